Context: an optimization exercise on an open-source flow, tuned for small area, a short achievable clock period and few clock cycles. The choices shown serve that exercise and are no tape-out recipe.
At most, simulation tests tie the RTL to the original design; equivalence was not proved.
Order is by start time. A run may have started before the one above it ended, and the first run may already hold edits.
The series may have gaps, and a smaller design here may also do less where the tests do not look.
No functional check of the RTL was part of runs 2 to 4, 7 to 9, 11 and 12.
No activity file was given, so power comes from the tool's default toggle rates.

## flow/design.v

```verilog
module lz4i_pixser (
    input  wire        clk,
    input  wire        rst,           
    input  wire        cmd_valid,
    output wire        cmd_ready,
    input  wire [7:0]  cmd_word,      
    input  wire [31:0] cmd_width,     
    input  wire [31:0] cmd_height,    
    input  wire [7:0]  cmd_bpp,
    input  wire [7:0]  cmd_planes,
    input  wire        in_valid,
    output wire        in_ready,
    input  wire [7:0]  in_data,
    output wire        out_valid,
    input  wire        out_ready,
    output wire [7:0]  out_data,
    output wire        done,
    output wire [7:0]  done_err,
    output wire [31:0] done_stride,
    output wire [63:0] done_psize
);
    localparam [7:0] CMD_STRIDE = 8'h01;
    localparam [7:0] CMD_PACK   = 8'h02;
    localparam [7:0] CMD_UNPACK = 8'h03;
    localparam [7:0] E_OK      = 8'd0;
    localparam [7:0] E_DIM     = 8'd1;
    localparam [7:0] E_DEPTH   = 8'd2;
    localparam [7:0] E_ILLEGAL = 8'd7;
    localparam [7:0] E_RANGE   = 8'd9;
    localparam [2:0] S_IDLE  = 3'd0;
    localparam [2:0] S_CHECK = 3'd1;
    localparam [2:0] S_SIZE  = 3'd2;
    localparam [2:0] S_RUN   = 3'd3;
    localparam [2:0] S_FLUSH = 3'd4;
    localparam [2:0] S_DONE  = 3'd5;
    reg [2:0]  state;
    reg [7:0]  op;
    reg [31:0] w;
    reg [31:0] h;
    reg [7:0]  bpp;
    reg [7:0]  planes;
    reg [4:0]  dep;        
    reg [7:0]  err;
    reg [31:0] stride;
    reg [33:0] rowb;
    reg [63:0] psize;
    wire d1  = (dep == 5'd1);
    wire d2  = (dep == 5'd2);
    wire d4  = (dep == 5'd4);
    wire d16 = (dep == 5'd16);
    wire d24 = (dep == 5'd24);
    wire sub = d1 | d2 | d4;
    wire [15:0] d_full = bpp * planes;
    wire        d_ok   = (d_full == 16'd1) || (d_full == 16'd2) || (d_full == 16'd4) ||
                         (d_full == 16'd8) || (d_full == 16'd16) || (d_full == 16'd24);
    wire        dim_bad = w[31] || (w == 32'd0) || h[31] || (h == 32'd0);
    reg [7:0]  chk_err;
    reg [31:0] chk_stride;
    reg [33:0] chk_rowb;
    always @(*) begin
        if (op != CMD_STRIDE && op != CMD_PACK && op != CMD_UNPACK)
            chk_err = E_ILLEGAL;
        else if (dim_bad)
            chk_err = E_DIM;
        else if (!d_ok)
            chk_err = E_DEPTH;
        else if (op == CMD_PACK && d_full == 16'd16)
            chk_err = E_DEPTH;
        else
            chk_err = E_OK;
        case (d_full)
            16'd1: begin
                chk_stride = (w + 32'd7) & ~32'd7;
                chk_rowb   = {2'b00, (w + 32'd7) >> 3};
            end
            16'd2: begin
                chk_stride = (w + 32'd3) & ~32'd3;
                chk_rowb   = {2'b00, (w + 32'd3) >> 2};
            end
            16'd4: begin
                chk_stride = (w + 32'd1) & ~32'd1;
                chk_rowb   = {2'b00, (w + 32'd1) >> 1};
            end
            16'd16: begin
                chk_stride = w;
                chk_rowb   = {2'b00, w} * 34'd2;
            end
            16'd24: begin
                chk_stride = w;
                chk_rowb   = {2'b00, w} * 34'd3;
            end
            default: begin
                chk_stride = w;
                chk_rowb   = {2'b00, w};
            end
        endcase
    end
    reg [31:0] x;          
    reg [31:0] y;          
    reg [1:0]  c;          
    reg [7:0]  acc;        
    reg [7:0]  hi;         
    reg        have;       
    reg        bad;        
    reg        ov;         
    reg [7:0]  od;         
    reg        done_r;
    wire is_pack   = (op == CMD_PACK);
    wire out_free  = !ov || out_ready;
    wire last_col  = (x == w - 32'd1);
    wire last_row  = (y == h - 32'd1);
    wire last_samp = d24 ? (c == 2'd2) : 1'b1;
    wire [2:0] bitpos = d1 ? x[2:0] : d2 ? {x[1:0], 1'b0} : {x[0], 2'b00};
    wire       grp_end = d1 ? (x[2:0] == 3'd7) : d2 ? (x[1:0] == 2'd3) : x[0];
    wire [7:0] dmask = d1 ? 8'h01 : d2 ? 8'h03 : 8'h0F;
    wire [7:0] samp_sh = (in_data & dmask) << bitpos;
    wire       samp_bad = (in_data & ~dmask) != 8'h00;
    wire [7:0] unp_px = (acc >> bitpos) & dmask;
    wire [4:0]  g5 = acc[4:0];
    wire [5:0]  b6 = {hi[2:0], acc[7:5]};
    wire [4:0]  r5 = hi[7:3];
    wire [12:0] r_mul = r5 * 8'd255;
    wire [13:0] b_mul = b6 * 8'd255;
    wire [12:0] g_mul = g5 * 8'd255;
    wire [7:0]  r8 = r_mul / 13'd31;
    wire [7:0]  b8 = b_mul / 14'd63;
    wire [7:0]  g8 = g_mul / 13'd31;
    reg in_rdy;
    always @(*) begin
        in_rdy = 1'b0;
        if (state == S_RUN) begin
            if (is_pack)
                in_rdy = out_free;
            else if (sub || d16)
                in_rdy = !have;
            else
                in_rdy = out_free;
        end
    end
    wire take = in_valid && in_rdy;
    wire [31:0] x_nx = last_col ? 32'd0 : x + 32'd1;
    wire [31:0] y_nx = last_col ? y + 32'd1 : y;
    always @(posedge clk) begin
        if (rst) begin
            state  <= S_IDLE;
            ov     <= 1'b0;
            done_r <= 1'b0;
            have   <= 1'b0;
        end else begin
            done_r <= 1'b0;
            if (ov && out_ready)
                ov <= 1'b0;
            case (state)
                S_IDLE: begin
                    if (cmd_valid) begin
                        op     <= cmd_word;
                        w      <= cmd_width;
                        h      <= cmd_height;
                        bpp    <= cmd_bpp;
                        planes <= cmd_planes;
                        state  <= S_CHECK;
                    end
                end
                S_CHECK: begin
                    err    <= chk_err;
                    stride <= chk_stride;
                    rowb   <= chk_rowb;
                    dep    <= d_full[4:0];
                    state  <= S_SIZE;
                end
                S_SIZE: begin
                    psize <= rowb * h;
                    x     <= 32'd0;
                    y     <= 32'd0;
                    c     <= 2'd0;
                    acc   <= 8'd0;
                    have  <= 1'b0;
                    bad   <= 1'b0;
                    if (err != E_OK || op == CMD_STRIDE)
                        state <= S_DONE;
                    else
                        state <= S_RUN;
                end
                S_RUN: begin
                    if (is_pack) begin
                        if (take) begin
                            if (sub) begin
                                if (samp_bad)
                                    bad <= 1'b1;
                                if (grp_end || last_col) begin
                                    ov  <= 1'b1;
                                    od  <= acc | samp_sh;
                                    acc <= 8'd0;
                                end else begin
                                    acc <= acc | samp_sh;
                                end
                            end else begin
                                ov <= 1'b1;
                                od <= in_data;
                            end
                            if (last_samp) begin
                                c <= 2'd0;
                                x <= x_nx;
                                y <= y_nx;
                                if (last_col && last_row)
                                    state <= S_FLUSH;
                            end else begin
                                c <= c + 2'd1;
                            end
                        end
                    end else if (sub) begin
                        if (take) begin
                            acc  <= in_data;
                            have <= 1'b1;
                        end else if (have && out_free) begin
                            ov <= 1'b1;
                            od <= unp_px;
                            if (grp_end || last_col)
                                have <= 1'b0;
                            x <= x_nx;
                                y <= y_nx;
                            if (last_col && last_row)
                                state <= S_FLUSH;
                        end
                    end else if (d16) begin
                        if (take) begin
                            if (c == 2'd0) begin
                                acc <= in_data;
                                c   <= 2'd1;
                            end else begin
                                hi   <= in_data;
                                c    <= 2'd0;
                                have <= 1'b1;
                            end
                        end else if (have && out_free) begin
                            ov <= 1'b1;
                            if (c == 2'd0) begin
                                od <= r8;
                                c  <= 2'd1;
                            end else if (c == 2'd1) begin
                                od <= b8;
                                c  <= 2'd2;
                            end else begin
                                od   <= g8;
                                c    <= 2'd0;
                                have <= 1'b0;
                                x <= x_nx;
                                y <= y_nx;
                                if (last_col && last_row)
                                    state <= S_FLUSH;
                            end
                        end
                    end else begin
                        if (take) begin
                            ov <= 1'b1;
                            od <= in_data;
                            if (last_samp) begin
                                c <= 2'd0;
                                x <= x_nx;
                                y <= y_nx;
                                if (last_col && last_row)
                                    state <= S_FLUSH;
                            end else begin
                                c <= c + 2'd1;
                            end
                        end
                    end
                end
                S_FLUSH: begin
                    if (!ov || out_ready) begin
                        if (is_pack && bad)
                            err <= E_RANGE;
                        state <= S_DONE;
                    end
                end
                S_DONE: begin
                    done_r <= 1'b1;
                    state  <= S_IDLE;
                end
                default: state <= S_IDLE;
            endcase
        end
    end
    assign cmd_ready   = (state == S_IDLE);
    assign in_ready    = in_rdy;
    assign out_valid   = ov;
    assign out_data    = od;
    assign done        = done_r;
    assign done_err    = err;
    assign done_stride = stride;
    assign done_psize  = psize;
endmodule
```

## flow/run.sh

```bash
#!/bin/bash
# synth_recipe.tcl (not shown) runs the flow's synth.tcl, then flattens the netlist and writes it again
# the make line also repeats each setting of config.mk as NAME=value (left out here)
make -C /OpenROAD-flow-scripts/flow DESIGN_CONFIG=/design/flow/config.mk WORK_HOME=/design/flow/orfs CLKGATE_MAP_FILE= SYNTH_SCRIPT=/design/flow/synth_recipe.tcl finish
```

## flow/constraint.sdc

```tcl
create_clock -name core_clock -period 11.0 [get_ports {clk}]
set_input_delay 2.2000 -clock core_clock [delete_from_list [all_inputs] [get_ports {clk}]]
set_output_delay 2.2000 -clock core_clock [all_outputs]
set_load 0.01 [all_outputs]
```

## flow/config.mk

```make
export PLATFORM = sky130hd
export DESIGN_NAME = lz4i_pixser
export DESIGN_NICKNAME = lz4i_pixser
export VERILOG_FILES = /design/flow/design.v
export SDC_FILE = /design/flow/constraint.sdc
export NUM_CORES = 4
export LEC_CHECK = 0
export CAP_MARGIN = 20
export CORE_MARGIN = 2
export CORE_UTILIZATION = 40
export PLACE_DENSITY = 0.6
export SLEW_MARGIN = 20
```

==> results_dict.tcl, run 1 <==
set metrics [dict create \
    status "complete, no violations" \
    die_area_mm2 0.159 \
    pin_count 217 \
    maxCapViolations 0 \
    drt_iter0_markers 4058 \
    drive_gt1_share_pct 3.99 \
    worstSkewPairLatency_ns 0.67 \
    post-route-period-util_pct 94.9 \
    antenna_found_initial 9 \
    first_pass_iters 8 \
    synth-edff-count 318 \
    grt_pass1_wl_um 304000 \
    area_delta_synth_final_pct 9.66 \
    row_count 144 \
    layout_commonest_cell "inv_1" \
    cpMaxStageDelayCell "a211oi_1" \
    synth.top_cell.area_share_pct 33.1 \
    fin_nets 8622 \
    cp-end-kind "register" \
    dp_cells 9040 \
    worstPathRequired_ns 11.39 \
    critical_path_buf_inv_count 9 \
    overflow 0 \
    slew_viol_final 0 \
    finalNonFillerCells 9134 \
    num_vias 49700 \
    cts_num_sinks 324 \
    die_h_um 398 \
    grt_max_degree 65 \
    start_util_pct 40.3 \
    critPathKind "register to register" \
    dp_slack_ns 0.484 \
    worstSetupStartpointType "register" \
    synth_ff_type "edfxtp_1" \
    netlist_instances 7002 \
    ys.warnings.count 1 \
    grt_pass1_vias 51400 \
    place.gp.congestion 0.946 \
    cts_tree "built" \
    wire_per_inst_um 21.2 \
    synth_area_leaders "fa_1 33%, edfxtp_1 15%, ha_1 8.9%" \
    ys_seq_area_share_pct 15.5 \
    rsz0062_at_grt "false" \
    finalWirelength_um 194000 \
    tns_ns 0 \
    die_x_um 398 \
    synth_area_per_cell_um2 8.89 \
    ys_async_sr_fraction_pct 0 \
    setup_viol 0 \
    path_max_fanout 41 \
    fin_ws_ns 0.561 \
    drc_errors 0 \
    max_stage_delay_ns 0.59 \
    crit_family "adder cells" \
    post-route-min-period_ns 10.44 \
    path_clk_slew_ns 0.06 \
    root_buffer "clkbuf_16" \
    core_mm2 0.154 \
    vias_per_cell 5.44 \
    clockBufferDepth 3 \
    cts_buffers 47 \
    hold_viol 0 \
    maxSlewHeadroom_pct 23.3 \
    worstHoldPathType "register to register" \
    skew_ns 0.0419 \
    syn_area_mm2 0.0622 \
    ys_types 106 \
    synth_top_cell_by_area "fa_1" \
    crit_arrival_ns 10.83 \
    htree_levels 2 \
    cts_hold_buf 0 \
    clock.fmax_mhz 95.8 \
    portBuffers 212 \
    dp_hpwl_um 154000 \
    ys_seq_elements 324 \
    layout_common_cells "1205 x inv_1, 1133 x nand2_1, 1029 x fa_1" \
    fill_cells 15200 \
    worst_pin_slew_ns 1.14 \
    grt_usage_pct 24.8 \
    drtAntennaViolNets 0 \
]
final cells by class:
class	instances	area, µm²	area share [%]
multi-input combinational	5127	46800	68.6
antenna	1	2.50	0.00367
tap	2044	2560	3.75
clock inverter	30	319	0.468
sequential	324	9670	14.2
timing repair buffer	340	3120	4.57
clock buffer	57	1230	1.81
inverter	1211	4550	6.66
sequential cells by signal, indices dropped and copies added (netlist names), 32 cells and up:
name / flops
h: 32
psize: 64
y: 32
x: 32
stride: 32
rowb: 34
w: 32
layer usage:
metal	routed length, µm	GRT usage (%)	share of wire (%)
met5	34	0	0.018
met4	7570	8.54	3.9
met2	88100	39.4	45
met1	81900	33.5	42
met3	16400	5.29	8.4
worst register-to-register path, delay by kind of cell (launching register included):
family          cells  cell delay [ns]
compound gates     12             3.85
xor+xnor            1             0.13
fa+ha+maj           9             4.16
buf+inv             9             0.78
flops               1             0.37
simple gates        5             0.86
final timing paths:
kind	startpoint	cells after the start	slack, ns	endpoint
max	h[3]	36	0.56	psize[63]
min	have	2	0.55	have
max reg2reg	h[3]	36	0.56	psize[63]
min reg2reg	have	2	0.55	have
synthesized netlist by cell type (all sizes together), types with 46 or more instances:
master / number
clkbuf: 284
nand3: 110
nor2: 358
nand4: 46
and3: 67
inv: 1205
o21ai: 192
nand2: 1133
xnor2: 271
a21oi: 211
fa: 1029
edfxtp: 318
nor3: 95
ha: 441
xor2: 99
a21o: 47
and2: 310
buf: 59
stage by stage:
| stage | utilization [%] | area (µm²) | hold slack [ns] |
|---|---|---|---|
| finish | 44.2 | 68200 | 0.551 |
| global route | 44.2 | 68200 | 0.626 |
| global placement | 43.2 | 66600 | 0.517 |
| CTS | 44.2 | 68200 | 0.544 |
| floorplan | - | 62200 | 0.487 |
| detailed placement | 43.2 | 66600 | 0.524 |
timing repair:
action | 4_1_cts | 5_1_grt
setup endpoints to repair | 0 | 9
setup buffers | 0 | 4
resized for setup | 0 | 1
endpoints found under the hold margin | 0 | 0
cell families after synthesis:
kind of cell	count (synthesis)	share of synthesized area [%]
buf+inv	1554	9.43
mux	36	0.609
fa+ha+maj	1477	42.1
other cells	1	0.00603
compound gates	876	9.46
simple gates	2364	17.6
flops	324	15.5
xor+xnor	370	5.23
Testbench counts, summed over its fixed seeds: cycles 119,159.
Power of run 1 is not shown: default switching activity piles up to over one toggle a cycle in this logic, so the estimate is an artifact.
==> run 2: changes to the inputs <==
==> flow/design.v (replaced) <==
module lz4i_pixser (
    input  wire        clk,
    input  wire        rst,           
    input  wire        cmd_valid,
    output wire        cmd_ready,
    input  wire [7:0]  cmd_word,      
    input  wire [31:0] cmd_width,     
    input  wire [31:0] cmd_height,    
    input  wire [7:0]  cmd_bpp,
    input  wire [7:0]  cmd_planes,
    input  wire        in_valid,
    output wire        in_ready,
    input  wire [7:0]  in_data,
    output wire        out_valid,
    input  wire        out_ready,
    output wire [7:0]  out_data,
    output wire        done,
    output wire [7:0]  done_err,
    output wire [31:0] done_stride,
    output wire [63:0] done_psize
);
    function [4:0] fcls(input [7:0] v);
        case (v)
            8'd1:  fcls = 5'b10_000;
            8'd2:  fcls = 5'b10_001;
            8'd4:  fcls = 5'b10_010;
            8'd8:  fcls = 5'b10_011;
            8'd16: fcls = 5'b10_100;
            8'd3:  fcls = 5'b11_000;
            8'd6:  fcls = 5'b11_001;
            8'd12: fcls = 5'b11_010;
            8'd24: fcls = 5'b11_011;
            default: fcls = 5'b00_000;
        endcase
    endfunction
    function [2:0] f5(input [4:0] v);
        case (v)
            5'd0, 5'd1, 5'd2, 5'd3, 5'd4:             f5 = 3'd0;
            5'd5, 5'd6, 5'd7, 5'd8:                   f5 = 3'd1;
            5'd9, 5'd10, 5'd11, 5'd12, 5'd13:         f5 = 3'd2;
            5'd14, 5'd15, 5'd16, 5'd17:               f5 = 3'd3;
            5'd18, 5'd19, 5'd20, 5'd21, 5'd22:        f5 = 3'd4;
            5'd23, 5'd24, 5'd25, 5'd26:               f5 = 3'd5;
            5'd27, 5'd28, 5'd29, 5'd30:               f5 = 3'd6;
            default:                                  f5 = 3'd7;
        endcase
    endfunction
    function [1:0] f6(input [5:0] v);
        f6 = (v >= 6'd63) ? 2'd3 : (v >= 6'd42) ? 2'd2 : (v >= 6'd21) ? 2'd1 : 2'd0;
    endfunction
    reg        s_idle;       
    reg        s_setup;
    reg        s_run;
    reg        pend;         
    reg        done_r;
    reg [31:0] X;            
    reg [31:0] Y;            
    reg [31:0] S;            
    reg [63:0] P;            
    reg [1:0]  op;           
    reg [4:0]  ca, cb;       
    reg [3:0]  e;            
    reg        rd1, rd2, rd4, rd16, rd24;
    reg        pk;           
    reg [3:0]  pad1;         
    reg [1:0]  c;            
    reg [10:0] W;            
    reg        mbusy;
    reg [5:0]  mcnt;
    reg        mprev, mcy;
    reg [7:0]  fa, fb;
    reg        av;
    reg        in_rdy;       
    wire       bv = ~in_rdy;
    reg [7:0]  od0, od1;
    reg        ov0, ov1;
    wire        ta = ca[3], tb = cb[3];
    wire [3:0]  esum = {1'b0, ca[2:0]} + {1'b0, cb[2:0]};
    wire        both = ca[4] & cb[4];
    wire        p2   = both & ~ta & ~tb & (esum <= 4'd4);
    wire        n1   = p2 & (esum == 4'd0);
    wire        n2   = p2 & (esum == 4'd1);
    wire        n4   = p2 & (esum == 4'd2);
    wire        n16  = p2 & (esum == 4'd4);
    wire        n24  = both & (ta ^ tb) & (esum == 4'd3);
    wire        dok  = p2 | n24;
    wire        dim_bad = X[31] | (X == 32'd0) | Y[31] | (Y == 32'd0);
    reg  [3:0]  e_new;
    always @(*) begin
        if (op == 2'd0)                   e_new = 4'd7;
        else if (dim_bad)                 e_new = 4'd1;
        else if (!dok || (op == 2'd2 && n16)) e_new = 4'd2;
        else                              e_new = 4'd0;
    end
    wire [2:0]  m      = n1 ? 3'd7 : n2 ? 3'd3 : n4 ? 3'd1 : 3'd0;
    wire [31:0] s_new  = (X + {29'd0, m}) & ~{29'd0, m};
    wire [3:0]  pad1_new = {1'b0, (~X[2:0] + 3'd1) & m} + 4'd1;
    wire        go_setup = s_setup & ~pend;
    wire sub  = rd1 | rd2 | rd4;
    wire pass = ~sub & ~rd16;
    wire [7:0] dmask = rd1 ? 8'h01 : rd2 ? 8'h03 : 8'h0F;
    wire lastcol = (X[31:4] == 28'd0) && (X[3:0] == pad1);
    wire lastrow = (Y == 32'd1);
    wire grp_end = rd1 ? (X[2:0] == 3'd1) : rd2 ? (X[1:0] == 2'd1) : X[0];
    wire [2:0] negx = ~X[2:0] + 3'd1;
    wire [2:0] bitpos = rd1 ? negx : rd2 ? {negx[1:0], 1'b0} : {negx[0], 2'b00};
    wire [7:0] samp   = fa & dmask;
    wire [7:0] lowm   = ~(8'hFF << bitpos);
    wire [7:0] pkd = (W[7:0] & lowm) | (samp << bitpos);
    wire [7:0] unpx   = (fa >> bitpos) & dmask;
    wire [4:0] r5 = fb[7:3];
    wire [5:0] b6 = W[10:5];
    wire [4:0] g5 = W[4:0];
    wire [7:0] r8 = {r5, f5(r5)};
    wire [7:0] b8 = {b6, f6(b6)};
    wire [7:0] g8 = {g5, f5(g5)};
    wire [31:0] xydec = (lastcol ? Y : X) - 32'd1;
    wire c0 = (c == 2'd0);
    wire c2 = (c == 2'd2);
    reg       go, pb, pop1, pop2, push;
    reg [7:0] cdata;
    always @(*) begin
        go = 1'b0; pb = 1'b0; pop1 = 1'b0; pop2 = 1'b0; push = 1'b0;
        cdata = fa;
        if (s_run && !ov1) begin
            if (rd16) begin
                go    = c0 ? (av & bv) : 1'b1;
                pb    = go & c2;
                pop2  = go & c0;
                push  = go;
                cdata = c0 ? r8 : (c == 2'd1) ? b8 : g8;
            end else if (sub) begin
                go = av;
                pb = go;
                if (pk) begin
                    pop1  = go;
                    push  = go & (grp_end | lastcol);
                    cdata = pkd;
                end else begin
                    pop1  = go & (grp_end | lastcol);
                    push  = go;
                    cdata = unpx;
                end
            end else begin
                go    = av;
                pb    = go & (~rd24 | c2);
                pop1  = go;
                push  = go;
                cdata = fa;
            end
        end
    end
    wire take  = in_valid & in_rdy;
    wire opop  = ov0 & out_ready;
    wire ofree = ~ov0 | (out_ready & ~ov1);
    wire hb   = P[0] & ~mcnt[5];
    wire mbit = rd24 ? (hb ^ mprev ^ mcy) : hb;
    wire [32:0] msum = {2'b00, P[63:33]} + (mbit ? {1'b0, S} : 33'd0);
    wire [5:0]  mlast = rd1 ? 6'd35 : rd2 ? 6'd34 : rd4 ? 6'd33 : rd16 ? 6'd31 : 6'd32;
    always @(posedge clk) begin
        if (s_idle) begin
            X  <= cmd_width;
            Y  <= cmd_height;
            op <= (cmd_word[7:2] == 6'd0) ? cmd_word[1:0] : 2'd0;
            ca <= fcls(cmd_bpp);
            cb <= fcls(cmd_planes);
        end
        if (go_setup) begin
            e    <= e_new;
            S    <= s_new;
            X    <= s_new;
            pad1 <= pad1_new;
            P    <= {33'd0, Y[30:0]};
            rd1  <= n1;
            rd2  <= n2;
            rd4  <= n4;
            rd16 <= n16;
            rd24 <= n24;
            pk   <= op[1] & ~op[0];
            c    <= 2'd0;
            mcnt <= 6'd0;
            mprev <= 1'b0;
            mcy   <= 1'b0;
        end
        if (mbusy) begin
            P     <= {msum, P[32:1]};
            mcnt  <= mcnt + 6'd1;
            mprev <= hb;
            mcy   <= (hb & mprev) | (hb & mcy) | (mprev & mcy);
        end
        if (go) begin
            if (sub) W[7:0] <= pkd;
            if (rd16) begin
                if (c0) W <= {fb[2:0], fa};
                c <= c2 ? 2'd0 : c + 2'd1;
            end else if (rd24) begin
                c <= c2 ? 2'd0 : c + 2'd1;
            end
            if (pk & sub & |(fa & ~dmask))
                e <= 4'd9;
        end
        if (pb) begin
            if (lastcol) begin
                X <= S;
                Y <= xydec;
            end else begin
                X <= xydec;
            end
        end
        if (~av | pop1 | pop2)
            fa <= (pop1 & bv) ? fb : in_data;
        if (~bv | pop1 | pop2)
            fb <= in_data;
        if (~ov0 | out_ready)
            od0 <= ov1 ? od1 : cdata;
        if (~ov1 | out_ready)
            od1 <= cdata;
        if (rst) begin
            s_idle  <= 1'b1;
            s_setup <= 1'b0;
            s_run   <= 1'b0;
            pend    <= 1'b0;
            done_r  <= 1'b0;
            mbusy   <= 1'b0;
            av      <= 1'b0;
            in_rdy  <= 1'b1;
            ov0     <= 1'b0;
            ov1     <= 1'b0;
        end else begin
            case ({av, bv})
                2'b00: begin av <= take; end
                2'b10: begin
                    if (pop1 | pop2) av <= take;
                    else in_rdy <= ~take;
                end
                default: begin  
                    if (pop2) begin av <= take; in_rdy <= 1'b1; end
                    else if (pop1) begin in_rdy <= ~take; end
                end
            endcase
            if (opop) begin
                ov0 <= ov1 | push;
                ov1 <= ov1 & push;
            end else begin
                ov0 <= ov0 | push;
                ov1 <= ov1 | (ov0 & push);
            end
            if (s_idle & cmd_valid) begin
                s_idle  <= 1'b0;
                s_setup <= 1'b1;
            end
            if (go_setup) begin
                s_setup <= 1'b0;
                pend    <= 1'b1;
                if (e_new == 4'd0 && op[1]) s_run <= 1'b1;
                else                        s_idle <= 1'b1;
                mbusy <= (e_new == 4'd0);
            end
            if (pb & lastcol & lastrow) begin
                s_run  <= 1'b0;
                s_idle <= 1'b1;
            end
            if (mbusy && mcnt == mlast)
                mbusy <= 1'b0;
            done_r <= pend & ~mbusy & ~s_run & ofree;
            if (pend & ~mbusy & ~s_run & ofree)
                pend <= 1'b0;
        end
    end
    assign cmd_ready   = s_idle;
    assign in_ready    = in_rdy;
    assign out_valid   = ov0;
    assign out_data    = od0;
    assign done        = done_r;
    assign done_err    = {4'd0, e};
    assign done_stride = S;
    assign done_psize  = P;
endmodule
==> results_dict.tcl, run 2 <==
set metrics [dict create \
    status "complete, no violations" \
    first_pass_iters 6 \
    clockBufferDepth 3 \
    p_total_uw 2900 \
    hp-start "e[3]" \
    r2r_cells 13 \
    worstPathCellList "or4_1 -> nor3_1 -> nand4_2 -> buf_4 -> nand2_1 -> a21boi_0 -> ha_1 -> inv_1 -> a2111o_1 -> or2_1 -> or3_1 -> xor2_1 -> o21ai_1" \
    place.gp.congestion 0.952 \
    syn_area_mm2 0.0162 \
    r2r_setup_slack_ns 5.96 \
    synth_area_leaders "edfxtp_1 37%, dfxtp_1 6.7%, nor2_1 4.8%" \
    ir_worst_vdd_mv 0.117 \
    path_max_fanout 21 \
    clock.fmax_mhz 198 \
    cts_tree "built" \
    cts_buffers 29 \
    cpMaxStageDelayCell "or4_1" \
    postLayoutCellArea_mm2 0.0197 \
    largest_register_ffs 64 \
    portBuffers 212 \
    cts_num_sinks 255 \
    path_clk_slew_ns 0.06 \
    dr_wl_met2_um 21900 \
    ys.warnings.count 1 \
    slew_viol_final 0 \
    synth-edff-count 201 \
    place_area_mm2 0.0187 \
    maxSlewHeadroom_pct 27.6 \
    grt_usage_pct 24.5 \
    crit_family "simple AND/OR/NAND/NOR gates" \
    grt_pass1_wl_um 79800 \
    die_h_um 205 \
    critPathKind "register to register" \
    ys_types 93 \
    row_count 73 \
    pin_count 217 \
    r2r_start "X[18]" \
    layout_common_cells "212 x clkdlybuf4s50_1, 206 x nor2_1, 201 x edfxtp_1" \
    netlist_instances 1700 \
    overflow 0 \
    drc_errors 0 \
    vias_per_cell 5.92 \
    wl_met3_um 4560 \
    synth.most_common_cell "nor2_1" \
    drive_gt1_share_pct 7.80 \
    met1Wirelength_um 24700 \
    post-route-period-util_pct 45.8 \
    layout_commonest_cell "clkdlybuf4s50_1" \
    r2r_end "X[20]" \
    worstSetupStartpointType "register" \
    synth_area_per_cell_um2 9.53 \
    drt_iter0_markers 1310 \
    area_delta_synth_final_pct 21.4 \
    worstPathRequired_ns 11.31 \
    cts_hold_buf 0 \
    worst_pin_slew_ns 1.08 \
    grt_pass1_vias 13300 \
    skew_ns 0.0371 \
    wire_per_inst_um 21.7 \
    hold_path_depth 1 \
    p_per_area_mw_per_mm2 148 \
    grt_max_degree 73 \
    tns_ns 0 \
    core_mm2 0.0398 \
    maxCapViolations 0 \
    worstSkewPairLatency_ns 0.59 \
    die_area_mm2 0.0421 \
    ys_async_sr_fraction_pct 0 \
    synth.top_cell.area_share_pct 37.3 \
    setup_viol 0 \
    root_buffer "clkbuf_16" \
    diodes 0 \
    top_layer "met4" \
    antenna_found_initial 1 \
    synth_top_cells_by_count "207 x nor2_1, 201 x edfxtp_1, 129 x nand2_1" \
    synth_top_cell_by_area "edfxtp_1" \
    worstHoldPathType "register to register" \
    ys_seq_elements 255 \
    die_x_um 205 \
    critical_path_buf_inv_count 2 \
    finalWirelength_um 52400 \
    post-cts-setup-buffers 0 \
    dp_hpwl_um 38600 \
    min_to "e[3]" \
    max_stage_delay_ns 0.73 \
    fin_nets 2008 \
    rsz0062_at_grt "false" \
    drtAntennaViolNets 0 \
    htree_levels 1 \
    ys_seq_area_share_pct 43.9 \
    post-route-min-period_ns 5.04 \
    crit_arrival_ns 5.35 \
    regMostFlops "P" \
    num_vias 14300 \
    hold_viol 0 \
    leakage_uw 0.00705 \
    ctsResizeCount 0 \
    start_util_pct 40.7 \
    cp-end-kind "register" \
    synth_ff_type "edfxtp_1" \
]
==> run 2: how the worst max path moves through the flow <==
stage | from | to | slack, ns | cells after the start
6_report | X[18] | X[20] | 5.96 | 13
3_5_place_dp | X[18] | X[20] | 6.06 | 13
2_1_floorplan | X[26] | X[20] | 6.35 | 18
4_1_cts | X[18] | X[20] | 6.04 | 13
5_1_grt | mcnt[5] | P[62] | 5.64 | 16
3_3_place_gp | X[18] | X[20] | 6.13 | 13
==> run 2: power breakdown <==
| part | switching (µW) | internal [µW] | total [µW] |
|---|---|---|---|
| clock | 417 | 559 | 976 |
| combinational | 358 | 300 | 659 |
| sequential | 117 | 1150 | 1270 |
| total | 893 | 2010 | 2900 |
==> run 2: cell type report <==
type / count / area, µm²
fill: 3805 / 20200
multi-input combinational: 1291 / 8480
sequential: 255 / 7120
timing repair buffer: 231 / 2260
clock buffer: 33 / 751
tap: 525 / 657
inverter: 54 / 203
clock inverter: 21 / 185
==> run 2: cell families after synthesis <==
kind of cell,share of synthesized area [%]
DFF,43.9
adders and majority gates,3.72
xor gates and xnor gates,4.81
AOI/OAI and AO/OA,18.3
and+or+nand+nor,19.1
buffers and inverters,3.90
muxes,6.22
other,0.0231
==> run 2: through the flow <==
step	util (%)	setup slack (ns)	hold WS [ns]	std cells
global route	49.4	5.64	0.468	2410
CTS	49.4	6.04	0.452	2410
global placement	47.0	6.13	0.431	2356
detailed placement	47.0	6.06	0.436	2356
floorplan	-	6.35	0.420	1703
finish	49.4	5.96	0.448	2410
==> run 2: layer usage <==
layer / vias up / track usage [%]
met5: - / 0
li1: 6692 / -
met3: 73 / 4.28
met4: 0 / 6.71
met1: 6849 / 37.5
met2: 648 / 35.2
==> run 3: changes to the inputs <==
==> flow/design.v (replaced) <==
module lz4i_pixser (
    input  wire        clk,
    input  wire        rst,           
    input  wire        cmd_valid,
    output wire        cmd_ready,
    input  wire [7:0]  cmd_word,      
    input  wire [31:0] cmd_width,     
    input  wire [31:0] cmd_height,    
    input  wire [7:0]  cmd_bpp,
    input  wire [7:0]  cmd_planes,
    input  wire        in_valid,
    output wire        in_ready,
    input  wire [7:0]  in_data,
    output wire        out_valid,
    input  wire        out_ready,
    output wire [7:0]  out_data,
    output wire        done,
    output wire [7:0]  done_err,
    output wire [31:0] done_stride,
    output wire [63:0] done_psize
);
    function [4:0] fcls(input [7:0] v);
        fcls = (v == 8'd1)  ? 5'b10_000 :
               (v == 8'd2)  ? 5'b10_001 :
               (v == 8'd4)  ? 5'b10_010 :
               (v == 8'd8)  ? 5'b10_011 :
               (v == 8'd16) ? 5'b10_100 :
               (v == 8'd3)  ? 5'b11_000 :
               (v == 8'd6)  ? 5'b11_001 :
               (v == 8'd12) ? 5'b11_010 :
               (v == 8'd24) ? 5'b11_011 : 5'b00_000;
    endfunction
    function [2:0] f5(input [4:0] v);
        f5 = (v == 5'd31) ? 3'd7 : (v >= 5'd27) ? 3'd6 : (v >= 5'd23) ? 3'd5 :
             (v >= 5'd18) ? 3'd4 : (v >= 5'd14) ? 3'd3 : (v >= 5'd9)  ? 3'd2 :
             (v >= 5'd5)  ? 3'd1 : 3'd0;
    endfunction
    function [1:0] f6(input [5:0] v);
        f6 = (v == 6'd63) ? 2'd3 : (v >= 6'd42) ? 2'd2 : (v >= 6'd21) ? 2'd1 : 2'd0;
    endfunction
    reg        s_idle;
    reg        cmd_rdy;      
    reg        s_setup;
    reg        s_run;
    reg        pend;         
    reg        done_r;
    reg [31:0] X;            
    reg [31:0] Y;            
    reg [31:0] S;            
    reg [63:0] P;            
    reg [1:0]  op;           
    reg [4:0]  ca, cb;       
    reg [3:0]  e;            
    reg        rd1, rd2, rd4, rd16, rd24, pk;
    reg [2:0]  pad;          
    reg        fr;           
    reg        w1;           
    reg        lc, lr;       
    reg [7:0]  slot;         
    reg [1:0]  c;            
    reg [10:0] W;            
    reg        mbusy, sstep;
    reg [5:0]  mcnt;
    reg        mbs;          
    reg        mprev, mcy;
    reg [2:0]  orm;          
    reg        cin;          
    reg [7:0]  fa, fb;       
    reg        av;
    reg        in_rdy;       
    reg        bv;           
    reg [7:0]  od0, od1;     
    reg        ov0, ov1;
    wire        ta = ca[3], tb = cb[3];
    wire [3:0]  esum = {1'b0, ca[2:0]} + {1'b0, cb[2:0]};
    wire        both = ca[4] & cb[4];
    wire        p2   = both & ~ta & ~tb & (esum <= 4'd4);
    wire        n1   = p2 & (esum == 4'd0);
    wire        n2   = p2 & (esum == 4'd1);
    wire        n4   = p2 & (esum == 4'd2);
    wire        n16  = p2 & (esum == 4'd4);
    wire        n24  = both & (ta ^ tb) & (esum == 4'd3);
    wire        dok  = p2 | n24;
    wire        x1 = (X == 32'd1);
    wire        dim_bad = X[31] | (X == 32'd0) | Y[31] | (Y == 32'd0);
    reg  [3:0]  e_new;
    always @(*) begin
        if (op == 2'd0)                        e_new = 4'd7;
        else if (dim_bad)                      e_new = 4'd1;
        else if (!dok || (op == 2'd2 && n16))  e_new = 4'd2;
        else                                   e_new = 4'd0;
    end
    wire [2:0]  m_new    = n1 ? 3'd7 : n2 ? 3'd3 : n4 ? 3'd1 : 3'd0;
    wire [2:0]  pad_new  = (~X[2:0] + 3'd1) & m_new;
    wire        inc_new  = |(X[2:0] & m_new);
    wire [7:0]  slot0_new = n1 ? 8'h01 : n2 ? 8'h03 : 8'h0F;
    wire        go_setup = s_setup & ~pend;
    wire sub  = rd1 | rd2 | rd4;
    wire [7:0] dmask = rd1 ? 8'h01 : rd2 ? 8'h03 : 8'h0F;
    wire [7:0] slot0 = rd1 ? 8'h01 : rd2 ? 8'h03 : 8'h0F;
    wire [7:0] slot_rot = rd1 ? {slot[6:0], slot[7]} :
                          rd2 ? {slot[5:0], slot[7:6]} : {slot[3:0], slot[7:4]};
    wire grp_end = slot[7];
    wire [7:0] inb = rd1 ? {8{fa[0]}} : rd2 ? {4{fa[1:0]}} : {2{fa[3:0]}};
    wire [7:0] pkd = W[7:0] | (slot & inb);
    wire [7:0] t   = slot & fa;
    wire [7:0] unpx;
    assign unpx[0] = rd1 ? (|t) : rd2 ? (t[0] | t[2] | t[4] | t[6]) : (t[0] | t[4]);
    assign unpx[1] = rd1 ? 1'b0 : rd2 ? (t[1] | t[3] | t[5] | t[7]) : (t[1] | t[5]);
    assign unpx[2] = rd4 & (t[2] | t[6]);
    assign unpx[3] = rd4 & (t[3] | t[7]);
    assign unpx[7:4] = 4'd0;
    wire [4:0] r5 = fb[7:3];
    wire [5:0] b6 = W[10:5];
    wire [4:0] g5 = W[4:0];
    wire [7:0] r8 = {r5, f5(r5)};
    wire [7:0] b8 = {b6, f6(b6)};
    wire [7:0] g8 = {g5, f5(g5)};
    wire c0 = (c == 2'd0);
    wire c2 = (c == 2'd2);
    reg       go, pb, pop1, pop2, push;
    reg [7:0] cdata;
    always @(*) begin
        go = 1'b0; pb = 1'b0; pop1 = 1'b0; pop2 = 1'b0; push = 1'b0;
        cdata = fa;
        if (s_run && !sstep && !ov1) begin
            if (rd16) begin
                go    = c0 ? (av & bv) : 1'b1;
                pb    = go & c2;
                pop2  = go & c0;
                push  = go;
                cdata = c0 ? r8 : c2 ? g8 : b8;
            end else if (sub) begin
                go = av;
                pb = go;
                if (pk) begin
                    pop1  = go;
                    push  = go & (grp_end | lc);
                    cdata = pkd;
                end else begin
                    pop1  = go & (grp_end | lc);
                    push  = go;
                    cdata = unpx;
                end
            end else begin
                go    = av;
                pb    = go & (~rd24 | c2);
                pop1  = go;
                push  = go;
                cdata = fa;
            end
        end
    end
    wire [31:0] xdec = X - 32'd1;
    wire [31:0] ydec = Y - 32'd1;
    wire take  = in_valid & ~bv;
    wire av_n = pop2 ? take : (av & ~(pop1 & ~bv)) | take;
    wire bv_n = ~pop2 & ~pop1 & av & (bv | take);
    wire idle_n = (s_idle & ~cmd_valid) | (go_setup & ~(e_new == 4'd0 && op[1])) |
                  (pb & lc & lr);
    wire opop  = ov0 & out_ready;
    wire ofree = ~ov0 | (out_ready & ~ov1);
    wire [31:0] mop  = mbs ? (S | {29'd0, orm}) : 32'd0;
    wire [32:0] msum = {2'b00, P[63:34], P[33] | cin} + {1'b0, mop};
    wire [5:0]  mlast = rd1 ? 6'd35 : rd2 ? 6'd34 : rd4 ? 6'd33 : rd16 ? 6'd31 : 6'd32;
    wire        h_i  = P[0] & ~mcnt[5];
    wire        h_n  = P[1] & ~(mcnt[5] | (mcnt == 6'd31));
    wire        cy_n = (h_i & mprev) | (h_i & mcy) | (mprev & mcy);
    wire        mb_n = rd24 ? (h_n ^ h_i ^ cy_n) : h_n;
    wire        mstep = mbusy & ~sstep;
    always @(posedge clk) begin
        if (s_idle) begin
            X  <= cmd_width;
            Y  <= cmd_height;
            op <= (cmd_word[7:2] == 6'd0) ? cmd_word[1:0] : 2'd0;
            ca <= fcls(cmd_bpp);
            cb <= fcls(cmd_planes);
        end else begin
            if (pb)
                X <= lc ? S : xdec;
            if (pb & lc)
                Y <= ydec;
        end
        if (go_setup) begin
            e     <= e_new;
            S     <= X;
            P     <= {33'd0, Y[30:0]};
            rd1   <= n1;
            rd2   <= n2;
            rd4   <= n4;
            rd16  <= n16;
            rd24  <= n24;
            pk    <= op[1] & ~op[0];
            pad   <= pad_new;
            fr    <= 1'b1;
            orm   <= m_new & {3{inc_new}};
            cin   <= inc_new;
            mbs   <= 1'b1;
            w1    <= x1;
            lc    <= x1;
            lr    <= (Y == 32'd1);
            slot  <= slot0_new;
            W[7:0] <= 8'd0;
            c     <= 2'd0;
            mcnt  <= 6'd0;
            sstep <= 1'b1;
        end
        if (mbusy & sstep) begin
            S     <= msum[31:0];
            sstep <= 1'b0;
            mbs   <= P[0];
            orm   <= 3'd0;
            cin   <= 1'b0;
            mprev <= 1'b0;
            mcy   <= 1'b0;
        end
        if (mstep) begin
            P     <= {msum, P[32:1]};
            mcnt  <= mcnt + 6'd1;
            mbs   <= mb_n;
            mprev <= h_i;
            mcy   <= cy_n;
        end
        if (go) begin
            if (rd16) begin
                if (c0) W <= {fb[2:0], fa};
                c <= c2 ? 2'd0 : c + 2'd1;
            end else if (rd24) begin
                c <= c2 ? 2'd0 : c + 2'd1;
            end else if (sub) begin
                W[7:0] <= (grp_end | lc) ? 8'd0 : pkd;
                if (pk & |(fa & ~dmask))
                    e <= 4'd9;
            end
        end
        if (pb) begin
            if (lc) begin
                lc   <= w1;
                fr   <= 1'b0;
                lr   <= (Y == 32'd2);
                slot <= slot0;
            end else begin
                lc   <= (X[31:4] == 28'd0) && (X[3:0] == (fr ? 4'd2 : {1'b0, pad} + 4'd2));
                slot <= slot_rot;
            end
        end
        if (~av | pop1 | pop2)
            fa <= (pop1 & bv) ? fb : in_data;
        if (~bv | pop1 | pop2)
            fb <= in_data;
        if (~ov0 | out_ready)
            od0 <= ov1 ? od1 : cdata;
        if (~ov1 | out_ready)
            od1 <= cdata;
        if (rst) begin
            s_idle  <= 1'b1;
            cmd_rdy <= 1'b1;
            s_setup <= 1'b0;
            s_run   <= 1'b0;
            pend    <= 1'b0;
            done_r  <= 1'b0;
            mbusy   <= 1'b0;
            av      <= 1'b0;
            bv      <= 1'b0;
            in_rdy  <= 1'b1;
            ov0     <= 1'b0;
            ov1     <= 1'b0;
        end else begin
            av     <= av_n;
            bv     <= bv_n;
            in_rdy <= ~bv_n;
            if (opop) begin
                ov0 <= ov1 | push;
                ov1 <= ov1 & push;
            end else begin
                ov0 <= ov0 | push;
                ov1 <= ov1 | (ov0 & push);
            end
            s_idle  <= idle_n;
            cmd_rdy <= idle_n;
            if (s_idle & cmd_valid)
                s_setup <= 1'b1;
            if (go_setup) begin
                s_setup <= 1'b0;
                pend    <= 1'b1;
                if (e_new == 4'd0 && op[1]) s_run <= 1'b1;
                mbusy <= (e_new == 4'd0);
            end
            if (pb & lc & lr)
                s_run  <= 1'b0;
            if (mstep && mcnt == mlast)
                mbusy <= 1'b0;
            done_r <= pend & ~mbusy & ~s_run & ofree;
            if (pend & ~mbusy & ~s_run & ofree)
                pend <= 1'b0;
        end
    end
    assign cmd_ready   = cmd_rdy;
    assign in_ready    = in_rdy;
    assign out_valid   = ov0;
    assign out_data    = od0;
    assign done        = done_r;
    assign done_err    = {4'd0, e};
    assign done_stride = S;
    assign done_psize  = P;
endmodule
==> flow/flow/run.sh (new file) <==
#!/bin/bash
set -euo pipefail
export BUFFER_PORTS_ARGS="-buffer_cell sky130_fd_sc_hd__buf_2"
bash standard.sh > standard.log 2>&1
==> flow/standard.sh (new file) <==
#!/bin/bash
# synth_recipe.tcl (not shown) runs the flow's synth.tcl, then flattens the netlist and writes it again
# the make line also repeats each setting of config.mk as NAME=value (left out here)
make -C /OpenROAD-flow-scripts/flow DESIGN_CONFIG=/design/flow/config.mk WORK_HOME=/design/flow/orfs CLKGATE_MAP_FILE= SYNTH_SCRIPT=/design/flow/synth_recipe.tcl "${@:-finish}"
removed: flow/run.sh
==> results_dict.tcl, run 3 <==
set metrics [dict create \
    grt_max_degree 88 \
    cts_num_sinks 267 \
    regMostFlops "P" \
    synth_area_per_cell_um2 9.51 \
    start_util_pct 40.7 \
    synth-edff-count 235 \
    clockBufferDepth 3 \
    root_buffer "clkbuf_16" \
    ir_worst_vdd_mv 0.114 \
    cts_buffers 30 \
    synth_top_cells_by_count "271 x nand2_1, 235 x edfxtp_1, 149 x o21ai_0" \
    cp-end-kind "register" \
    dp_slack_ns 6.79 \
    htree_levels 1 \
    first_pass_iters 6 \
    crit_arrival_ns 4.50 \
    drc_errors 0 \
    drt_iter0_markers 1063 \
    hold_path_depth 1 \
    path_clk_slew_ns 0.07 \
    netlist_instances 1622 \
    cts_tree "built" \
    worstSetupStartpointType "register" \
    grt_pass1_vias 12000 \
    drive_gt1_share_pct 17.7 \
    place.gp.congestion 0.893 \
    maxSlewHeadroom_pct 30.2 \
    ys_async_sr_fraction_pct 0 \
    grt_usage_pct 21.0 \
    pin_count 217 \
    path_max_fanout 32 \
    vias_per_cell 5.45 \
    critPathKind "register to register" \
    post-route-min-period_ns 4.20 \
    rsz0062_at_grt "false" \
    worstSkewPairLatency_ns 0.57 \
    ys_seq_area_share_pct 49.9 \
    status "complete, no violations" \
    cts_hold_buf 0 \
    slew_viol_final 0 \
    ys_seq_elements 267 \
    num_vias 12700 \
    largest_register_ffs 64 \
    tns_ns 0 \
    grt_pass1_wl_um 67700 \
    worstHoldPathType "register to register" \
    p_per_area_mw_per_mm2 153 \
    finalWirelength_um 43500 \
    ys_types 80 \
    setup_viol 0 \
    synth.top_cell.area_share_pct 45.8 \
    wire_per_inst_um 18.7 \
    post-cts-setup-buffers 0 \
    syn_area_mm2 0.0154 \
    overflow 0 \
    fin_nets 1941 \
    core_mm2 0.0378 \
    synth.most_common_cell "nand2_1" \
    clock.fmax_mhz 238 \
    maxCapViolations 0 \
    worstPathRequired_ns 11.30 \
    fin_ws_ns 6.80 \
    synth_ff_type "edfxtp_1" \
    skew_ns 0.00876 \
    layout_common_cells "270 x nand2_1, 235 x edfxtp_1, 212 x buf_2" \
    row_count 71 \
    worst_pin_slew_ns 1.05 \
    die_h_um 200 \
    synth_top_cell_by_area "edfxtp_1" \
    die_area_mm2 0.0401 \
    ctsResizeCount 0 \
    post-route-period-util_pct 38.2 \
    antenna_found_initial 3 \
    hold_viol 0 \
    layout_commonest_cell "nand2_1" \
    synth_area_leaders "edfxtp_1 46%, nand2_1 6.6%, o21ai_0 4.8%" \
    drtAntennaViolNets 0 \
    portBuffers 212 \
    area_delta_synth_final_pct 16.5 \
    die_x_um 200 \
    leakage_uw 0.00701 \
    dp_hpwl_um 31200 \
    ys.warnings.count 1 \
    r2r_cells 12 \
]
[run 3: cell type report]
cell class / instances / area [µm²]
Sequential cell: 267 / 7700
Inverter: 33 / 124
Multi-Input combinational cell: 1237 / 7270
Timing Repair Buffer: 226 / 1170
Clock buffer: 42 / 918
Fill cell: 3662 / 19900
Clock inverter: 14 / 150
Antenna cell: 2 / 5.00
Tap cell: 511 / 639
[run 3: final timing paths]
kind | from | to | slack, ns
min | orm[0] | orm[0] | 0.46
max reg2reg | mbs | S[27] | 6.80
max | mbs | S[27] | 6.80
min reg2reg | orm[0] | orm[0] | 0.46
[run 3: where the power goes]
group / total (µW) / switching, µW / internal (µW)
combinational: 380 / 225 / 155
sequential: 1290 / 85.8 / 1200
clock: 1080 / 426 / 649
total: 2740 / 737 / 2000
[run 3: logic make-up (layout without fill, tap and decap cells)]
kind of cell	count (synthesis)	in the layout	synth area share, %
AO/OA/AOI/OAI	413	413	16.0
XOR/XNOR	86	86	4.88
adder cells (fa/ha/maj)	45	45	3.75
buffers and inverters	121	315	3.12
flip-flops	267	267	49.9
multiplexers	36	36	2.47
other	1	6	0.0243
AND/OR/NAND/NOR	653	653	19.8
[run 3: stage by stage]
stage               cell area, µm²  instances  hold slack, ns  util (%)  power, µW
global placement             16900       2274           0.433      44.7       1680
finish                       18000       2332           0.459      47.5       2740
CTS                          18000       2330           0.460      47.5       2770
detailed placement           16900       2274           0.446      44.7       1680
floorplan                    15400       1625           0.419         -       1540
global route                 18000       2331           0.479      47.5       2860
[run 3: layer usage]
| layer | track usage (%) | share of wire (%) | vias up |
|---|---|---|---|
| met4 | 5.42 | 2.4 | 0 |
| met2 | 32.9 | 45 | 374 |
| met1 | 30.1 | 47 | 6035 |
| met5 | 0 | 0 | - |
| met3 | 3.42 | 5.5 | 67 |
| li1 | - | - | 6238 |
[run 3: worst max-delay path: stages, from the launching register on]
cell and delay, ns:
edfxtp_1 0.91, o21ai_0 0.34, inv_1 0.14, ha_1 0.23, a21oi_1 0.20, nor2_1 0.08
o21a_1 0.22, a311o_1 0.38, a31oi_1 0.42, a211oi_1 0.28, a211oi_1 0.42, xor2_1 0.21
o21ai_0 0.09
==> run 4: changes to the inputs <==
--- a/flow/config.mk
+++ b/flow/config.mk
@@ -5,8 +5,8 @@
 export SDC_FILE = /design/flow/constraint.sdc
 export NUM_CORES = 4
 export LEC_CHECK = 0
-export CAP_MARGIN = 20
+export CAP_MARGIN = 80
 export CORE_MARGIN = 2
 export CORE_UTILIZATION = 40
 export PLACE_DENSITY = 0.6
-export SLEW_MARGIN = 20
+export SLEW_MARGIN = 80
==> results_dict.tcl, run 4 <==
set metrics [dict create \
    row_count 71 \
    clockBufferDepth 3 \
    die_x_um 200 \
    post-cts-setup-buffers 0 \
    overflow 0 \
    synth.top_cell.area_share_pct 45.8 \
    grt_pass1_vias 12400 \
    hold_path_depth 1 \
    leakage_uw 0.00745 \
    core_mm2 0.0378 \
    crit_path_frequent_cell "clkdlybuf4s50_1" \
    synth-edff-count 235 \
    r2r_start "mbs" \
    largest_register_ffs 64 \
    num_vias 13000 \
    cts_num_sinks 267 \
    finalWirelength_um 44700 \
    ys_seq_elements 267 \
    synth_top_cell_by_area "edfxtp_1" \
    cts_buffers 31 \
    ys_seq_area_share_pct 49.9 \
    worstSkewPairLatency_ns 0.59 \
    worstSetupStartpointType "register" \
    synthAdderAreaFrac_pct 3.75 \
    cts_tree "built" \
    ys.warnings.count 1 \
    maxCapViolations 0 \
    setup_viol 0 \
    post-route-min-period_ns 4.99 \
    die_h_um 200 \
    fill_cells 3473 \
    grt_max_degree 37 \
    path_clk_slew_ns 0.06 \
    worstPathRequired_ns 11.33 \
    ys_types 80 \
    synth_top_cells_by_count "271 x nand2_1, 235 x edfxtp_1, 149 x o21ai_0" \
    syn_area_mm2 0.0154 \
    ys_async_sr_fraction_pct 0 \
    layout_common_cells "259 x nand2_1, 235 x edfxtp_1, 222 x buf_2" \
    synth.most_common_cell "nand2_1" \
    fin_nets 2010 \
    status "complete, no violations" \
    regMostFlops "P" \
    r2r_setup_slack_ns 6.01 \
    synth_ff_type "edfxtp_1" \
    ir_worst_vdd_mv 0.131 \
    pin_count 217 \
    slew_viol_final 0 \
    area_delta_synth_final_pct 25.0 \
    htree_levels 1 \
    post-route-period-util_pct 45.3 \
    min_to "cin" \
    path_max_fanout 8 \
    synth_area_leaders "edfxtp_1 46%, nand2_1 6.6%, o21ai_0 4.8%" \
    wire_per_inst_um 18.6 \
    portBuffers 212 \
    cp-end-kind "register" \
    grt_pass1_wl_um 70000 \
    tns_ns 0 \
    synth_comb_area_leader "simple AND/OR/NAND/NOR gates" \
    dp_hpwl_um 33100 \
    crit_arrival_ns 5.31 \
    synth_area_per_cell_um2 9.51 \
    synth_compound_area_share_pct 16.0 \
    drtAntennaViolNets 0 \
    max_stage_delay_ns 0.55 \
    cts_hold_buf 0 \
    drive_gt1_share_pct 24.5 \
    skew_ns 0.0225 \
    synth_xor_area_share_pct 4.88 \
    vias_per_cell 5.41 \
    drt_iter0_markers 868 \
    hold_viol 0 \
    crit_start "mbs" \
    die_area_mm2 0.0401 \
    synth.area.mux_share_pct 2.47 \
    r2r_cells 15 \
    r2r_end "S[24]" \
    layout_commonest_cell "nand2_1" \
    root_buffer "clkbuf_16" \
    p_total_uw 2760 \
    synth-simple-area-share_pct 19.8 \
    antenna_found_initial 3 \
    place.gp.congestion 0.893 \
    grt_usage_pct 21.6 \
    cpMaxStageDelayCell "clkdlybuf4s50_1" \
    start_util_pct 40.7 \
    hp-start "cin" \
    first_pass_iters 7 \
    p_per_area_mw_per_mm2 143 \
    holdWs_ns 0.458 \
    ctsResizeCount 0 \
    drc_errors 0 \
    rsz0062_at_grt "false" \
    worstHoldPathType "register to register" \
    worstPathCellList "clkdlybuf4s15_2 -> clkdlybuf4s18_2 -> and2_1 -> ha_1 -> a21oi_1 -> o21bai_1 -> a2111oi_4 -> clkdlybuf4s50_1 -> clkdlybuf4s50_1 -> clkdlybuf4s50_1 -> o41ai_4 -> a21oi_1 -> o21ai_1 -> xnor2_1 -> o21ai_0" \
    clock.fmax_mhz 201 \
    netlist_instances 1622 \
    critPathKind "register to register" \
]
run 4: worst max path at each step:
| stage | endpoint | slack [ns] |
|---|---|---|
| after global routing | S[24] | 5.80 |
| after global placement | S[28] | 6.92 |
| after detailed placement | S[24] | 6.27 |
| final | S[24] | 6.01 |
| after floorplan | X[25] | 7.70 |
| after CTS | S[24] | 6.22 |
run 4: cell type report:
class / instances / area, µm² / share of cell area, %
diodes: 2 / 5.00 / 0.0260
flip-flops and latches: 267 / 7710 / 40.0
repair buffers: 294 / 1940 / 10.1
clock buffers: 38 / 842 / 4.37
clock inverters: 20 / 178 / 0.921
well taps: 511 / 639 / 3.32
multi-input cells: 1237 / 7830 / 40.6
inverters: 33 / 131 / 0.681
run 4: worst max-delay path, delay by kind of cell, from the launching register on:
kind                     cells  cell delay (ns)
XOR/XNOR                     1             0.23
AND/OR/NAND/NOR              1             0.16
buffers and inverters        5             2.19
flip-flops                   1             0.48
AO/OA/AOI/OAI                7             1.32
adder cells (fa/ha/maj)      1             0.34
run 4: through the flow:
stage / utilization (%) / cell area (µm²) / cells / setup WS (ns)
final: 50.9 / 19300 / 2402 / 6.01
after global routing: 50.9 / 19300 / 2401 / 5.80
after CTS: 50.2 / 19000 / 2393 / 6.22
after detailed placement: 47.5 / 18000 / 2335 / 6.27
after global placement: 44.7 / 16900 / 2274 / 6.92
after floorplan: - / 15400 / 1625 / 7.70
run 4: cell families (layout without fill, tap and decap cells):
group                      after synthesis  in the layout
AOI/OAI and AO/OA                      413            413
xor gates and xnor gates                86             86
DFF                                    267            267
other                                    1              6
muxes                                   36             36
adders and majority gates               45             45
buffers and inverters                  121            385
and+or+nand+nor                        653            653
run 4: where the power goes:
group	internal, µW	total (µW)	switching [µW]
Combinational	192	452	261
Clock	593	1040	445
Sequential	1200	1270	75.8
run 4: routing by layer:
metal / share of wire (%) / vias to the layer above / track usage, %
met2: 45 / 339 / 34.4
met5: 0 / - / 0
met1: 47 / 6202 / 31.0
met4: 2.3 / 0 / 5.74
li1: - / 6378 / -
met3: 4.8 / 67 / 2.81
==> run 5: changes to the inputs <==
--- a/flow/design.v
+++ b/flow/design.v
@@ -38,7 +38,8 @@
     function [1:0] f6(input [5:0] v);
         f6 = (v == 6'd63) ? 2'd3 : (v >= 6'd42) ? 2'd2 : (v >= 6'd21) ? 2'd1 : 2'd0;
     endfunction
-    reg        s_idle;
+    reg        s_busy;       
+    wire       s_idle = ~s_busy;
     reg        cmd_rdy;      
     reg        s_setup;
     reg        s_run;
@@ -48,8 +49,6 @@
     reg [31:0] Y;            
     reg [31:0] S;            
     reg [63:0] P;            
-    reg [1:0]  op;           
-    reg [4:0]  ca, cb;       
     reg [3:0]  e;            
     reg        rd1, rd2, rd4, rd16, rd24, pk;
     reg [2:0]  pad;          
@@ -59,9 +58,13 @@
     reg [7:0]  slot;         
     reg [1:0]  c;            
     reg [10:0] W;            
+    wire [1:0] op = c;       
+    wire [4:0] ca = W[9:5];
+    wire [4:0] cb = W[4:0];
     reg        mbusy, sstep;
     reg [5:0]  mcnt;
     reg        mbs;          
+    reg        nmbs;         
     reg        mprev, mcy;
     reg [2:0]  orm;          
     reg        cin;          
@@ -160,7 +163,7 @@
                   (pb & lc & lr);
     wire opop  = ov0 & out_ready;
     wire ofree = ~ov0 | (out_ready & ~ov1);
-    wire [31:0] mop  = mbs ? (S | {29'd0, orm}) : 32'd0;
+    wire [31:0] mop  = {~nmbs ? S[31:16] : 16'd0, mbs ? (S[15:0] | {13'd0, orm}) : 16'd0};
     wire [32:0] msum = {2'b00, P[63:34], P[33] | cin} + {1'b0, mop};
     wire [5:0]  mlast = rd1 ? 6'd35 : rd2 ? 6'd34 : rd4 ? 6'd33 : rd16 ? 6'd31 : 6'd32;
     wire        h_i  = P[0] & ~mcnt[5];
@@ -172,9 +175,8 @@
         if (s_idle) begin
             X  <= cmd_width;
             Y  <= cmd_height;
-            op <= (cmd_word[7:2] == 6'd0) ? cmd_word[1:0] : 2'd0;
-            ca <= fcls(cmd_bpp);
-            cb <= fcls(cmd_planes);
+            c  <= (cmd_word[7:2] == 6'd0) ? cmd_word[1:0] : 2'd0;
+            W[9:0] <= {fcls(cmd_bpp), fcls(cmd_planes)};
         end else begin
             if (pb)
                 X <= lc ? S : xdec;
@@ -196,6 +198,7 @@
             orm   <= m_new & {3{inc_new}};
             cin   <= inc_new;
             mbs   <= 1'b1;
+            nmbs  <= 1'b0;
             w1    <= x1;
             lc    <= x1;
             lr    <= (Y == 32'd1);
@@ -209,6 +212,7 @@
             S     <= msum[31:0];
             sstep <= 1'b0;
             mbs   <= P[0];
+            nmbs  <= ~P[0];
             orm   <= 3'd0;
             cin   <= 1'b0;
             mprev <= 1'b0;
@@ -218,6 +222,7 @@
             P     <= {msum, P[32:1]};
             mcnt  <= mcnt + 6'd1;
             mbs   <= mb_n;
+            nmbs  <= ~mb_n;
             mprev <= h_i;
             mcy   <= cy_n;
         end
@@ -253,7 +258,7 @@
         if (~ov1 | out_ready)
             od1 <= cdata;
         if (rst) begin
-            s_idle  <= 1'b1;
+            s_busy  <= 1'b0;
             cmd_rdy <= 1'b1;
             s_setup <= 1'b0;
             s_run   <= 1'b0;
@@ -276,7 +281,7 @@
                 ov0 <= ov0 | push;
                 ov1 <= ov1 | (ov0 & push);
             end
-            s_idle  <= idle_n;
+            s_busy  <= ~idle_n;
             cmd_rdy <= idle_n;
             if (s_idle & cmd_valid)
                 s_setup <= 1'b1;
--- a/flow/config.mk
+++ b/flow/config.mk
@@ -5,8 +5,8 @@
 export SDC_FILE = /design/flow/constraint.sdc
 export NUM_CORES = 4
 export LEC_CHECK = 0
-export CAP_MARGIN = 80
+export CAP_MARGIN = 20
 export CORE_MARGIN = 2
 export CORE_UTILIZATION = 40
 export PLACE_DENSITY = 0.6
-export SLEW_MARGIN = 80
+export SLEW_MARGIN = 20
==> results_dict.tcl, run 5 <==
set metrics [dict create \
    status "complete, no violations" \
    netlist_instances 1611 \
    core_mm2 0.0377 \
    synth.top_cell.area_share_pct 43.5 \
    num_vias 12800 \
    ys_async_sr_fraction_pct 0 \
    htree_levels 1 \
    ys_seq_area_share_pct 48.1 \
    rsz0062_at_grt "false" \
    drc_errors 0 \
    clockBufferDepth 3 \
    grt_pass1_vias 12200 \
    worstSkewPairLatency_ns 0.58 \
    ys.warnings.count 1 \
    place.gp.congestion 0.921 \
    p_per_area_mw_per_mm2 158 \
    r2r_start "mbs" \
    grt_usage_pct 21.4 \
    place_area_mm2 0.0168 \
    cts_hold_buf 0 \
    diodes 0 \
    ys_types 81 \
    ir_worst_vdd_mv 0.112 \
    maxCapViolations 0 \
    drt_iter0_markers 1046 \
    setup_viol 0 \
    skew_ns 0.0203 \
    postLayoutCellArea_mm2 0.0179 \
    hp-start "cin" \
    synth_area_per_cell_um2 9.51 \
    cpMaxStageDelayCell "edfxtp_1" \
    cts_buffers 31 \
    die_area_mm2 0.0399 \
    grt_pass1_wl_um 67300 \
    first_pass_iters 5 \
    hold_viol 0 \
    dp_slack_ns 7.36 \
    start_util_pct 40.7 \
    grt_max_degree 71 \
    maxSlewHeadroom_pct 33.2 \
    synth-edff-count 222 \
    critPathKind "register to register" \
    final_util_pct 47.4 \
    post-route-period-util_pct 33.1 \
    finalWirelength_um 43500 \
    worstPathCellList "o21a_1 -> ha_1 -> fa_1 -> a21o_1 -> a221oi_2 -> nor3_1 -> o21ai_0 -> nand3_1 -> a221oi_2 -> mux2i_1 -> o21ai_0" \
    slew_viol_final 0 \
    regMostFlops "P" \
    synth_ff_type "edfxtp_1" \
    ys_seq_elements 257 \
    vias_per_cell 5.51 \
    clock.fmax_mhz 275 \
    fin_ws_ns 7.36 \
    root_buffer "clkbuf_16" \
    dp_hpwl_um 30800 \
    cp-end-kind "register" \
    synth.most_common_cell "nand2_1" \
    pin_count 217 \
    antenna_found_initial 1 \
    synth_top_cell_by_area "edfxtp_1" \
    worstPathRequired_ns 11.31 \
    layout_commonest_cell "nand2_1" \
    worstSetupStartpointType "register" \
    synth_area_leaders "edfxtp_1 43%, nand2_1 5.8%, dfxtp_1 4.6%" \
    post-cts-setup-buffers 0 \
    area_delta_synth_final_pct 16.5 \
    worst_pin_slew_ns 1.00 \
    die_x_um 200 \
    overflow 0 \
    crit_start "mbs" \
    path_max_fanout 16 \
    fin_nets 1927 \
    layout_common_cells "236 x nand2_1, 222 x edfxtp_1, 212 x buf_2" \
    path_clk_slew_ns 0.06 \
    die_h_um 200 \
    synth_top_cells_by_count "238 x nand2_1, 222 x edfxtp_1, 171 x nor2_1" \
    wire_per_inst_um 18.8 \
    max_stage_delay_ns 0.61 \
    drive_gt1_share_pct 18.7 \
    ctsResizeCount 0 \
    cts_tree "built" \
    drtAntennaViolNets 0 \
    cts_num_sinks 257 \
    row_count 71 \
    largest_register_ffs 64 \
    holdWs_ns 0.434 \
    tns_ns 0 \
    portBuffers 212 \
    crit_arrival_ns 3.95 \
    worstHoldPathType "register to register" \
    leakage_uw 0.00695 \
    post-route-min-period_ns 3.64 \
    syn_area_mm2 0.0153 \
]
run 5: changes by cell type after synthesis, moves of 12 or more:
cell,delta
and2_1,-12
edfxtp_1,-13
mux2_2,+25
nand2_1,-33
nor2_1,+24
nor2b_1,+18
o21ai_0,-35
run 5: cell families (layout without fill, tap and decap cells):
group                      Yosys count  count (layout)  synth area share [%]
DFF                                257             257                  48.1
and+or+nand+nor                    650             650                  20.0
AOI/OAI and AO/OA                  383             383                  15.6
xor gates and xnor gates            90              90                  5.14
buffers and inverters              127             319                  3.28
muxes                               58              58                  4.12
adders and majority gates           45              45                  3.77
other                                1               4                0.0245
run 5: worst max-delay path: cells and delay by family, from the launching register on:
family / cells / cell delay, ns
AO/OA/AOI/OAI: 6 / 1.48
adder cells (fa/ha/maj): 2 / 0.59
flip-flops: 1 / 0.61
multiplexers: 1 / 0.22
AND/OR/NAND/NOR: 2 / 0.46
run 5: final cells by class:
cell class	instances	area, µm²
Sequential cell	257	7370
Clock buffer	50	947
Multi-Input combinational cell	1230	7500
Fill cell	3697	19800
Inverter	39	146
Tap cell	511	639
Clock inverter	8	95.1
Timing Repair Buffer	222	1160
run 5: worst paths after layout:
check | to | slack [ns] | cells after the start
worst min register to register | cin | 0.43 | 2
worst max register to register | S[28] | 7.36 | 11
worst min-delay path | cin | 0.43 | 2
worst max-delay path | S[28] | 7.36 | 11
run 5: routing by layer:
metal | global-route usage [%] | part of all wire, % | vias up
li1 | - | - | 6193
met1 | 30.3 | 46 | 6066
met5 | 0 | 0.030 | -
met3 | 4.28 | 7.4 | 66
met2 | 33.5 | 44 | 440
met4 | 5.51 | 2.4 | 2
run 5: where the power goes:
group / internal (µW) / switching (µW) / total (µW)
Combinational: 205 / 294 / 500
Clock: 631 / 413 / 1040
Sequential: 1180 / 104 / 1280
Total: 2010 / 812 / 2830
run 5: metrics by stage:
step           cells  power (µW)
2_1_floorplan   1614        1620
3_3_place_gp    2258        1790
3_5_place_dp    2258        1800
4_1_cts         2316        2850
5_1_grt         2317        2960
6_report        2317        2830
Testbench counts for the RTL of run 5, summed over its fixed seeds: cycles 106,702.
==> run 6: changes to the inputs <==
--- a/flow/config.mk
+++ b/flow/config.mk
@@ -8,5 +8,7 @@
 export CAP_MARGIN = 20
 export CORE_MARGIN = 2
 export CORE_UTILIZATION = 40
+export CTS_CLUSTER_DIAMETER = 60
+export CTS_CLUSTER_SIZE = 30
 export PLACE_DENSITY = 0.6
 export SLEW_MARGIN = 20
==> results_dict.tcl, run 6 <==
set metrics [dict create \
    hold_viol 0 \
    path_max_fanout 16 \
    htree_levels 1 \
    synth_ff_type "edfxtp_1" \
    synth_area_leaders "edfxtp_1 43%, nand2_1 5.8%, dfxtp_1 4.6%" \
    status "complete, no violations" \
    regMostFlops "P" \
    num_vias 12700 \
    fin_nets 1923 \
    worstPathRequired_ns 11.29 \
    synth.area.mux_share_pct 4.12 \
    layout_commonest_cell "nand2_1" \
    syn_area_mm2 0.0153 \
    critPathKind "register to register" \
    worstSkewPairLatency_ns 0.57 \
    synth_xor_area_share_pct 5.14 \
    setup_viol 0 \
    maxSlewHeadroom_pct 33.7 \
    grt_pass1_wl_um 67100 \
    ir_worst_vdd_mv 0.137 \
    slew_viol_final 0 \
    clockBufferDepth 3 \
    worstHoldPathType "register to register" \
    grt_usage_pct 21.3 \
    synth_compound_area_share_pct 15.6 \
    post-route-period-util_pct 33.0 \
    ys_seq_elements 257 \
    layout_common_cells "236 x nand2_1, 222 x edfxtp_1, 212 x buf_2" \
    area_delta_synth_final_pct 15.6 \
    path_clk_slew_ns 0.08 \
    finalWirelength_um 43400 \
    root_buffer "clkbuf_16" \
    core_mm2 0.0377 \
    drt_iter0_markers 895 \
    leakage_uw 0.00687 \
    synth.top_cell.area_share_pct 43.5 \
    die_x_um 200 \
    synth_top_cells_by_count "238 x nand2_1, 222 x edfxtp_1, 171 x nor2_1" \
    fill_cells 3696 \
    p_per_area_mw_per_mm2 154 \
    cts_hold_buf 0 \
    post-cts-setup-buffers 0 \
    grtUsageMet3_pct 4.05 \
    die_area_mm2 0.0399 \
    post-route-min-period_ns 3.62 \
    maxCapViolations 0 \
    start_util_pct 40.7 \
    overflow 0 \
    cts_tree "built" \
    synth_comb_area_leader "simple AND/OR/NAND/NOR gates" \
    vias_per_cell 5.50 \
    cts_num_sinks 257 \
    use_met1_pct 30.3 \
    ys_seq_area_share_pct 48.1 \
    drtAntennaViolNets 0 \
    tns_ns 0 \
    ys_types 81 \
    ys_async_sr_fraction_pct 0 \
    grt_pass1_vias 12100 \
    wire_per_inst_um 18.8 \
    cp-end-kind "register" \
    skew_ns 0.0269 \
    drc_errors 0 \
    cts_buffers 27 \
    synth-simple-area-share_pct 20.0 \
    grt_max_degree 71 \
    rsz0062_at_grt "false" \
    ctsResizeCount 0 \
    first_pass_iters 7 \
    die_h_um 200 \
    use_met2_pct 33.6 \
    antenna_found_initial 1 \
    synth.most_common_cell "nand2_1" \
    crit_arrival_ns 3.92 \
    worstSetupStartpointType "register" \
    synth-edff-count 222 \
    synth_top_cell_by_area "edfxtp_1" \
    worst_pin_slew_ns 0.994 \
    ys.warnings.count 1 \
    largest_register_ffs 64 \
    pin_count 217 \
    place.gp.congestion 0.921 \
    clock.fmax_mhz 276 \
    synthAdderAreaFrac_pct 3.77 \
    drive_gt1_share_pct 18.7 \
    grt.busiest_layer "met2" \
    dp_hpwl_um 30800 \
    portBuffers 212 \
    final_util_pct 47.1 \
    netlist_instances 1611 \
    synth_area_per_cell_um2 9.51 \
    row_count 71 \
    diodes 0 \
]
==> run 6: layer usage <==
layer  wire length [µm]  vias up
li1                   -     6186
met4                961        2
met5                 13        -
met1              20000     5999
met3               3150       64
met2              19200      442
==> run 6: report_power, final <==
group	total (µW)	switching [µW]	internal (µW)	leakage [µW]
sequential	1280	104	1180	0.00244
combinational	500	294	205	0.00399
clock	943	452	491	0.000440
==> run 6: critical path, cell delays in order, from the launching register on <==
cell	delay, ns
edfxtp_1	0.61
o21a_1	0.20
ha_1	0.19
fa_1	0.40
a21o_1	0.20
a221oi_2	0.37
nor3_1	0.19
o21ai_0	0.21
nand3_1	0.26
a221oi_2	0.40
mux2i_1	0.22
o21ai_0	0.10
==> run 6: kinds of logic after synthesis <==
family / count (synthesis)
and+or+nand+nor: 650
buffers and inverters: 127
xor gates and xnor gates: 90
DFF: 257
AOI/OAI and AO/OA: 383
other: 1
muxes: 58
adders and majority gates: 45
==> run 6: cell type report <==
class                   instances  area [µm²]  share of cell area, %
clock inverters                19         205                   1.16
repair buffers                222        1160                   6.52
flip-flops and latches        257        7370                   41.6
multi-input cells            1230        7500                   42.3
inverters                      39         146                  0.826
clock buffers                  30         708                   4.00
well taps                     511         639                   3.61
==> run 6: path summary, 6_finish.rpt <==
check / start / end / slack (ns) / cells after the start
worst min register to register: cin / cin / 0.44 / 2
worst min-delay path: cin / cin / 0.44 / 2
worst max register to register: mbs / S[28] / 7.38 / 11
worst max-delay path: mbs / S[28] / 7.38 / 11
==> run 6: stage by stage <==
stage               cells  hold slack (ns)  area, µm²  worst slack (ns)  total power, µW
finish               2308            0.437      17700              7.38             2720
global route         2308            0.470      17700              7.06             2850
CTS                  2307            0.441      17700              7.36             2740
detailed placement   2258            0.431      16800              7.36             1800
global placement     2258            0.427      16800              7.51             1790
floorplan            1614            0.416      15300              7.68             1620
==> run 7: changes to the inputs <==
--- a/flow/design.v
+++ b/flow/design.v
@@ -63,11 +63,8 @@
     wire [4:0] cb = W[4:0];
     reg        mbusy, sstep;
     reg [5:0]  mcnt;
-    reg        mbs;          
-    reg        nmbs;         
+    reg        mbs0, nmbs1, mbs2, nmbs3;
     reg        mprev, mcy;
-    reg [2:0]  orm;          
-    reg        cin;          
     reg [7:0]  fa, fb;       
     reg        av;
     reg        in_rdy;       
@@ -95,7 +92,6 @@
     end
     wire [2:0]  m_new    = n1 ? 3'd7 : n2 ? 3'd3 : n4 ? 3'd1 : 3'd0;
     wire [2:0]  pad_new  = (~X[2:0] + 3'd1) & m_new;
-    wire        inc_new  = |(X[2:0] & m_new);
     wire [7:0]  slot0_new = n1 ? 8'h01 : n2 ? 8'h03 : 8'h0F;
     wire        go_setup = s_setup & ~pend;
     wire sub  = rd1 | rd2 | rd4;
@@ -163,8 +159,10 @@
                   (pb & lc & lr);
     wire opop  = ov0 & out_ready;
     wire ofree = ~ov0 | (out_ready & ~ov1);
-    wire [31:0] mop  = {~nmbs ? S[31:16] : 16'd0, mbs ? (S[15:0] | {13'd0, orm}) : 16'd0};
-    wire [32:0] msum = {2'b00, P[63:34], P[33] | cin} + {1'b0, mop};
+    wire [2:0]  rm   = rd1 ? 3'd7 : rd2 ? 3'd3 : rd4 ? 3'd1 : 3'd0;
+    wire [31:0] mop  = {nmbs3 ? 8'd0 : S[31:24], mbs2 ? S[23:16] : 8'd0,
+                        nmbs1 ? 8'd0 : S[15:8],  mbs0 ? S[7:0] : 8'd0};
+    wire [32:0] msum = {2'b00, P[63:33]} + {1'b0, mop};
     wire [5:0]  mlast = rd1 ? 6'd35 : rd2 ? 6'd34 : rd4 ? 6'd33 : rd16 ? 6'd31 : 6'd32;
     wire        h_i  = P[0] & ~mcnt[5];
     wire        h_n  = P[1] & ~(mcnt[5] | (mcnt == 6'd31));
@@ -186,7 +184,7 @@
         if (go_setup) begin
             e     <= e_new;
             S     <= X;
-            P     <= {33'd0, Y[30:0]};
+            P     <= {28'd0, m_new, 2'd0, Y[30:0]};
             rd1   <= n1;
             rd2   <= n2;
             rd4   <= n4;
@@ -195,10 +193,10 @@
             pk    <= op[1] & ~op[0];
             pad   <= pad_new;
             fr    <= 1'b1;
-            orm   <= m_new & {3{inc_new}};
-            cin   <= inc_new;
-            mbs   <= 1'b1;
-            nmbs  <= 1'b0;
+            mbs0  <= 1'b1;
+            nmbs1 <= 1'b0;
+            mbs2  <= 1'b1;
+            nmbs3 <= 1'b0;
             w1    <= x1;
             lc    <= x1;
             lr    <= (Y == 32'd1);
@@ -209,20 +207,23 @@
             sstep <= 1'b1;
         end
         if (mbusy & sstep) begin
-            S     <= msum[31:0];
+            S     <= {msum[31:3], msum[2:0] & ~rm};
+            P[35:33] <= 3'd0;
             sstep <= 1'b0;
-            mbs   <= P[0];
-            nmbs  <= ~P[0];
-            orm   <= 3'd0;
-            cin   <= 1'b0;
+            mbs0  <= P[0];
+            nmbs1 <= ~P[0];
+            mbs2  <= P[0];
+            nmbs3 <= ~P[0];
             mprev <= 1'b0;
             mcy   <= 1'b0;
         end
         if (mstep) begin
             P     <= {msum, P[32:1]};
             mcnt  <= mcnt + 6'd1;
-            mbs   <= mb_n;
-            nmbs  <= ~mb_n;
+            mbs0  <= mb_n;
+            nmbs1 <= ~mb_n;
+            mbs2  <= mb_n;
+            nmbs3 <= ~mb_n;
             mprev <= h_i;
             mcy   <= cy_n;
         end
@@ -265,6 +266,8 @@
             pend    <= 1'b0;
             done_r  <= 1'b0;
             mbusy   <= 1'b0;
+            mbs2    <= 1'b0;
+            nmbs3   <= 1'b1;
             av      <= 1'b0;
             bv      <= 1'b0;
             in_rdy  <= 1'b1;
--- a/flow/config.mk
+++ b/flow/config.mk
@@ -8,7 +8,5 @@
 export CAP_MARGIN = 20
 export CORE_MARGIN = 2
 export CORE_UTILIZATION = 40
-export CTS_CLUSTER_DIAMETER = 60
-export CTS_CLUSTER_SIZE = 30
 export PLACE_DENSITY = 0.6
 export SLEW_MARGIN = 20
==> results_dict.tcl, run 7 <==
set metrics [dict create \
    status "complete, no violations" \
    synth_xor_area_share_pct 5.66 \
    worstSkewPairLatency_ns 0.58 \
    layout_commonest_cell "nand2_1" \
    crit_arrival_ns 4.07 \
    postLayoutCellArea_mm2 0.0174 \
    synth.top_cell.area_share_pct 44.4 \
    finalWirelength_um 42900 \
    drt_iter0_markers 935 \
    critPathKind "register to register" \
    ctsResizeCount 0 \
    overflow 0 \
    ys_seq_elements 255 \
    worstHoldPathType "register to register" \
    ys_async_sr_fraction_pct 0 \
    num_vias 12400 \
    area_delta_synth_final_pct 16.3 \
    skew_ns 0.0281 \
    leakage_uw 0.00676 \
    setup_viol 0 \
    die_area_mm2 0.0391 \
    top_layer "met5" \
    dp_hpwl_um 30500 \
    layout_common_cells "243 x nand2_1, 222 x edfxtp_1, 212 x buf_2" \
    wl_met3_um 2940 \
    first_pass_iters 5 \
    drtAntennaViolNets 0 \
    path_max_fanout 8 \
    start_util_pct 40.8 \
    row_count 70 \
    rsz0062_at_grt "false" \
    synth-simple-area-share_pct 19.6 \
    grt_usage_pct 21.7 \
    path_clk_slew_ns 0.06 \
    synth_area_per_cell_um2 9.57 \
    drc_errors 0 \
    die_x_um 198 \
    post-cts-setup-buffers 0 \
    grt_pass1_wl_um 67200 \
    wire_per_inst_um 19.1 \
    synth_ff_type "edfxtp_1" \
    grt_pass1_vias 12000 \
    ys_types 70 \
    portBuffers 212 \
    netlist_instances 1568 \
    htree_levels 1 \
    synth_comb_area_leader "simple AND/OR/NAND/NOR gates" \
    worstSetupStartpointType "register" \
    vias_per_cell 5.53 \
    post-route-period-util_pct 34.2 \
    root_buffer "clkbuf_16" \
    synth_top_cells_by_count "244 x nand2_1, 222 x edfxtp_1, 182 x nor2_1" \
    tns_ns 0 \
    ys.warnings.count 1 \
    ir_worst_vdd_mv 0.120 \
    pin_count 217 \
    syn_area_mm2 0.0150 \
    cp-end-kind "register" \
    ys_seq_area_share_pct 48.8 \
    grt_max_degree 89 \
    cts_hold_buf 0 \
    synthAdderAreaFrac_pct 3.85 \
    worst_pin_slew_ns 1.04 \
    synth_area_leaders "edfxtp_1 44%, nand2_1 6.1%, nor2_1 4.6%" \
    synth.most_common_cell "nand2_1" \
    synth_compound_area_share_pct 14.3 \
    regMostFlops "P" \
    drive_gt1_share_pct 18.7 \
    synth_top_cell_by_area "edfxtp_1" \
    dr_wl_met2_um 19400 \
    post-route-min-period_ns 3.76 \
    p_per_area_mw_per_mm2 157 \
    synth-edff-count 222 \
    maxSlewHeadroom_pct 30.8 \
    holdWs_ns 0.454 \
    clockBufferDepth 3 \
    die_h_um 198 \
    hold_viol 0 \
    slew_viol_final 0 \
    cts_tree "built" \
    cts_buffers 30 \
    place_area_mm2 0.0165 \
    core_mm2 0.0368 \
    met1Wirelength_um 19600 \
    largest_register_ffs 64 \
    maxCapViolations 0 \
    synth.area.mux_share_pct 4.76 \
    worstPathRequired_ns 11.31 \
    antenna_found_initial 3 \
    cts_num_sinks 255 \
    fin_nets 1895 \
    place.gp.congestion 0.876 \
    clock.fmax_mhz 266 \
]
==> run 7: logic make-up (layout without fill, tap and decap cells) <==
group	Yosys count	in the layout
xor gates and xnor gates	97	97
other	1	5
and+or+nand+nor	641	641
AOI/OAI and AO/OA	352	352
buffers and inverters	112	313
muxes	65	65
adders and majority gates	45	45
DFF	255	255
==> run 7: path summary, 6_finish.rpt <==
| kind | from | end | slack (ns) | depth (start not counted) |
|---|---|---|---|---|
| worst max-delay path | mbs0 | S[30] | 7.24 | 13 |
| worst min-delay path | fb[2] | W[10] | 0.45 | 0 |
| worst max register to register | mbs0 | S[30] | 7.24 | 13 |
| worst min register to register | fb[2] | W[10] | 0.45 | 0 |
==> run 7: per-layer routing <==
| metal | GRT usage, % | up-vias |
|---|---|---|
| met3 | 4.81 | 64 |
| met2 | 34.5 | 383 |
| met4 | 5.29 | 4 |
| met1 | 30.1 | 5896 |
| li1 | - | 6036 |
| met5 | 0 | - |
==> run 7: report_power, final <==
group | switching, µW | internal [µW]
sequential | 103 | 1170
clock | 398 | 600
combinational | 274 | 189
total | 775 | 1960
==> run 7: critical path, stage by stage, from the launching register on <==
cell and delay (ns):
edfxtp_1 0.51, and2_1 0.20, ha_1 0.21, inv_1 0.07, fa_1 0.20, nor2b_1 0.06
o31ai_1 0.41, a211oi_1 0.16, o21ai_0 0.39, a31oi_1 0.19, a311oi_1 0.58, o31ai_1 0.19
xnor2_1 0.24, o21ai_0 0.10
==> run 7: cell type report <==
cell class	instances	area [µm²]
Antenna cell	1	2.50
Sequential cell	255	7330
Multi-Input combinational cell	1204	7280
Tap cell	468	586
Clock inverter	8	115
Timing Repair Buffer	225	1160
Inverter	33	124
Clock buffer	47	856
Fill cell	3565	19300
==> run 7: per-stage QoR <==
stage	instances	utilization [%]	setup WS, ns	total power (µW)
after floorplan	1571	-	7.65	1580
after global placement	2185	44.8	7.40	1750
after detailed placement	2185	44.8	7.32	1750
after CTS	2240	47.4	7.27	2760
after global routing	2241	47.4	6.96	2860
final	2241	47.4	7.24	2730
==> run 8: changes to the inputs <==
--- a/flow/config.mk
+++ b/flow/config.mk
@@ -7,6 +7,6 @@
 export LEC_CHECK = 0
 export CAP_MARGIN = 20
 export CORE_MARGIN = 2
-export CORE_UTILIZATION = 40
-export PLACE_DENSITY = 0.6
+export CORE_UTILIZATION = 65
+export PLACE_DENSITY = 0.75
 export SLEW_MARGIN = 20
==> results_dict.tcl, run 8 <==
set metrics [dict create \
    start_util_pct 66.3 \
    worstSkewPairLatency_ns 0.55 \
    hold_path_depth 0 \
    row_count 55 \
    ir_worst_vdd_mv 0.127 \
    worstPathRequired_ns 11.27 \
    fin_ws_ns 7.07 \
    layout_common_cells "243 x nand2_1, 222 x edfxtp_1, 212 x buf_2" \
    post-route-period-util_pct 35.7 \
    grtUsageMet3_pct 4.22 \
    core_mm2 0.0226 \
    worstSetupStartpointType "register" \
    vias_per_cell 6.23 \
    setup_viol 0 \
    slew_viol_final 0 \
    largest_register_ffs 64 \
    netlist_instances 1568 \
    dp_hpwl_um 27900 \
    cts_num_sinks 255 \
    use_met1_pct 41.5 \
    maxCapViolations 0 \
    r2r_start "mbs0" \
    grt_pass1_vias 12500 \
    die_h_um 156 \
    status "complete, no violations" \
    hp-start "fb[2]" \
    cts_tree "built" \
    grt.busiest_layer "met2" \
    r2r_setup_slack_ns 7.07 \
    drtAntennaViolNets 0 \
    maxSlewHeadroom_pct 29.4 \
    drc_errors 0 \
    ys.warnings.count 1 \
    path_clk_slew_ns 0.06 \
    root_buffer "clkbuf_16" \
    cts_hold_buf 0 \
    regMostFlops "P" \
    ys_seq_elements 255 \
    r2r_end "S[28]" \
    pin_count 217 \
    grt_max_degree 97 \
    synth-edff-count 222 \
    hold_viol 0 \
    p_per_area_mw_per_mm2 156 \
    worstHoldPathType "register to register" \
    synth_area_per_cell_um2 9.57 \
    finalWirelength_um 40200 \
    num_vias 12800 \
    ctsResizeCount 0 \
    leakage_uw 0.00673 \
    critPathKind "register to register" \
    skew_ns 0.0110 \
    first_pass_iters 5 \
    grt_pass1_wl_um 63000 \
    cts_buffers 29 \
    grt_usage_pct 32.5 \
    path_max_fanout 8 \
    synth.most_common_cell "nand2_1" \
    synth_top_cells_by_count "244 x nand2_1, 222 x edfxtp_1, 182 x nor2_1" \
    crit_arrival_ns 4.20 \
    layout_commonest_cell "nand2_1" \
    tns_ns 0 \
    wire_per_inst_um 19.6 \
    drive_gt1_share_pct 18.8 \
    place_area_mm2 0.0162 \
    synth_ff_type "edfxtp_1" \
    place.gp.congestion 0.932 \
    fin_nets 1893 \
    dp_slack_ns 7.25 \
    die_x_um 156 \
    use_met2_pct 56.7 \
    overflow 0 \
    r2r_cells 13 \
    clock.fmax_mhz 255 \
    area_delta_synth_final_pct 14.4 \
    ys_seq_area_share_pct 48.8 \
    antenna_found_initial 1 \
    worst_pin_slew_ns 1.06 \
    post-route-min-period_ns 3.93 \
    portBuffers 212 \
    drt_iter0_markers 1063 \
    htree_levels 1 \
    syn_area_mm2 0.0150 \
    ys_async_sr_fraction_pct 0 \
    ys_types 70 \
    clockBufferDepth 3 \
    min_to "W[10]" \
    rsz0062_at_grt "false" \
    synth_area_leaders "edfxtp_1 44%, nand2_1 6.1%, nor2_1 4.6%" \
    cp-end-kind "register" \
    synth_top_cell_by_area "edfxtp_1" \
    postLayoutCellArea_mm2 0.0172 \
    synth.top_cell.area_share_pct 44.4 \
    post-cts-setup-buffers 0 \
    die_area_mm2 0.0243 \
]
run 8: critical path, stage by stage (launching register included):
cell and delay (ns):
edfxtp_1 0.50, and2_1 0.19, ha_1 0.22, inv_1 0.08, fa_1 0.21, nor2b_1 0.08
o31ai_1 0.43, a211oi_1 0.15, o21ai_0 0.53, a31oi_1 0.25, a311oi_1 0.53, o31ai_1 0.18
xnor2_1 0.20, o21ai_0 0.11
run 8: how the worst max path moves through the flow:
stage | from | to | slack (ns) | cells past startpoint
final | mbs0 | S[28] | 7.07 | 13
after global routing | mbs0 | S[28] | 6.80 | 13
after CTS | mbs0 | S[28] | 7.24 | 13
after detailed placement | mbs0 | S[28] | 7.25 | 13
after global placement | cmd_planes[1] | W[3] | 7.42 | 10
after floorplan | cmd_planes[3] | W[3] | 7.65 | 8
run 8: through the flow:
step	power [µW]	hold WS, ns	utilization (%)	cells
after global placement	1730	0.432	71.7	2001
after floorplan	1580	0.422	-	1571
final	2680	0.454	75.8	2055
after CTS	2680	0.464	75.7	2054
after detailed placement	1750	0.451	71.7	2001
after global routing	2780	0.488	75.8	2054
run 8: routing by layer:
layer  wire (µm)  up-vias
li1            -     6024
met1       16200     6084
met2       19500      589
met3        2890      111
met4        1610        0
met5           0        -
run 8: cell families (layout without fill, tap and decap cells):
logic type | after synthesis | in the layout | synth area share [%]
simple gates | 641 | 641 | 19.6
fa+ha+maj | 45 | 45 | 3.85
xor+xnor | 97 | 97 | 5.66
other cells | 1 | 5 | 0.0250
mux | 65 | 65 | 4.76
flops | 255 | 255 | 48.8
buf+inv | 112 | 310 | 2.90
compound gates | 352 | 352 | 14.3
run 8: report_power, final:
group | switching [µW] | internal [µW]
registers | 101 | 1170
clock network | 386 | 560
logic | 276 | 190
total | 762 | 1920
run 8: area by class of cell:
type	count	area (µm²)
diodes	1	2.50
clock buffers	39	773
clock inverters	14	148
fillers	1646	5480
inverters	33	124
multi-input cells	1204	7270
flip-flops and latches	255	7330
well taps	285	357
repair buffers	224	1150
==> run 9: changes to the inputs <==
--- a/flow/config.mk
+++ b/flow/config.mk
@@ -8,5 +8,6 @@
 export CAP_MARGIN = 20
 export CORE_MARGIN = 2
 export CORE_UTILIZATION = 65
+export GPL_TIMING_DRIVEN = 1
 export PLACE_DENSITY = 0.75
 export SLEW_MARGIN = 20
==> results_dict.tcl, run 9 <==
set metrics [dict create \
    cts_buffers 29 \
    drc_errors 0 \
    maxSlewHeadroom_pct 29.4 \
    vias_per_cell 6.23 \
    r2r_setup_slack_ns 7.07 \
    p_total_uw 2680 \
    worstPathRequired_ns 11.27 \
    final_util_pct 75.8 \
    cp.depth 13 \
    die_h_um 156 \
    cts_num_sinks 255 \
    place.gp.congestion 0.932 \
    layout_common_cells "243 x nand2_1, 222 x edfxtp_1, 212 x buf_2" \
    root_buffer "clkbuf_16" \
    synth_area_leaders "edfxtp_1 44%, nand2_1 6.1%, nor2_1 4.6%" \
    critPathKind "register to register" \
    grt_pass1_wl_um 63000 \
    worstSetupStartpointType "register" \
    portBuffers 212 \
    grt_pass1_vias 12500 \
    critical_path_buf_inv_count 1 \
    antenna_found_initial 1 \
    first_pass_iters 5 \
    netlist_instances 1568 \
    worstSkewPairLatency_ns 0.55 \
    r2r_start "mbs0" \
    die_x_um 156 \
    synth_top_cell_by_area "edfxtp_1" \
    drt_iter0_markers 1063 \
    multi_input_area_mm2 0.00727 \
    finalWirelength_um 40200 \
    worstPathCellList "and2_1 -> ha_1 -> inv_1 -> fa_1 -> nor2b_1 -> o31ai_1 -> a211oi_1 -> o21ai_0 -> a31oi_1 -> a311oi_1 -> o31ai_1 -> xnor2_1 -> o21ai_0" \
    cts_hold_buf 0 \
    cpMaxStageDelayCell "o21ai_0" \
    tns_ns 0 \
    path_clk_slew_ns 0.06 \
    wire_per_inst_um 19.6 \
    finalNonFillerCells 2055 \
    ys_seq_area_share_pct 48.8 \
    layout_commonest_cell "nand2_1" \
    status "complete, no violations" \
    ctsResizeCount 0 \
    path_max_fanout 8 \
    start_util_pct 66.3 \
    place_area_mm2 0.0162 \
    dp_hpwl_um 27900 \
    cts_tree "built" \
    pin_count 217 \
    grt_max_degree 97 \
    skew_ns 0.0110 \
    cp-end-kind "register" \
    cp-endpoint "S[28]" \
    slew_viol_final 0 \
    rsz0062_at_grt "false" \
    crit_start "mbs0" \
    drtAntennaViolNets 0 \
    area_delta_synth_final_pct 14.4 \
    clock.fmax_mhz 255 \
    htree_levels 1 \
    grt_usage_pct 32.5 \
    crit_arrival_ns 4.20 \
    die_area_mm2 0.0243 \
    max_stage_delay_ns 0.53 \
    leakage_uw 0.00673 \
    ys.warnings.count 1 \
    ys_seq_elements 255 \
    core_mm2 0.0226 \
    maxCapViolations 0 \
    hp-start "fb[2]" \
    largest_register_ffs 64 \
    synth_ff_type "edfxtp_1" \
    fill_cells 1646 \
    synth_top_cells_by_count "244 x nand2_1, 222 x edfxtp_1, 182 x nor2_1" \
    postLayoutCellArea_mm2 0.0172 \
    fin_nets 1893 \
    setup_viol 0 \
    crit_family "compound AO/OA/AOI/OAI gates" \
    syn_area_mm2 0.0150 \
    p_per_area_mw_per_mm2 156 \
    ys_types 70 \
    clockBufferDepth 3 \
    regMostFlops "P" \
    synth_area_per_cell_um2 9.57 \
    worst_pin_slew_ns 1.06 \
    dp_cells 2001 \
    synth-edff-count 222 \
    ir_worst_vdd_mv 0.127 \
    num_vias 12800 \
    overflow 0 \
    r2r_end "S[28]" \
    drive_gt1_share_pct 18.8 \
    post-route-min-period_ns 3.93 \
    post-route-period-util_pct 35.7 \
    seqCellArea_mm2 0.00733 \
    synth.most_common_cell "nand2_1" \
    synth.top_cell.area_share_pct 44.4 \
    ys_async_sr_fraction_pct 0 \
    worstHoldPathType "register to register" \
    row_count 55 \
    hold_viol 0 \
    r2r_cells 13 \
    post-cts-setup-buffers 0 \
]
run 9: cell counts after synthesis:
No cell type changed its count.
run 9: worst min path at each step:
| stage | end | cells after the start |
|---|---|---|
| 4_1_cts | W[10] | 0 |
| 5_1_grt | W[10] | 0 |
| 3_5_place_dp | W[10] | 0 |
| 3_3_place_gp | W[10] | 0 |
| 6_report | W[10] | 0 |
| 2_1_floorplan | W[10] | 0 |
run 9: power breakdown:
group	switching, µW	internal [µW]
combinational	276	190
clock	386	560
sequential	101	1170
run 9: per-layer routing:
layer	share of wire, %	up-vias	global-route usage (%)
met5	0	-	0
met4	4.0	0	12.6
met3	7.2	111	4.22
met2	49	589	56.7
met1	40	6084	41.5
li1	-	6024	-
run 9: logic make-up after synthesis:
kind of cell / count (synthesis) / share of synthesized area [%]
xor+xnor: 97 / 5.66
flops: 255 / 48.8
fa+ha+maj: 45 / 3.85
compound gates: 352 / 14.3
other cells: 1 / 0.0250
mux: 65 / 4.76
buf+inv: 112 / 2.90
simple gates: 641 / 19.6
run 9: per-stage QoR:
stage	setup WS, ns	hold WS, ns
after floorplan	7.65	0.422
after global placement	7.42	0.432
after detailed placement	7.25	0.451
after CTS	7.24	0.464
after global routing	6.80	0.488
final	7.07	0.454
run 9: worst reg2reg max path, delay by kind of cell, from the launching register on:
family                     cells  cell delay, ns
AOI/OAI and AO/OA              7            2.18
and+or+nand+nor                2            0.27
xor gates and xnor gates       1            0.20
adders and majority gates      2            0.43
DFF                            1            0.50
buffers and inverters          1            0.08
run 9: final cells by class:
cell class / count / share of cell area [%]
antenna: 1 / 0.0146
timing repair buffer: 224 / 6.71
clock inverter: 14 / 0.861
tap: 285 / 2.08
multi-input combinational: 1204 / 42.4
inverter: 33 / 0.722
clock buffer: 39 / 4.51
sequential: 255 / 42.7
==> run 10: changes to the inputs <==
--- a/flow/design.v
+++ b/flow/design.v
@@ -61,9 +61,11 @@
     wire [1:0] op = c;       
     wire [4:0] ca = W[9:5];
     wire [4:0] cb = W[4:0];
-    reg        mbusy, sstep;
+    reg        sstep, sstep2;    
+    reg        mlo, mtail;       
     reg [5:0]  mcnt;
-    reg        mbs0, nmbs1, mbs2, nmbs3;
+    reg        mbs0, nmbs1, mh2, nmh3;
+    reg        mc;
     reg        mprev, mcy;
     reg [7:0]  fa, fb;       
     reg        av;
@@ -122,7 +124,7 @@
     always @(*) begin
         go = 1'b0; pb = 1'b0; pop1 = 1'b0; pop2 = 1'b0; push = 1'b0;
         cdata = fa;
-        if (s_run && !sstep && !ov1) begin
+        if (s_run && !((sstep | sstep2) && lc) && !ov1) begin
             if (rd16) begin
                 go    = c0 ? (av & bv) : 1'b1;
                 pb    = go & c2;
@@ -160,15 +162,18 @@
     wire opop  = ov0 & out_ready;
     wire ofree = ~ov0 | (out_ready & ~ov1);
     wire [2:0]  rm   = rd1 ? 3'd7 : rd2 ? 3'd3 : rd4 ? 3'd1 : 3'd0;
-    wire [31:0] mop  = {nmbs3 ? 8'd0 : S[31:24], mbs2 ? S[23:16] : 8'd0,
-                        nmbs1 ? 8'd0 : S[15:8],  mbs0 ? S[7:0] : 8'd0};
-    wire [32:0] msum = {2'b00, P[63:33]} + {1'b0, mop};
+    wire [15:0] mopl = {nmbs1 ? 8'd0 : S[15:8], mbs0 ? S[7:0] : 8'd0};
+    wire [15:0] moph = {nmh3 ? 8'd0 : S[31:24], mh2 ? S[23:16] : 8'd0};
+    wire        hb   = P[49] ^ (mh2 & S[16]) ^ mc;
+    wire [16:0] tl   = {1'b0, hb, P[47:33]} + {1'b0, mopl};
+    wire [17:0] th2  = {2'b00, P[63:49], 1'b1} + {1'b0, moph, mc};
+    wire [16:0] th   = th2[17:1];           
+    wire        mbusy = sstep | sstep2 | mlo | mtail;
     wire [5:0]  mlast = rd1 ? 6'd35 : rd2 ? 6'd34 : rd4 ? 6'd33 : rd16 ? 6'd31 : 6'd32;
     wire        h_i  = P[0] & ~mcnt[5];
     wire        h_n  = P[1] & ~(mcnt[5] | (mcnt == 6'd31));
     wire        cy_n = (h_i & mprev) | (h_i & mcy) | (mprev & mcy);
     wire        mb_n = rd24 ? (h_n ^ h_i ^ cy_n) : h_n;
-    wire        mstep = mbusy & ~sstep;
     always @(posedge clk) begin
         if (s_idle) begin
             X  <= cmd_width;
@@ -193,10 +198,13 @@
             pk    <= op[1] & ~op[0];
             pad   <= pad_new;
             fr    <= 1'b1;
-            mbs0  <= 1'b1;
-            nmbs1 <= 1'b0;
-            mbs2  <= 1'b1;
-            nmbs3 <= 1'b0;
+            mbs0  <= (m_new != 3'd0) | Y[0];
+            nmbs1 <= ~((m_new != 3'd0) | Y[0]);
+            mh2   <= 1'b0;
+            nmh3  <= 1'b1;
+            mc    <= 1'b0;
+            mprev <= 1'b0;
+            mcy   <= 1'b0;
             w1    <= x1;
             lc    <= x1;
             lr    <= (Y == 32'd1);
@@ -204,29 +212,47 @@
             W[7:0] <= 8'd0;
             c     <= 2'd0;
             mcnt  <= 6'd0;
-            sstep <= 1'b1;
+            sstep <= (m_new != 3'd0) && (e_new == 4'd0);
+            mlo   <= (m_new == 3'd0) && (e_new == 4'd0);
         end
-        if (mbusy & sstep) begin
-            S     <= {msum[31:3], msum[2:0] & ~rm};
+        if (sstep) begin
+            S[15:0]  <= {tl[15:3], tl[2:0] & ~rm};
             P[35:33] <= 3'd0;
+            mc    <= tl[16];
+            mh2   <= 1'b1;
+            nmh3  <= 1'b0;
             sstep <= 1'b0;
+            sstep2 <= 1'b1;
+        end
+        if (sstep2) begin
+            S[31:16] <= th[15:0];
+            mc    <= 1'b0;
+            mh2   <= 1'b0;
+            nmh3  <= 1'b1;
             mbs0  <= P[0];
             nmbs1 <= ~P[0];
-            mbs2  <= P[0];
-            nmbs3 <= ~P[0];
-            mprev <= 1'b0;
-            mcy   <= 1'b0;
+            sstep2 <= 1'b0;
+            mlo   <= 1'b1;
         end
-        if (mstep) begin
-            P     <= {msum, P[32:1]};
+        if (mlo | mtail)
+            P[63:48] <= th[15:0];
+        if (mlo) begin
+            P[47:0] <= {tl[15:0], P[32:1]};
+            mc    <= tl[16];
+            mh2   <= mbs0;
+            nmh3  <= ~mbs0;
             mcnt  <= mcnt + 6'd1;
             mbs0  <= mb_n;
             nmbs1 <= ~mb_n;
-            mbs2  <= mb_n;
-            nmbs3 <= ~mb_n;
             mprev <= h_i;
             mcy   <= cy_n;
+            if (mcnt == mlast) begin
+                mlo   <= 1'b0;
+                mtail <= 1'b1;
+            end
         end
+        if (mtail)
+            mtail <= 1'b0;
         if (go) begin
             if (rd16) begin
                 if (c0) W <= {fb[2:0], fa};
@@ -265,9 +291,10 @@
             s_run   <= 1'b0;
             pend    <= 1'b0;
             done_r  <= 1'b0;
-            mbusy   <= 1'b0;
-            mbs2    <= 1'b0;
-            nmbs3   <= 1'b1;
+            sstep   <= 1'b0;
+            sstep2  <= 1'b0;
+            mlo     <= 1'b0;
+            mtail   <= 1'b0;
             av      <= 1'b0;
             bv      <= 1'b0;
             in_rdy  <= 1'b1;
@@ -292,12 +319,9 @@
                 s_setup <= 1'b0;
                 pend    <= 1'b1;
                 if (e_new == 4'd0 && op[1]) s_run <= 1'b1;
-                mbusy <= (e_new == 4'd0);
             end
             if (pb & lc & lr)
                 s_run  <= 1'b0;
-            if (mstep && mcnt == mlast)
-                mbusy <= 1'b0;
             done_r <= pend & ~mbusy & ~s_run & ofree;
             if (pend & ~mbusy & ~s_run & ofree)
                 pend <= 1'b0;
--- a/flow/config.mk
+++ b/flow/config.mk
@@ -7,7 +7,6 @@
 export LEC_CHECK = 0
 export CAP_MARGIN = 20
 export CORE_MARGIN = 2
-export CORE_UTILIZATION = 65
-export GPL_TIMING_DRIVEN = 1
-export PLACE_DENSITY = 0.75
+export CORE_UTILIZATION = 40
+export PLACE_DENSITY = 0.6
 export SLEW_MARGIN = 20
==> results_dict.tcl, run 10 <==
set metrics [dict create \
    ys.warnings.count 1 \
    antenna_found_initial 5 \
    cts_hold_buf 0 \
    maxSlewHeadroom_pct 36.5 \
    portBuffers 212 \
    maxCapViolations 0 \
    critPathKind "register to output port" \
    synth-simple-area-share_pct 17.3 \
    drc_errors 0 \
    path_clk_slew_ns 0.06 \
    leakage_uw 0.00672 \
    drtAntennaViolNets 0 \
    worstSkewPairLatency_ns 0.58 \
    ys_seq_elements 258 \
    area_delta_synth_final_pct 16.3 \
    place.gp.congestion 0.945 \
    post-cts-setup-buffers 0 \
    p_total_uw 2710 \
    status "complete, no violations" \
    die_h_um 200 \
    multi_input_area_mm2 0.00745 \
    synth.most_common_cell "edfxtp_1" \
    start_util_pct 40.8 \
    worstHoldPathType "register to register" \
    slew_viol_final 0 \
    grt_pass1_vias 12100 \
    finalWirelength_um 43700 \
    num_vias 12600 \
    worstPathCellList "buf_2" \
    synth_xor_area_share_pct 4.95 \
    cp-end-kind "output port" \
    htree_levels 1 \
    synth.top_cell.area_share_pct 43.9 \
    vias_per_cell 5.61 \
    synth_comb_area_leader "simple AND/OR/NAND/NOR gates" \
    skew_ns 0.0206 \
    fin_ws_ns 7.54 \
    synth_ff_type "edfxtp_1" \
    ys_async_sr_fraction_pct 0 \
    tns_ns 0 \
    crit_family "flip-flops" \
    synthAdderAreaFrac_pct 3.95 \
    cts_num_sinks 258 \
    worstSetupStartpointType "register" \
    synth.area.mux_share_pct 6.80 \
    root_buffer "clkbuf_16" \
    clockBufferDepth 3 \
    max_stage_delay_ns 0.49 \
    wire_per_inst_um 19.5 \
    synth_top_cell_by_area "edfxtp_1" \
    ys_types 81 \
    synth_top_cells_by_count "225 x edfxtp_1, 150 x nor2_1, 109 x a21oi_1" \
    regMostFlops "P" \
    clock.fmax_mhz 289 \
    first_pass_iters 5 \
    critical_path_buf_inv_count 1 \
    synth_area_leaders "edfxtp_1 44%, mux2_2 5.9%, dfxtp_1 4.3%" \
    die_x_um 200 \
    post-route-min-period_ns 3.46 \
    cts_tree "built" \
    fin_nets 1848 \
    layout_common_cells "225 x edfxtp_1, 212 x buf_2, 150 x nor2_1" \
    row_count 71 \
    p_per_area_mw_per_mm2 152 \
    dp_slack_ns 7.39 \
    die_area_mm2 0.0401 \
    post-route-period-util_pct 31.5 \
    worst_pin_slew_ns 0.949 \
    synth-edff-count 225 \
    dp_hpwl_um 31400 \
    ctsResizeCount 0 \
    netlist_instances 1514 \
    cts_buffers 30 \
    layout_commonest_cell "edfxtp_1" \
    fill_cells 3591 \
    hold_viol 0 \
    synth_compound_area_share_pct 15.4 \
    core_mm2 0.0378 \
    grt_pass1_wl_um 69000 \
    seqCellArea_mm2 0.00742 \
    pin_count 217 \
    setup_viol 0 \
    largest_register_ffs 64 \
    ys_seq_area_share_pct 48.2 \
    overflow 0 \
    grt_max_degree 89 \
    grt_usage_pct 21.2 \
    ir_worst_vdd_mv 0.120 \
    drt_iter0_markers 850 \
    crit_arrival_ns 1.26 \
    rsz0062_at_grt "false" \
    path_max_fanout 2 \
    cpMaxStageDelayCell "edfxtp_1" \
    syn_area_mm2 0.0154 \
    worstPathRequired_ns 8.80 \
    drive_gt1_share_pct 21.9 \
    synth_area_per_cell_um2 10.2 \
]
run 10: worst paths after layout:
path                            startpoint             end  slack (ns)  cells after the start
worst max-delay path                 P[31]  done_psize[31]        7.54                      1
worst min-delay path                 fb[2]           W[10]        0.45                      0
worst max register to register         mh2           S[31]        7.65                      8
worst min register to register       fb[2]           W[10]        0.45                      0
run 10: cells by family after synthesis:
| family | Yosys count |
|---|---|
| multiplexers | 94 |
| AND/OR/NAND/NOR | 522 |
| flip-flops | 258 |
| AO/OA/AOI/OAI | 370 |
| other | 1 |
| XOR/XNOR | 87 |
| buffers and inverters | 135 |
| adder cells (fa/ha/maj) | 47 |
run 10: area by class of cell:
| class | count | share of cell area, % |
|---|---|---|
| multi-input combinational | 1124 | 41.6 |
| sequential | 258 | 41.4 |
| timing repair buffer | 227 | 6.55 |
| clock buffer | 38 | 4.53 |
| tap | 511 | 3.57 |
| inverter | 60 | 1.26 |
| clock inverter | 18 | 0.999 |
| antenna | 1 | 0.0140 |
run 10: layer usage:
layer | GRT usage, % | up-vias | part of all wire (%)
met4 | 4.74 | 8 | 2.1
li1 | - | 6035 | -
met1 | 29.6 | 6031 | 45
met2 | 34.4 | 403 | 46
met3 | 3.60 | 73 | 6.2
met5 | 0 | - | 0.12
run 10: report_power, final:
part	switching (µW)	internal, µW
sequential	94.8	1180
clock	421	590
combinational	245	187
run 10: worst register-to-register path, stage by stage (launching register included):
cell and delay (ns):
edfxtp_1 0.50, and2_1 0.22, fa_1 0.42, a211o_1 0.32, a21o_1 0.22, a2111oi_0 0.77
o31ai_1 0.19, xnor2_1 0.18, mux2_2 0.27
run 10: stage by stage:
stage,instances,instance area [µm²],utilization (%),hold slack [ns]
floorplan,1517,15400,-,0.420
global placement,2180,16900,44.8,0.433
detailed placement,2180,16900,44.8,0.434
CTS,2236,17900,47.4,0.453
global route,2237,17900,47.4,0.460
finish,2237,17900,47.4,0.452
Testbench counts for the RTL of run 10, summed over its fixed seeds: cycles 106,632.
==> run 11: changes to the inputs <==
--- a/flow/design.v
+++ b/flow/design.v
@@ -71,8 +71,9 @@
     reg        av;
     reg        in_rdy;       
     reg        bv;           
-    reg [7:0]  od0, od1;     
-    reg        ov0, ov1;
+    reg [7:0]  od0;          
+    reg        ov0;
+    wire       ofree = ~ov0 | out_ready;    
     wire        ta = ca[3], tb = cb[3];
     wire [3:0]  esum = {1'b0, ca[2:0]} + {1'b0, cb[2:0]};
     wire        both = ca[4] & cb[4];
@@ -124,7 +125,7 @@
     always @(*) begin
         go = 1'b0; pb = 1'b0; pop1 = 1'b0; pop2 = 1'b0; push = 1'b0;
         cdata = fa;
-        if (s_run && !((sstep | sstep2) && lc) && !ov1) begin
+        if (s_run && !((sstep | sstep2) && lc) && ofree) begin
             if (rd16) begin
                 go    = c0 ? (av & bv) : 1'b1;
                 pb    = go & c2;
@@ -159,8 +160,6 @@
     wire bv_n = ~pop2 & ~pop1 & av & (bv | take);
     wire idle_n = (s_idle & ~cmd_valid) | (go_setup & ~(e_new == 4'd0 && op[1])) |
                   (pb & lc & lr);
-    wire opop  = ov0 & out_ready;
-    wire ofree = ~ov0 | (out_ready & ~ov1);
     wire [2:0]  rm   = rd1 ? 3'd7 : rd2 ? 3'd3 : rd4 ? 3'd1 : 3'd0;
     wire [15:0] mopl = {nmbs1 ? 8'd0 : S[15:8], mbs0 ? S[7:0] : 8'd0};
     wire [15:0] moph = {nmh3 ? 8'd0 : S[31:24], mh2 ? S[23:16] : 8'd0};
@@ -280,10 +279,8 @@
             fa <= (pop1 & bv) ? fb : in_data;
         if (~bv | pop1 | pop2)
             fb <= in_data;
-        if (~ov0 | out_ready)
-            od0 <= ov1 ? od1 : cdata;
-        if (~ov1 | out_ready)
-            od1 <= cdata;
+        if (push)
+            od0 <= cdata;
         if (rst) begin
             s_busy  <= 1'b0;
             cmd_rdy <= 1'b1;
@@ -299,18 +296,11 @@
             bv      <= 1'b0;
             in_rdy  <= 1'b1;
             ov0     <= 1'b0;
-            ov1     <= 1'b0;
         end else begin
             av     <= av_n;
             bv     <= bv_n;
             in_rdy <= ~bv_n;
-            if (opop) begin
-                ov0 <= ov1 | push;
-                ov1 <= ov1 & push;
-            end else begin
-                ov0 <= ov0 | push;
-                ov1 <= ov1 | (ov0 & push);
-            end
+            ov0 <= push | (ov0 & ~out_ready);
             s_busy  <= ~idle_n;
             cmd_rdy <= idle_n;
             if (s_idle & cmd_valid)
==> results_dict.tcl, run 11 <==
set metrics [dict create \
    status "complete, no violations" \
    ys_async_sr_fraction_pct 0 \
    synth_area_leaders "edfxtp_1 44%, mux2_2 6.3%, dfxtp_1 4.3%" \
    synth_area_per_cell_um2 10.2 \
    synth.most_common_cell "edfxtp_1" \
    setup_viol 0 \
    largest_register_ffs 64 \
    holdWs_ns 0.449 \
    max_stage_delay_ns 0.57 \
    fin_ws_ns 7.12 \
    worstSetupStartpointType "input pin" \
    cts_hold_buf 0 \
    worstHoldPathType "register to register" \
    num_vias 11900 \
    p_sw_share_pct 25.4 \
    grt_pass1_wl_um 65100 \
    netlist_instances 1452 \
    path_clk_slew_ns 0.06 \
    synth_ff_type "edfxtp_1" \
    dp_hpwl_um 29700 \
    wire_per_inst_um 19.4 \
    r2r_setup_slack_ns 7.75 \
    ys_types 80 \
    crit_start "out_ready" \
    cts_buffers 30 \
    drt_iter0_markers 746 \
    fin_nets 1787 \
    leakage_uw 0.00652 \
    r2r_end "S[30]" \
    overflow 0 \
    cts_tree "built" \
    ys_seq_area_share_pct 48.4 \
    synth.top_cell.area_share_pct 44.1 \
    diodes 0 \
    drtAntennaViolNets 0 \
    critPathKind "input pin to register" \
    r2r_start "mh2" \
    synth_top_cells_by_count "217 x edfxtp_1, 157 x nor2_1, 121 x a21oi_1" \
    place.gp.congestion 0.891 \
    drc_errors 0 \
    start_util_pct 40.5 \
    post-route-period-util_pct 35.3 \
    pwr-share-comb_pct 12.2 \
    slew_viol_final 0 \
    ir_worst_vdd_mv 0.140 \
    first_pass_iters 5 \
    p_per_area_mw_per_mm2 153 \
    worst_pin_slew_ns 1.01 \
    row_count 70 \
    p_total_uw 2660 \
    drive_gt1_share_pct 23.0 \
    area_delta_synth_final_pct 17.4 \
    syn_area_mm2 0.0148 \
    maxCapViolations 0 \
    core_mm2 0.0365 \
    ctsResizeCount 0 \
    regMostFlops "P" \
    finalNonFillerCells 2132 \
    portBuffers 212 \
    layout_common_cells "217 x edfxtp_1, 212 x buf_2, 157 x nor2_1" \
    clock.fmax_mhz 258 \
    cp.depth 6 \
    worstSkewPairLatency_ns 0.57 \
    synth_top_cell_by_area "edfxtp_1" \
    cp-end-kind "register" \
    clockBufferDepth 3 \
    synth-edff-count 217 \
    htree_levels 1 \
    ys_seq_elements 249 \
    p_seq_share_pct 45.0 \
    root_buffer "clkbuf_16" \
    grt_usage_pct 21.2 \
    cts_num_sinks 249 \
    grt_max_degree 74 \
    path_max_fanout 10 \
    worstPathRequired_ns 11.21 \
    p_clk_share_pct 42.8 \
    p_switching_uw 676 \
    vias_per_cell 5.57 \
    layout_commonest_cell "edfxtp_1" \
    rsz0062_at_grt "false" \
    worstPathCellList "buf_2 -> nand2b_1 -> and3_1 -> nand2_1 -> or3_1 -> nand3_1" \
    critical_path_buf_inv_count 1 \
    die_area_mm2 0.0385 \
    hold_viol 0 \
    crit_family "simple AND/OR/NAND/NOR gates" \
    intPower_uw 1980 \
    post-route-min-period_ns 3.88 \
    ys.warnings.count 1 \
    die_x_um 196 \
    cp-endpoint "fa[6]" \
    antenna_found_initial 0 \
    die_h_um 196 \
    post-cts-setup-buffers 0 \
    finalWirelength_um 41300 \
    r2r_cells 10 \
    crit_arrival_ns 4.10 \
    dp_slack_ns 6.56 \
    tns_ns 0 \
    maxSlewHeadroom_pct 32.9 \
    skew_ns 0.0167 \
    grt_pass1_vias 11800 \
    dp_cells 2076 \
    cpMaxStageDelayCell "or3_1" \
    pin_count 217 \
]
[run 11: cell types whose count changed in the layout (fill, tap and decap cells not counted), sizes merged, moves of 8 or more]
cell | previous run | this run
o22ai | 29 | 21
xor2 | 31 | 43
nand2 | 96 | 110
nor2b | 29 | 41
and2 | 40 | 32
or3 | 22 | 10
edfxtp | 225 | 217
inv | 58 | 44
nor3 | 55 | 44
xnor2 | 56 | 48
o21ai | 79 | 88
a21oi | 109 | 121
[run 11: final cells by class]
class | count | area [µm²]
well taps | 468 | 586
fillers | 3469 | 19200
clock inverters | 20 | 327
flip-flops and latches | 249 | 7160
multi-input cells | 1090 | 7170
clock buffers | 36 | 795
repair buffers | 223 | 1140
inverters | 46 | 173
[run 11: worst min path at each step]
stage	from	end	slack, ns	cells after the start
2_1_floorplan	mtail	mtail	0.42	1
3_3_place_gp	e[3]	e[3]	0.44	1
3_5_place_dp	e[3]	e[3]	0.44	1
4_1_cts	mtail	mtail	0.45	1
5_1_grt	mtail	mtail	0.46	1
6_report	mtail	mtail	0.45	1
[run 11: stage by stage]
step           utilization, %  area (µm²)
2_1_floorplan               -       14800
3_3_place_gp             44.5       16200
3_5_place_dp             44.5       16200
4_1_cts                  47.5       17400
5_1_grt                  47.5       17400
6_report                 47.5       17400
[run 11: cell families (layout without fill, tap and decap cells)]
family / after synthesis / count (layout) / synth area share, %
simple gates: 500 / 500 / 16.9
mux: 99 / 99 / 7.41
xor+xnor: 91 / 91 / 5.39
compound gates: 350 / 350 / 14.7
other cells: 1 / 4 / 0.0254
buf+inv: 116 / 325 / 3.14
fa+ha+maj: 46 / 46 / 4.05
flops: 249 / 249 / 48.4
[run 11: metal layers]
layer	track usage, %	wire length (µm)
met5	0	0
met4	4.57	839
met3	3.58	2680
met2	35.3	19200
met1	29.2	18600
[run 11: power by group through the flow]
stage / Clock [µW] / Sequential (µW) / Combinational [µW]
finish: 1140 / 1200 / 323
detailed placement: 0 / 1220 / 322
CTS: 1160 / 1200 / 325
global route: 1190 / 1210 / 360
floorplan: 0 / 1190 / 225
global placement: 0 / 1220 / 317
==> run 12: changes to the inputs <==
--- a/flow/config.mk
+++ b/flow/config.mk
@@ -8,5 +8,7 @@
 export CAP_MARGIN = 20
 export CORE_MARGIN = 2
 export CORE_UTILIZATION = 40
+export CTS_CLUSTER_DIAMETER = 150
+export CTS_CLUSTER_SIZE = 22
 export PLACE_DENSITY = 0.6
 export SLEW_MARGIN = 20
==> results_dict.tcl, run 12 <==
set metrics [dict create \
    tns_ns 0 \
    synth.top_cell.area_share_pct 44.1 \
    crit_arrival_ns 4.08 \
    slew_viol_final 0 \
    ys_seq_elements 249 \
    synth_area_per_cell_um2 10.2 \
    area_delta_synth_final_pct 12.8 \
    die_area_mm2 0.0385 \
    root_buffer "clkbuf_16" \
    rsz0062_at_grt "false" \
    drtAntennaViolNets 0 \
    drt_iter0_markers 701 \
    synth_top_cell_by_area "edfxtp_1" \
    die_h_um 196 \
    post-route-min-period_ns 3.93 \
    wire_per_inst_um 19.4 \
    leakage_uw 0.00618 \
    cts_tree "built" \
    ir_worst_vdd_mv 0.0974 \
    path_clk_slew_ns 0.09 \
    critPathKind "input pin to register" \
    grt_pass1_wl_um 64500 \
    status "complete, no violations" \
    synth_area_leaders "edfxtp_1 44%, mux2_2 6.3%, dfxtp_1 4.3%" \
    worstHoldPathType "register to register" \
    skew_ns 0.0298 \
    worstSetupStartpointType "input pin" \
    clockBufferDepth 3 \
    holdWs_ns 0.457 \
    ys_types 80 \
    grt_max_degree 74 \
    finalWirelength_um 40700 \
    ctsResizeCount 0 \
    met1Wirelength_um 18500 \
    p_total_uw 2120 \
    setup_viol 0 \
    grt_pass1_vias 11600 \
    fill_cells 3539 \
    clock.fmax_mhz 254 \
    dp_hpwl_um 29700 \
    cts_num_sinks 249 \
    overflow 0 \
    regMostFlops "P" \
    worstSkewPairLatency_ns 0.52 \
    layout_common_cells "217 x edfxtp_1, 212 x buf_2, 157 x nor2_1" \
    drc_errors 0 \
    diodes 0 \
    core_mm2 0.0365 \
    synth_top_cells_by_count "217 x edfxtp_1, 157 x nor2_1, 121 x a21oi_1" \
    synth-edff-count 217 \
    vias_per_cell 5.60 \
    synth_ff_type "edfxtp_1" \
    drive_gt1_share_pct 21.5 \
    top_layer "met4" \
    syn_area_mm2 0.0148 \
    worstPathRequired_ns 11.15 \
    maxSlewHeadroom_pct 34.6 \
    first_pass_iters 5 \
    grt_usage_pct 21.0 \
    worst_pin_slew_ns 0.981 \
    ys.warnings.count 1 \
    layout_commonest_cell "edfxtp_1" \
    maxCapViolations 0 \
    ys_async_sr_fraction_pct 0 \
    start_util_pct 40.5 \
    cts_buffers 15 \
    place.gp.congestion 0.891 \
    post-cts-setup-buffers 0 \
    cts_hold_buf 0 \
    fin_nets 1772 \
    post-route-period-util_pct 35.8 \
    num_vias 11800 \
    ys_seq_area_share_pct 48.4 \
    die_x_um 196 \
    portBuffers 212 \
    antenna_found_initial 0 \
    path_max_fanout 32 \
    pin_count 217 \
    netlist_instances 1452 \
    htree_levels 1 \
    largest_register_ffs 64 \
    p_per_area_mw_per_mm2 127 \
    wl_met3_um 2530 \
    synth.most_common_cell "edfxtp_1" \
    cp-end-kind "register" \
    row_count 70 \
    dr_wl_met2_um 19100 \
    hold_viol 0 \
]
-- run 12: cell types whose count changed in the layout (fill, tap and decap cells not counted), sizes merged --
cell and change:
bufinv -9, inv +2, clkinvlp -1, clkinv -10
clkbuf -12
-- run 12: metrics by stage --
step           setup slack (ns)  util [%]  std cells  area, µm²
2_1_floorplan              6.79         -       1455      14800
6_report                   7.07      45.6       2102      16700
4_1_cts                    7.09      45.6       2102      16700
5_1_grt                    6.91      45.6       2102      16700
3_5_place_dp               6.56      44.5       2076      16200
3_3_place_gp               6.59      44.5       2076      16200
-- run 12: worst max-delay path, cell delays in order --
cell	delay [ns]
buf_2	0.08
nand2b_1	0.19
and3_1	0.43
o221ai_2	0.30
inv_1	0.19
nand2_1	0.14
nand2_1	0.12
buf_4	0.41
-- run 12: final timing paths --
path	from	to	slack (ns)	depth (start not counted)
worst max-delay path	out_ready	Y[16]	7.07	8
worst min-delay path	mtail	mtail	0.46	1
worst max register to register	mh2	S[30]	7.72	10
worst min register to register	mtail	mtail	0.46	1
-- run 12: logic make-up after synthesis --
group | synth area share [%]
compound gates | 14.7
fa+ha+maj | 4.05
flops | 48.4
simple gates | 16.9
buf+inv | 3.14
other cells | 0.0254
mux | 7.41
xor+xnor | 5.39
-- run 12: cell type report --
class	count	area [µm²]	area share (%)
Multi-Input combinational cell	1090	7170	43.0
Sequential cell	249	7160	43.0
Timing Repair Buffer	223	1140	6.86
Tap cell	468	586	3.51
Clock buffer	24	409	2.45
Inverter	46	173	1.04
Clock inverter	2	25.0	0.150
-- run 12: layer usage --
metal / GRT usage (%) / vias to the layer above
li1: - / 5678
met1: 29.0 / 5651
met4: 4.10 / 0
met2: 35.2 / 392
met5: 0 / -
met3: 2.91 / 40
-- run 12: where the power goes --
group          internal [µW]  switching [µW]  total (µW)
registers               1110            83.2        1190
clock network            264             335         599
logic                    144             179         323
total                   1520             596        2120
==> run 13: changes to the inputs <==
--- a/flow/design.v
+++ b/flow/design.v
@@ -71,9 +71,8 @@
     reg        av;
     reg        in_rdy;       
     reg        bv;           
-    reg [7:0]  od0;          
-    reg        ov0;
-    wire       ofree = ~ov0 | out_ready;    
+    reg [7:0]  od0, od1;     
+    reg        ov0, ov1;
     wire        ta = ca[3], tb = cb[3];
     wire [3:0]  esum = {1'b0, ca[2:0]} + {1'b0, cb[2:0]};
     wire        both = ca[4] & cb[4];
@@ -125,7 +124,7 @@
     always @(*) begin
         go = 1'b0; pb = 1'b0; pop1 = 1'b0; pop2 = 1'b0; push = 1'b0;
         cdata = fa;
-        if (s_run && !((sstep | sstep2) && lc) && ofree) begin
+        if (s_run && !((sstep | sstep2) && lc) && !ov1) begin
             if (rd16) begin
                 go    = c0 ? (av & bv) : 1'b1;
                 pb    = go & c2;
@@ -160,6 +159,8 @@
     wire bv_n = ~pop2 & ~pop1 & av & (bv | take);
     wire idle_n = (s_idle & ~cmd_valid) | (go_setup & ~(e_new == 4'd0 && op[1])) |
                   (pb & lc & lr);
+    wire opop  = ov0 & out_ready;
+    wire ofree = ~ov0 | (out_ready & ~ov1);
     wire [2:0]  rm   = rd1 ? 3'd7 : rd2 ? 3'd3 : rd4 ? 3'd1 : 3'd0;
     wire [15:0] mopl = {nmbs1 ? 8'd0 : S[15:8], mbs0 ? S[7:0] : 8'd0};
     wire [15:0] moph = {nmh3 ? 8'd0 : S[31:24], mh2 ? S[23:16] : 8'd0};
@@ -167,7 +168,7 @@
     wire [16:0] tl   = {1'b0, hb, P[47:33]} + {1'b0, mopl};
     wire [17:0] th2  = {2'b00, P[63:49], 1'b1} + {1'b0, moph, mc};
     wire [16:0] th   = th2[17:1];           
-    wire        mbusy = sstep | sstep2 | mlo | mtail;
+    wire        mbusy = sstep | sstep2 | mlo;
     wire [5:0]  mlast = rd1 ? 6'd35 : rd2 ? 6'd34 : rd4 ? 6'd33 : rd16 ? 6'd31 : 6'd32;
     wire        h_i  = P[0] & ~mcnt[5];
     wire        h_n  = P[1] & ~(mcnt[5] | (mcnt == 6'd31));
@@ -279,8 +280,10 @@
             fa <= (pop1 & bv) ? fb : in_data;
         if (~bv | pop1 | pop2)
             fb <= in_data;
-        if (push)
-            od0 <= cdata;
+        if (~ov0 | out_ready)
+            od0 <= ov1 ? od1 : cdata;
+        if (~ov1 | out_ready)
+            od1 <= cdata;
         if (rst) begin
             s_busy  <= 1'b0;
             cmd_rdy <= 1'b1;
@@ -296,11 +299,18 @@
             bv      <= 1'b0;
             in_rdy  <= 1'b1;
             ov0     <= 1'b0;
+            ov1     <= 1'b0;
         end else begin
             av     <= av_n;
             bv     <= bv_n;
             in_rdy <= ~bv_n;
-            ov0 <= push | (ov0 & ~out_ready);
+            if (opop) begin
+                ov0 <= ov1 | push;
+                ov1 <= ov1 & push;
+            end else begin
+                ov0 <= ov0 | push;
+                ov1 <= ov1 | (ov0 & push);
+            end
             s_busy  <= ~idle_n;
             cmd_rdy <= idle_n;
             if (s_idle & cmd_valid)
==> results_dict.tcl, run 13 <==
set metrics [dict create \
    holdWs_ns 0.457 \
    ys.warnings.count 1 \
    worstSetupStartpointType "register" \
    netlist_instances 1520 \
    tns_ns 0 \
    fin_ws_ns 7.60 \
    p_seq_share_pct 57.1 \
    ir_worst_vdd_mv 0.103 \
    top_layer "met5" \
    p_sw_share_pct 27.9 \
    cts_buffers 15 \
    synth_ff_type "edfxtp_1" \
    met1Wirelength_um 20500 \
    die_h_um 200 \
    final_util_pct 45.9 \
    dp_slack_ns 7.58 \
    hp-start "e[3]" \
    ctsResizeCount 0 \
    area_delta_synth_final_pct 12.7 \
    synth_area_leaders "edfxtp_1 44%, mux2_2 5.7%, dfxtp_1 4.3%" \
    hold_viol 0 \
    antenna_found_initial 3 \
    num_vias 12500 \
    synth-edff-count 225 \
    crit_start "mbs0" \
    maxSlewHeadroom_pct 34.8 \
    row_count 71 \
    fill_cells 3659 \
    ys_async_sr_fraction_pct 0 \
    multi_input_area_mm2 0.00749 \
    intPower_uw 1560 \
    root_buffer "clkbuf_16" \
    drive_gt1_share_pct 20.2 \
    cts_num_sinks 258 \
    portBuffers 212 \
    seqCellArea_mm2 0.00742 \
    skew_ns 0.0141 \
    clock.fmax_mhz 294 \
    post-route-period-util_pct 30.9 \
    drt_iter0_markers 876 \
    grt_usage_pct 21.2 \
    grt_pass1_wl_um 68800 \
    die_area_mm2 0.0401 \
    fin_nets 1844 \
    drtAntennaViolNets 0 \
    status "complete, no violations" \
    r2r_end "S[14]" \
    worstHoldPathType "register to register" \
    worstPathRequired_ns 11.26 \
    clockBufferDepth 3 \
    htree_levels 1 \
    syn_area_mm2 0.0154 \
    pwr-share-comb_pct 15.7 \
    cts_hold_buf 0 \
    wire_per_inst_um 19.9 \
    ys_types 88 \
    worstSkewPairLatency_ns 0.50 \
    wl_met3_um 2490 \
    ys_seq_elements 258 \
    dr_wl_met2_um 20300 \
    drc_errors 0 \
    regMostFlops "P" \
    crit_arrival_ns 3.66 \
    r2r_setup_slack_ns 7.60 \
    place.gp.congestion 0.949 \
    synth_top_cell_by_area "edfxtp_1" \
    rsz0062_at_grt "false" \
    r2r_start "mbs0" \
    dp_hpwl_um 32300 \
    path_max_fanout 9 \
    post-route-min-period_ns 3.40 \
    synth_top_cells_by_count "225 x edfxtp_1, 159 x nor2_1, 113 x nand2_1" \
    start_util_pct 40.8 \
    p_clk_share_pct 27.2 \
    post-cts-setup-buffers 0 \
    p_per_area_mw_per_mm2 125 \
    vias_per_cell 5.63 \
    overflow 0 \
    setup_viol 0 \
    synth.most_common_cell "edfxtp_1" \
    first_pass_iters 5 \
    slew_viol_final 0 \
    synth_area_per_cell_um2 10.1 \
    core_mm2 0.0378 \
    layout_common_cells "225 x edfxtp_1, 212 x buf_2, 159 x nor2_1" \
    ys_seq_area_share_pct 48.2 \
    worst_pin_slew_ns 0.953 \
    leakage_uw 0.00642 \
    r2r_cells 10 \
    path_clk_slew_ns 0.10 \
    largest_register_ffs 64 \
    cp-endpoint "S[14]" \
    cp-end-kind "register" \
    die_x_um 200 \
    grt_pass1_vias 12000 \
    p_switching_uw 604 \
    layout_commonest_cell "edfxtp_1" \
    maxCapViolations 0 \
    grt_max_degree 92 \
    finalWirelength_um 44000 \
    pin_count 217 \
    cts_tree "built" \
    synth.top_cell.area_share_pct 43.9 \
    critPathKind "register to register" \
]
[run 13: cells by family (layout without fill, tap and decap cells)]
| group | count (synthesis) | after routing | synth area share, % |
|---|---|---|---|
| buffers and inverters | 124 | 305 | 3.20 |
| AO/OA/AOI/OAI | 374 | 374 | 15.8 |
| adder cells (fa/ha/maj) | 46 | 46 | 3.89 |
| other | 1 | 6 | 0.0244 |
| flip-flops | 258 | 258 | 48.2 |
| multiplexers | 93 | 93 | 6.68 |
| XOR/XNOR | 79 | 79 | 4.50 |
| AND/OR/NAND/NOR | 545 | 545 | 17.8 |
[run 13: routing by layer]
metal | up-vias | global-route usage, %
met5 | - | 0
met4 | 2 | 4.00
met3 | 46 | 2.96
met2 | 396 | 34.8
met1 | 6011 | 30.2
li1 | 6019 | -
[run 13: critical path, stage by stage, from the launching register on]
cell,delay (ns)
edfxtp_1,0.51
and2_1,0.18
ha_1,0.16
inv_1,0.06
fa_1,0.39
nand2b_1,0.15
a21boi_0,0.30
o21ai_0,0.25
a2111oi_0,0.69
o31ai_1,0.22
a31o_2,0.27
[run 13: final cells by class]
class	count	area share [%]
diodes	2	0.0289
clock buffers	23	2.34
clock inverters	1	0.0505
inverters	57	1.23
multi-input cells	1141	43.2
flip-flops and latches	258	42.8
well taps	511	3.69
repair buffers	224	6.64
[run 13: how the worst min path moves through the flow]
| stage | to | cells after the start |
|---|---|---|
| finish | e[3] | 2 |
| global route | W[10] | 0 |
| CTS | e[3] | 2 |
| detailed placement | e[3] | 2 |
| global placement | e[3] | 2 |
| floorplan | mtail | 1 |
[run 13: power groups by stage]
stage               clock [µW]  sequential (µW)  combinational, µW
floorplan                    0             1230                229
global placement             0             1260                333
detailed placement           0             1260                339
CTS                        604             1240                341
global route               638             1250                377
finish                     587             1240                340
[run 13: metrics by stage]
stage / instance area [µm²] / cells / total power [µW]
global placement: 16900 / 2191 / 1590
floorplan: 15400 / 1523 / 1460
global route: 17300 / 2215 / 2260
detailed placement: 16900 / 2191 / 1600
finish: 17300 / 2217 / 2160
CTS: 17300 / 2215 / 2180
Testbench counts for the RTL of run 13, summed over its fixed seeds: cycles 106,485.
==> run 14: changes to the inputs <==
--- a/flow/config.mk
+++ b/flow/config.mk
@@ -7,8 +7,8 @@
 export LEC_CHECK = 0
 export CAP_MARGIN = 20
 export CORE_MARGIN = 2
-export CORE_UTILIZATION = 40
+export CORE_UTILIZATION = 70
 export CTS_CLUSTER_DIAMETER = 150
 export CTS_CLUSTER_SIZE = 22
-export PLACE_DENSITY = 0.6
+export PLACE_DENSITY = 0.8
 export SLEW_MARGIN = 20
==> results_dict.tcl, run 14 <==
set metrics [dict create \
    status "complete, no violations" \
    place.gp.congestion 0.932 \
    maxSlewHeadroom_pct 33.4 \
    drc_errors 0 \
    ys_seq_elements 258 \
    p_per_area_mw_per_mm2 127 \
    drive_gt1_share_pct 20.1 \
    ys_seq_area_share_pct 48.2 \
    cp.depth 10 \
    cts_num_sinks 258 \
    synth.top_cell.area_share_pct 43.9 \
    critical_path_buf_inv_count 1 \
    worstSetupStartpointType "register" \
    ir_worst_vdd_mv 0.122 \
    pin_count 217 \
    synth-edff-count 225 \
    dp_cells 1958 \
    worst_pin_slew_ns 0.998 \
    worstSkewPairLatency_ns 0.51 \
    fin_nets 1842 \
    finalNonFillerCells 1985 \
    post-cts-setup-buffers 0 \
    worstPathCellList "and2_1 -> ha_1 -> inv_1 -> fa_1 -> nand2b_1 -> a21boi_0 -> o21ai_0 -> a2111oi_0 -> o31ai_1 -> a31o_2" \
    synth_area_per_cell_um2 10.1 \
    worstHoldPathType "register to register" \
    intPower_uw 1560 \
    worstPathRequired_ns 11.27 \
    maxCapViolations 0 \
    cp-end-kind "register" \
    overflow 0 \
    clock.fmax_mhz 295 \
    ys.warnings.count 1 \
    wire_per_inst_um 20.4 \
    ctsResizeCount 0 \
    pwr-share-comb_pct 15.7 \
    root_buffer "clkbuf_16" \
    critPathKind "register to register" \
    synth.most_common_cell "edfxtp_1" \
    crit_arrival_ns 3.66 \
    largest_register_ffs 64 \
    postLayoutCellArea_mm2 0.0170 \
    die_area_mm2 0.0232 \
    ys_types 88 \
    regMostFlops "P" \
    syn_area_mm2 0.0154 \
    path_max_fanout 9 \
    die_h_um 152 \
    netlist_instances 1520 \
    synth_top_cells_by_count "225 x edfxtp_1, 159 x nor2_1, 113 x nand2_1" \
    setup_viol 0 \
    leakage_uw 0.00641 \
    rsz0062_at_grt "false" \
    vias_per_cell 6.57 \
    cts_buffers 15 \
    drt_iter0_markers 1219 \
    finalWirelength_um 40500 \
    layout_commonest_cell "edfxtp_1" \
    tns_ns 0 \
    grt_pass1_wl_um 63900 \
    hold_viol 0 \
    post-route-min-period_ns 3.39 \
    layout_common_cells "225 x edfxtp_1, 212 x buf_2, 159 x nor2_1" \
    ys_async_sr_fraction_pct 0 \
    r2r_cells 10 \
    num_vias 13000 \
    crit_family "compound AO/OA/AOI/OAI gates" \
    first_pass_iters 6 \
    place_area_mm2 0.0166 \
    synth_area_leaders "edfxtp_1 44%, mux2_2 5.7%, dfxtp_1 4.3%" \
    p_sw_share_pct 27.7 \
    grt_pass1_vias 12400 \
    post-route-period-util_pct 30.8 \
    area_delta_synth_final_pct 10.8 \
    p_switching_uw 597 \
    die_x_um 152 \
    synth_ff_type "edfxtp_1" \
    path_clk_slew_ns 0.10 \
    p_seq_share_pct 57.3 \
    hold_path_depth 2 \
    start_util_pct 70.9 \
    portBuffers 212 \
    skew_ns 0.0240 \
    synth_top_cell_by_area "edfxtp_1" \
    max_stage_delay_ns 0.63 \
    cts_hold_buf 0 \
    drtAntennaViolNets 0 \
    htree_levels 1 \
    slew_viol_final 0 \
    grt_usage_pct 33.7 \
    core_mm2 0.0217 \
    grt_max_degree 90 \
    final_util_pct 78.6 \
    row_count 54 \
    dp_hpwl_um 29200 \
    antenna_found_initial 2 \
    cts_tree "built" \
    cpMaxStageDelayCell "a2111oi_0" \
    clockBufferDepth 3 \
    p_clk_share_pct 27.0 \
]
[run 14: logic make-up (layout without fill, tap and decap cells)]
| logic type | Yosys count | in the layout | synth area share, % |
|---|---|---|---|
| adders and majority gates | 46 | 46 | 3.89 |
| xor gates and xnor gates | 79 | 79 | 4.50 |
| DFF | 258 | 258 | 48.2 |
| AOI/OAI and AO/OA | 374 | 374 | 15.8 |
| other | 1 | 5 | 0.0244 |
| muxes | 93 | 93 | 6.68 |
| buffers and inverters | 124 | 305 | 3.20 |
| and+or+nand+nor | 545 | 545 | 17.8 |
[run 14: worst paths after layout]
path	start	endpoint	slack, ns
max	mbs0	S[14]	7.61
min	e[3]	e[3]	0.45
max reg2reg	mbs0	S[14]	7.61
min reg2reg	e[3]	e[3]	0.45
[run 14: routing by layer]
| layer | global-route usage, % | wire, µm | vias to the layer above | part of all wire (%) |
|---|---|---|---|---|
| met2 | 56.4 | 19600 | 698 | 48 |
| li1 | - | - | 6027 | - |
| met5 | 0 | 0 | - | 0 |
| met3 | 4.66 | 3600 | 94 | 8.9 |
| met4 | 11.3 | 1230 | 0 | 3.0 |
| met1 | 45.7 | 16100 | 6229 | 40 |
[run 14: per-stage QoR]
step	hold WS (ns)	power (µW)	setup slack, ns
finish	0.451	2160	7.61
global route	0.491	2240	7.41
floorplan	0.417	1460	7.77
detailed placement	0.437	1590	7.62
global placement	0.429	1570	7.71
CTS	0.451	2160	7.64
[run 14: final cells by class]
cell class | instances | area, µm²
clock buffers | 24 | 409
well taps | 280 | 350
repair buffers | 222 | 1140
flip-flops and latches | 258 | 7420
fillers | 1435 | 4650
inverters | 57 | 214
multi-input cells | 1141 | 7490
clock inverters | 2 | 17.5
diodes | 1 | 2.50
[run 14: power by group through the flow]
stage | Sequential (µW) | Clock (µW) | Combinational, µW
2_1_floorplan | 1230 | 0 | 229
3_3_place_gp | 1250 | 0 | 319
3_5_place_dp | 1260 | 0 | 332
4_1_cts | 1240 | 589 | 335
5_1_grt | 1250 | 618 | 371
6_report | 1240 | 584 | 338
[run 14: worst register-to-register path, delay by kind of cell (launching register included)]
family	cells	cell delay, ns
compound gates	5	1.71
fa+ha+maj	2	0.57
flops	1	0.50
simple gates	2	0.33
buf+inv	1	0.06
==> run 15: changes to the inputs <==
--- a/flow/config.mk
+++ b/flow/config.mk
@@ -7,8 +7,8 @@
 export LEC_CHECK = 0
 export CAP_MARGIN = 20
 export CORE_MARGIN = 2
-export CORE_UTILIZATION = 70
+export CORE_UTILIZATION = 55
 export CTS_CLUSTER_DIAMETER = 150
 export CTS_CLUSTER_SIZE = 22
-export PLACE_DENSITY = 0.8
+export PLACE_DENSITY = 0.7
 export SLEW_MARGIN = 20
==> results_dict.tcl, run 15 <==
set metrics [dict create \
    status "complete, no violations" \
    grt_pass1_vias 12000 \
    r2r_end "S[14]" \
    postLayoutCellArea_mm2 0.0172 \
    synth_area_per_cell_um2 10.1 \
    finalWirelength_um 40800 \
    ys_types 88 \
    multi_input_area_mm2 0.00749 \
    core_mm2 0.0276 \
    skew_ns 0.0311 \
    cts_tree "built" \
    drc_errors 0 \
    synth.top_cell.area_share_pct 43.9 \
    clock.fmax_mhz 296 \
    place.gp.congestion 0.934 \
    post-route-min-period_ns 3.38 \
    layout_commonest_cell "edfxtp_1" \
    post-cts-setup-buffers 0 \
    p_per_area_mw_per_mm2 126 \
    grt_pass1_wl_um 63900 \
    ys_seq_elements 258 \
    p_switching_uw 604 \
    grt_usage_pct 27.4 \
    worstHoldPathType "register to register" \
    hold_path_depth 0 \
    worstSkewPairLatency_ns 0.51 \
    drt_iter0_markers 1138 \
    seqCellArea_mm2 0.00742 \
    vias_per_cell 6.05 \
    drive_gt1_share_pct 20.2 \
    r2r_start "mbs0" \
    crit_family "flip-flops" \
    r2r_cells 10 \
    wire_per_inst_um 19.6 \
    post-route-period-util_pct 30.8 \
    netlist_instances 1520 \
    path_max_fanout 3 \
    portBuffers 212 \
    area_delta_synth_final_pct 11.6 \
    ir_worst_vdd_mv 0.113 \
    first_pass_iters 5 \
    htree_levels 1 \
    cpMaxStageDelayCell "edfxtp_1" \
    crit_arrival_ns 1.18 \
    worstPathCellList "buf_2" \
    antenna_found_initial 2 \
    fin_nets 1843 \
    min_to "W[10]" \
    synth_top_cells_by_count "225 x edfxtp_1, 159 x nor2_1, 113 x nand2_1" \
    die_x_um 171 \
    slew_viol_final 0 \
    synth-edff-count 225 \
    grt_max_degree 102 \
    die_area_mm2 0.0293 \
    worst_pin_slew_ns 1.06 \
    fill_cells 2367 \
    setup_viol 0 \
    die_h_um 171 \
    path_clk_slew_ns 0.09 \
    hold_viol 0 \
    dp_hpwl_um 29400 \
    drtAntennaViolNets 0 \
    syn_area_mm2 0.0154 \
    synth_area_leaders "edfxtp_1 44%, mux2_2 5.7%, dfxtp_1 4.3%" \
    cts_hold_buf 0 \
    hp-start "fb[2]" \
    p_seq_share_pct 57.0 \
    place_area_mm2 0.0167 \
    pin_count 217 \
    worstSetupStartpointType "register" \
    p_sw_share_pct 27.9 \
    r2r_setup_slack_ns 7.66 \
    clockBufferDepth 3 \
    maxCapViolations 0 \
    critPathKind "register to output port" \
    num_vias 12600 \
    cp-end-kind "output port" \
    ys_seq_area_share_pct 48.2 \
    leakage_uw 0.00642 \
    maxSlewHeadroom_pct 29.3 \
    root_buffer "clkbuf_16" \
    critical_path_buf_inv_count 1 \
    p_clk_share_pct 27.4 \
    tns_ns 0 \
    synth_ff_type "edfxtp_1" \
    largest_register_ffs 64 \
    cts_num_sinks 258 \
    synth_top_cell_by_area "edfxtp_1" \
    cts_buffers 15 \
    start_util_pct 55.7 \
    intPower_uw 1560 \
    ys_async_sr_fraction_pct 0 \
    final_util_pct 62.1 \
    row_count 61 \
    ys.warnings.count 1 \
    layout_common_cells "225 x edfxtp_1, 212 x buf_2, 159 x nor2_1" \
    pwr-share-comb_pct 15.6 \
    overflow 0 \
    worstPathRequired_ns 8.80 \
    max_stage_delay_ns 0.49 \
    ctsResizeCount 0 \
    regMostFlops "P" \
    rsz0062_at_grt "false" \
    diodes 0 \
    synth.most_common_cell "edfxtp_1" \
]
==> run 15: cell counts after synthesis <==
Identical to the previous run, type by type.
==> run 15: worst max path at each step <==
stage / from / end / depth (start not counted)
after floorplan: cmd_planes[1] / W[4] / 7
after global placement: cmd_bpp[7] / W[7] / 6
after detailed placement: cmd_bpp[7] / W[7] / 6
after CTS: S[3] / done_stride[3] / 1
after global routing: W[1] / P[33] / 6
final: S[2] / done_stride[2] / 1
==> run 15: layout make-up <==
cell class | instances | share of cell area (%)
clock buffers | 24 | 2.38
clock inverters | 2 | 0.102
inverters | 57 | 1.25
multi-input cells | 1141 | 43.6
flip-flops and latches | 258 | 43.2
well taps | 378 | 2.75
repair buffers | 223 | 6.66
==> run 15: kinds of logic after synthesis <==
group | after synthesis | synth area share [%]
AND/OR/NAND/NOR | 545 | 17.8
AO/OA/AOI/OAI | 374 | 15.8
flip-flops | 258 | 48.2
buffers and inverters | 124 | 3.20
multiplexers | 93 | 6.68
XOR/XNOR | 79 | 4.50
adder cells (fa/ha/maj) | 46 | 3.89
other | 1 | 0.0244
==> run 15: layer usage <==
layer,share of wire [%],up-vias,track usage (%),wire (µm)
met5,0.066,-,0,27
met4,1.5,4,6.12,629
met3,6.7,49,3.04,2730
met2,47,479,45.7,19200
met1,45,6048,38.6,18200
li1,-,6028,-,-
==> run 15: through the flow <==
step | worst slack [ns] | cells | hold WS (ns) | power, µW
2_1_floorplan | 7.77 | 1523 | 0.417 | 1460
3_3_place_gp | 7.72 | 2057 | 0.429 | 1580
3_5_place_dp | 7.69 | 2057 | 0.436 | 1590
4_1_cts | 7.60 | 2083 | 0.455 | 2170
5_1_grt | 7.52 | 2083 | 0.469 | 2260
6_report | 7.62 | 2083 | 0.452 | 2170
==> run 15: power groups by stage <==
stage | clock network (µW) | logic [µW] | registers (µW)
6_report | 593 | 338 | 1240
5_1_grt | 635 | 374 | 1250
4_1_cts | 602 | 337 | 1230
3_5_place_dp | 0 | 335 | 1260
3_3_place_gp | 0 | 329 | 1250
2_1_floorplan | 0 | 229 | 1230
==> run 16: changes to the inputs <==
==> flow/flow/run.sh (replaced) <==
#!/bin/bash
set -euo pipefail
export BUFFER_PORTS_ARGS="-buffer_cell sky130_fd_sc_hd__buf_1"
bash standard.sh > standard.log 2>&1
==> results_dict.tcl, run 16 <==
set metrics [dict create \
    status "complete, no violations" \
    wire_per_inst_um 19.5 \
    grt_pass1_vias 11600 \
    rsz0062_at_grt "false" \
    worstSetupStartpointType "register" \
    diodes 0 \
    crit_family "flip-flops" \
    cts_num_sinks 258 \
    p_per_area_mw_per_mm2 127 \
    worstPathRequired_ns 8.80 \
    synth_ff_type "edfxtp_1" \
    grt_pass1_wl_um 62900 \
    synth_top_cells_by_count "225 x edfxtp_1, 159 x nor2_1, 113 x nand2_1" \
    clock.fmax_mhz 296 \
    synth_area_leaders "edfxtp_1 44%, mux2_2 5.7%, dfxtp_1 4.3%" \
    ys_types 88 \
    grt_max_degree 78 \
    holdWs_ns 0.457 \
    grt_usage_pct 27.0 \
    vias_per_cell 6.05 \
    hold_viol 0 \
    row_count 61 \
    num_vias 12600 \
    skew_ns 0.0203 \
    crit_arrival_ns 1.18 \
    worstPathCellList "buf_1" \
    root_buffer "clkbuf_16" \
    drt_iter0_markers 1088 \
    synth.top_cell.area_share_pct 43.9 \
    ys_seq_elements 258 \
    post-cts-setup-buffers 0 \
    ys.warnings.count 1 \
    post-route-min-period_ns 3.38 \
    ys_seq_area_share_pct 48.2 \
    critical_path_buf_inv_count 1 \
    netlist_instances 1520 \
    cpMaxStageDelayCell "edfxtp_1" \
    die_area_mm2 0.0293 \
    max_stage_delay_ns 0.51 \
    clockBufferDepth 3 \
    fin_ws_ns 7.62 \
    leakage_uw 0.00582 \
    antenna_found_initial 1 \
    dp_hpwl_um 29100 \
    fin_nets 1842 \
    start_util_pct 55.7 \
    synth_area_per_cell_um2 10.1 \
    overflow 0 \
    finalWirelength_um 40600 \
    portBuffers 212 \
    place.gp.congestion 0.918 \
    ir_worst_vdd_mv 0.113 \
    layout_commonest_cell "edfxtp_1" \
    maxSlewHeadroom_pct 26.7 \
    worst_pin_slew_ns 1.10 \
    drtAntennaViolNets 0 \
    cts_buffers 15 \
    final_util_pct 61.1 \
    htree_levels 1 \
    path_max_fanout 3 \
    die_h_um 171 \
    ctsResizeCount 0 \
    pin_count 217 \
    place_area_mm2 0.0165 \
    tns_ns 0 \
    first_pass_iters 5 \
    post-route-period-util_pct 30.7 \
    die_x_um 171 \
    area_delta_synth_final_pct 9.79 \
    synth-edff-count 225 \
    drc_errors 0 \
    synth.most_common_cell "edfxtp_1" \
    slew_viol_final 0 \
    maxCapViolations 0 \
    layout_common_cells "225 x edfxtp_1, 212 x buf_1, 159 x nor2_1" \
    setup_viol 0 \
    worstSkewPairLatency_ns 0.50 \
    core_mm2 0.0276 \
    drive_gt1_share_pct 7.69 \
    cp-end-kind "output port" \
    dp_slack_ns 7.58 \
    path_clk_slew_ns 0.09 \
    cts_tree "built" \
    ys_async_sr_fraction_pct 0 \
    largest_register_ffs 64 \
    regMostFlops "P" \
    critPathKind "register to output port" \
    synth_top_cell_by_area "edfxtp_1" \
    worstHoldPathType "register to register" \
    cts_hold_buf 0 \
    syn_area_mm2 0.0154 \
    postLayoutCellArea_mm2 0.0169 \
]
==> run 16: cell types whose count changed in the layout (fill, tap and decap cells not counted) <==
cell      before  now
buf_2        212    0
buf_1          0  212
clkbuf_1       9    8
buf_4         11   10
==> run 16: kinds of logic after synthesis <==
kind of cell | share of synthesized area, %
flops | 48.2
xor+xnor | 4.50
fa+ha+maj | 3.89
mux | 6.68
other cells | 0.0244
simple gates | 17.8
compound gates | 15.8
buf+inv | 3.20
==> run 16: where the power goes <==
part / switching [µW] / internal [µW]
sequential: 83.8 / 1150
combinational: 188 / 137
clock: 330 / 260
total: 601 / 1550
==> run 16: cell type report <==
class                   count  area, µm²
repair buffers            222        871
multi-input cells        1141       7490
fillers                  2432      10700
well taps                 378        473
clock inverters             2       17.5
inverters                  57        214
flip-flops and latches    258       7420
clock buffers              23        405
==> run 16: routing by layer <==
layer | routed length [µm] | vias to the layer above | share of wire (%) | track usage [%]
met4 | 922 | 2 | 2.3 | 6.60
met3 | 3010 | 64 | 7.4 | 3.11
met2 | 18900 | 539 | 46 | 44.9
li1 | - | 6026 | - | -
met5 | 13 | - | 0.032 | 0
met1 | 17800 | 5955 | 44 | 37.9
==> run 16: final timing paths <==
check        startpoint        endpoint  slack [ns]  cells after the start
max                S[3]  done_stride[3]        7.62                      1
min               fb[2]           W[10]        0.46                      0
max reg2reg        mbs0           S[14]        7.68                     10
min reg2reg       fb[2]           W[10]        0.46                      0
==> run 16: metrics by stage <==
step | power [µW] | std cells
after floorplan | 1460 | 1523
after CTS | 2160 | 2081
after global routing | 2230 | 2081
after detailed placement | 1580 | 2056
final | 2150 | 2081
after global placement | 1570 | 2056

port drivers added, routing unchanged:
The results above use ideal ports. As a check the final layouts listed here were re-extracted and re-timed, cells and wires unchanged. Step 1 assumes that a clkbuf_16 drives the clock port and a buf_2 every other input. Step 2 times the ports against the registers' clock, not the clock port: input delays grow and output delays shrink by t, the midpoint of the rising clock arrivals with the driver on. Slacks: ideal / step 1 / step 2; pairs: ideal / step 1.
run | shift t [ns] | slack for setup (ns) | hold slack, ns | clock arrival spread, ns | cell pins on the clock port's net
run 1 | 0.732 | 0.561 / 0.561 / 0.561 | 0.551 / 0.551 / 0.551 | 0.046 / 0.046 | 1
run 2 | 0.623 | 5.959 / 5.959 / 5.959 | 0.448 / 0.448 / 0.448 | 0.037 / 0.037 | 1
run 3 | 0.619 | 6.800 / 6.800 / 6.800 | 0.459 / 0.459 / 0.459 | 0.009 / 0.009 | 1
run 4 | 0.630 | 6.014 / 6.014 / 6.014 | 0.458 / 0.458 / 0.458 | 0.025 / 0.024 | 1
run 5 | 0.623 | 7.361 / 7.361 / 7.361 | 0.434 / 0.434 / 0.434 | 0.023 / 0.024 | 1
run 6 | 0.607 | 7.375 / 7.375 / 7.375 | 0.437 / 0.437 / 0.437 | 0.027 / 0.027 | 1
run 7 | 0.619 | 7.239 / 7.239 / 7.239 | 0.454 / 0.454 / 0.454 | 0.028 / 0.028 | 1
run 8 | 0.593 | 7.071 / 7.071 / 7.071 | 0.454 / 0.454 / 0.454 | 0.011 / 0.011 | 1
run 9 | 0.593 | 7.071 / 7.071 / 7.071 | 0.454 / 0.454 / 0.454 | 0.011 / 0.011 | 1
run 10 | 0.620 | 7.540 / 7.492 / 7.360 | 0.452 / 0.452 / 0.452 | 0.022 / 0.022 | 1
run 11 | 0.613 | 7.119 / 7.140 / 6.528 | 0.449 / 0.449 / 0.449 | 0.018 / 0.017 | 1
run 12 | 0.556 | 7.067 / 7.090 / 6.534 | 0.457 / 0.457 / 0.457 | 0.033 / 0.032 | 1
run 13 | 0.546 | 7.597 / 7.586 / 7.579 | 0.457 / 0.457 / 0.457 | 0.019 / 0.019 | 1
run 14 | 0.545 | 7.613 / 7.588 / 7.563 | 0.451 / 0.451 / 0.451 | 0.028 / 0.028 | 1
run 15 | 0.548 | 7.617 / 7.567 / 7.623 | 0.452 / 0.452 / 0.452 | 0.031 / 0.031 | 1
run 16 | 0.545 | 7.624 / 7.573 / 7.563 | 0.457 / 0.457 / 0.457 | 0.023 / 0.022 | 1
After both steps every run listed still meets setup and hold. The setup slack of run 11, which loses most, moves by +0.021 ns with the drivers and by -0.591 ns with both steps.
